Background: an optimization exercise with open tools, aiming at small area and a short achievable clock period. Do not read the settings as production practice.
Function was checked by simulation only, so behaviour that the tests miss may differ from the original.
Runs are listed by start time; runs that overlapped did not see each other's results, and the first one shown may already differ from the original design.
Some runs may be left out. An edit can pass the tests and still lose a function that they never use.
No activity file was given, so power comes from the tool's default toggle rates.

### flow/config.mk
export PLATFORM = sky130hd
export DESIGN_NAME = seenc_top
export DESIGN_NICKNAME = seenc_top
export VERILOG_FILES = /design/flow/design.v
export SDC_FILE = /design/flow/constraint.sdc
export NUM_CORES = 4
export LEC_CHECK = 0
export CAP_MARGIN = 20
export CORE_MARGIN = 2
export CORE_UTILIZATION = 40
export SLEW_MARGIN = 20
### flow/constraint.sdc
create_clock -name core_clock -period 65.0 [get_ports {clk}]
set_input_delay 13.0000 -clock core_clock [delete_from_list [all_inputs] [get_ports {clk}]]
set_output_delay 13.0000 -clock core_clock [all_outputs]
set_load 0.01 [all_outputs]
### flow/design.v
`default_nettype none
module seenc_condition (
    input  wire        prec,       
    input  wire        signed_c,   
    input  wire [62:0] kkey,       
    input  wire [63:0] b,
    output wire        s,
    output wire [62:0] key
);
    wire        sgn  = prec ? b[63] : b[31];
    wire [10:0] bexp;
    wire [51:0] frac;
    wire        is_max;            
    wire        is_zero_or_sub;    
    assign bexp = prec ? b[62:52] : ({3'b000, b[30:23]} + 11'd896);
    assign frac = prec ? b[51:0]  : {b[22:0], 29'b0};
    assign is_max = prec ? (b[62:52] == 11'h7ff) : (b[30:23] == 8'hff);
    assign is_zero_or_sub = prec ? (b[62:52] == 11'd0) : (b[30:23] == 8'd0);
    wire is_nan = is_max && (frac != 52'd0);
    wire is_inf = is_max && (frac == 52'd0);
    wire [62:0] mag = is_zero_or_sub ? 63'd0 : {bexp, frac};
    wire [62:0] clamped = is_inf ? kkey : ((mag > kkey) ? kkey : mag);
    assign s   = is_nan ? 1'b0 : (signed_c ? sgn : 1'b0);
    assign key = is_nan ? 63'd0 : ((!signed_c && sgn) ? 63'd0 : clamped);
endmodule
module seenc_rhu (
    input  wire        [62:0] key,
    input  wire signed [13:0] sd,
    output reg         [24:0] q
);
    wire        [52:0] sig = {1'b1, key[51:0]};
    wire signed [13:0] r = sd + 14'sd1075 - $signed({3'b000, key[62:52]});
    reg         [54:0] sum;
    always @(*) begin
        sum = 55'd0;
        q   = 25'd0;
        if (key == 63'd0 || r > 14'sd54) begin
            q = 25'd0;
        end else if (r < 14'sd1) begin
            q = 25'h1ffffff;
        end else begin
            sum = {2'b00, sig} + (55'd1 << (r - 14'sd1));
            q   = sum >> r;
        end
    end
endmodule
module seenc_quantizer (
    input  wire        [62:0] kx,
    input  wire        [62:0] ky,
    input  wire        [62:0] kz,
    input  wire        [6:0]  bias,
    input  wire        [4:0]  mbits,
    input  wire        [6:0]  max_bexp,
    output wire        [6:0]  e,
    output wire        [17:0] mx,
    output wire        [17:0] my,
    output wire        [17:0] mz
);
    wire [62:0] kxy  = (kx > ky) ? kx : ky;
    wire [62:0] kmax = (kxy > kz) ? kxy : kz;
    wire signed [13:0] floor_in = -$signed({7'd0, bias}) - 14'sd1;
    wire signed [13:0] log2max  = $signed({3'b000, kmax[62:52]}) - 14'sd1023;
    wire signed [13:0] t = (kmax == 63'd0 || log2max < floor_in) ? floor_in : log2max;
    wire signed [13:0] e0 = t + 14'sd1 + $signed({7'd0, bias});
    wire signed [13:0] sd0 = e0 - $signed({7'd0, bias}) - $signed({9'd0, mbits});
    wire [24:0] maxm;
    seenc_rhu u_rhu_max (.key(kmax), .sd(sd0), .q(maxm));
    wire [24:0] mvals = 25'd1 << mbits;
    wire signed [13:0] e1 = (maxm == mvals) ? (e0 + 14'sd1) : e0;
    wire signed [13:0] es = (e1 > $signed({7'd0, max_bexp})) ? $signed({7'd0, max_bexp}) : e1;
    wire signed [13:0] sd = es - $signed({7'd0, bias}) - $signed({9'd0, mbits});
    wire [24:0] max_mant = mvals - 25'd1;
    wire [24:0] qx, qy, qz;
    seenc_rhu u_rhu_x (.key(kx), .sd(sd), .q(qx));
    seenc_rhu u_rhu_y (.key(ky), .sd(sd), .q(qy));
    seenc_rhu u_rhu_z (.key(kz), .sd(sd), .q(qz));
    wire [24:0] cx = (qx > max_mant) ? max_mant : qx;
    wire [24:0] cy = (qy > max_mant) ? max_mant : qy;
    wire [24:0] cz = (qz > max_mant) ? max_mant : qz;
    assign e  = es[6:0];
    assign mx = cx[17:0];
    assign my = cy[17:0];
    assign mz = cz[17:0];
endmodule
module seenc_encoder (
    input  wire [2:0]  codec,
    input  wire        prec,
    input  wire        signed_c,
    input  wire [62:0] kkey,
    input  wire [6:0]  bias,
    input  wire [4:0]  mbits,
    input  wire [6:0]  max_bexp,
    input  wire [63:0] in_x,
    input  wire [63:0] in_y,
    input  wire [63:0] in_z,
    output reg  [31:0] word_a,
    output reg  [31:0] word_b
);
    wire        sx, sy, sz;
    wire [62:0] kx, ky, kz;
    seenc_condition u_cx (.prec(prec), .signed_c(signed_c), .kkey(kkey), .b(in_x), .s(sx), .key(kx));
    seenc_condition u_cy (.prec(prec), .signed_c(signed_c), .kkey(kkey), .b(in_y), .s(sy), .key(ky));
    seenc_condition u_cz (.prec(prec), .signed_c(signed_c), .kkey(kkey), .b(in_z), .s(sz), .key(kz));
    wire [6:0]  e;
    wire [17:0] mx, my, mz;
    seenc_quantizer u_q (
        .kx(kx), .ky(ky), .kz(kz),
        .bias(bias), .mbits(mbits), .max_bexp(max_bexp),
        .e(e), .mx(mx), .my(my), .mz(mz)
    );
    always @(*) begin
        word_a = 32'd0;
        word_b = 32'd0;
        case (codec)
            3'd0: word_a = {e[4:0], mz[8:0], my[8:0], mx[8:0]};
            3'd1: word_a = {e[4:0], sz, mz[7:0], sy, my[7:0], sx, mx[7:0]};
            3'd2: word_a = {e[1:0], sz, mz[8:0], sy, my[8:0], sx, mx[8:0]};
            3'd3: begin
                word_a = {e[5:0], my[12:0], mx[12:0]};
                word_b = {16'd0, sz, sy, sx, mz[12:0]};
            end
            3'd4: begin
                word_a = {e[0], sz, sy, sx, my[13:0], mx[13:0]};
                word_b = {16'd0, e[2:1], mz[13:0]};
            end
            3'd5: begin
                word_a = {my[13:0], mx[17:0]};
                word_b = {e[6:0], sz, sy, sx, mz[17:0], my[17:14]};
            end
            default: begin
                word_a = 32'd0;
                word_b = 32'd0;
            end
        endcase
    end
endmodule
`default_nettype wire
`default_nettype none
module seenc_to_ieee (
    input  wire               prec,    
    input  wire               s,
    input  wire        [17:0] m,
    input  wire signed [9:0]  t,
    output reg         [63:0] f
);
    reg        [4:0]  lz;      
    reg        [17:0] mn;      
    reg signed [11:0] ex;      
    integer i;
    always @(*) begin
        lz = 5'd18;
        for (i = 0; i < 18; i = i + 1)
            if (m[i]) lz = 5'd17 - i[4:0];
        mn = m << lz;
        ex = $signed({{2{t[9]}}, t}) + 12'sd17 - $signed({7'd0, lz});
        if (m == 18'd0) begin
            f = prec ? {s, 63'd0} : {32'd0, s, 31'd0};
        end else if (prec) begin
            f = {s, ex[10:0] + 11'd1023, mn[16:0], 35'd0};
        end else begin
            f = {32'd0, s, ex[7:0] + 8'd127, mn[16:0], 6'd0};
        end
    end
endmodule
module seenc_decoder (
    input  wire [2:0]  codec,
    input  wire        prec,
    input  wire [6:0]  bias,
    input  wire [4:0]  mbits,
    input  wire [31:0] in_a,
    input  wire [31:0] in_b,
    output wire [63:0] out_x,
    output wire [63:0] out_y,
    output wire [63:0] out_z
);
    reg [6:0]  e;
    reg [17:0] mx, my, mz;
    reg        sx, sy, sz;
    always @(*) begin
        e = 7'd0;
        mx = 18'd0; my = 18'd0; mz = 18'd0;
        sx = 1'b0;  sy = 1'b0;  sz = 1'b0;
        case (codec)
            3'd0: begin
                e  = {2'd0, in_a[31:27]};
                mz = {9'd0, in_a[26:18]};
                my = {9'd0, in_a[17:9]};
                mx = {9'd0, in_a[8:0]};
            end
            3'd1: begin
                e  = {2'd0, in_a[31:27]};
                sz = in_a[26]; mz = {10'd0, in_a[25:18]};
                sy = in_a[17]; my = {10'd0, in_a[16:9]};
                sx = in_a[8];  mx = {10'd0, in_a[7:0]};
            end
            3'd2: begin
                e  = {5'd0, in_a[31:30]};
                sz = in_a[29]; mz = {9'd0, in_a[28:20]};
                sy = in_a[19]; my = {9'd0, in_a[18:10]};
                sx = in_a[9];  mx = {9'd0, in_a[8:0]};
            end
            3'd3: begin
                e  = {1'd0, in_a[31:26]};
                my = {5'd0, in_a[25:13]};
                mx = {5'd0, in_a[12:0]};
                sz = in_b[15]; sy = in_b[14]; sx = in_b[13];
                mz = {5'd0, in_b[12:0]};
            end
            3'd4: begin
                e  = {4'd0, in_b[15:14], in_a[31]};
                sz = in_a[30]; sy = in_a[29]; sx = in_a[28];
                my = {4'd0, in_a[27:14]};
                mx = {4'd0, in_a[13:0]};
                mz = {4'd0, in_b[13:0]};
            end
            3'd5: begin
                my = {in_b[3:0], in_a[31:18]};
                mx = in_a[17:0];
                e  = in_b[31:25];
                sz = in_b[24]; sy = in_b[23]; sx = in_b[22];
                mz = in_b[21:4];
            end
            default: ;
        endcase
    end
    wire signed [9:0] t = $signed({3'd0, e}) - $signed({3'd0, bias}) - $signed({5'd0, mbits});
    seenc_to_ieee u_x (.prec(prec), .s(sx), .m(mx), .t(t), .f(out_x));
    seenc_to_ieee u_y (.prec(prec), .s(sy), .m(my), .t(t), .f(out_y));
    seenc_to_ieee u_z (.prec(prec), .s(sz), .m(mz), .t(t), .f(out_z));
endmodule
`default_nettype wire
`default_nettype none
module seenc_core (
    input  wire [7:0]  cmd,
    input  wire [63:0] in_x,
    input  wire [63:0] in_y,
    input  wire [63:0] in_z,
    input  wire [31:0] in_a,
    input  wire [31:0] in_b,
    output wire [31:0] out_a,
    output wire [31:0] out_b,
    output wire [63:0] out_x,
    output wire [63:0] out_y,
    output wire [63:0] out_z,
    output wire        err
);
    wire [2:0] codec = cmd[2:0];
    wire       dir   = cmd[3];
    wire       prec  = cmd[4];
    wire       legal = (cmd[7:5] == 3'd0) && (codec <= 3'd5) && (!prec || codec == 3'd5);
    reg [6:0]  bias;
    reg [4:0]  mbits;
    reg [6:0]  max_bexp;
    reg        signed_c;
    reg [62:0] kkey;
    always @(*) begin
        case (codec)
            3'd0: begin bias = 7'd15; mbits = 5'd9;  max_bexp = 7'd31;  signed_c = 1'b0; kkey = {11'd1038, 8'd255,    44'd0}; end
            3'd1: begin bias = 7'd15; mbits = 5'd8;  max_bexp = 7'd31;  signed_c = 1'b1; kkey = {11'd1038, 7'd127,    45'd0}; end
            3'd2: begin bias = 7'd1;  mbits = 5'd9;  max_bexp = 7'd3;   signed_c = 1'b1; kkey = {11'd1023, 52'd0};            end
            3'd3: begin bias = 7'd31; mbits = 5'd13; max_bexp = 7'd63;  signed_c = 1'b1; kkey = {11'd1054, 12'd4095,   40'd0}; end
            3'd4: begin bias = 7'd3;  mbits = 5'd14; max_bexp = 7'd7;   signed_c = 1'b1; kkey = {11'd1027, 52'd0};            end
            default: begin
                      bias = 7'd63; mbits = 5'd18; max_bexp = 7'd127; signed_c = 1'b1; kkey = {11'd1086, 17'd131071, 35'd0}; end
        endcase
    end
    wire [31:0] enc_a, enc_b;
    seenc_encoder u_enc (
        .codec(codec), .prec(prec), .signed_c(signed_c), .kkey(kkey),
        .bias(bias), .mbits(mbits), .max_bexp(max_bexp),
        .in_x(in_x), .in_y(in_y), .in_z(in_z),
        .word_a(enc_a), .word_b(enc_b)
    );
    wire [63:0] dec_x, dec_y, dec_z;
    seenc_decoder u_dec (
        .codec(codec), .prec(prec), .bias(bias), .mbits(mbits),
        .in_a(in_a), .in_b(in_b),
        .out_x(dec_x), .out_y(dec_y), .out_z(dec_z)
    );
    wire do_enc = legal && !dir;
    wire do_dec = legal && dir;
    assign out_a = do_enc ? enc_a : 32'd0;
    assign out_b = do_enc ? enc_b : 32'd0;
    assign out_x = do_dec ? dec_x : 64'd0;
    assign out_y = do_dec ? dec_y : 64'd0;
    assign out_z = do_dec ? dec_z : 64'd0;
    assign err   = !legal;
endmodule
`default_nettype wire
`default_nettype none
module seenc_top (
    input  wire        clk,
    input  wire        rst,         
    input  wire        in_valid,
    input  wire [7:0]  cmd,
    input  wire [63:0] in_x,
    input  wire [63:0] in_y,
    input  wire [63:0] in_z,
    input  wire [31:0] in_a,
    input  wire [31:0] in_b,
    output reg         out_valid,
    output reg  [31:0] out_a,
    output reg  [31:0] out_b,
    output reg  [63:0] out_x,
    output reg  [63:0] out_y,
    output reg  [63:0] out_z,
    output reg         err
);
    reg        v_q;
    reg [7:0]  cmd_q;
    reg [63:0] x_q, y_q, z_q;
    reg [31:0] a_q, b_q;
    always @(posedge clk) begin
        if (rst) v_q <= 1'b0;
        else     v_q <= in_valid;
        cmd_q <= cmd;
        x_q   <= in_x;
        y_q   <= in_y;
        z_q   <= in_z;
        a_q   <= in_a;
        b_q   <= in_b;
    end
    wire [31:0] c_a, c_b;
    wire [63:0] c_x, c_y, c_z;
    wire        c_err;
    seenc_core u_core (
        .cmd(cmd_q), .in_x(x_q), .in_y(y_q), .in_z(z_q), .in_a(a_q), .in_b(b_q),
        .out_a(c_a), .out_b(c_b), .out_x(c_x), .out_y(c_y), .out_z(c_z), .err(c_err)
    );
    always @(posedge clk) begin
        if (rst) out_valid <= 1'b0;
        else     out_valid <= v_q;
        out_a <= c_a;
        out_b <= c_b;
        out_x <= c_x;
        out_y <= c_y;
        out_z <= c_z;
        err   <= c_err;
    end
endmodule
`default_nettype wire
### flow/run.sh
#!/bin/bash
# synth_recipe.tcl (not shown) runs the flow's synth.tcl, then flattens the netlist and writes it again
# the make line also repeats each setting of config.mk as NAME=value (left out here)
make -C /OpenROAD-flow-scripts/flow DESIGN_CONFIG=/design/flow/config.mk WORK_HOME=/design/flow/orfs CLKGATE_MAP_FILE= SYNTH_SCRIPT=/design/flow/synth_recipe.tcl finish
==> results of run 1 <==
-- flip-flops by register name, summed over array words and instances (netlist names) --
| register | count |
|---|---|
| a_q | 32 |
| b_q | 32 |
| cmd_q | 8 |
| err | 1 |
| out_a | 32 |
| out_b | 32 |
| out_valid | 1 |
| out_x | 55 |
| out_y | 55 |
| out_z | 55 |
| v_q | 1 |
| x_q | 64 |
| y_q | 64 |
| z_q | 64 |
-- metal layers --
| metal | vias to the layer above | wire, um |
|---|---|---|
| li1 | 33900 | - |
| met1 | 35700 | 136000 |
| met2 | 4447 | 145000 |
| met3 | 872 | 34500 |
| met4 | 12 | 20400 |
| met5 | - | 85 |
-- logic make-up after synthesis --
kind of cell | count (synthesis) | synth area share [%]
fa+ha+maj | 637 | 12.7
mux | 490 | 8.13
flops | 496 | 15.4
simple gates | 3482 | 25.2
compound gates | 2786 | 28.5
other cells | 2 | 0.0117
xor+xnor | 316 | 4.34
buf+inv | 919 | 5.69
-- layout make-up --
type | instances | area [sq um] | area share (%)
multi-input combinational | 7780 | 51400 | 69.8
sequential | 496 | 9940 | 13.5
timing repair buffer | 675 | 6310 | 8.57
tap | 2160 | 2700 | 3.67
clock buffer | 69 | 1490 | 2.02
inverter | 377 | 1420 | 1.92
clock inverter | 29 | 383 | 0.520
antenna | 10 | 25.0 | 0.0340
-- worst max-delay path by stage --
stage | start | endpoint | slack [ps] | cells past startpoint
finish | cmd_q[4] | out_a[15] | 13940 | 184
detailed placement | cmd_q[4] | out_a[15] | 15600 | 184
global placement | cmd_q[4] | out_a[15] | 16010 | 186
floorplan | cmd_q[4] | out_a[15] | 23900 | 203
global route | cmd_q[4] | out_a[13] | 11100 | 191
CTS | cmd_q[4] | out_a[15] | 15500 | 182
-- stage by stage --
step	setup WS, ps	util [%]
2_1_floorplan	23900	-
3_3_place_gp	16010	44.8
3_5_place_dp	15600	44.8
4_1_cts	15500	45.9
5_1_grt	11100	46.0
6_report	13940	46.0
-- cells in the final DEF, fill, tap and decap left out, types with 69 or more instances in the layout --
master	synthesis	layout
sky130_fd_sc_hd__o21bai_1	95	95
sky130_fd_sc_hd__clkdlybuf4s50_1	0	497
sky130_fd_sc_hd__xor2_1	88	81
sky130_fd_sc_hd__conb_1	2	69
sky130_fd_sc_hd__buf_4	39	178
sky130_fd_sc_hd__xnor2_1	226	211
sky130_fd_sc_hd__nand4_1	137	137
sky130_fd_sc_hd__and2_1	77	77
sky130_fd_sc_hd__mux2_2	124	124
sky130_fd_sc_hd__inv_1	357	355
sky130_fd_sc_hd__dfxtp_1	496	492
sky130_fd_sc_hd__a31oi_1	114	114
sky130_fd_sc_hd__or3_1	89	89
sky130_fd_sc_hd__a21oi_1	763	763
sky130_fd_sc_hd__o21ai_0	584	577
sky130_fd_sc_hd__nor2_1	1115	1111
sky130_fd_sc_hd__a21o_1	203	203
sky130_fd_sc_hd__nand2b_1	93	93
sky130_fd_sc_hd__and3_1	93	93
sky130_fd_sc_hd__o21a_1	87	87
sky130_fd_sc_hd__nand3_1	221	221
sky130_fd_sc_hd__a211oi_1	104	104
sky130_fd_sc_hd__o211ai_1	100	100
sky130_fd_sc_hd__mux2i_1	350	350
sky130_fd_sc_hd__ha_1	600	597
sky130_fd_sc_hd__o31ai_1	77	76
sky130_fd_sc_hd__nor3_1	273	271
sky130_fd_sc_hd__nor4_1	98	97
sky130_fd_sc_hd__nor2b_1	102	101
sky130_fd_sc_hd__nand2_1	981	981
==> impl_metrics.tcl, run 1 <==
set metrics [dict create \
    synthArstFlopShare_pct 0 \
    maximum_number_of_buffers_from_clock_root_to_sink 3 \
    fin_tns_setup_ps 0 \
    synth_top_cell_by_area "sky130_fd_sc_hd__dfxtp_1" \
    cp.required_ps 65600 \
    worst_hold_path_type "flip-flop to flip-flop" \
    max-cap-violations 0 \
    min_path_cells 1 \
    via_count 75000 \
    cts.sink_count 496 \
    grt_use_met2_pct 60.8 \
    final_hold_viol_count 0 \
    rsz_0062_raised_after_global_routing "no" \
    ant_nets 0 \
    cts_buffers 53 \
    status "timing/DRC/antenna clean" \
    number_of_buffer_cells_added_on_primary_ports 497 \
    final-instance-count-excl-fill 11600 \
    use_met1_pct 50.4 \
    crit-reg2reg-capture "out_a[15]" \
    final_min_period_ps 51060 \
    worst_slew_margin_rel_pct 13.7 \
    grt_pass1_wl_um 480000 \
    row_count 147 \
    dieArea_sq_um 164000 \
    areaGrowthSynthToFinish_pct 14.4 \
    worst_r2r_startpoint "cmd_q[4]" \
    maxSlewViolCount 0 \
    syn_inst 9128 \
    design.final.nets 10300 \
    gp_routability_congestion 1.07 \
    worst-slew-pin-transition_ps 1280 \
    post_dp_cell_area_sq_um 71700 \
    floorplan.io_pins 525 \
    dpl.hpwl_um 274000 \
    grt_busiest_layer "met2" \
    finalWirelength_um 336000 \
    top_count_cell_post_synth "sky130_fd_sc_hd__nor2_1" \
    cts_tree "done" \
    initial_core_util_pct 40.2 \
    detail_route.iter0.violations 9850 \
    synth-edff-count 0 \
    worst_clock_skew_ps 61.4 \
    cts_repair_resize_count 0 \
    synth-warning-count 6 \
    clkLatencyLatePin_ps 730 \
    cp-end-kind "flip-flop" \
    die-height_um 405 \
    dominantRegCellSynth "sky130_fd_sc_hd__dfxtp_1" \
    antenna_found_initial 21 \
    netlist.area_leader.share_pct 15.4 \
    grt.total_usage_pct 39.1 \
    crit_slowest_cell "sky130_fd_sc_hd__nor3_1" \
    critical_path_arrival_ps 51660 \
    place.detailed.instances 11500 \
    clockRootBuffer "sky130_fd_sc_hd__clkbuf_16" \
    whs_ps 444 \
    drt_first_pass_iters 6 \
    grt.overflow.total 0 \
    grt_start_max_net_pins 96 \
    yosys-top-cells-area "sky130_fd_sc_hd__dfxtp_1, sky130_fd_sc_hd__ha_1, sky130_fd_sc_hd__nor2_1, sky130_fd_sc_hd__a21oi_1, sky130_fd_sc_hd__nand2_1" \
    drive_gt1_share_pct 6.52 \
    worst-setup-path-type "flip-flop to flip-flop" \
    critPathMaxStageDelay_ps 1040 \
    fmax_mhz 19.6 \
    cts_max_level 2 \
    ff2ff_path_depth 184 \
    critical_path.top_delay_family "compound AO/OA/AOI/OAI gates" \
    die_width_um 405 \
    route.detailed.drc 0 \
    routed_wire_length_per_instance_um 29.0 \
    synth-seq-area-share_pct 15.4 \
    post_synth_most_frequent_cells "sky130_fd_sc_hd__nor2_1, sky130_fd_sc_hd__nand2_1, sky130_fd_sc_hd__a21oi_1, sky130_fd_sc_hd__ha_1, sky130_fd_sc_hd__o21ai_0" \
    number_of_library_cell_types_mapped_by_synthesis 127 \
    number_of_global_route_vias_before_repair 69700 \
    final-setup-viol-count 0 \
    clkTransAtPathRegs_ps 70 \
    cts_post_setup_buffers_inserted 0 \
    placeableCoreArea_sq_um 160000 \
    whs_endpoint "out_valid" \
    post-route-period-util_pct 78.6 \
    startpoint_types "flip-flop" \
    worstHoldStart "v_q" \
    worst_path_most_repeated_cell "sky130_fd_sc_hd__a21oi_1" \
    worst-path-max-fanout 95 \
    ys_ff_latch 496 \
    final_area_sq_um 73600 \
    flop2flop_setup_slack_ps 13940 \
    drt-vias-per-instance 6.47 \
    worstPathBufferInverterCount 6 \
    post_cts_hold_buffer_count 0 \
    synthesized_area_per_cell_sq_um 7.05 \
    groute.layer.met3.usage_pct 8.91 \
    synth.cell_area_sq_um 64300 \
    fill_cells 16500 \
]
Power of run 1 is left out: the tool's default activity adds up to more than one toggle a clock period on the data nets, which glitch-free logic cannot reach.
==> inputs of run 2 (changes only) <==
==> flow/design.v (replaced) <==
`default_nettype none
module seenc_condition (
    input  wire        prec,      
    input  wire        keep_s,    
    input  wire        drop_neg,  
    input  wire [7:0]  tsat,      
    input  wire        sg,        
    input  wire [10:0] ef,        
    input  wire [17:0] fr,        
    input  wire        fnzlo,     
    output wire        s,
    output wire [7:0]  e8,
    output wire [17:0] f
);
    wire [7:0] ex   = {ef[7] ^ prec, ef[6:0]};
    wire       emax = (&ef[7:0]) & (~prec | (&ef[10:8]));
    wire       lo   = prec ? (ef < 11'd929) : (ef[7:0] == 8'd0);
    wire       hi   = prec & (ef > 11'd1150);
    wire       nan  = emax & (fnzlo | (|fr));
    wire       zero = nan | lo | (drop_neg & sg);
    wire       sat  = emax | hi | (ex > tsat);
    assign s  = sg & keep_s & ~nan;
    assign e8 = zero ? 8'd0 : (sat ? tsat : ex);
    assign f  = zero ? 18'd0 : (sat ? 18'h3ffff : fr);
endmodule
module seenc_enc_front (
    input  wire [2:0]  codec,
    input  wire        prec,
    input  wire [30:0] cx, cy, cz,     
    output wire [6:0]  e,
    output wire        sx, sy, sz,
    output wire [18:0] vx, vy, vz,
    output wire [4:0]  dx, dy, dz,     
    output wire        kx, ky, kz      
);
    reg [7:0]  tsat, fl, tovf;
    reg [17:0] omask;    
    reg        keep_s;
    always @(*) begin
        case (codec)
            3'd0:    begin tsat = 8'd142; fl = 8'd111; tovf = 8'd142; omask = 18'h3fe00; keep_s = 1'b0; end
            3'd1:    begin tsat = 8'd142; fl = 8'd111; tovf = 8'd142; omask = 18'h3fc00; keep_s = 1'b1; end
            3'd2:    begin tsat = 8'd126; fl = 8'd125; tovf = 8'd128; omask = 18'h3fe00; keep_s = 1'b1; end
            3'd3:    begin tsat = 8'd158; fl = 8'd95;  tovf = 8'd158; omask = 18'h3ffe0; keep_s = 1'b1; end
            3'd4:    begin tsat = 8'd130; fl = 8'd123; tovf = 8'd130; omask = 18'h3fff0; keep_s = 1'b1; end
            default: begin tsat = 8'd190; fl = 8'd63;  tovf = 8'd190; omask = 18'h3ffff; keep_s = 1'b1; end
        endcase
    end
    wire drop_neg = (codec == 3'd0);
    wire [7:0]  ex, ey, ez;
    wire [17:0] fx, fy, fz;
    seenc_condition u_cx (.prec(prec), .keep_s(keep_s), .drop_neg(drop_neg), .tsat(tsat),
        .sg(cx[30]), .ef(cx[29:19]), .fr(cx[18:1]), .fnzlo(cx[0]), .s(sx), .e8(ex), .f(fx));
    seenc_condition u_cy (.prec(prec), .keep_s(keep_s), .drop_neg(drop_neg), .tsat(tsat),
        .sg(cy[30]), .ef(cy[29:19]), .fr(cy[18:1]), .fnzlo(cy[0]), .s(sy), .e8(ey), .f(fy));
    seenc_condition u_cz (.prec(prec), .keep_s(keep_s), .drop_neg(drop_neg), .tsat(tsat),
        .sg(cz[30]), .ef(cz[29:19]), .fr(cz[18:1]), .fnzlo(cz[0]), .s(sz), .e8(ez), .f(fz));
    wire [7:0] mxy = (ex > ey) ? ex : ey;
    wire [7:0] mzf = (ez > fl) ? ez : fl;
    wire [7:0] em  = (mxy > mzf) ? mxy : mzf;
    wire ovf = ((ex == em) & (&(fx | ~omask))) |
               ((ey == em) & (&(fy | ~omask))) |
               ((ez == em) & (&(fz | ~omask)));
    wire ovf_e = ovf & (em != tovf);
    wire [7:0] em1 = em + {7'd0, ovf_e};
    wire [7:0] e0  = em1 - fl;
    assign e = e0[6:0];
    assign vx = {ex != 8'd0, fx};
    assign vy = {ey != 8'd0, fy};
    assign vz = {ez != 8'd0, fz};
    wire [7:0] sx8 = em1 - ex;
    wire [7:0] sy8 = em1 - ey;
    wire [7:0] sz8 = em1 - ez;
    assign dx = sx8[4:0];
    assign dy = sy8[4:0];
    assign dz = sz8[4:0];
    assign kx = sx8 > 8'd18;
    assign ky = sy8 > 8'd18;
    assign kz = sz8 > 8'd18;
endmodule
module seenc_enc_back (
    input  wire [2:0]  codec,
    input  wire [6:0]  e,
    input  wire        sx, sy, sz,
    input  wire [18:0] px, py, pz,
    output reg  [31:0] word_a,
    output reg  [31:0] word_b
);
    reg [17:0] lowm;    
    always @(*) begin
        case (codec)
            3'd0, 3'd2: lowm = 18'h001ff;
            3'd1:       lowm = 18'h003ff;
            3'd3:       lowm = 18'h0001f;
            3'd4:       lowm = 18'h0000f;
            default:    lowm = 18'h00000;
        endcase
    end
    wire [19:0] rx = {1'b0, px | {1'b0, lowm}} + 20'd1;
    wire [19:0] ry = {1'b0, py | {1'b0, lowm}} + 20'd1;
    wire [19:0] rz = {1'b0, pz | {1'b0, lowm}} + 20'd1;
    wire [17:0] mx = rx[18:1] | {18{rx[19]}};
    wire [17:0] my = ry[18:1] | {18{ry[19]}};
    wire [17:0] mz = rz[18:1] | {18{rz[19]}};
    always @(*) begin
        word_a = 32'd0;
        word_b = 32'd0;
        case (codec)
            3'd0: word_a = {e[4:0], mz[17:9], my[17:9], mx[17:9]};
            3'd1: word_a = {e[4:0], sz, mz[17:10], sy, my[17:10], sx, mx[17:10]};
            3'd2: word_a = {e[1:0], sz, mz[17:9], sy, my[17:9], sx, mx[17:9]};
            3'd3: begin
                word_a = {e[5:0], my[17:5], mx[17:5]};
                word_b = {16'd0, sz, sy, sx, mz[17:5]};
            end
            3'd4: begin
                word_a = {e[0], sz, sy, sx, my[17:4], mx[17:4]};
                word_b = {16'd0, e[2:1], mz[17:4]};
            end
            default: begin
                word_a = {my[13:0], mx[17:0]};
                word_b = {e[6:0], sz, sy, sx, mz[17:0], my[17:14]};
            end
        endcase
    end
endmodule
`default_nettype wire
`default_nettype none
module seenc_lzc (
    input  wire [17:0] m,
    output reg  [4:0]  lz
);
    integer i;
    always @(*) begin
        lz = 5'd0;
        for (i = 0; i < 18; i = i + 1)
            if (m[i]) lz = 5'd17 - i[4:0];
    end
endmodule
module seenc_dec_front (
    input  wire [2:0]  codec,
    input  wire [31:0] in_a,
    input  wire [31:0] in_b,
    output reg         sx, sy, sz,
    output reg  [17:0] mx, my, mz,    
    output reg  [7:0]  eb             
);
    always @(*) begin
        eb = 8'd0;
        mx = 18'd0; my = 18'd0; mz = 18'd0;
        sx = 1'b0;  sy = 1'b0;  sz = 1'b0;
        case (codec)
            3'd0: begin
                eb = {3'd0, in_a[31:27]} + 8'd120;
                mz = {9'd0, in_a[26:18]};
                my = {9'd0, in_a[17:9]};
                mx = {9'd0, in_a[8:0]};
            end
            3'd1: begin
                eb = {3'd0, in_a[31:27]} + 8'd121;
                sz = in_a[26]; mz = {10'd0, in_a[25:18]};
                sy = in_a[17]; my = {10'd0, in_a[16:9]};
                sx = in_a[8];  mx = {10'd0, in_a[7:0]};
            end
            3'd2: begin
                eb = {6'd0, in_a[31:30]} + 8'd134;
                sz = in_a[29]; mz = {9'd0, in_a[28:20]};
                sy = in_a[19]; my = {9'd0, in_a[18:10]};
                sx = in_a[9];  mx = {9'd0, in_a[8:0]};
            end
            3'd3: begin
                eb = {2'd0, in_a[31:26]} + 8'd100;
                my = {5'd0, in_a[25:13]};
                mx = {5'd0, in_a[12:0]};
                sz = in_b[15]; sy = in_b[14]; sx = in_b[13];
                mz = {5'd0, in_b[12:0]};
            end
            3'd4: begin
                eb = {5'd0, in_b[15:14], in_a[31]} + 8'd127;
                sz = in_a[30]; sy = in_a[29]; sx = in_a[28];
                my = {4'd0, in_a[27:14]};
                mx = {4'd0, in_a[13:0]};
                mz = {4'd0, in_b[13:0]};
            end
            default: begin
                my = {in_b[3:0], in_a[31:18]};
                mx = in_a[17:0];
                eb = {1'd0, in_b[31:25]} + 8'd63;
                sz = in_b[24]; sy = in_b[23]; sx = in_b[22];
                mz = in_b[21:4];
            end
        endcase
    end
endmodule
module seenc_dec_back (
    input  wire        d32,    
    input  wire        d64,    
    input  wire        s,
    input  wire [16:0] fr,
    input  wire [7:0]  e32,
    output wire [63:0] f
);
    wire nz = |e32;
    wire [10:0] e64 = {e32[7], {3{~e32[7] & nz}}, e32[6:0]};
    assign f[63:35] = {29{d64}} & {s, e64, fr};
    assign f[34:32] = 3'd0;
    assign f[31:6]  = {26{d32}} & {s, e32, fr};
    assign f[5:0]   = 6'd0;
endmodule
`default_nettype wire
`default_nettype none
module seenc_core (
    input  wire [4:0]  cmd,       
    input  wire        cmd_hi,    
    input  wire [30:0] cx, cy, cz,
    output wire        enc,
    output wire        dec32,
    output wire        dec64,
    output wire        err,
    output wire [77:0] res        
);
    wire [2:0] codec = cmd[2:0];
    wire       dir   = cmd[3];
    wire       prec  = cmd[4];
    wire       legal = ~cmd_hi && (codec <= 3'd5) && (!prec || codec == 3'd5);
    assign enc   = legal & ~dir;
    assign dec32 = legal & dir & ~prec;
    assign dec64 = legal & dir & prec;
    assign err   = ~legal;
    wire [6:0]  ee;
    wire        esx, esy, esz;
    wire [18:0] evx, evy, evz;
    wire [4:0]  edx, edy, edz;
    wire        ekx, eky, ekz;
    seenc_enc_front u_ef (
        .codec(codec), .prec(prec), .cx(cx), .cy(cy), .cz(cz),
        .e(ee), .sx(esx), .sy(esy), .sz(esz), .vx(evx), .vy(evy), .vz(evz),
        .dx(edx), .dy(edy), .dz(edz), .kx(ekx), .ky(eky), .kz(ekz)
    );
    wire [63:0] ab = {cx, cy, cz};
    wire        dsx, dsy, dsz;
    wire [17:0] dmx, dmy, dmz;
    wire [7:0]  deb;
    seenc_dec_front u_df (
        .codec(codec), .in_a(ab[31:0]), .in_b(ab[63:32]),
        .sx(dsx), .sy(dsy), .sz(dsz), .mx(dmx), .my(dmy), .mz(dmz), .eb(deb)
    );
    wire [4:0] lzx, lzy, lzz;
    seenc_lzc u_lx (.m(dmx), .lz(lzx));
    seenc_lzc u_ly (.m(dmy), .lz(lzy));
    seenc_lzc u_lz (.m(dmz), .lz(lzz));
    function [17:0] rev18(input [17:0] v);
        integer i;
        for (i = 0; i < 18; i = i + 1) rev18[i] = v[17 - i];
    endfunction
    wire [18:0] shx = dir ? {rev18(dmx), 1'b0} : evx;
    wire [18:0] shy = dir ? {rev18(dmy), 1'b0} : evy;
    wire [18:0] shz = dir ? {rev18(dmz), 1'b0} : evz;
    wire [4:0]  sax = dir ? lzx : edx;
    wire [4:0]  say = dir ? lzy : edy;
    wire [4:0]  saz = dir ? lzz : edz;
    wire [18:0] yx = (ekx & ~dir) ? 19'd0 : (shx >> sax);
    wire [18:0] yy = (eky & ~dir) ? 19'd0 : (shy >> say);
    wire [18:0] yz = (ekz & ~dir) ? 19'd0 : (shz >> saz);
    wire [31:0] wa, wb;
    seenc_enc_back u_eb (
        .codec(codec), .e(ee), .sx(esx), .sy(esy), .sz(esz),
        .px(yx), .py(yy), .pz(yz), .word_a(wa), .word_b(wb)
    );
    wire [17:0] nx = rev18(yx[18:1]);
    wire [17:0] ny = rev18(yy[18:1]);
    wire [17:0] nz = rev18(yz[18:1]);
    wire [7:0]  ex32 = (dmx == 18'd0) ? 8'd0 : (deb - {3'd0, lzx});
    wire [7:0]  ey32 = (dmy == 18'd0) ? 8'd0 : (deb - {3'd0, lzy});
    wire [7:0]  ez32 = (dmz == 18'd0) ? 8'd0 : (deb - {3'd0, lzz});
    assign res = dir ? {dsx, nx[16:0], ex32, dsy, ny[16:0], ey32, dsz, nz[16:0], ez32}
                     : {14'd0, wb, wa};
endmodule
`default_nettype wire
`default_nettype none
module seenc_top (
    input  wire        clk,
    input  wire        rst,         
    input  wire        in_valid,
    input  wire [7:0]  cmd,
    input  wire [63:0] in_x,
    input  wire [63:0] in_y,
    input  wire [63:0] in_z,
    input  wire [31:0] in_a,
    input  wire [31:0] in_b,
    output reg         out_valid,
    output wire [31:0] out_a,
    output wire [31:0] out_b,
    output wire [63:0] out_x,
    output wire [63:0] out_y,
    output wire [63:0] out_z,
    output reg         err
);
    function [30:0] chan(input prec, input [63:0] b);
        chan = prec ? {b[63], b[62:52], b[51:34], |b[33:0]}
                    : {b[31], 3'd0, b[30:23], b[22:5], |b[4:0]};
    endfunction
    reg        v_q;
    reg [4:0]  cmd_q;
    reg        hi_q;
    reg [92:0] c_q;
    always @(posedge clk) begin
        if (rst) v_q <= 1'b0;
        else     v_q <= in_valid;
        cmd_q <= cmd[4:0];
        hi_q  <= |cmd[7:5];
        c_q   <= cmd[3] ? {29'd0, in_b, in_a}
                        : {chan(cmd[4], in_x), chan(cmd[4], in_y), chan(cmd[4], in_z)};
    end
    wire        c_enc, c_d32, c_d64, c_err;
    wire [77:0] c_res;
    seenc_core u_core (
        .cmd(cmd_q), .cmd_hi(hi_q), .cx(c_q[92:62]), .cy(c_q[61:31]), .cz(c_q[30:0]),
        .enc(c_enc), .dec32(c_d32), .dec64(c_d64), .err(c_err), .res(c_res)
    );
    reg [77:0] r;
    reg        r_enc, r_d32, r_d64;
    always @(posedge clk) begin
        if (rst) out_valid <= 1'b0;
        else     out_valid <= v_q;
        err   <= c_err;
        r_enc <= c_enc;
        r_d32 <= c_d32;
        r_d64 <= c_d64;
        r     <= c_res;
    end
    assign out_a = {32{r_enc}} & r[31:0];
    assign out_b = {32{r_enc}} & r[63:32];
    seenc_dec_back u_bx (.d32(r_d32), .d64(r_d64), .s(r[77]), .fr(r[76:60]), .e32(r[59:52]), .f(out_x));
    seenc_dec_back u_by (.d32(r_d32), .d64(r_d64), .s(r[51]), .fr(r[50:34]), .e32(r[33:26]), .f(out_y));
    seenc_dec_back u_bz (.d32(r_d32), .d64(r_d64), .s(r[25]), .fr(r[24:8]),  .e32(r[7:0]),   .f(out_z));
endmodule
`default_nettype wire
--- a/flow/config.mk
+++ b/flow/config.mk
@@ -6,4 +6,5 @@
 export NUM_CORES = 4
 export LEC_CHECK = 0
+export ABC_AREA = 1
 export CAP_MARGIN = 20
 export CORE_MARGIN = 2
==> impl_metrics.tcl, run 2 <==
set metrics [dict create \
    gp_routability_congestion 1.07 \
    via_count 28200 \
    final-setup-viol-count 0 \
    yosys-top-cells-area "sky130_fd_sc_hd__nand2_1, sky130_fd_sc_hd__dfxtp_1, sky130_fd_sc_hd__inv_1, sky130_fd_sc_hd__nor2_1, sky130_fd_sc_hd__o21ai_0" \
    most_common_cell_after_layout_fill_and_taps_aside "sky130_fd_sc_hd__nand2_1" \
    grt_start_max_net_pins 83 \
    grt_pass1_wl_um 156000 \
    fill_cells 6097 \
    drive_gt1_share_pct 6.00 \
    rsz_0062_raised_after_global_routing "no" \
    clockRootBuffer "sky130_fd_sc_hd__clkbuf_16" \
    fin_tns_setup_ps 0 \
    ant_nets 0 \
    mostFrequentLayoutCells "sky130_fd_sc_hd__nand2_1, sky130_fd_sc_hd__inv_1, sky130_fd_sc_hd__clkdlybuf4s50_1" \
    drt_first_pass_iters 7 \
    total_leakage_power_uw 0.0143 \
    worst_hold_path_type "flip-flop to flip-flop" \
    status "timing/DRC/antenna clean" \
    synth-edff-count 0 \
    cts_buffers 17 \
    clkLatencyLatePin_ps 530 \
    largest-register "c_q" \
    multi_input_comb_area_sq_um 15700 \
    synth_top_cell_by_area "sky130_fd_sc_hd__nand2_1" \
    die_width_um 241 \
    cp.required_ps 52000 \
    post_cts_hold_buffer_count 0 \
    final_min_period_ps 15330 \
    vdd_drop_max_mv 0.0205 \
    drt-vias-per-instance 5.40 \
    number_of_global_route_vias_before_repair 25100 \
    worst_clock_skew_ps 32.6 \
    syn_inst 4083 \
    critical_path_arrival_ps 2330 \
    design.final.nets 4819 \
    placeableCoreArea_sq_um 56100 \
    dominantRegCellSynth "sky130_fd_sc_hd__dfxtp_1" \
    die-height_um 241 \
    synthesized_area_per_cell_sq_um 5.52 \
    power_density_over_the_cells_nw_per_um2 31.5 \
    floorplan.io_pins 525 \
    initial_core_util_pct 40.2 \
    detail_route.iter0.violations 2927 \
    reg_top3 "c_q (93), r (78), cmd_q (5)" \
    row_count 87 \
    number_of_buffer_cells_added_on_primary_ports 497 \
    pre_cts_setup_slack_ps 50010 \
    post_synth_most_frequent_cells "sky130_fd_sc_hd__nand2_1, sky130_fd_sc_hd__inv_1, sky130_fd_sc_hd__nor2_1, sky130_fd_sc_hd__o21ai_0, sky130_fd_sc_hd__a21oi_1" \
    fmax_mhz 65.2 \
    synth-seq-area-share_pct 16.2 \
    cts_tree "done" \
    grt.overflow.total 0 \
    post-route-period-util_pct 23.6 \
    worst_slew_margin_rel_pct 25.3 \
    startpoint_types "flip-flop" \
    area.sequential_sq_um 3670 \
    final_hold_viol_count 0 \
    cts_repair_resize_count 0 \
    number_of_library_cell_types_mapped_by_synthesis 69 \
    final.setup.worst_slack_ps 49670 \
    routed_wire_length_per_instance_um 20.5 \
    synthArstFlopShare_pct 0 \
    cts.sink_count 183 \
    synth.cell_area_sq_um 22500 \
    cts_post_setup_buffers_inserted 0 \
    worst-slew-pin-transition_ps 1120 \
    grt.total_usage_pct 35.6 \
    finalWirelength_um 107000 \
    maximum_number_of_buffers_from_clock_root_to_sink 2 \
    synth-warning-count 6 \
    worst-setup-path-type "flip-flop to output port" \
    cts_max_level 4 \
    post-layout-total-power_uw 894 \
    antenna_found_initial 1 \
    maxSlewViolCount 0 \
    max-cap-violations 0 \
    clkTransAtPathRegs_ps 80 \
    ys_ff_latch 183 \
    cp-end-kind "output port" \
    dpl.hpwl_um 85800 \
    areaGrowthSynthToFinish_pct 25.8 \
    largest_register_ff_count 93 \
    route.detailed.drc 0 \
    worst-path-max-fanout 78 \
    netlist.area_leader.share_pct 20.8 \
    top_count_cell_post_synth "sky130_fd_sc_hd__nand2_1" \
    dieArea_sq_um 58300 \
]
[run 2: cell types whose count changed in the layout (fill, tap and decap cells not counted), moves of 269 or more]
cell,delta
sky130_fd_sc_hd__a21oi_1,-533
sky130_fd_sc_hd__dfxtp_1,-313
sky130_fd_sc_hd__ha_1,-509
sky130_fd_sc_hd__mux2i_1,-344
sky130_fd_sc_hd__nand2_1,+269
sky130_fd_sc_hd__nor2_1,-666
sky130_fd_sc_hd__o21ai_0,-344
[run 2: cell families after synthesis]
kind of cell / share of synthesized area, %
buffers and inverters: 14.5
multiplexers: 0.266
flip-flops: 16.2
AO/OA/AOI/OAI: 18.6
other: 0.0166
AND/OR/NAND/NOR: 42.9
XOR/XNOR: 1.90
adder cells (fa/ha/maj): 5.50
[run 2: power by group]
part | leakage [uW] | switching (uW) | total, uW | internal, uW
registers | 0.00153 | 30.6 | 165 | 135
logic | 0.0124 | 429 | 621 | 192
clock network | 0.000293 | 56.5 | 108 | 51.8
total | 0.0143 | 516 | 894 | 378
[run 2: per-layer routing]
layer	GRT usage, %	share of wire, %	up-vias
li1	-	-	13900
met1	44.9	41	12700
met2	57.3	44	1464
met3	5.98	8.4	260
met4	20.6	6.1	0
met5	0	0	-
[run 2: cell type report]
type | count | share of cell area (%)
clock inverter | 15 | 0.600
timing repair buffer | 536 | 18.5
inverter | 576 | 7.65
clock buffer | 17 | 1.50
sequential | 183 | 12.9
multi-input combinational | 3143 | 55.4
antenna | 1 | 0.00882
tap | 756 | 3.33
[run 2: final timing paths]
path,from,to,slack (ps),cells after the start
min reg2reg,v_q,out_valid,410,2
max reg2reg,cmd_q[1],r[18],49920,69
min,v_q,out_valid,410,2
max,r_d32,out_y[29],49670,4
[run 2: per-stage QoR]
| step | hold slack (ps) | utilization (%) | std cells | area (sq um) |
|---|---|---|---|---|
| floorplan | 388 | - | 4109 | 22600 |
| finish | 407 | 50.6 | 5227 | 28400 |
| global route | 433 | 50.6 | 5227 | 28400 |
| global placement | 390 | 49.5 | 5194 | 27800 |
| CTS | 409 | 50.6 | 5226 | 28400 |
| detailed placement | 397 | 49.5 | 5194 | 27800 |
[run 2: worst max-delay path: stages, from the launching register on]
cell and delay [ps]:
sky130_fd_sc_hd__dfxtp_2 310, sky130_fd_sc_hd__buf_4 580, sky130_fd_sc_hd__nand2_1 100, sky130_fd_sc_hd__inv_1 80
sky130_fd_sc_hd__clkdlybuf4s50_1 650
==> inputs of run 3 (changes only) <==
==> flow/design.v (replaced) <==
`default_nettype none
module seenc_condition (
    input  wire [5:0]  oh,        
    input  wire        prec,      
    input  wire [7:0]  tsat,      
    input  wire [7:0]  fl,        
    input  wire        sg,        
    input  wire [10:0] ef,        
    input  wire [17:0] fr,        
    input  wire        fnzlo,     
    output wire        s,
    output wire        zero,      
    output wire        top,       
    output wire        gefl,      
    output wire [7:0]  e8,
    output wire [17:0] f
);
    wire [7:0] ex   = {ef[7] ^ prec, ef[6:0]};
    wire       emax = (&ef[7:0]) & (~prec | (&ef[10:8]));
    wire       lo   = prec ? (ef < 11'd929) : (ef[7:0] == 8'd0);
    wire       hi   = prec & (ef > 11'd1150);
    wire       nan  = emax & (fnzlo | (|fr));
    wire       gtt  = (oh[0] | oh[1]) & (ex > 8'd142) | oh[2] & (ex > 8'd126) |
                      oh[3] & (ex > 8'd158) | oh[4] & (ex > 8'd130) | oh[5] & (ex > 8'd190);
    wire       eqt  = (oh[0] | oh[1]) & (ex == 8'd142) |
                      oh[3] & (ex == 8'd158) | oh[4] & (ex == 8'd130) | oh[5] & (ex == 8'd190);
    wire       gef  = (oh[0] | oh[1]) & (ex >= 8'd111) | oh[2] & (ex >= 8'd125) |
                      oh[3] & (ex >= 8'd95) | oh[4] & (ex >= 8'd123) | oh[5] & (ex >= 8'd63);
    wire       sat  = emax | hi | gtt;
    assign zero = nan | lo | (oh[0] & sg);
    assign s    = sg & ~nan;
    assign top  = ~zero & (sat | eqt) & ~oh[2];
    assign gefl = ~zero & (sat | gef);
    assign e8   = zero ? 8'd0 : (sat ? tsat : ex);
    assign f    = fr | {18{sat}};
endmodule
module seenc_enc_front (
    input  wire [5:0]  oh,
    input  wire        prec,
    input  wire [30:0] cx, cy, cz,     
    output wire [6:0]  e,
    output wire        sx, sy, sz,
    output wire [18:0] vx, vy, vz,
    output wire [4:0]  ax, ay, az,     
    output wire        kx, ky, kz      
);
    wire [7:0] tsat = {8{oh[0] | oh[1]}} & 8'd142 | {8{oh[2]}} & 8'd126 | {8{oh[3]}} & 8'd158 |
                      {8{oh[4]}} & 8'd130 | {8{oh[5]}} & 8'd190;
    wire [7:0] fl   = {8{oh[0] | oh[1]}} & 8'd111 | {8{oh[2]}} & 8'd125 | {8{oh[3]}} & 8'd95 |
                      {8{oh[4]}} & 8'd123 | {8{oh[5]}} & 8'd63;
    wire [17:0] omask = {18{oh[0] | oh[2]}} & 18'h3fe00 | {18{oh[1]}} & 18'h3fc00 |
                        {18{oh[3]}} & 18'h3ffe0 | {18{oh[4]}} & 18'h3fff0 | {18{oh[5]}} & 18'h3ffff;
    wire [3:0]  cm    = {4{oh[0] | oh[2]}} & 4'd9 | {4{oh[1]}} & 4'd10 | {4{oh[3]}} & 4'd5 |
                        {4{oh[4]}} & 4'd4;
    wire [7:0]  ex, ey, ez;
    wire [17:0] fx, fy, fz;
    wire        zx, zy, zz, tx, ty, tz, gx, gy, gz;
    seenc_condition u_cx (.oh(oh), .prec(prec), .tsat(tsat), .fl(fl),
        .sg(cx[30]), .ef(cx[29:19]), .fr(cx[18:1]), .fnzlo(cx[0]),
        .s(sx), .zero(zx), .top(tx), .gefl(gx), .e8(ex), .f(fx));
    seenc_condition u_cy (.oh(oh), .prec(prec), .tsat(tsat), .fl(fl),
        .sg(cy[30]), .ef(cy[29:19]), .fr(cy[18:1]), .fnzlo(cy[0]),
        .s(sy), .zero(zy), .top(ty), .gefl(gy), .e8(ey), .f(fy));
    seenc_condition u_cz (.oh(oh), .prec(prec), .tsat(tsat), .fl(fl),
        .sg(cz[30]), .ef(cz[29:19]), .fr(cz[18:1]), .fnzlo(cz[0]),
        .s(sz), .zero(zz), .top(tz), .gefl(gz), .e8(ez), .f(fz));
    wire gxy = ex > ey, gyx = ey > ex;
    wire gxz = ex > ez, gzx = ez > ex;
    wire gyz = ey > ez, gzy = ez > ey;
    wire mx = ~gyx & ~gzx & gx;
    wire my = ~gxy & ~gzy & gy;
    wire mz = ~gxz & ~gyz & gz;
    wire selx = mx;
    wire sely = my & ~mx;
    wire selz = mz & ~mx & ~my;
    wire self = ~mx & ~my & ~mz;
    wire [7:0] em = {8{selx}} & ex | {8{sely}} & ey | {8{selz}} & ez | {8{self}} & fl;
    wire ovf = mx & (&(fx | ~omask)) & ~tx |
               my & (&(fy | ~omask)) & ~ty |
               mz & (&(fz | ~omask)) & ~tz;
    wire [7:0] e0 = em - fl + {7'd0, ovf};
    assign e = e0[6:0];
    assign vx = {1'b1, fx};
    assign vy = {1'b1, fy};
    assign vz = {1'b1, fz};
    wire [8:0] nx = {5'd0, cm} - {1'b0, ex};
    wire [8:0] ny = {5'd0, cm} - {1'b0, ey};
    wire [8:0] nz = {5'd0, cm} - {1'b0, ez};
    wire [8:0] sx9 = {1'b0, em} + nx + {8'd0, ovf};
    wire [8:0] sy9 = {1'b0, em} + ny + {8'd0, ovf};
    wire [8:0] sz9 = {1'b0, em} + nz + {8'd0, ovf};
    assign ax = sx9[4:0];
    assign ay = sy9[4:0];
    assign az = sz9[4:0];
    assign kx = zx | (|sx9[8:5]);
    assign ky = zy | (|sy9[8:5]);
    assign kz = zz | (|sz9[8:5]);
endmodule
module seenc_enc_back (
    input  wire [5:0]  oh,
    input  wire [6:0]  e,
    input  wire        sx, sy, sz,
    input  wire [18:0] px, py, pz,
    output wire [31:0] word_a,
    output wire [31:0] word_b
);
    wire c01 = oh[0] | oh[1];
    wire c34 = oh[3] | oh[4];
    wire [17:0] mk = {18{oh[0] | oh[2]}} & 18'h001ff | {18{oh[1]}} & 18'h000ff |
                     {18{oh[3]}} & 18'h01fff | {18{oh[4]}} & 18'h03fff | {18{oh[5]}} & 18'h3ffff;
    function [17:0] rnd(input [18:0] p, input [17:0] mk);
        reg [17:0] t, q;
        reg        c, full;
        integer    k;
        begin
            t = p[18:1];
            for (k = 0; k < 18; k = k + 1) begin
                c    = p[0] & ((t | ~({18{1'b1}} >> (18 - k))) == 18'h3ffff);
                q[k] = t[k] ^ c;
            end
            full = p[0] & ((t | ~mk) == 18'h3ffff);
            rnd = (q | {18{full}}) & mk;
        end
    endfunction
    wire [17:0] mx = rnd(px, mk);
    wire [17:0] my = rnd(py, mk);
    wire [17:0] mz = rnd(pz, mk);
    assign word_a = {14'd0, mx}
        | ({32{c01}}   & ({e[4:0], 27'd0} | {5'd0, mz[8:0], 18'd0} | {14'd0, my[8:0], 9'd0}))
        | ({32{oh[1]}} & ({5'd0, sz, 8'd0, sy, 8'd0, sx, 8'd0}))
        | ({32{oh[2]}} & ({e[1:0], sz, mz[8:0], sy, my[8:0], sx, 9'd0}))
        | ({32{oh[3]}} & ({e[5:0], 26'd0} | {6'd0, my[12:0], 13'd0}))
        | ({32{oh[4]}} & ({e[0], sz, sy, sx, my[13:0], 14'd0}))
        | ({32{oh[5]}} & ({my[13:0], 18'd0}));
    assign word_b = ({32{c34}} & {18'd0, mz[13:0]})
        | ({32{oh[3]}} & {16'd0, sz, sy, sx, 13'd0})
        | ({32{oh[4]}} & {16'd0, e[2:1], 14'd0})
        | ({32{oh[5]}} & {e[6:0], sz, sy, sx, mz[17:0], my[17:14]});
endmodule
`default_nettype wire
`default_nettype none
module seenc_lzc (
    input  wire [17:0] m,
    output reg  [4:0]  lz
);
    integer i;
    always @(*) begin
        lz = 5'd0;
        for (i = 0; i < 18; i = i + 1)
            if (m[i]) lz = 5'd17 - i[4:0];
    end
endmodule
module seenc_dec_front (
    input  wire [5:0]  oh,            
    input  wire [31:0] in_a,
    input  wire [31:0] in_b,
    output wire        sx, sy, sz,
    output wire [17:0] mx, my, mz,    
    output wire [7:0]  eb             
);
    wire c01 = oh[0] | oh[1];
    wire c34 = oh[3] | oh[4];
    assign eb = {8{c01}} & ({3'd0, in_a[31:27]} + {7'd60, oh[1]}) |
                {8{oh[2]}} & ({6'd0, in_a[31:30]} + 8'd134) |
                {8{oh[3]}} & ({2'd0, in_a[31:26]} + 8'd100) |
                {8{oh[4]}} & ({5'd0, in_b[15:14], in_a[31]} + 8'd127) |
                {8{oh[5]}} & ({1'd0, in_b[31:25]} + 8'd63);
    assign mx = in_a[17:0] & ({18{oh[0] | oh[2]}} & 18'h001ff | {18{oh[1]}} & 18'h000ff |
                              {18{oh[3]}} & 18'h01fff | {18{oh[4]}} & 18'h03fff | {18{oh[5]}});
    assign my = {18{oh[0]}} & {9'd0, in_a[17:9]} |
                {18{oh[1]}} & {10'd0, in_a[16:9]} |
                {18{oh[2]}} & {9'd0, in_a[18:10]} |
                {18{oh[3]}} & {5'd0, in_a[25:13]} |
                {18{oh[4]}} & {4'd0, in_a[27:14]} |
                {18{oh[5]}} & {in_b[3:0], in_a[31:18]};
    assign mz = {18{oh[0]}} & {9'd0, in_a[26:18]} |
                {18{oh[1]}} & {10'd0, in_a[25:18]} |
                {18{oh[2]}} & {9'd0, in_a[28:20]} |
                {18{c34}}   & {4'd0, in_b[13:0] & {oh[4], 13'h1fff}} |
                {18{oh[5]}} & in_b[21:4];
    assign sx = oh[1] & in_a[8]  | oh[2] & in_a[9]  | oh[3] & in_b[13] | oh[4] & in_a[28] | oh[5] & in_b[22];
    assign sy = oh[1] & in_a[17] | oh[2] & in_a[19] | oh[3] & in_b[14] | oh[4] & in_a[29] | oh[5] & in_b[23];
    assign sz = oh[1] & in_a[26] | oh[2] & in_a[29] | oh[3] & in_b[15] | oh[4] & in_a[30] | oh[5] & in_b[24];
endmodule
module seenc_dec_back (
    input  wire        d32,    
    input  wire        d64,    
    input  wire        s,
    input  wire [16:0] fr,
    input  wire [7:0]  e32,
    output wire [63:0] f
);
    wire nz = |e32;
    wire [10:0] e64 = {e32[7], {3{~e32[7] & nz}}, e32[6:0]};
    assign f[63:35] = {29{d64}} & {s, e64, fr};
    assign f[34:32] = 3'd0;
    assign f[31:6]  = {26{d32}} & {s, e32, fr};
    assign f[5:0]   = 6'd0;
endmodule
`default_nettype wire
`default_nettype none
module seenc_core (
    input  wire [5:0]  oh,        
    input  wire        dir,
    input  wire        prec,
    input  wire        cmd_hi,    
    input  wire [30:0] cx, cy, cz,
    output wire        enc,
    output wire        dec32,
    output wire        dec64,
    output wire        err,
    output wire [77:0] res        
);
    wire legal = ~cmd_hi & (|oh) & (~prec | oh[5]);
    assign enc   = legal & ~dir;
    assign dec32 = legal & dir & ~prec;
    assign dec64 = legal & dir & prec;
    assign err   = ~legal;
    wire [6:0]  ee;
    wire        esx, esy, esz;
    wire [18:0] evx, evy, evz;
    wire [4:0]  edx, edy, edz;
    wire        ekx, eky, ekz;
    seenc_enc_front u_ef (
        .oh(oh), .prec(prec), .cx(cx), .cy(cy), .cz(cz),
        .e(ee), .sx(esx), .sy(esy), .sz(esz), .vx(evx), .vy(evy), .vz(evz),
        .ax(edx), .ay(edy), .az(edz), .kx(ekx), .ky(eky), .kz(ekz)
    );
    wire [63:0] ab = {cx, cy, cz};
    wire        dsx, dsy, dsz;
    wire [17:0] dmx, dmy, dmz;
    wire [7:0]  deb;
    seenc_dec_front u_df (
        .oh(oh), .in_a(ab[31:0]), .in_b(ab[63:32]),
        .sx(dsx), .sy(dsy), .sz(dsz), .mx(dmx), .my(dmy), .mz(dmz), .eb(deb)
    );
    wire [4:0] lzx, lzy, lzz;
    seenc_lzc u_lx (.m(dmx), .lz(lzx));
    seenc_lzc u_ly (.m(dmy), .lz(lzy));
    seenc_lzc u_lz (.m(dmz), .lz(lzz));
    function [17:0] rev18(input [17:0] v);
        integer i;
        for (i = 0; i < 18; i = i + 1) rev18[i] = v[17 - i];
    endfunction
    wire [18:0] shx = dir ? {rev18(dmx), 1'b0} : evx;
    wire [18:0] shy = dir ? {rev18(dmy), 1'b0} : evy;
    wire [18:0] shz = dir ? {rev18(dmz), 1'b0} : evz;
    wire [4:0]  sax = dir ? lzx : edx;
    wire [4:0]  say = dir ? lzy : edy;
    wire [4:0]  saz = dir ? lzz : edz;
    wire [18:0] yx = (ekx & ~dir) ? 19'd0 : (shx >> sax);
    wire [18:0] yy = (eky & ~dir) ? 19'd0 : (shy >> say);
    wire [18:0] yz = (ekz & ~dir) ? 19'd0 : (shz >> saz);
    wire [31:0] wa, wb;
    seenc_enc_back u_eb (
        .oh(oh), .e(ee), .sx(esx), .sy(esy), .sz(esz),
        .px(yx), .py(yy), .pz(yz), .word_a(wa), .word_b(wb)
    );
    wire [17:0] nx = rev18(yx[18:1]);
    wire [17:0] ny = rev18(yy[18:1]);
    wire [17:0] nz = rev18(yz[18:1]);
    wire [7:0]  ex32 = (dmx == 18'd0) ? 8'd0 : (deb - {3'd0, lzx});
    wire [7:0]  ey32 = (dmy == 18'd0) ? 8'd0 : (deb - {3'd0, lzy});
    wire [7:0]  ez32 = (dmz == 18'd0) ? 8'd0 : (deb - {3'd0, lzz});
    assign res = dir ? {dsx, nx[16:0], ex32, dsy, ny[16:0], ey32, dsz, nz[16:0], ez32}
                     : {14'd0, wb, wa};
endmodule
`default_nettype wire
`default_nettype none
module seenc_top (
    input  wire        clk,
    input  wire        rst,         
    input  wire        in_valid,
    input  wire [7:0]  cmd,
    input  wire [63:0] in_x,
    input  wire [63:0] in_y,
    input  wire [63:0] in_z,
    input  wire [31:0] in_a,
    input  wire [31:0] in_b,
    output reg         out_valid,
    output wire [31:0] out_a,
    output wire [31:0] out_b,
    output wire [63:0] out_x,
    output wire [63:0] out_y,
    output wire [63:0] out_z,
    output reg         err
);
    function [30:0] chan(input prec, input [63:0] b);
        chan = prec ? {b[63], b[62:52], b[51:34], |b[33:0]}
                    : {b[31], 3'd0, b[30:23], b[22:5], |b[4:0]};
    endfunction
    reg        v_q;
    reg [5:0]  oh_q;      
    reg        dir_q, prec_q, hi_q;
    reg [92:0] c_q;
    always @(posedge clk) begin
        if (rst) v_q <= 1'b0;
        else     v_q <= in_valid;
        oh_q   <= {cmd[2:0] == 3'd5, cmd[2:0] == 3'd4, cmd[2:0] == 3'd3,
                   cmd[2:0] == 3'd2, cmd[2:0] == 3'd1, cmd[2:0] == 3'd0};
        dir_q  <= cmd[3];
        prec_q <= cmd[4];
        hi_q   <= |cmd[7:5];
        c_q   <= cmd[3] ? {29'd0, in_b, in_a}
                        : {chan(cmd[4], in_x), chan(cmd[4], in_y), chan(cmd[4], in_z)};
    end
    wire        c_enc, c_d32, c_d64, c_err;
    wire [77:0] c_res;
    seenc_core u_core (
        .oh(oh_q), .dir(dir_q), .prec(prec_q), .cmd_hi(hi_q), .cx(c_q[92:62]), .cy(c_q[61:31]), .cz(c_q[30:0]),
        .enc(c_enc), .dec32(c_d32), .dec64(c_d64), .err(c_err), .res(c_res)
    );
    reg [77:0] r;
    reg        r_enc, r_d32, r_d64;
    always @(posedge clk) begin
        if (rst) out_valid <= 1'b0;
        else     out_valid <= v_q;
        err   <= c_err;
        r_enc <= c_enc;
        r_d32 <= c_d32;
        r_d64 <= c_d64;
        r     <= c_res;
    end
    assign out_a = {32{r_enc}} & r[31:0];
    assign out_b = {32{r_enc}} & r[63:32];
    seenc_dec_back u_bx (.d32(r_d32), .d64(r_d64), .s(r[77]), .fr(r[76:60]), .e32(r[59:52]), .f(out_x));
    seenc_dec_back u_by (.d32(r_d32), .d64(r_d64), .s(r[51]), .fr(r[50:34]), .e32(r[33:26]), .f(out_y));
    seenc_dec_back u_bz (.d32(r_d32), .d64(r_d64), .s(r[25]), .fr(r[24:8]),  .e32(r[7:0]),   .f(out_z));
endmodule
`default_nettype wire
--- a/flow/config.mk
+++ b/flow/config.mk
@@ -9,4 +9,4 @@
 export CAP_MARGIN = 20
 export CORE_MARGIN = 2
-export CORE_UTILIZATION = 40
+export CORE_UTILIZATION = 55
 export SLEW_MARGIN = 20
==> impl_metrics.tcl, run 3 <==
set metrics [dict create \
    total_leakage_power_uw 0.0143 \
    synthMuxAreaShare_pct 0 \
    syn_inst 3967 \
    status "timing/DRC/antenna clean" \
    dieArea_sq_um 42200 \
    dominantRegCellSynth "sky130_fd_sc_hd__dfxtp_1" \
    synth_top_cell_by_area "sky130_fd_sc_hd__nand2_1" \
    whs_ps 430 \
    drive_gt1_share_pct 5.04 \
    finalWirelength_um 93400 \
    clkLatencyLatePin_ps 480 \
    top_count_cell_post_synth "sky130_fd_sc_hd__nand2_1" \
    final_area_sq_um 27700 \
    fmax_mhz 62.9 \
    post_cts_hold_buffer_count 0 \
    design.final.nets 4697 \
    ys_ff_latch 186 \
    vdd_drop_max_mv 0.0271 \
    synth-warning-count 4 \
    synth-seq-area-share_pct 16.7 \
    max-cap-violations 0 \
    drt_first_pass_iters 8 \
    number_of_library_cell_types_mapped_by_synthesis 74 \
    floorplan.io_pins 525 \
    reg_top3 "c_q (93), r (78), oh_q (6)" \
    maxSlewViolCount 0 \
    clkTransAtPathRegs_ps 80 \
    worst-path-max-fanout 79 \
    die-height_um 205 \
    dpl.hpwl_um 73400 \
    cp-end-kind "output port" \
    worst_clock_skew_ps 10.7 \
    mostFrequentLayoutCells "sky130_fd_sc_hd__nand2_1, sky130_fd_sc_hd__inv_1, sky130_fd_sc_hd__clkdlybuf4s50_1" \
    final_min_period_ps 15900 \
    row_count 73 \
    post-layout-total-power_uw 903 \
    cts_tree "done" \
    number_of_buffer_cells_added_on_primary_ports 497 \
    largest_register_ff_count 93 \
    critical_path_arrival_ps 2900 \
    final-setup-viol-count 0 \
    worst_hold_path_type "flip-flop to flip-flop" \
    route.detailed.drc 0 \
    post_dp_cell_area_sq_um 27100 \
    worst_slew_margin_rel_pct 19.4 \
    cts_max_level 4 \
    fill_cells 3822 \
    gp_routability_congestion 1.14 \
    cts_buffers 17 \
    maximum_number_of_buffers_from_clock_root_to_sink 2 \
    initial_core_util_pct 55.9 \
    die_width_um 205 \
    synth_xor_area_share_pct 2.00 \
    clockRootBuffer "sky130_fd_sc_hd__clkbuf_16" \
    synth.cell_area_sq_um 22300 \
    worst-slew-pin-transition_ps 1190 \
    synthSimpleGateAreaFrac_pct 42.8 \
    synth_compound_area_share_pct 15.9 \
    largest-register "c_q" \
    synthArstFlopShare_pct 0 \
    detail_route.iter0.violations 4056 \
    grt.total_usage_pct 43.2 \
    fin_tns_setup_ps 0 \
    cts_post_setup_buffers_inserted 0 \
    yosys.area_share.adder_pct 7.09 \
    startpoint_types "flip-flop" \
    grt_start_max_net_pins 87 \
    routed_wire_length_per_instance_um 19.2 \
    final-instance-count-excl-fill 4854 \
    via_count 28500 \
    most_common_cell_after_layout_fill_and_taps_aside "sky130_fd_sc_hd__nand2_1" \
    drt-vias-per-instance 5.86 \
    worst-setup-path-type "flip-flop to output port" \
    ant_nets 0 \
    grt.overflow.total 0 \
    post-route-period-util_pct 24.5 \
    synth_comb_area_leader "simple AND/OR/NAND/NOR gates" \
    place.detailed.instances 4820 \
    rsz_0062_raised_after_global_routing "no" \
    cp.required_ps 52000 \
    final_hold_viol_count 0 \
    antenna_found_initial 0 \
    grt_pass1_wl_um 141000 \
    number_of_global_route_vias_before_repair 25200 \
    power_density_over_the_cells_nw_per_um2 32.6 \
    placeableCoreArea_sq_um 39900 \
    synth-edff-count 0 \
    cts_repair_resize_count 0 \
    areaGrowthSynthToFinish_pct 24.3 \
    post_synth_most_frequent_cells "sky130_fd_sc_hd__nand2_1, sky130_fd_sc_hd__inv_1, sky130_fd_sc_hd__nand3_1, sky130_fd_sc_hd__nor2_1, sky130_fd_sc_hd__a21oi_1" \
    netlist.area_leader.share_pct 18.5 \
    cts.sink_count 186 \
    synthesized_area_per_cell_sq_um 5.62 \
    yosys-top-cells-area "sky130_fd_sc_hd__nand2_1, sky130_fd_sc_hd__dfxtp_1, sky130_fd_sc_hd__inv_1, sky130_fd_sc_hd__nand3_1, sky130_fd_sc_hd__nor2_1" \
]
run 3: stage by stage:
| step | util (%) | worst slack, ps |
|---|---|---|
| global placement | 67.9 | 49640 |
| detailed placement | 67.9 | 49630 |
| global route | 69.5 | 48960 |
| floorplan | - | 50500 |
| CTS | 69.4 | 49110 |
| finish | 69.5 | 49100 |
run 3: final timing paths:
path	startpoint	end	slack, ps	cells past startpoint
min reg2reg	v_q	out_valid	430	2
max reg2reg	prec_q	r[12]	53240	61
min	v_q	out_valid	430	2
max	r_d64	out_z[59]	49100	4
run 3: layout make-up:
class	count	area, sq um	area share (%)
clock buffer	17	425	1.53
tap	525	657	2.37
timing repair buffer	528	5210	18.8
antenna	1	2.50	0.00903
clock inverter	15	190	0.686
multi-input combinational	2982	15200	55.0
inverter	600	2260	8.16
sequential	186	3730	13.5
run 3: cells by family after synthesis:
logic type / Yosys count
buffers and inverters: 825
AOI/OAI and AO/OA: 613
DFF: 186
adders and majority gates: 115
and+or+nand+nor: 2176
other: 1
xor gates and xnor gates: 51
run 3: critical path, stage by stage, from the launching register on:
cell                              delay, ps
sky130_fd_sc_hd__dfxtp_2                320
sky130_fd_sc_hd__buf_4                  580
sky130_fd_sc_hd__inv_1                  300
sky130_fd_sc_hd__a211oi_1               570
sky130_fd_sc_hd__clkdlybuf4s50_1        650
run 3: routing by layer:
metal / routed length (um) / global-route usage, %
met5: 0 / 0
met4: 6860 / 28.8
met3: 10900 / 9.55
met2: 40400 / 68.0
met1: 35300 / 52.8
run 3: power breakdown:
group | internal, uW | switching, uW
logic | 197 | 428
clock network | 52.5 | 55.0
registers | 137 | 32.6
total | 387 | 516
==> inputs of run 4 (changes only) <==
==> flow/flow/run.sh (new file) <==
#!/bin/bash
# The standard layout, with the smallest plain buffer (buf_1) as each port's
# buffer instead of the delay buffer buffer_ports picks by default.
set -euo pipefail
export BUFFER_PORTS_ARGS="-buffer_cell sky130_fd_sc_hd__buf_1"
bash standard.sh > standard.log 2>&1
==> flow/standard.sh (new file) <==
#!/bin/bash
# synth_recipe.tcl (not shown) runs the flow's synth.tcl, then flattens the netlist and writes it again
# the make line also repeats each setting of config.mk as NAME=value (left out here)
make -C /OpenROAD-flow-scripts/flow DESIGN_CONFIG=/design/flow/config.mk WORK_HOME=/design/flow/orfs CLKGATE_MAP_FILE= SYNTH_SCRIPT=/design/flow/synth_recipe.tcl "${@:-finish}"
removed: flow/run.sh
==> impl_metrics.tcl, run 4 <==
set metrics [dict create \
    status "timing/DRC/antenna clean" \
    cts_repair_resize_count 0 \
    most_common_cell_after_layout_fill_and_taps_aside "sky130_fd_sc_hd__nand2_1" \
    power_density_over_the_cells_nw_per_um2 36.1 \
    synthArstFlopShare_pct 0 \
    ant_nets 0 \
    worst-setup-path-type "flip-flop to output port" \
    number_of_global_route_vias_before_repair 24700 \
    clkTransAtPathRegs_ps 70 \
    via_count 28500 \
    netlist.area_leader.share_pct 18.5 \
    synth-edff-count 0 \
    worst-slew-pin-transition_ps 1080 \
    worstHoldStart "v_q" \
    final_min_period_ps 15480 \
    antenna_found_initial 1 \
    cts_max_level 4 \
    die_width_um 205 \
    cp-end-kind "output port" \
    cp.required_ps 52000 \
    synth.cell_area_sq_um 22300 \
    grt.overflow.total 0 \
    row_count 73 \
    post_synth_most_frequent_cells "sky130_fd_sc_hd__nand2_1, sky130_fd_sc_hd__inv_1, sky130_fd_sc_hd__nand3_1, sky130_fd_sc_hd__nor2_1, sky130_fd_sc_hd__a21oi_1" \
    startpoint_types "flip-flop" \
    dpl.hpwl_um 73800 \
    drive_gt1_share_pct 4.97 \
    cts_buffers 17 \
    ff2ff_path_depth 59 \
    areaGrowthSynthToFinish_pct 10.1 \
    post-layout-total-power_uw 887 \
    fill_cells 4224 \
    dieArea_sq_um 42200 \
    worst_hold_path_type "flip-flop to flip-flop" \
    grt.total_usage_pct 43.4 \
    reg_top3 "c_q (93), r (78), oh_q (6)" \
    post-route-period-util_pct 23.8 \
    final-setup-viol-count 0 \
    initial_core_util_pct 55.9 \
    synthSimpleGateAreaFrac_pct 42.8 \
    cp-startpoint "r_d64" \
    synth_comb_area_leader "simple AND/OR/NAND/NOR gates" \
    synthMuxAreaShare_pct 0 \
    synth_compound_area_share_pct 15.9 \
    cts_tree "done" \
    route.detailed.drc 0 \
    critPathCapture "out_z[60]" \
    yosys-top-cells-area "sky130_fd_sc_hd__nand2_1, sky130_fd_sc_hd__dfxtp_1, sky130_fd_sc_hd__inv_1, sky130_fd_sc_hd__nand3_1, sky130_fd_sc_hd__nor2_1" \
    syn_inst 3967 \
    die-height_um 205 \
    synth_xor_area_share_pct 2.00 \
    drt_first_pass_iters 10 \
    post_cts_hold_buffer_count 0 \
    detail_route.iter0.violations 3579 \
    synth-seq-area-share_pct 16.7 \
    total_leakage_power_uw 0.0130 \
    final.setup.worst_slack_ps 49520 \
    floorplan.io_pins 525 \
    final_hold_viol_count 0 \
    largest_register_ff_count 93 \
    flop2flop_setup_slack_ps 53300 \
    rsz_0062_raised_after_global_routing "no" \
    clockRootBuffer "sky130_fd_sc_hd__clkbuf_16" \
    grt_pass1_wl_um 140000 \
    clkLatencyLatePin_ps 470 \
    number_of_buffer_cells_added_on_primary_ports 497 \
    synthesized_area_per_cell_sq_um 5.62 \
    worst-path-max-fanout 79 \
    routed_wire_length_per_instance_um 19.5 \
    mostFrequentLayoutCells "sky130_fd_sc_hd__nand2_1, sky130_fd_sc_hd__inv_1, sky130_fd_sc_hd__buf_1" \
    number_of_library_cell_types_mapped_by_synthesis 74 \
    maxSlewViolCount 0 \
    worst_clock_skew_ps 10.7 \
    worst_r2r_startpoint "prec_q" \
    top_count_cell_post_synth "sky130_fd_sc_hd__nand2_1" \
    yosys.area_share.adder_pct 7.09 \
    gp_routability_congestion 1.07 \
    crit-reg2reg-capture "r[11]" \
    max-cap-violations 0 \
    synth-warning-count 4 \
    dominantRegCellSynth "sky130_fd_sc_hd__dfxtp_1" \
    grt_start_max_net_pins 87 \
    fin_tns_setup_ps 0 \
    drt-vias-per-instance 5.87 \
    cts_post_setup_buffers_inserted 0 \
    design.final.nets 4696 \
    maximum_number_of_buffers_from_clock_root_to_sink 2 \
    worst_slew_margin_rel_pct 27.1 \
    synth_top_cell_by_area "sky130_fd_sc_hd__nand2_1" \
    fmax_mhz 64.6 \
    pre_cts_setup_slack_ps 50010 \
    cts.sink_count 186 \
    largest-register "c_q" \
    ys_ff_latch 186 \
    vdd_drop_max_mv 0.0229 \
    placeableCoreArea_sq_um 39900 \
    critical_path_arrival_ps 2480 \
    finalWirelength_um 94500 \
]
run 4: cell types whose count changed in the layout (fill, tap and decap cells not counted), moves of 2 or more:
| cell | change |
|---|---|
| sky130_fd_sc_hd__diode_2 | +2 |
| sky130_fd_sc_hd__inv_6 | +4 |
| sky130_fd_sc_hd__clkdlybuf4s50_1 | -495 |
| sky130_fd_sc_hd__buf_2 | -2 |
| sky130_fd_sc_hd__buf_1 | +495 |
| sky130_fd_sc_hd__clkinv_8 | -3 |
| sky130_fd_sc_hd__inv_12 | -2 |
| sky130_fd_sc_hd__clkinv_4 | -2 |
| sky130_fd_sc_hd__clkbuf_2 | +2 |
run 4: layer usage:
| metal | track usage [%] | part of all wire [%] |
|---|---|---|
| met2 | 68.7 | 43 |
| met3 | 8.81 | 11 |
| met1 | 53.6 | 38 |
| met4 | 28.0 | 7.5 |
| met5 | 0 | 0 |
run 4: final cells by class:
type                       instances  area [sq um]  area share [%]
inverter                         600          2260            9.21
timing repair buffer             527          2110            8.57
clock inverter                    13           126           0.514
antenna                            3          7.51          0.0306
sequential                       186          3730            15.2
clock buffer                      18           429            1.75
multi-input combinational       2982         15200            62.1
tap                              525           657            2.67
run 4: report_power, final:
| group | switching (uW) | internal, uW |
|---|---|---|
| combinational | 431 | 186 |
| clock | 51.4 | 50.5 |
| sequential | 31.2 | 137 |
run 4: logic make-up after synthesis:
kind of cell	count (synthesis)
compound gates	613
xor+xnor	51
buf+inv	825
other cells	1
flops	186
simple gates	2176
fa+ha+maj	115
run 4: worst min-delay path by stage:
stage,end,slack [ps],cells after the start
detailed placement,out_valid,400,2
global placement,out_valid,410,2
global route,out_valid,440,2
CTS,out_valid,420,2
floorplan,out_valid,390,2
finish,out_valid,420,2
run 4: worst max-delay path, stage by stage, from the launching register on:
cell                       delay [ps]
sky130_fd_sc_hd__dfxtp_2          310
sky130_fd_sc_hd__buf_4            590
sky130_fd_sc_hd__inv_1            290
sky130_fd_sc_hd__a211oi_1         600
sky130_fd_sc_hd__buf_1            220
run 4: stage by stage:
| stage | util, % | hold slack (ps) | instance area (sq um) | instances |
|---|---|---|---|---|
| floorplan | - | 388 | 22400 | 3993 |
| global placement | 60.1 | 407 | 24000 | 4820 |
| detailed placement | 60.1 | 404 | 24000 | 4820 |
| CTS | 61.5 | 416 | 24600 | 4851 |
| global route | 61.5 | 441 | 24600 | 4852 |
| finish | 61.6 | 415 | 24600 | 4854 |
==> inputs of run 5 (changes only) <==
--- a/flow/design.v
+++ b/flow/design.v
@@ -186,4 +186,5 @@
     input  wire        d32,    
     input  wire        d64,    
+    input  wire        b64,    
     input  wire        s,
     input  wire [16:0] fr,
@@ -191,7 +192,5 @@
     output wire [63:0] f
 );
-    wire nz = |e32;
-    wire [10:0] e64 = {e32[7], {3{~e32[7] & nz}}, e32[6:0]};
-    assign f[63:35] = {29{d64}} & {s, e64, fr};
+    assign f[63:35] = {{2{d64}} & {s, e32[7]}, {3{b64}}, {24{d64}} & {e32[6:0], fr}};
     assign f[34:32] = 3'd0;
     assign f[31:6]  = {26{d32}} & {s, e32, fr};
@@ -286,12 +285,23 @@
     output reg         err
 );
-    function [30:0] chan(input prec, input [63:0] b);
-        chan = prec ? {b[63], b[62:52], b[51:34], |b[33:0]}
-                    : {b[31], 3'd0, b[30:23], b[22:5], |b[4:0]};
-    endfunction
     reg        v_q;
     reg [5:0]  oh_q;      
     reg        dir_q, prec_q, hi_q;
     reg [92:0] c_q;
+    wire       s_ab = cmd[3];               
+    wire       s_64 = ~cmd[3] & cmd[4];     
+    wire       s_32 = ~cmd[3] & ~cmd[4];    
+    function [30:0] chan(input [63:0] b, input s64, input s32);
+        chan = {s64 & b[63] | s32 & b[31],
+                b[62:60],
+                {8{s64}} & b[59:52] | {8{s32}} & b[30:23],
+                {18{s64}} & b[51:34] | {18{s32}} & b[22:5],
+                s64 & (|b[33:0]) | s32 & (|b[4:0])};
+    endfunction
+    wire [92:0] enc_in = {chan(in_x, s_64, s_32), chan(in_y, s_64, s_32), chan(in_z, s_64, s_32)};
+    wire [92:0] raw    = {1'd0, in_x[62:60], 27'd0, 1'd0, in_y[62:60], 27'd0, 1'd0, in_z[62:60], 27'd0};
+    wire [92:0] is_raw = {1'd0, 3'b111,      27'd0, 1'd0, 3'b111,      27'd0, 1'd0, 3'b111,      27'd0};
+    wire [63:0] dec_in = {in_b, in_a};
+    integer k;
     always @(posedge clk) begin
         if (rst) v_q <= 1'b0;
@@ -302,6 +312,10 @@
         prec_q <= cmd[4];
         hi_q   <= |cmd[7:5];
-        c_q   <= cmd[3] ? {29'd0, in_b, in_a}
-                        : {chan(cmd[4], in_x), chan(cmd[4], in_y), chan(cmd[4], in_z)};
+        for (k = 0; k < 93; k = k + 1) begin
+            if (k < 64)
+                c_q[k] <= is_raw[k] ? (s_ab ? dec_in[k] : raw[k]) : (s_ab & dec_in[k] | enc_in[k]);
+            else
+                c_q[k] <= is_raw[k] ? raw[k] : enc_in[k];    
+        end
     end
     wire        c_enc, c_d32, c_d64, c_err;
@@ -312,19 +326,23 @@
     );
     reg [77:0] r;
-    reg        r_enc, r_d32, r_d64;
+    reg [1:0]  r_enc;
+    reg [2:0]  r_d32, r_d64, r_b64;
+    wire [2:0] nzc = {|c_res[59:52], |c_res[33:26], |c_res[7:0]};
+    wire [2:0] e7c = {c_res[59], c_res[33], c_res[7]};
     always @(posedge clk) begin
         if (rst) out_valid <= 1'b0;
         else     out_valid <= v_q;
         err   <= c_err;
-        r_enc <= c_enc;
-        r_d32 <= c_d32;
-        r_d64 <= c_d64;
+        r_enc <= {2{c_enc}};
+        r_d32 <= {3{c_d32}};
+        r_d64 <= {3{c_d64}};
+        r_b64 <= {3{c_d64}} & nzc & ~e7c;
         r     <= c_res;
     end
-    assign out_a = {32{r_enc}} & r[31:0];
-    assign out_b = {32{r_enc}} & r[63:32];
-    seenc_dec_back u_bx (.d32(r_d32), .d64(r_d64), .s(r[77]), .fr(r[76:60]), .e32(r[59:52]), .f(out_x));
-    seenc_dec_back u_by (.d32(r_d32), .d64(r_d64), .s(r[51]), .fr(r[50:34]), .e32(r[33:26]), .f(out_y));
-    seenc_dec_back u_bz (.d32(r_d32), .d64(r_d64), .s(r[25]), .fr(r[24:8]),  .e32(r[7:0]),   .f(out_z));
+    assign out_a = {32{r_enc[0]}} & r[31:0];
+    assign out_b = {32{r_enc[1]}} & r[63:32];
+    seenc_dec_back u_bx (.d32(r_d32[2]), .d64(r_d64[2]), .b64(r_b64[2]), .s(r[77]), .fr(r[76:60]), .e32(r[59:52]), .f(out_x));
+    seenc_dec_back u_by (.d32(r_d32[1]), .d64(r_d64[1]), .b64(r_b64[1]), .s(r[51]), .fr(r[50:34]), .e32(r[33:26]), .f(out_y));
+    seenc_dec_back u_bz (.d32(r_d32[0]), .d64(r_d64[0]), .b64(r_b64[0]), .s(r[25]), .fr(r[24:8]),  .e32(r[7:0]),   .f(out_z));
 endmodule
 `default_nettype wire
--- a/flow/config.mk
+++ b/flow/config.mk
@@ -9,4 +9,4 @@
 export CAP_MARGIN = 20
 export CORE_MARGIN = 2
-export CORE_UTILIZATION = 55
+export CORE_UTILIZATION = 60
 export SLEW_MARGIN = 20
==> impl_metrics.tcl, run 5 <==
set metrics [dict create \
    status "timing/DRC/antenna clean" \
    worst-path-max-fanout 67 \
    crit_slowest_cell "sky130_fd_sc_hd__buf_4" \
    grt.overflow.total 0 \
    synth_top_cell_by_area "sky130_fd_sc_hd__nand2_1" \
    grt_start_max_net_pins 79 \
    power_density_over_the_cells_nw_per_um2 38.8 \
    ant_nets 0 \
    post_cts_hold_buffer_count 0 \
    clkTransAtPathRegs_ps 100 \
    drt_first_pass_iters 7 \
    critPathMaxStageDelay_ps 550 \
    cp.required_ps 65380 \
    number_of_library_cell_types_mapped_by_synthesis 81 \
    drt-vias-per-instance 6.00 \
    ys_ff_latch 189 \
    floorplan.io_pins 525 \
    vdd_drop_max_mv 0.0265 \
    dieArea_sq_um 38400 \
    grt.total_usage_pct 47.1 \
    post-route-period-util_pct 22.9 \
    drive_gt1_share_pct 6.33 \
    via_count 28000 \
    route.detailed.drc 0 \
    rsz_0062_raised_after_global_routing "no" \
    design.final.nets 4574 \
    reg_top3 "c_q (93), r (78), oh_q (6)" \
    synthesized_area_per_cell_sq_um 5.78 \
    initial_core_util_pct 60.7 \
    dpl.hpwl_um 72900 \
    final_hold_viol_count 0 \
    largest_register_ff_count 93 \
    routed_wire_length_per_instance_um 20.0 \
    post_synth_most_frequent_cells "sky130_fd_sc_hd__nand2_1, sky130_fd_sc_hd__inv_1, sky130_fd_sc_hd__nand3_1, sky130_fd_sc_hd__nor2_1, sky130_fd_sc_hd__dfxtp_1" \
    most_common_cell_after_layout_fill_and_taps_aside "sky130_fd_sc_hd__nand2_1" \
    top_count_cell_post_synth "sky130_fd_sc_hd__nand2_1" \
    cts_buffers 17 \
    number_of_buffer_cells_added_on_primary_ports 497 \
    worst_slew_margin_rel_pct 23.7 \
    netlist.area_leader.share_pct 19.2 \
    cts_post_setup_buffers_inserted 0 \
    maxSlewViolCount 0 \
    mostFrequentLayoutCells "sky130_fd_sc_hd__nand2_1, sky130_fd_sc_hd__inv_1, sky130_fd_sc_hd__buf_1" \
    final-setup-viol-count 0 \
    row_count 70 \
    post-layout-total-power_uw 948 \
    critical_path_arrival_ps 15280 \
    total_leakage_power_uw 0.0130 \
    worst-setup-path-type "input port to flip-flop" \
    grt_pass1_wl_um 139000 \
    yosys-top-cells-area "sky130_fd_sc_hd__nand2_1, sky130_fd_sc_hd__dfxtp_1, sky130_fd_sc_hd__inv_1, sky130_fd_sc_hd__nand3_1, sky130_fd_sc_hd__ha_1" \
    worst_path_most_repeated_cell "sky130_fd_sc_hd__buf_4" \
    worstPathBufferInverterCount 5 \
    detail_route.iter0.violations 4213 \
    synth-warning-count 4 \
    final_min_period_ps 14900 \
    worst_clock_skew_ps 25.6 \
    dominantRegCellSynth "sky130_fd_sc_hd__dfxtp_1" \
    startpoint_types "input port" \
    gp_routability_congestion 1.09 \
    synth.cell_area_sq_um 22100 \
    cts_tree "done" \
    critical_path.top_delay_family "buffers and inverters" \
    max-cap-violations 0 \
    fmax_mhz 67.1 \
    placeableCoreArea_sq_um 36400 \
    synth-seq-area-share_pct 17.1 \
    synthArstFlopShare_pct 0 \
    cts_repair_resize_count 0 \
    cts_max_level 4 \
    fin_tns_setup_ps 0 \
    whs_ps 411 \
    die_width_um 196 \
    finalWirelength_um 93500 \
    clockRootBuffer "sky130_fd_sc_hd__clkbuf_16" \
    syn_inst 3826 \
    maximum_number_of_buffers_from_clock_root_to_sink 2 \
    clkLatencyLatePin_ps 500 \
    synth-edff-count 0 \
    worst_hold_path_type "flip-flop to flip-flop" \
    number_of_global_route_vias_before_repair 24500 \
    cp-end-kind "flip-flop" \
    largest-register "c_q" \
    critical_path.cell_chain "clkbuf_2 -> buf_4 -> clkinv_1 -> nand2_1 -> inv_2 -> buf_4 -> o21ai_0 -> nand3_1" \
    cts.sink_count 189 \
    worst-slew-pin-transition_ps 1140 \
    areaGrowthSynthToFinish_pct 10.6 \
    die-height_um 196 \
    antenna_found_initial 2 \
]
[run 5: cell count changes in the layout (fill, tap and decap cells not counted), moves of 9 or more]
| cell | before | now |
|---|---|---|
| sky130_fd_sc_hd__o21ai_0 | 159 | 128 |
| sky130_fd_sc_hd__nand2_1 | 1098 | 1130 |
| sky130_fd_sc_hd__nand4_1 | 91 | 71 |
| sky130_fd_sc_hd__inv_2 | 28 | 45 |
| sky130_fd_sc_hd__xor2_1 | 34 | 25 |
| sky130_fd_sc_hd__a22oi_1 | 5 | 35 |
| sky130_fd_sc_hd__nand3_2 | 7 | 16 |
| sky130_fd_sc_hd__a21oi_1 | 227 | 127 |
| sky130_fd_sc_hd__nor3_1 | 57 | 67 |
| sky130_fd_sc_hd__a22o_1 | 6 | 25 |
| sky130_fd_sc_hd__nor2_1 | 377 | 269 |
| sky130_fd_sc_hd__inv_1 | 566 | 552 |
[run 5: layout make-up]
type	instances	area (sq um)
Clock inverter	15	226
Timing Repair Buffer	532	2130
Fill cell	3587	12000
Clock buffer	17	425
Multi-Input combinational cell	2847	15000
Sequential cell	189	3790
Antenna cell	3	7.51
Tap cell	468	586
Inverter	602	2270
[run 5: final timing paths]
kind	start	end	slack [ps]	cells after the start
min	v_q	out_valid	410	2
max	cmd[3]	c_q[0]	50100	8
max reg2reg	prec_q	r[16]	53200	54
min reg2reg	v_q	out_valid	410	2
[run 5: cell families (layout without fill, tap and decap cells)]
family | after synthesis | in the layout | synth area share [%]
and+or+nand+nor | 2116 | 2116 | 42.7
buffers and inverters | 816 | 1166 | 15.5
AOI/OAI and AO/OA | 541 | 541 | 15.6
DFF | 189 | 189 | 17.1
adders and majority gates | 118 | 118 | 7.32
xor gates and xnor gates | 45 | 45 | 1.78
other | 1 | 30 | 0.0170
[run 5: worst min-delay path: stages (launching register included)]
cell,delay [ps]
sky130_fd_sc_hd__dfxtp_1,310
sky130_fd_sc_hd__inv_1,40
sky130_fd_sc_hd__nor2_1,30
[run 5: power by group]
part,switching (uW),internal [uW]
Combinational,453,204
Clock,61.8,57.5
Sequential,31.9,140
Total,547,401
[run 5: per-stage QoR]
stage | utilization (%) | worst slack [ps] | cell area [sq um] | cells
2_1_floorplan | - | 50820 | 22200 | 3852
6_report | 67.1 | 50100 | 24500 | 4673
5_1_grt | 67.1 | 49940 | 24500 | 4672
4_1_cts | 67.1 | 50040 | 24400 | 4670
3_5_place_dp | 65.3 | 49670 | 23800 | 4638
3_3_place_gp | 65.3 | 49760 | 23800 | 4638
[run 5: layer usage]
| layer | track usage [%] | wire [um] | vias to the layer above |
|---|---|---|---|
| li1 | - | - | 13100 |
| met3 | 11.8 | 12400 | 486 |
| met5 | 0 | 0 | - |
| met1 | 59.2 | 34700 | 12300 |
| met2 | 71.8 | 39000 | 2085 |
| met4 | 30.7 | 7290 | 0 |
==> inputs of run 6 (changes only) <==
==> flow/flow/run.sh (replaced) <==
#!/bin/bash
# The standard layout, with the smallest plain buffer (buf_1) as each port's
# buffer instead of the delay buffer buffer_ports picks by default, and
# timing repair asked to leave a setup margin, so that it works on the paths
# that set the achieved period.
set -euo pipefail
export BUFFER_PORTS_ARGS="-buffer_cell sky130_fd_sc_hd__buf_1"
export SETUP_SLACK_MARGIN=51.2
bash standard.sh > standard.log 2>&1
--- a/flow/config.mk
+++ b/flow/config.mk
@@ -9,4 +9,4 @@
 export CAP_MARGIN = 20
 export CORE_MARGIN = 2
-export CORE_UTILIZATION = 60
+export CORE_UTILIZATION = 70
 export SLEW_MARGIN = 20
==> impl_metrics.tcl, run 6 <==
set metrics [dict create \
    status "aborted with a tool error" \
    stop_stage "global routing (5_1_grt)" \
    stop_error "[ERROR GRT-0232] Routing congestion too high. Check the congestion heatmap in the GUI." \
    post_cts_hold_buffer_count 0 \
    cts.sink_count 189 \
    synth-edff-count 0 \
    die-height_um 182 \
    synth_xor_area_share_pct 1.78 \
    synthArstFlopShare_pct 0 \
    synth-warning-count 4 \
    initial_core_util_pct 70.6 \
    syn_inst 3826 \
    grt.overflow.total 2 \
    cts_buffers 17 \
    clockRootBuffer "sky130_fd_sc_hd__clkbuf_16" \
    die_width_um 182 \
    post_synth_most_frequent_cells "sky130_fd_sc_hd__nand2_1, sky130_fd_sc_hd__inv_1, sky130_fd_sc_hd__nand3_1, sky130_fd_sc_hd__nor2_1, sky130_fd_sc_hd__dfxtp_1" \
    floorplan.io_pins 525 \
    dominantRegCellSynth "sky130_fd_sc_hd__dfxtp_1" \
    place.detailed.instances 4564 \
    synthesized_area_per_cell_sq_um 5.78 \
    synth_compound_area_share_pct 15.6 \
    synthMuxAreaShare_pct 0 \
    synthSimpleGateAreaFrac_pct 42.7 \
    gp_routability_congestion 1.20 \
    yosys-top-cells-area "sky130_fd_sc_hd__nand2_1, sky130_fd_sc_hd__dfxtp_1, sky130_fd_sc_hd__inv_1, sky130_fd_sc_hd__nand3_1, sky130_fd_sc_hd__ha_1" \
    dpl.hpwl_um 70800 \
    synth_top_cell_by_area "sky130_fd_sc_hd__nand2_1" \
    number_of_buffer_cells_added_on_primary_ports 497 \
    maximum_number_of_buffers_from_clock_root_to_sink 2 \
    synth.cell_area_sq_um 22100 \
    top_count_cell_post_synth "sky130_fd_sc_hd__nand2_1" \
    grt.total_usage_pct 77.5 \
    yosys.area_share.adder_pct 7.32 \
    ys_ff_latch 189 \
    cts_max_level 4 \
    netlist.area_leader.share_pct 19.2 \
    synth_comb_area_leader "simple AND/OR/NAND/NOR gates" \
    number_of_library_cell_types_mapped_by_synthesis 81 \
    grt_start_max_net_pins 85 \
    row_count 65 \
    synth-seq-area-share_pct 17.1 \
]
==> run 6: what timing repair did <==
action                                  in CTS
gates resized for setup                    183
pin swaps                                    4
gates cloned                                10
endpoints found under the setup margin     316
setup buffers                               11
==> run 6: worst max-delay path by stage <==
stage / from / endpoint / slack, ps / cells past startpoint
CTS: r_enc[0] / out_a[15] / 50560 / 4
detailed placement: cmd[3] / c_q[76] / 50080 / 7
global placement: cmd[3] / c_q[65] / 50120 / 7
floorplan: r_d32[0] / out_y[10] / 51150 / 4
==> run 6: layer usage <==
layer  overflow  global-route usage (%)
met1          0                    78.7
met2          1                    93.1
met3          0                    63.5
met4          1                    71.5
met5          0                    41.6
==> run 6: per-stage QoR <==
stage / util, % / setup slack [ps] / cell area (sq um)
CTS: 80.3 / 50560 / 25100
detailed placement: 75.7 / 50080 / 23700
global placement: 75.7 / 50120 / 23700
floorplan: - / 51150 / 22400
==> run 6: logic make-up after synthesis <==
family | count (synthesis)
DFF | 189
and+or+nand+nor | 2116
adders and majority gates | 118
xor gates and xnor gates | 45
AOI/OAI and AO/OA | 541
other | 1
buffers and inverters | 816
==> inputs of run 7 (changes only) <==
==> flow/flow/run.sh (replaced) <==
#!/bin/bash
# The standard layout, with three changes:
#  - after the standard synthesis, the combinational logic between the
#    flip-flops is re-optimized for area by a second ABC pass (reopt.ys);
#    every flip-flop stays as the standard synthesis made it;
#  - the smallest plain buffer (buf_1) buffers each port, instead of the
#    delay buffer buffer_ports picks by default;
#  - timing repair is asked to leave a setup margin, so that it works on
#    the paths that set the achieved period.
set -euo pipefail
export BUFFER_PORTS_ARGS="-buffer_cell sky130_fd_sc_hd__buf_1"
export SETUP_SLACK_MARGIN=51.0
RES=$PWD/orfs/results/$FLOW_PLATFORM/seenc_top/base

bash standard.sh $RES/1_2_yosys.v > synth.log 2>&1

mkdir -p reopt
cp $RES/1_2_yosys.v reopt/in.v
cp $FLOW_HOME/platforms/$FLOW_PLATFORM/lib/sky130_fd_sc_hd__tt_025C_1v80.lib reopt/lib.lib
cp flow/reopt.ys flow/area.abc reopt/
(cd reopt && yosys -s reopt.ys > ../reopt.log 2>&1)
cp reopt/out.v $RES/1_2_yosys.v
rm -f reopt/lib.lib

bash standard.sh > standard.log 2>&1
==> flow/flow/area.abc (new file) <==
strash
dc2
dch -f
map -a
strash
dch -f
map -a
topo
==> flow/flow/reopt.ys (new file) <==
# Re-map the combinational logic of the standard synthesis netlist for area.
# Every flip-flop instance is kept as it is (same cell, same name); only the
# logic between them is re-optimized by ABC and mapped again to the library.
read_verilog in.v
read_liberty -ignore_miss_func lib.lib
hierarchy -top seenc_top
setattr -mod -set keep_hierarchy 1 sky130_fd_sc_hd__dfxtp_1 sky130_fd_sc_hd__dfxtp_2 sky130_fd_sc_hd__dfxtp_4
flatten
opt_clean
abc -liberty lib.lib -script area.abc -dont_use sky130_fd_sc_hd__probe_p_8 -dont_use sky130_fd_sc_hd__probec_p_8
opt_clean -purge
hilomap -singleton -hicell sky130_fd_sc_hd__conb_1 HI -locell sky130_fd_sc_hd__conb_1 LO
splitnets
opt_clean -purge
# ports that alias another net get a buffer, as in the standard synthesis
insbuf -buf sky130_fd_sc_hd__buf_4 A X
rename -hide w:*.*
opt_clean -purge
stat -liberty lib.lib
select seenc_top
write_verilog -noattr -nohex -nodec -selected out.v
--- a/flow/config.mk
+++ b/flow/config.mk
@@ -9,4 +9,4 @@
 export CAP_MARGIN = 20
 export CORE_MARGIN = 2
-export CORE_UTILIZATION = 70
+export CORE_UTILIZATION = 60
 export SLEW_MARGIN = 20
==> impl_metrics.tcl, run 7 <==
set metrics [dict create \
    dpl.hpwl_um 68200 \
    synthesized_area_per_cell_sq_um 5.58 \
    number_of_buffer_cells_added_on_primary_ports 497 \
    gp_routability_congestion 1.18 \
    initial_core_util_pct 60.9 \
    stop_stage "global routing (5_1_grt)" \
    cts_max_level 4 \
    status "aborted with a tool error" \
    maximum_number_of_buffers_from_clock_root_to_sink 2 \
    clockRootBuffer "sky130_fd_sc_hd__clkbuf_16" \
    stop_error "[ERROR GRT-0232] Routing congestion too high. Check the congestion heatmap in the GUI." \
    row_count 63 \
    grt.overflow.total 17 \
    pre_cts_setup_slack_ps 50130 \
    grt.total_usage_pct 81.0 \
    timing.repair.worst_endpoint_type "output port" \
    die-height_um 177 \
    floorplan.io_pins 525 \
    synth-warning-count 4 \
    syn_inst 3237 \
    post_cts_hold_buffer_count 0 \
    synth.cell_area_sq_um 18100 \
    grt_start_max_net_pins 91 \
    worst_endpoint "out_x[47]" \
    cts_buffers 17 \
    die_width_um 177 \
]
==> run 7: worst min-delay path by stage <==
stage	startpoint	to	slack [ps]	cells past startpoint
after floorplan	v_q	out_valid	380	2
after global placement	v_q	out_valid	390	2
after detailed placement	v_q	out_valid	390	2
after CTS	v_q	out_valid	400	2
==> run 7: per-layer routing <==
| layer | GRT usage (%) | overflow |
|---|---|---|
| met1 | 80.3 | 2 |
| met2 | 93.3 | 4 |
| met3 | 70.8 | 1 |
| met4 | 78.8 | 10 |
| met5 | 53.8 | 0 |
==> run 7: metrics by stage <==
| step | std cells | instance area [sq um] | utilization [%] | hold slack, ps |
|---|---|---|---|---|
| 3_5_place_dp | 4144 | 20500 | 69.2 | 390 |
| 3_3_place_gp | 4144 | 20500 | 69.2 | 387 |
| 2_1_floorplan | 3263 | 18200 | - | 383 |
| 4_1_cts | 4204 | 22300 | 75.2 | 396 |
==> run 7: timing repair <==
item,in CTS
gates cloned,19
endpoints found under the setup margin,310
setup buffers,9
pin swaps,31
gates resized for setup,310
==> inputs of run 8 (changes only) <==
==> flow/flow/run.sh (replaced) <==
#!/bin/bash
# The standard layout, with the smallest plain buffer (buf_1) as each port's
# buffer instead of the delay buffer buffer_ports picks by default, and
# timing repair asked to leave a setup margin, so that it works on the paths
# that set the achieved period.
set -euo pipefail
export BUFFER_PORTS_ARGS="-buffer_cell sky130_fd_sc_hd__buf_1"
export SETUP_SLACK_MARGIN=50.5
bash standard.sh > standard.log 2>&1
removed: flow/flow/area.abc
removed: flow/flow/reopt.ys
==> impl_metrics.tcl, run 8 <==
set metrics [dict create \
    placeableCoreArea_sq_um 36400 \
    cp.required_ps 52000 \
    pwr-share-comb_pct 69.3 \
    dpl.hpwl_um 72900 \
    post_synth_most_frequent_cells "sky130_fd_sc_hd__nand2_1, sky130_fd_sc_hd__inv_1, sky130_fd_sc_hd__nand3_1, sky130_fd_sc_hd__nor2_1, sky130_fd_sc_hd__dfxtp_1" \
    finalWirelength_um 94800 \
    final_area_sq_um 24600 \
    grt_use_met2_pct 73.0 \
    max-cap-violations 0 \
    power.clock.fraction_pct 12.6 \
    post-route-period-util_pct 22.3 \
    dominantRegCellSynth "sky130_fd_sc_hd__dfxtp_1" \
    synth-seq-area-share_pct 17.1 \
    grt.overflow.total 0 \
    final_hold_viol_count 0 \
    cts_tree "done" \
    netlist.area_leader.share_pct 19.2 \
    largest-register "c_q" \
    syn_inst 3826 \
    cp-end-kind "output port" \
    mostFrequentLayoutCells "sky130_fd_sc_hd__nand2_1, sky130_fd_sc_hd__inv_1, sky130_fd_sc_hd__buf_1" \
    largest_register_ff_count 93 \
    row_count 70 \
    routed_wire_length_per_instance_um 20.3 \
    grt_pass1_wl_um 140000 \
    via_count 28200 \
    number_of_library_cell_types_mapped_by_synthesis 81 \
    dieArea_sq_um 38400 \
    synth-warning-count 4 \
    worst_slew_margin_rel_pct 21.8 \
    synth_top_cell_by_area "sky130_fd_sc_hd__nand2_1" \
    reg_top3 "c_q (93), r (78), oh_q (6)" \
    initial_core_util_pct 60.7 \
    ys_ff_latch 189 \
    yosys-top-cells-area "sky130_fd_sc_hd__nand2_1, sky130_fd_sc_hd__dfxtp_1, sky130_fd_sc_hd__inv_1, sky130_fd_sc_hd__nand3_1, sky130_fd_sc_hd__ha_1" \
    synthesized_area_per_cell_sq_um 5.78 \
    areaGrowthSynthToFinish_pct 11.2 \
    worst-path-max-fanout 38 \
    grt.total_usage_pct 47.6 \
    most_common_cell_after_layout_fill_and_taps_aside "sky130_fd_sc_hd__nand2_1" \
    fmax_mhz 69.0 \
    grt_start_max_net_pins 79 \
    cts_buffers 17 \
    antenna_found_initial 2 \
    power_switching_uw 549 \
    worst-slew-pin-transition_ps 1160 \
    cts.sink_count 189 \
    floorplan.io_pins 525 \
    die_width_um 196 \
    power_frac_seq_pct 18.1 \
    final-setup-viol-count 0 \
    route.detailed.drc 0 \
    clockRootBuffer "sky130_fd_sc_hd__clkbuf_16" \
    grt_busiest_layer "met2" \
    post_dp_cell_area_sq_um 23800 \
    detail_route.iter0.violations 4426 \
    use_met1_pct 59.3 \
    vdd_drop_max_mv 0.0260 \
    number_of_global_route_vias_before_repair 24700 \
    clkTransAtPathRegs_ps 100 \
    design.final.nets 4580 \
    worst-setup-path-type "flip-flop to output port" \
    power_density_over_the_cells_nw_per_um2 38.6 \
    number_of_buffer_cells_added_on_primary_ports 497 \
    netSwitchingFraction_pct 57.7 \
    critical_path_arrival_ps 1480 \
    maximum_number_of_buffers_from_clock_root_to_sink 2 \
    synthArstFlopShare_pct 0 \
    status "timing/DRC/antenna clean" \
    worst_clock_skew_ps 26.8 \
    die-height_um 196 \
    gp_routability_congestion 1.09 \
    clkLatencyLatePin_ps 490 \
    synth-edff-count 0 \
    rsz_0062_raised_after_global_routing "yes" \
    worst_hold_path_type "flip-flop to flip-flop" \
    cts_max_level 4 \
    groute.layer.met3.usage_pct 11.6 \
    startpoint_types "flip-flop" \
    drt-vias-per-instance 6.02 \
    final_min_period_ps 14480 \
    fin_tns_setup_ps 0 \
    total_leakage_power_uw 0.0130 \
    top_count_cell_post_synth "sky130_fd_sc_hd__nand2_1" \
    drive_gt1_share_pct 6.49 \
    maxSlewViolCount 0 \
    drt_first_pass_iters 10 \
    ant_nets 0 \
    synth.cell_area_sq_um 22100 \
    p_int_uw 401 \
]
[run 8: worst paths after layout]
kind                  from         to  slack (ps)  cells past startpoint
setup / recovery  r_d64[0]  out_z[51]       50520                      4
hold / removal         v_q  out_valid         410                      2
setup reg to reg    prec_q       r[9]       53110                     54
hold reg to reg        v_q  out_valid         410                      2
[run 8: layer usage]
metal / share of wire [%] / wire length (um)
met1: 37 / 34900
met2: 42 / 39900
met3: 13 / 12500
met4: 7.9 / 7520
met5: 0 / 0
[run 8: what timing repair did]
item	in CTS	in global routing
gates cloned	1	1
gates resized for setup	9	2
hold buffers	0	0
setup endpoints to repair	272	125
setup buffers	4	0
[run 8: metrics by stage]
| stage | hold slack, ps | std cells | utilization, % | power, uW | worst slack (ps) |
|---|---|---|---|---|---|
| 2_1_floorplan | 388 | 3852 | - | 641 | 50820 |
| 3_3_place_gp | 392 | 4638 | 65.3 | 796 | 49760 |
| 3_5_place_dp | 400 | 4638 | 65.3 | 800 | 49670 |
| 4_1_cts | 415 | 4675 | 67.4 | 918 | 50530 |
| 5_1_grt | 439 | 4678 | 67.5 | 1020 | 50460 |
| 6_report | 411 | 4679 | 67.5 | 950 | 50520 |
[run 8: worst max-delay path, cell delays in order (launching register included)]
cell and delay [ps]:
sky130_fd_sc_hd__dfxtp_2 420, sky130_fd_sc_hd__buf_12 220, sky130_fd_sc_hd__nand2_1 90, sky130_fd_sc_hd__inv_1 70, sky130_fd_sc_hd__buf_1 170
[run 8: kinds of logic (layout without fill, tap and decap cells)]
family / after synthesis / after routing / share of synthesized area, %
AO/OA/AOI/OAI: 541 / 541 / 15.6
XOR/XNOR: 45 / 45 / 1.78
AND/OR/NAND/NOR: 2116 / 2116 / 42.7
buffers and inverters: 816 / 1172 / 15.5
other: 1 / 30 / 0.0170
adder cells (fa/ha/maj): 118 / 118 / 7.32
flip-flops: 189 / 189 / 17.1
[run 8: power by group through the flow]
| stage | sequential (uW) | clock (uW) | combinational (uW) |
|---|---|---|---|
| after floorplan | 155 | 0 | 485 |
| after global placement | 173 | 0 | 623 |
| after detailed placement | 173 | 0 | 627 |
| after CTS | 170 | 118 | 631 |
| after global routing | 173 | 123 | 721 |
| final | 172 | 119 | 658 |
[run 8: layout make-up]
class / instances / area, sq um
clock buffers: 17 / 425
repair buffers: 538 / 2260
multi-input cells: 2847 / 15000
inverters: 602 / 2270
clock inverters: 15 / 226
well taps: 468 / 586
diodes: 3 / 7.51
flip-flops and latches: 189 / 3790
fillers: 3563 / 11800
==> inputs of run 9 (changes only) <==
==> flow/flow/run.sh (replaced) <==
#!/bin/bash
# The standard layout, with three changes:
#  - after the standard synthesis, the combinational logic between the
#    flip-flops is re-optimized for area by a second ABC pass (reopt.ys);
#    every flip-flop stays as the standard synthesis made it;
#  - the smallest plain buffer (buf_1) buffers each port, instead of the
#    delay buffer buffer_ports picks by default;
#  - timing repair is asked to leave a setup margin, so that it works on
#    the paths that set the achieved period.
set -euo pipefail
export BUFFER_PORTS_ARGS="-buffer_cell sky130_fd_sc_hd__buf_1"
export SETUP_SLACK_MARGIN=51.0
RES=$PWD/orfs/results/$FLOW_PLATFORM/seenc_top/base

bash standard.sh $RES/1_2_yosys.v > synth.log 2>&1

mkdir -p reopt
cp $RES/1_2_yosys.v reopt/in.v
cp $FLOW_HOME/platforms/$FLOW_PLATFORM/lib/sky130_fd_sc_hd__tt_025C_1v80.lib reopt/lib.lib
cp flow/reopt.ys flow/area.abc reopt/
(cd reopt && yosys -s reopt.ys > ../reopt.log 2>&1)
cp reopt/out.v $RES/1_2_yosys.v
rm -f reopt/lib.lib

bash standard.sh > standard.log 2>&1
==> flow/flow/area.abc (new file) <==
strash
dc2
dch -f
map -a
strash
dch -f
map -a
topo
==> flow/flow/reopt.ys (new file) <==
# Re-map the combinational logic of the standard synthesis netlist for area.
# Every flip-flop instance is kept as it is (same cell, same name); only the
# logic between them is re-optimized by ABC and mapped again to the library.
read_verilog in.v
read_liberty -ignore_miss_func lib.lib
hierarchy -top seenc_top
setattr -mod -set keep_hierarchy 1 sky130_fd_sc_hd__dfxtp_1 sky130_fd_sc_hd__dfxtp_2 sky130_fd_sc_hd__dfxtp_4
flatten
opt_clean
abc -liberty lib.lib -script area.abc -dont_use sky130_fd_sc_hd__probe_p_8 -dont_use sky130_fd_sc_hd__probec_p_8
opt_clean -purge
hilomap -singleton -hicell sky130_fd_sc_hd__conb_1 HI -locell sky130_fd_sc_hd__conb_1 LO
splitnets
opt_clean -purge
# ports that alias another net get a buffer, as in the standard synthesis
insbuf -buf sky130_fd_sc_hd__buf_4 A X
rename -hide w:*.*
opt_clean -purge
stat -liberty lib.lib
select seenc_top
write_verilog -noattr -nohex -nodec -selected out.v
--- a/flow/config.mk
+++ b/flow/config.mk
@@ -9,4 +9,4 @@
 export CAP_MARGIN = 20
 export CORE_MARGIN = 2
-export CORE_UTILIZATION = 60
+export CORE_UTILIZATION = 50
 export SLEW_MARGIN = 20
==> impl_metrics.tcl, run 9 <==
set metrics [dict create \
    status "timing/DRC/antenna clean" \
    routed_wire_length_per_instance_um 22.9 \
    ff2ff_path_depth 60 \
    cts.sink_count 189 \
    grt.overflow.total 0 \
    max-cap-violations 0 \
    worst_slew_margin_rel_pct 20.8 \
    most_common_cell_after_layout_fill_and_taps_aside "sky130_fd_sc_hd__nor2_1" \
    gp_routability_congestion 1.14 \
    final-setup-viol-count 0 \
    clockRootBuffer "sky130_fd_sc_hd__clkbuf_16" \
    final_hold_viol_count 0 \
    die-height_um 194 \
    maximum_number_of_buffers_from_clock_root_to_sink 2 \
    fin_tns_setup_ps 0 \
    number_of_global_route_vias_before_repair 24500 \
    vdd_drop_max_mv 0.0226 \
    number_of_buffer_cells_added_on_primary_ports 497 \
    rsz_0062_raised_after_global_routing "yes" \
    antenna_found_initial 6 \
    final_util_pct 63.4 \
    multi_input_comb_area_sq_um 12700 \
    startpoint_types "flip-flop" \
    largest-register "c_q" \
    grt_start_max_net_pins 91 \
    critical_path_arrival_ps 1470 \
    die_width_um 194 \
    largest_register_ff_count 93 \
    mostFrequentLayoutCells "sky130_fd_sc_hd__nor2_1, sky130_fd_sc_hd__nand2_1, sky130_fd_sc_hd__clkinv_1" \
    total_leakage_power_uw 0.00905 \
    grt.total_usage_pct 48.4 \
    worst_clock_skew_ps 32.5 \
    post-layout-total-power_uw 789 \
    area.sequential_sq_um 3800 \
    worst-path-max-fanout 20 \
    grt_pass1_wl_um 142000 \
    clkTransAtPathRegs_ps 90 \
    initial_core_util_pct 50.8 \
    worst_hold_path_type "flip-flop to flip-flop" \
    cts_tree "done" \
    min_path_cells 2 \
    final_min_period_ps 14470 \
    areaGrowthSynthToFinish_pct 24.9 \
    crit-reg2reg-capture "r[16]" \
    route.detailed.drc 0 \
    drive_gt1_share_pct 12.7 \
    fmax_mhz 69.1 \
    power_density_over_the_cells_nw_per_um2 35.0 \
    post_dp_cell_area_sq_um 20600 \
    whs_ps 405 \
    ant_nets 0 \
    cp-end-kind "output port" \
    dpl.hpwl_um 71300 \
    worst_r2r_startpoint "prec_q" \
    floorplan.io_pins 525 \
    detail_route.iter0.violations 4217 \
    dieArea_sq_um 37600 \
    reg_top3 "c_q (93), r (78), oh_q (6)" \
    synth.cell_area_sq_um 18100 \
    row_count 69 \
    cts_buffers 17 \
    post-route-period-util_pct 22.3 \
    synth-warning-count 4 \
    clkLatencyLatePin_ps 510 \
    finalWirelength_um 97900 \
    final_area_sq_um 22600 \
    worst-setup-path-type "flip-flop to output port" \
    syn_inst 3237 \
    cp.required_ps 52000 \
    flop2flop_setup_slack_ps 51670 \
    via_count 27300 \
    maxSlewViolCount 0 \
    synthesized_area_per_cell_sq_um 5.58 \
    drt_first_pass_iters 10 \
    drt-vias-per-instance 6.39 \
    design.final.nets 4068 \
    whs_endpoint "out_valid" \
    fill_cells 3268 \
    post_cts_hold_buffer_count 0 \
    worstHoldStart "v_q" \
    placeableCoreArea_sq_um 35600 \
    worst-slew-pin-transition_ps 1180 \
    cts_max_level 4 \
]
[run 9: changes by cell type in the layout (fill, tap and decap cells not counted), moves of 148 or more]
cell / delta
sky130_fd_sc_hd__buf_1: -230
sky130_fd_sc_hd__buf_2: +203
sky130_fd_sc_hd__o21ai_0: +148
sky130_fd_sc_hd__nand3_1: -245
sky130_fd_sc_hd__inv_1: -552
sky130_fd_sc_hd__nor2_1: +400
sky130_fd_sc_hd__nand2_1: -578
sky130_fd_sc_hd__clkinv_1: +474
[run 9: what timing repair did]
action                                 4_1_cts  5_1_grt
endpoints found under the hold margin        0        0
cloned                                      12        1
resized for setup                          275      177
setup endpoints to repair                  313      298
setup buffers                                6        6
pin swaps                                    2        6
[run 9: how the worst max path moves through the flow]
stage / from / to / slack, ps / cells past startpoint
global placement: cmd[3] / c_q[62] / 50260 / 5
detailed placement: cmd[3] / c_q[62] / 50180 / 5
finish: r_d32[0] / out_x[6] / 50530 / 4
floorplan: cmd[4] / c_q[70] / 50760 / 3
global route: r_d32[0] / out_z[18] / 50510 / 4
CTS: r_d32[0] / out_x[15] / 50610 / 4
[run 9: area by class of cell]
type / instances / share of cell area, %
tap: 461 / 2.56
clock buffer: 17 / 1.89
antenna: 3 / 0.0333
timing repair inverter: 13 / 0.954
inverter: 487 / 8.55
clock inverter: 15 / 0.760
sequential: 189 / 16.9
multi-input combinational: 2552 / 56.5
timing repair buffer: 541 / 11.9
[run 9: critical path: stages (launching register included)]
cell	delay, ps
sky130_fd_sc_hd__dfxtp_4	380
sky130_fd_sc_hd__buf_12	170
sky130_fd_sc_hd__inv_12	80
sky130_fd_sc_hd__nor2_1	180
sky130_fd_sc_hd__buf_2	170
[run 9: power by group]
group          internal, uW  switching [uW]  total, uW
sequential              138            16.2        154
clock                  51.6            57.9        110
combinational           138             387        525
total                   327             461        789
[run 9: layer usage]
| metal | track usage, % | vias to the layer above | routed length [um] |
|---|---|---|---|
| li1 | - | 12100 | - |
| met1 | 56.7 | 12200 | 33500 |
| met2 | 74.5 | 2376 | 41500 |
| met3 | 13.9 | 657 | 13600 |
| met4 | 37.3 | 4 | 9290 |
| met5 | 0 | - | 27 |
[run 9: per-stage QoR]
stage          cells  worst slack [ps]
4_1_cts         4268             50610
3_5_place_dp    4218             50180
2_1_floorplan   3263             50760
3_3_place_gp    4218             50260
5_1_grt         4278             50510
6_report        4278             50530
==> inputs of run 10 (changes only) <==
--- a/flow/design.v
+++ b/flow/design.v
@@ -186,4 +186,6 @@
     input  wire        d32,    
     input  wire        d64,    
+    input  wire        n32,    
+    input  wire        n64,    
     input  wire        b64,    
     input  wire        s,
@@ -192,7 +194,7 @@
     output wire [63:0] f
 );
-    assign f[63:35] = {{2{d64}} & {s, e32[7]}, {3{b64}}, {24{d64}} & {e32[6:0], fr}};
+    assign f[63:35] = {d64 & s, n64 & e32[7], {3{b64}}, {24{n64}} & {e32[6:0], fr}};
     assign f[34:32] = 3'd0;
-    assign f[31:6]  = {26{d32}} & {s, e32, fr};
+    assign f[31:6]  = {d32 & s, {25{n32}} & {e32, fr}};
     assign f[5:0]   = 6'd0;
 endmodule
@@ -209,5 +211,6 @@
     output wire        dec64,
     output wire        err,
-    output wire [77:0] res        
+    output wire [77:0] res,       
+    output wire [2:0]  dnz        
 );
     wire legal = ~cmd_hi & (|oh) & (~prec | oh[5]);
@@ -259,7 +262,8 @@
     wire [17:0] ny = rev18(yy[18:1]);
     wire [17:0] nz = rev18(yz[18:1]);
-    wire [7:0]  ex32 = (dmx == 18'd0) ? 8'd0 : (deb - {3'd0, lzx});
-    wire [7:0]  ey32 = (dmy == 18'd0) ? 8'd0 : (deb - {3'd0, lzy});
-    wire [7:0]  ez32 = (dmz == 18'd0) ? 8'd0 : (deb - {3'd0, lzz});
+    assign dnz = {dmx != 18'd0, dmy != 18'd0, dmz != 18'd0};
+    wire [7:0]  ex32 = dnz[2] ? (deb - {3'd0, lzx}) : 8'd0;
+    wire [7:0]  ey32 = dnz[1] ? (deb - {3'd0, lzy}) : 8'd0;
+    wire [7:0]  ez32 = dnz[0] ? (deb - {3'd0, lzz}) : 8'd0;
     assign res = dir ? {dsx, nx[16:0], ex32, dsy, ny[16:0], ey32, dsz, nz[16:0], ez32}
                      : {14'd0, wb, wa};
@@ -321,28 +325,35 @@
     wire        c_enc, c_d32, c_d64, c_err;
     wire [77:0] c_res;
+    wire [2:0]  c_dnz;
     seenc_core u_core (
         .oh(oh_q), .dir(dir_q), .prec(prec_q), .cmd_hi(hi_q), .cx(c_q[92:62]), .cy(c_q[61:31]), .cz(c_q[30:0]),
-        .enc(c_enc), .dec32(c_d32), .dec64(c_d64), .err(c_err), .res(c_res)
+        .enc(c_enc), .dec32(c_d32), .dec64(c_d64), .err(c_err), .res(c_res), .dnz(c_dnz)
     );
     reg [77:0] r;
-    reg [1:0]  r_enc;
-    reg [2:0]  r_d32, r_d64, r_b64;
-    wire [2:0] nzc = {|c_res[59:52], |c_res[33:26], |c_res[7:0]};
+    reg        r_enca, r_encb, r_d32, r_d64;
+    reg [2:0]  r_n32, r_n64, r_b64;
+    wire [2:0] nzc = c_dnz;
     wire [2:0] e7c = {c_res[59], c_res[33], c_res[7]};
     always @(posedge clk) begin
         if (rst) out_valid <= 1'b0;
         else     out_valid <= v_q;
-        err   <= c_err;
-        r_enc <= {2{c_enc}};
-        r_d32 <= {3{c_d32}};
-        r_d64 <= {3{c_d64}};
-        r_b64 <= {3{c_d64}} & nzc & ~e7c;
-        r     <= c_res;
+        err    <= c_err;
+        r_enca <= c_enc;
+        r_encb <= c_enc & (oh_q[3] | oh_q[4] | oh_q[5]);
+        r_d32  <= c_d32;
+        r_d64  <= c_d64;
+        r_n32  <= {3{c_d32}} & nzc;
+        r_n64  <= {3{c_d64}} & nzc;
+        r_b64  <= {3{c_d64}} & nzc & ~e7c;
+        r      <= c_res;
     end
-    assign out_a = {32{r_enc[0]}} & r[31:0];
-    assign out_b = {32{r_enc[1]}} & r[63:32];
-    seenc_dec_back u_bx (.d32(r_d32[2]), .d64(r_d64[2]), .b64(r_b64[2]), .s(r[77]), .fr(r[76:60]), .e32(r[59:52]), .f(out_x));
-    seenc_dec_back u_by (.d32(r_d32[1]), .d64(r_d64[1]), .b64(r_b64[1]), .s(r[51]), .fr(r[50:34]), .e32(r[33:26]), .f(out_y));
-    seenc_dec_back u_bz (.d32(r_d32[0]), .d64(r_d64[0]), .b64(r_b64[0]), .s(r[25]), .fr(r[24:8]),  .e32(r[7:0]),   .f(out_z));
+    assign out_a = {32{r_enca}} & r[31:0];
+    assign out_b = {32{r_encb}} & r[63:32];
+    seenc_dec_back u_bx (.d32(r_d32), .d64(r_d64), .n32(r_n32[2]), .n64(r_n64[2]), .b64(r_b64[2]),
+                         .s(r[77]), .fr(r[76:60]), .e32(r[59:52]), .f(out_x));
+    seenc_dec_back u_by (.d32(r_d32), .d64(r_d64), .n32(r_n32[1]), .n64(r_n64[1]), .b64(r_b64[1]),
+                         .s(r[51]), .fr(r[50:34]), .e32(r[33:26]), .f(out_y));
+    seenc_dec_back u_bz (.d32(r_d32), .d64(r_d64), .n32(r_n32[0]), .n64(r_n64[0]), .b64(r_b64[0]),
+                         .s(r[25]), .fr(r[24:8]),  .e32(r[7:0]),   .f(out_z));
 endmodule
 `default_nettype wire
--- a/flow/flow/run.sh
+++ b/flow/flow/run.sh
@@ -10,5 +10,5 @@
 set -euo pipefail
 export BUFFER_PORTS_ARGS="-buffer_cell sky130_fd_sc_hd__buf_1"
-export SETUP_SLACK_MARGIN=51.0
+export SETUP_SLACK_MARGIN=50.6
 RES=$PWD/orfs/results/$FLOW_PLATFORM/seenc_top/base
 
==> flow/flow/area.abc (replaced) <==
strash
dc2
&get -n
&dch -f
&nf -R 1000
&put
strash
dc2
&get -n
&dch -f
&nf -R 1000
&put
strash
&get -n
&dch -f
&nf -R 1000
&put
topo
--- a/flow/flow/reopt.ys
+++ b/flow/flow/reopt.ys
@@ -8,5 +8,5 @@
 flatten
 opt_clean
-abc -liberty lib.lib -script area.abc -dont_use sky130_fd_sc_hd__probe_p_8 -dont_use sky130_fd_sc_hd__probec_p_8
+abc -liberty lib.lib -script area.abc -dont_use sky130_fd_sc_hd__lpflow_bleeder_1 -dont_use sky130_fd_sc_hd__lpflow_clkbufkapwr_1 -dont_use sky130_fd_sc_hd__lpflow_clkbufkapwr_16 -dont_use sky130_fd_sc_hd__lpflow_clkbufkapwr_2 -dont_use sky130_fd_sc_hd__lpflow_clkbufkapwr_4 -dont_use sky130_fd_sc_hd__lpflow_clkbufkapwr_8 -dont_use sky130_fd_sc_hd__lpflow_clkinvkapwr_1 -dont_use sky130_fd_sc_hd__lpflow_clkinvkapwr_16 -dont_use sky130_fd_sc_hd__lpflow_clkinvkapwr_2 -dont_use sky130_fd_sc_hd__lpflow_clkinvkapwr_4 -dont_use sky130_fd_sc_hd__lpflow_clkinvkapwr_8 -dont_use sky130_fd_sc_hd__lpflow_decapkapwr_12 -dont_use sky130_fd_sc_hd__lpflow_decapkapwr_3 -dont_use sky130_fd_sc_hd__lpflow_decapkapwr_4 -dont_use sky130_fd_sc_hd__lpflow_decapkapwr_6 -dont_use sky130_fd_sc_hd__lpflow_decapkapwr_8 -dont_use sky130_fd_sc_hd__lpflow_inputiso0n_1 -dont_use sky130_fd_sc_hd__lpflow_inputiso0p_1 -dont_use sky130_fd_sc_hd__lpflow_inputiso1n_1 -dont_use sky130_fd_sc_hd__lpflow_inputiso1p_1 -dont_use sky130_fd_sc_hd__lpflow_inputisolatch_1 -dont_use sky130_fd_sc_hd__lpflow_isobufsrc_1 -dont_use sky130_fd_sc_hd__lpflow_isobufsrc_16 -dont_use sky130_fd_sc_hd__lpflow_isobufsrc_2 -dont_use sky130_fd_sc_hd__lpflow_isobufsrc_4 -dont_use sky130_fd_sc_hd__lpflow_isobufsrc_8 -dont_use sky130_fd_sc_hd__lpflow_isobufsrckapwr_16 -dont_use sky130_fd_sc_hd__lpflow_lsbuf_lh_hl_isowell_tap_1 -dont_use sky130_fd_sc_hd__lpflow_lsbuf_lh_hl_isowell_tap_2 -dont_use sky130_fd_sc_hd__lpflow_lsbuf_lh_hl_isowell_tap_4 -dont_use sky130_fd_sc_hd__lpflow_lsbuf_lh_isowell_4 -dont_use sky130_fd_sc_hd__lpflow_lsbuf_lh_isowell_tap_1 -dont_use sky130_fd_sc_hd__lpflow_lsbuf_lh_isowell_tap_2 -dont_use sky130_fd_sc_hd__lpflow_lsbuf_lh_isowell_tap_4 -dont_use sky130_fd_sc_hd__probe_p_8 -dont_use sky130_fd_sc_hd__probec_p_8
 opt_clean -purge
 hilomap -singleton -hicell sky130_fd_sc_hd__conb_1 HI -locell sky130_fd_sc_hd__conb_1 LO
==> impl_metrics.tcl, run 10 <==
set metrics [dict create \
    vdd_drop_max_mv 0.0257 \
    drt-vias-per-instance 6.42 \
    netSwitchingFraction_pct 53.9 \
    clkTransAtPathRegs_ps 80 \
    number_of_buffer_cells_added_on_primary_ports 497 \
    power.clock.fraction_pct 12.9 \
    status "timing/DRC/antenna clean" \
    post_cts_hold_buffer_count 0 \
    final-setup-viol-count 0 \
    fin_tns_setup_ps 0 \
    antenna_found_initial 1 \
    startpoint_types "input port" \
    cts_tree "done" \
    power_switching_uw 438 \
    final_min_period_ps 14360 \
    clkLatencyLatePin_ps 470 \
    worst-path-max-fanout 2 \
    max-cap-violations 0 \
    finalWirelength_um 80700 \
    dieArea_sq_um 36700 \
    dpl.hpwl_um 61200 \
    critical_path_arrival_ps 14690 \
    worst_slew_margin_rel_pct 18.4 \
    cts_max_level 4 \
    placeableCoreArea_sq_um 34500 \
    routed_wire_length_per_instance_um 22.5 \
    areaGrowthSynthToFinish_pct 19.3 \
    power_density_over_the_cells_nw_per_um2 38.8 \
    mostFrequentLayoutCells "sky130_fd_sc_hd__buf_1, sky130_fd_sc_hd__nand2_1, sky130_fd_sc_hd__nor2_1" \
    largest-register "c_q" \
    maxSlewViolCount 0 \
    clockRootBuffer "sky130_fd_sc_hd__clkbuf_16" \
    die-height_um 191 \
    post-layout-total-power_uw 813 \
    gp_routability_congestion 1.02 \
    synth-warning-count 4 \
    worst-slew-pin-transition_ps 1220 \
    largest_register_ff_count 93 \
    drive_gt1_share_pct 3.49 \
    route.detailed.drc 0 \
    design.final.nets 3381 \
    die_width_um 191 \
    via_count 23000 \
    flop2flop_setup_slack_ps 51360 \
    pwr-share-comb_pct 65.4 \
    ant_nets 0 \
    floorplan.io_pins 525 \
    cp-end-kind "flip-flop" \
    row_count 68 \
    reg_top3 "c_q (93), r (78), oh_q (6)" \
    synth.cell_area_sq_um 17600 \
    most_common_cell_after_layout_fill_and_taps_aside "sky130_fd_sc_hd__buf_1" \
    grt_start_max_net_pins 88 \
    grt.overflow.total 0 \
    worst_hold_path_type "flip-flop to flip-flop" \
    syn_inst 2555 \
    final_hold_viol_count 0 \
    p_int_uw 375 \
    grt.total_usage_pct 41.9 \
    cp.required_ps 65330 \
    cts.sink_count 196 \
    post-route-period-util_pct 22.1 \
    detail_route.iter0.violations 3643 \
    drt_first_pass_iters 14 \
    fill_cells 3280 \
    rsz_0062_raised_after_global_routing "yes" \
    worst_clock_skew_ps 11.8 \
    synthesized_area_per_cell_sq_um 6.88 \
    power_frac_seq_pct 21.7 \
    maximum_number_of_buffers_from_clock_root_to_sink 2 \
    worst-setup-path-type "input port to flip-flop" \
    initial_core_util_pct 50.9 \
    number_of_global_route_vias_before_repair 20200 \
    total_leakage_power_uw 0.00769 \
    fmax_mhz 69.6 \
    grt_pass1_wl_um 117000 \
    cts_buffers 17 \
]
## run 10: worst max-delay path, stage by stage
cell                        delay, ps
sky130_fd_sc_hd__buf_1            100
sky130_fd_sc_hd__nor4_2           440
sky130_fd_sc_hd__nand4_1          200
sky130_fd_sc_hd__nor4_1           290
sky130_fd_sc_hd__nand3_1          130
sky130_fd_sc_hd__a2111oi_0        470
sky130_fd_sc_hd__a21oi_1           80
## run 10: metrics by stage
| step | area [sq um] | instances | util [%] | setup WS [ps] | hold slack, ps |
|---|---|---|---|---|---|
| 2_1_floorplan | 17700 | 2581 | - | 50620 | 414 |
| 3_3_place_gp | 20300 | 3546 | 58.7 | 50020 | 417 |
| 3_5_place_dp | 20300 | 3546 | 58.7 | 49930 | 441 |
| 4_1_cts | 20900 | 3579 | 60.5 | 50600 | 460 |
| 5_1_grt | 21000 | 3583 | 60.7 | 50470 | 476 |
| 6_report | 21000 | 3583 | 60.7 | 50640 | 454 |
## run 10: repair_timing
| action | 4_1_cts | 5_1_grt |
|---|---|---|
| endpoints found under the setup margin | 267 | 87 |
| gates cloned | 1 | 0 |
| gates resized for setup | 16 | 5 |
| pin swaps | 0 | 0 |
| setup buffers | 0 | 2 |
## run 10: path summary, 6_finish.rpt
| kind | start | to | depth (start not counted) |
|---|---|---|---|
| setup / recovery | in_z[31] | c_q[0] | 7 |
| setup reg to reg | prec_q | r[53] | 49 |
| hold / removal | v_q | out_valid | 1 |
| hold reg to reg | v_q | out_valid | 1 |
## run 10: area by class of cell
class	count	area [sq um]	area share [%]
multi-input cells	2299	13400	63.9
flip-flops and latches	196	3960	18.9
repair buffers	548	2280	10.9
well taps	455	569	2.71
clock buffers	20	467	2.23
inverters	52	195	0.931
clock inverters	12	110	0.525
diodes	1	2.50	0.0119
## run 10: power by group through the flow
stage | logic, uW | registers, uW | clock network, uW
after floorplan | 362 | 161 | 0
after global placement | 506 | 176 | 0
after detailed placement | 508 | 177 | 0
after CTS | 511 | 174 | 105
after global routing | 570 | 177 | 110
final | 532 | 176 | 105
## run 10: per-layer routing
metal / share of wire, % / global-route usage, % / up-vias / routed length (um)
met5: 0 / 0 / - / 0
met4: 6.7 / 25.1 / 0 / 5430
met2: 44 / 65.8 / 1749 / 35500
met3: 11 / 9.25 / 394 / 9170
li1: - / - / 10500 / -
met1: 38 / 52.4 / 10400 / 30700
==> inputs of run 11 (changes only) <==
--- a/flow/config.mk
+++ b/flow/config.mk
@@ -9,4 +9,4 @@
 export CAP_MARGIN = 20
 export CORE_MARGIN = 2
-export CORE_UTILIZATION = 50
+export CORE_UTILIZATION = 55
 export SLEW_MARGIN = 20
==> impl_metrics.tcl, run 11 <==
set metrics [dict create \
    cts_tree "done" \
    maxSlewViolCount 0 \
    cts_buffers 17 \
    number_of_buffer_cells_added_on_primary_ports 497 \
    power_density_over_the_cells_nw_per_um2 39.6 \
    most_common_cell_after_layout_fill_and_taps_aside "sky130_fd_sc_hd__buf_1" \
    critical_path.cell_chain "and2_0 -> buf_1" \
    worst-slew-pin-transition_ps 1200 \
    drt-vias-per-instance 6.59 \
    worst-setup-path-type "flip-flop to output port" \
    synth-warning-count 4 \
    largest_register_ff_count 93 \
    clockRootBuffer "sky130_fd_sc_hd__clkbuf_16" \
    dpl.hpwl_um 61500 \
    startpoint_types "flip-flop" \
    mostFrequentLayoutCells "sky130_fd_sc_hd__buf_1, sky130_fd_sc_hd__nand2_1, sky130_fd_sc_hd__nor2_1" \
    maximum_number_of_buffers_from_clock_root_to_sink 2 \
    whs_endpoint "out_valid" \
    critical_path_arrival_ps 1420 \
    final_min_period_ps 14420 \
    crit-reg2reg-capture "r[53]" \
    fin_tns_setup_ps 0 \
    worst_hold_path_type "flip-flop to flip-flop" \
    initial_core_util_pct 55.8 \
    critical_path.top_delay_family "flip-flops" \
    grt.total_usage_pct 46.4 \
    areaGrowthSynthToFinish_pct 19.3 \
    cts.sink_count 196 \
    fmax_mhz 69.3 \
    worstHoldStart "v_q" \
    grt.overflow.total 0 \
    final_hold_viol_count 0 \
    cts_max_level 4 \
    worst_slew_margin_rel_pct 19.1 \
    ant_nets 0 \
    synth.cell_area_sq_um 17600 \
    worst-path-max-fanout 25 \
    vdd_drop_max_mv 0.0303 \
    whs_ps 468 \
    antenna_found_initial 5 \
    placeableCoreArea_sq_um 31500 \
    route.detailed.drc 0 \
    detail_route.iter0.violations 3925 \
    post-route-period-util_pct 22.2 \
    drt_first_pass_iters 13 \
    largest-register "c_q" \
    design.final.nets 3378 \
    final-setup-viol-count 0 \
    cp-end-kind "output port" \
    critPathMaxStageDelay_ps 530 \
    die-height_um 183 \
    routed_wire_length_per_instance_um 23.2 \
    gp_routability_congestion 1.05 \
    status "timing/DRC/antenna clean" \
    max-cap-violations 0 \
    via_count 23300 \
    row_count 65 \
    flop2flop_setup_slack_ps 51620 \
    fill_cells 2774 \
    grt_pass1_wl_um 120000 \
    rsz_0062_raised_after_global_routing "yes" \
    min_path_cells 1 \
    dieArea_sq_um 33400 \
    worstPathBufferInverterCount 1 \
    total_leakage_power_uw 0.00770 \
    post_cts_hold_buffer_count 0 \
    syn_inst 2555 \
    die_width_um 183 \
    synthesized_area_per_cell_sq_um 6.88 \
    drive_gt1_share_pct 3.59 \
    post-layout-total-power_uw 829 \
    floorplan.io_pins 525 \
    number_of_global_route_vias_before_repair 21000 \
    finalWirelength_um 81800 \
    ff2ff_path_depth 48 \
    reg_top3 "c_q (93), r (78), oh_q (6)" \
    clkTransAtPathRegs_ps 90 \
    crit_slowest_cell "sky130_fd_sc_hd__dfxtp_4" \
    worst_r2r_startpoint "oh_q[5]" \
    cp.required_ps 52000 \
    clkLatencyLatePin_ps 470 \
    grt_start_max_net_pins 84 \
    worst_clock_skew_ps 14.3 \
]
==> run 11: area by class of cell <==
cell class,instances,area [sq um],share of cell area [%]
diodes,1,2.50,0.0119
clock buffers,17,425,2.03
clock inverters,15,215,1.03
inverters,52,195,0.931
multi-input cells,2299,13400,64.0
flip-flops and latches,196,3960,18.9
well taps,402,503,2.40
repair buffers,545,2240,10.7
==> run 11: worst max-delay path by stage <==
stage / cells after the start / end / slack [ps] / start
6_report: 2 / out_z[46] / 50580 / r_n64[0]
5_1_grt: 2 / out_z[62] / 50570 / r_n64[0]
3_5_place_dp: 7 / c_q[0] / 50080 / in_z[28]
2_1_floorplan: 5 / c_q[0] / 50620 / in_z[21]
4_1_cts: 2 / out_x[53] / 50600 / r_n64[2]
3_3_place_gp: 7 / c_q[0] / 50090 / in_z[28]
==> run 11: through the flow <==
stage	setup slack, ps	cell area, sq um	utilization, %	cells
floorplan	50620	17700	-	2581
global placement	50090	20200	64.1	3490
detailed placement	50080	20200	64.1	3491
CTS	50600	20900	66.3	3523
global route	50570	21000	66.6	3527
finish	50580	21000	66.6	3527
==> run 11: metal layers <==
layer	routed length, um	global-route usage (%)	up-vias
li1	-	-	10500
met1	29500	56.0	10500
met2	35500	73.5	1888
met3	10700	13.0	446
met4	5980	28.6	5
met5	55	0	-
==> run 11: timing repair <==
item / 4_1_cts / 5_1_grt
endpoints found under the setup margin: 215 / 167
gates cloned: 0 / 1
setup buffers: 0 / 2
pin swaps: 0 / 1
gates resized for setup: 14 / 8
==> run 11: where the power goes <==
part | internal, uW | switching, uW | total (uW)
Sequential | 144 | 35.3 | 179
Combinational | 177 | 355 | 532
Clock | 57.3 | 61.3 | 119
==> inputs of run 12 (changes only) <==
--- a/flow/flow/area.abc
+++ b/flow/flow/area.abc
@@ -1,2 +1,19 @@
+strash
+dc2
+&get -n
+&dch -f
+&nf -R 1000
+&put
+strash
+dc2
+&get -n
+&dch -f
+&nf -R 1000
+&put
+strash
+&get -n
+&dch -f
+&nf -R 1000
+&put
 strash
 dc2
--- a/flow/config.mk
+++ b/flow/config.mk
@@ -9,4 +9,4 @@
 export CAP_MARGIN = 20
 export CORE_MARGIN = 2
-export CORE_UTILIZATION = 55
+export CORE_UTILIZATION = 50
 export SLEW_MARGIN = 20
==> impl_metrics.tcl, run 12 <==
set metrics [dict create \
    largest-register "c_q" \
    most_common_cell_after_layout_fill_and_taps_aside "sky130_fd_sc_hd__buf_1" \
    power_switching_uw 461 \
    cp.required_ps 52000 \
    fill_cells 3308 \
    floorplan.io_pins 525 \
    post-route-period-util_pct 22.1 \
    ant_nets 0 \
    cts_tree "done" \
    synth.cell_area_sq_um 17500 \
    design.final.nets 3310 \
    max-cap-violations 0 \
    synthesized_area_per_cell_sq_um 7.01 \
    gp_routability_congestion 1.05 \
    fin_tns_setup_ps 0 \
    vdd_drop_max_mv 0.0268 \
    worst_slew_margin_rel_pct 20.9 \
    antenna_found_initial 4 \
    drt_first_pass_iters 12 \
    dieArea_sq_um 36500 \
    worst-path-max-fanout 32 \
    grt_start_max_net_pins 86 \
    detail_route.iter0.violations 3830 \
    whs_ps 447 \
    post-layout-total-power_uw 847 \
    clockRootBuffer "sky130_fd_sc_hd__clkbuf_16" \
    netSwitchingFraction_pct 54.4 \
    cts_buffers 17 \
    placeableCoreArea_sq_um 34500 \
    critical_path.cell_chain "and2_0 -> buf_1" \
    via_count 22700 \
    die_width_um 191 \
    syn_inst 2494 \
    critical_path_arrival_ps 1390 \
    post_cts_hold_buffer_count 0 \
    reg_top3 "c_q (93), r (78), oh_q (6)" \
    critPathMaxStageDelay_ps 530 \
    startpoint_types "flip-flop" \
    clkTransAtPathRegs_ps 80 \
    p_int_uw 386 \
    number_of_global_route_vias_before_repair 20300 \
    crit_slowest_cell "sky130_fd_sc_hd__dfxtp_4" \
    cts_max_level 4 \
    finalWirelength_um 82700 \
    power_frac_seq_pct 20.7 \
    final_min_period_ps 14390 \
    drive_gt1_share_pct 3.11 \
    largest_register_ff_count 93 \
    final-setup-viol-count 0 \
    areaGrowthSynthToFinish_pct 18.8 \
    routed_wire_length_per_instance_um 23.6 \
    initial_core_util_pct 50.7 \
    maximum_number_of_buffers_from_clock_root_to_sink 2 \
    dpl.hpwl_um 64100 \
    grt_pass1_wl_um 121000 \
    grt.total_usage_pct 43.5 \
    synth-warning-count 4 \
    worst_clock_skew_ps 15.4 \
    power_density_over_the_cells_nw_per_um2 40.8 \
    number_of_buffer_cells_added_on_primary_ports 497 \
    drt-vias-per-instance 6.46 \
    worst-setup-path-type "flip-flop to output port" \
    power.clock.fraction_pct 12.9 \
    row_count 68 \
    fmax_mhz 69.5 \
    rsz_0062_raised_after_global_routing "yes" \
    status "timing/DRC/antenna clean" \
    worst-slew-pin-transition_ps 1180 \
    route.detailed.drc 0 \
    cp-end-kind "output port" \
    cts.sink_count 196 \
    final_hold_viol_count 0 \
    maxSlewViolCount 0 \
    worst_hold_path_type "flip-flop to flip-flop" \
    grt.overflow.total 0 \
    total_leakage_power_uw 0.00768 \
    clkLatencyLatePin_ps 490 \
    die-height_um 191 \
    pwr-share-comb_pct 66.4 \
    mostFrequentLayoutCells "sky130_fd_sc_hd__buf_1, sky130_fd_sc_hd__nand2_1, sky130_fd_sc_hd__and2_0" \
]
## run 12: cell types whose count changed in the layout (fill, tap and decap cells not counted), sizes merged, moves of 10 or more
cell | before | now
a21oi | 180 | 149
o21ai | 230 | 202
mux2i | 76 | 97
nand2 | 440 | 420
nor2 | 261 | 247
o31ai | 14 | 27
nor3 | 64 | 52
clkinv | 56 | 67
a22oi | 112 | 102
a32oi | 5 | 15
xnor2 | 85 | 75
## run 12: area by class of cell
cell class              count  area [sq um]  area share (%)
well taps                 455           569            2.74
inverters                  65           244            1.17
diodes                      1          2.50          0.0121
clock inverters            13           159           0.765
clock buffers              19           433            2.08
flip-flops and latches    196          3960            19.1
multi-input cells        2226         13200            63.7
repair buffers            537          2170            10.4
## run 12: worst paths after layout
path | depth (start not counted) | slack (ps) | end | start
min | 1 | 450 | out_valid | v_q
min reg2reg | 1 | 450 | out_valid | v_q
max reg2reg | 48 | 51360 | r[25] | prec_q
max | 2 | 50610 | out_b[28] | r_encb
## run 12: layer usage
layer | global-route usage, % | routed length [um] | up-vias | share of wire (%)
met5 | 0 | 25 | - | 0.030
met4 | 26.4 | 5890 | 4 | 7.1
met3 | 9.05 | 9790 | 394 | 12
met2 | 68.7 | 36000 | 1745 | 44
met1 | 54.3 | 31000 | 10200 | 37
li1 | - | - | 10300 | -
## run 12: through the flow
stage	worst slack (ps)	util (%)	cells	instance area [sq um]
6_report	50610	60.3	3512	20800
3_5_place_dp	50050	58.3	3476	20100
2_1_floorplan	50750	-	2520	17600
4_1_cts	50600	60.1	3509	20700
3_3_place_gp	50150	58.3	3476	20100
5_1_grt	50550	60.3	3511	20800
## run 12: power groups by stage
stage               Clock, uW  Combinational (uW)  Sequential [uW]
floorplan                   0                 382              161
global placement            0                 530              176
detailed placement          0                 533              176
CTS                       109                 538              173
global route              114                 600              176
finish                    109                 562              175
## run 12: timing repair
action                                  CTS  global route
pin swaps                                 1             1
cloned                                    1             1
setup buffers                             0             0
resized for setup                        14             7
endpoints found under the setup margin  247           135
## run 12: critical path: cells and delay by family (launching register included)
kind | cells | cell delay (ps)
buf+inv | 1 | 160
flops | 1 | 530
simple gates | 1 | 200
==> inputs of run 13 (changes only) <==
--- a/flow/flow/run.sh
+++ b/flow/flow/run.sh
@@ -10,5 +10,5 @@
 set -euo pipefail
 export BUFFER_PORTS_ARGS="-buffer_cell sky130_fd_sc_hd__buf_1"
-export SETUP_SLACK_MARGIN=50.6
+export SETUP_SLACK_MARGIN=50.7
 RES=$PWD/orfs/results/$FLOW_PLATFORM/seenc_top/base
 
==> impl_metrics.tcl, run 13 <==
set metrics [dict create \
    status "timing/DRC/antenna clean" \
    dpl.hpwl_um 64100 \
    place.detailed.instances 3476 \
    detail_route.iter0.violations 3790 \
    worst_r2r_startpoint "prec_q" \
    max-cap-violations 0 \
    drive_gt1_share_pct 8.16 \
    ant_nets 0 \
    grt.total_usage_pct 44.1 \
    initial_core_util_pct 50.7 \
    worst-setup-path-type "flip-flop to output port" \
    die_width_um 191 \
    critPathMaxStageDelay_ps 380 \
    cts_tree "done" \
    number_of_buffer_cells_added_on_primary_ports 497 \
    final_min_period_ps 14350 \
    worst-path-stages 3 \
    areaGrowthSynthToFinish_pct 21.8 \
    cts.sink_count 196 \
    flop2flop_setup_slack_ps 51340 \
    rsz_0062_raised_after_global_routing "yes" \
    reg_top3 "c_q (93), r (78), oh_q (6)" \
    placeableCoreArea_sq_um 34500 \
    drt-vias-per-instance 6.53 \
    synth.cell_area_sq_um 17500 \
    cp-startpoint "r_n64[0]" \
    final-setup-viol-count 0 \
    ff2ff_path_depth 46 \
    pre_cts_setup_slack_ps 50050 \
    worst_hold_path_type "flip-flop to flip-flop" \
    worst_clock_skew_ps 15.2 \
    routed_wire_length_per_instance_um 24.0 \
    worst-slew-pin-transition_ps 1200 \
    cts_max_level 4 \
    synthesized_area_per_cell_sq_um 7.01 \
    crit_slowest_cell "sky130_fd_sc_hd__dfxtp_4" \
    vdd_drop_max_mv 0.0268 \
    startpoint_types "flip-flop" \
    row_count 68 \
    design.final.nets 3331 \
    post-route-period-util_pct 22.1 \
    dieArea_sq_um 36500 \
    mostFrequentLayoutCells "sky130_fd_sc_hd__nand2_1, sky130_fd_sc_hd__buf_1, sky130_fd_sc_hd__nor2_1" \
    cts_buffers 17 \
    critical_path_arrival_ps 1350 \
    power_density_over_the_cells_nw_per_um2 39.9 \
    whs_ps 446 \
    final_util_pct 61.8 \
    critical_path.top_delay_family "flip-flops" \
    maximum_number_of_buffers_from_clock_root_to_sink 2 \
    via_count 23100 \
    most_common_cell_after_layout_fill_and_taps_aside "sky130_fd_sc_hd__nand2_1" \
    largest-register "c_q" \
    critPathCapture "out_z[35]" \
    worstPathBufferInverterCount 2 \
    drt_first_pass_iters 15 \
    route.detailed.drc 0 \
    critical_path.cell_chain "buf_12 -> and2_0 -> buf_1" \
    grt.overflow.total 0 \
    final-instance-count-excl-fill 3536 \
    crit-reg2reg-capture "r[25]" \
    antenna_found_initial 5 \
    clkLatencyLatePin_ps 490 \
    cp-end-kind "output port" \
    fmax_mhz 69.7 \
    finalWirelength_um 84700 \
    die-height_um 191 \
    clkTransAtPathRegs_ps 70 \
    syn_inst 2494 \
    cp.required_ps 52000 \
    worst-path-max-fanout 12 \
    worst_slew_margin_rel_pct 19.6 \
    final_hold_viol_count 0 \
    clockRootBuffer "sky130_fd_sc_hd__clkbuf_16" \
    largest_register_ff_count 93 \
    grt_pass1_wl_um 122000 \
    number_of_global_route_vias_before_repair 20500 \
    total_leakage_power_uw 0.00833 \
    synth-warning-count 4 \
    final.setup.worst_slack_ps 50650 \
    maxSlewViolCount 0 \
    grt_start_max_net_pins 86 \
    gp_routability_congestion 1.05 \
    floorplan.io_pins 525 \
    fin_tns_setup_ps 0 \
]
## run 13: power by group
part | switching [uW] | internal (uW)
combinational | 377 | 188
sequential | 32.2 | 144
clock | 54.5 | 55.0
## run 13: how the worst min path moves through the flow
stage | startpoint | end | slack, ps | depth (start not counted)
after floorplan | v_q | out_valid | 410 | 1
after CTS | v_q | out_valid | 450 | 1
after detailed placement | v_q | out_valid | 430 | 1
after global placement | v_q | out_valid | 420 | 1
after global routing | v_q | out_valid | 460 | 1
final | v_q | out_valid | 450 | 1
## run 13: cell type report
class                           instances  area (sq um)
Multi-Input combinational cell       2226         13200
Fill cell                            3213         13200
Sequential cell                       196          3960
Timing Repair Buffer                  558          2680
Tap cell                              455           569
Clock buffer                           19           433
Inverter                               65           244
Clock inverter                         13           159
Antenna cell                            4          10.0
## run 13: per-stage QoR
| step | instance area, sq um | total power, uW |
|---|---|---|
| after detailed placement | 20100 | 710 |
| after global placement | 20100 | 706 |
| after global routing | 21300 | 892 |
| after CTS | 20900 | 821 |
| after floorplan | 17600 | 543 |
| final | 21300 | 851 |
## run 13: layer usage
| metal | vias to the layer above | track usage, % | routed length, um |
|---|---|---|---|
| li1 | 10300 | - | - |
| met1 | 10500 | 54.6 | 31600 |
| met2 | 1811 | 69.2 | 37000 |
| met3 | 401 | 9.58 | 9670 |
| met4 | 6 | 28.3 | 6340 |
| met5 | - | 0 | 32 |
## run 13: timing repair
action	in CTS	in global routing
gates cloned	2	1
endpoints found under the setup margin	268	275
hold buffers	0	0
setup buffers	11	9
gates resized for setup	27	188
pin swaps	1	0
==> inputs of run 14 (changes only) <==
--- a/flow/flow/run.sh
+++ b/flow/flow/run.sh
@@ -10,5 +10,5 @@
 set -euo pipefail
 export BUFFER_PORTS_ARGS="-buffer_cell sky130_fd_sc_hd__buf_1"
-export SETUP_SLACK_MARGIN=50.7
+export SETUP_SLACK_MARGIN=50.6
 RES=$PWD/orfs/results/$FLOW_PLATFORM/seenc_top/base
 
--- a/flow/config.mk
+++ b/flow/config.mk
@@ -9,4 +9,4 @@
 export CAP_MARGIN = 20
 export CORE_MARGIN = 2
-export CORE_UTILIZATION = 50
+export CORE_UTILIZATION = 45
 export SLEW_MARGIN = 20
==> impl_metrics.tcl, run 14 <==
set metrics [dict create \
    reg_top3 "c_q (93), r (78), oh_q (6)" \
    cts_max_level 4 \
    p_int_uw 387 \
    critPathMaxStageDelay_ps 510 \
    power_density_over_the_cells_nw_per_um2 40.7 \
    crit_slowest_cell "sky130_fd_sc_hd__dfxtp_4" \
    whs_ps 446 \
    antenna_found_initial 7 \
    placeableCoreArea_sq_um 38500 \
    grt.overflow.total 0 \
    post_dp_cell_area_sq_um 20200 \
    grt.total_usage_pct 40.5 \
    fin_tns_setup_ps 0 \
    final-setup-viol-count 0 \
    clockRootBuffer "sky130_fd_sc_hd__clkbuf_16" \
    maxSlewViolCount 0 \
    power_frac_seq_pct 20.6 \
    worst-path-max-fanout 25 \
    fmax_mhz 69.5 \
    maximum_number_of_buffers_from_clock_root_to_sink 2 \
    detail_route.iter0.violations 3043 \
    ant_nets 0 \
    final_area_sq_um 20900 \
    max-cap-violations 0 \
    largest-register "c_q" \
    number_of_buffer_cells_added_on_primary_ports 497 \
    dpl.hpwl_um 67000 \
    worst-setup-path-type "flip-flop to output port" \
    dieArea_sq_um 40400 \
    worst_slew_margin_rel_pct 20.7 \
    floorplan.io_pins 525 \
    cts_buffers 17 \
    area.sequential_sq_um 3960 \
    total_leakage_power_uw 0.00772 \
    row_count 72 \
    mostFrequentLayoutCells "sky130_fd_sc_hd__buf_1, sky130_fd_sc_hd__nand2_1, sky130_fd_sc_hd__and2_0" \
    design.final.nets 3315 \
    clkLatencyLatePin_ps 490 \
    cts_tree "done" \
    worst_hold_path_type "flip-flop to flip-flop" \
    clkTransAtPathRegs_ps 80 \
    drt-vias-per-instance 6.27 \
    via_count 22500 \
    worst-slew-pin-transition_ps 1190 \
    multi_input_comb_area_sq_um 13200 \
    power.clock.fraction_pct 12.8 \
    critical_path.cell_chain "and2_0 -> buf_1" \
    netSwitchingFraction_pct 54.6 \
    startpoint_types "flip-flop" \
    rsz_0062_raised_after_global_routing "yes" \
    synth.cell_area_sq_um 17500 \
    most_common_cell_after_layout_fill_and_taps_aside "sky130_fd_sc_hd__buf_1" \
    cp.required_ps 52000 \
    final_min_period_ps 14390 \
    syn_inst 2494 \
    gp_routability_congestion 1.07 \
    worst_clock_skew_ps 13.6 \
    post-route-period-util_pct 22.1 \
    number_of_global_route_vias_before_repair 20600 \
    die_width_um 201 \
    route.detailed.drc 0 \
    initial_core_util_pct 45.5 \
    routed_wire_length_per_instance_um 23.8 \
    synth-warning-count 4 \
    cts.sink_count 196 \
    die-height_um 201 \
    critical_path_arrival_ps 1390 \
    power_switching_uw 465 \
    fill_cells 3870 \
    grt_start_max_net_pins 86 \
    vdd_drop_max_mv 0.0273 \
    largest_register_ff_count 93 \
    synthesized_area_per_cell_sq_um 7.01 \
    drive_gt1_share_pct 3.43 \
    drt_first_pass_iters 9 \
    areaGrowthSynthToFinish_pct 19.6 \
    finalWirelength_um 85300 \
    final_hold_viol_count 0 \
    grt_pass1_wl_um 126000 \
    post_cts_hold_buffer_count 0 \
    cp-end-kind "output port" \
    status "timing/DRC/antenna clean" \
    pwr-share-comb_pct 66.6 \
]
## run 14: final timing paths
kind	start	end	slack (ps)	depth (start not counted)
hold reg to reg	v_q	out_valid	450	1
setup / recovery	r_n64[0]	out_z[40]	50610	2
hold / removal	v_q	out_valid	450	1
setup reg to reg	oh_q[0]	r[17]	51710	52
## run 14: layer usage
layer	part of all wire [%]	routed length [um]	GRT usage, %	up-vias
li1	-	-	-	10300
met1	38	32700	49.5	10400
met2	45	38500	66.0	1526
met3	10	8860	9.02	297
met4	6.0	5120	22.7	10
met5	0.13	112	0	-
## run 14: power by group through the flow
stage	registers [uW]	logic, uW	clock network, uW
after floorplan	161	382	0
after global placement	176	543	0
after CTS	174	546	111
after global routing	177	608	115
final	175	567	109
after detailed placement	177	543	0
## run 14: through the flow
step	setup slack (ps)	utilization, %	instances	power (uW)
after floorplan	50750	-	2520	543
after global placement	50410	52.5	3541	719
after detailed placement	50350	52.5	3541	720
after CTS	50560	54.2	3576	830
after global routing	50550	54.4	3580	900
final	50610	54.4	3581	852
## run 14: area by class of cell
type / instances / share of cell area, %
flip-flops and latches: 196 / 18.9
multi-input cells: 2224 / 63.2
repair buffers: 544 / 10.6
inverters: 65 / 1.17
clock inverters: 15 / 0.885
well taps: 518 / 3.10
diodes: 2 / 0.0239
clock buffers: 17 / 2.03
## run 14: worst max-delay path: cells and delay by family (launching register included)
kind | cells | cell delay, ps
flip-flops | 1 | 510
buffers and inverters | 1 | 220
AND/OR/NAND/NOR | 1 | 170
## run 14: what timing repair did
item,in CTS,in global routing
setup buffers,3,3
resized for setup,15,6
endpoints found under the setup margin,214,43
pin swaps,0,1

[static timing again, ports no longer ideal]
Ports are ideal in the flow. The routed layouts listed here were re-timed in OpenROAD.
Step 1 (the two cells are an assumption about what drives the block):
set clk [get_ports {clk}]
set_driving_cell -lib_cell sky130_fd_sc_hd__clkbuf_16 $clk
set_driving_cell -lib_cell sky130_fd_sc_hd__buf_2 [delete_from_list [all_inputs] $clk]
Step 2 times the ports against the registers' clock, not the clock port: input delays grow and output delays shrink by t, the midpoint of the rising clock arrivals with the driver on.
Slacks: no drivers / after step 1 / after step 2; pairs: no drivers / after step 1.
run	t (ns)	setup WS [ns]	pins driven straight from the clock port
run 1	0.784	13.939 / 13.939 / 13.939	1
run 2	0.580	49.672 / 49.606 / 49.918	1
run 3	0.526	49.098 / 49.044 / 49.571	1
run 4	0.522	49.517 / 49.462 / 49.924	1
run 5	0.549	50.099 / 50.094 / 49.587	1
run 8	0.536	50.518 / 50.460 / 50.085	1
run 9	0.552	50.526 / 50.468 / 50.568	1
run 10	0.524	50.635 / 50.594 / 50.147	1
run 11	0.520	50.579 / 50.527 / 50.204	1
run 12	0.545	50.615 / 50.552 / 50.233	1
run 13	0.544	50.647 / 50.585 / 50.298	1
run 14	0.540	50.606 / 50.551 / 50.287	1
After both steps setup and hold are still met in every run listed. For run 5, which loses most, drivers alone change the setup slack by -0.005 ns; drivers and shift together by -0.512 ns.
